What follows belongs to an exercise in optimizing a design on an open flow for small area, a short achievable clock period and few clock cycles; a production flow would make more cautious choices.
RTL that was checked went through simulation tests only; none was proved equivalent to the original.
Order is by start time. A run may have started before the one above it ended, and the first run may already hold edits.
Some runs may be left out. An edit can pass the tests and still lose a function that they never use.
No functional check of the RTL was part of runs 3 and 4.

===== design.v =====
module palert_dec (
    input             clk,
    input             rst,           
    input      [15:0] cfg_poly,      
    input      [15:0] cfg_init,      
    input      [31:0] cfg_sync,      
    input      [5:0]  cfg_crc_off,   
    input             cfg_tbo,       
    input             req_valid,
    output            req_ready,
    input             req_write,
    input             req_pkt,       
    input      [6:0]  req_addr,
    input      [31:0] req_wdata,
    output reg        rsp_valid,
    output reg [31:0] rsp_data
);
    localparam [16:0] PKT_CAP = 17'd128;
    localparam [2:0] R_CMD = 3'd0, R_STATUS = 3'd1, R_CFG = 3'd2, R_OFF = 3'd3,
                     R_LEN = 3'd4, R_PLEN = 3'd5, R_VAL = 3'd6, R_CRC = 3'd7;
    localparam [2:0] RC_OK = 3'd0, RC_CORRUPT = 3'd1, RC_INVALID = 3'd2,
                     RC_UNKSEL = 3'd3, RC_ILLEGAL = 3'd4;
    localparam [3:0] OP_TINIT = 4'd0, OP_CRC16 = 4'd1, OP_TBLRD = 4'd2,
                     OP_GETB = 4'd3, OP_GETH = 4'd4, OP_GETW = 4'd5,
                     OP_GETSH = 4'd6, OP_GETIP = 4'd7, OP_GETDIO = 4'd8,
                     OP_M4SYNC = 4'd9, OP_M4CRC = 4'd10;
    localparam [2:0] ST_IDLE = 3'd0, ST_BUILD = 3'd1, ST_CRC = 3'd2,
                     ST_READ = 3'd3, ST_FIN = 3'd4;
    reg [7:0]  pkt [0:127];
    reg [15:0] tbl [0:255];
    reg [15:0] off_r;
    reg [16:0] len_r;
    reg [16:0] plen_r;
    reg [31:0] val_r;
    reg [15:0] crc_r;
    reg        tv, match, es;
    reg [2:0]  rc;
    reg [2:0]  state;
    reg [3:0]  op;
    reg [1:0]  ord;       
    reg [3:0]  sel;       
    reg [7:0]  bidx;      
    reg [6:0]  ptr;       
    reg [7:0]  cnt;       
    reg [15:0] cr;        
    reg [1:0]  ridx;      
    reg [1:0]  rlast;     
    reg [7:0]  fb [0:3];  
    assign req_ready = (state == ST_IDLE);
    function [15:0] tblent(input [7:0] i, input [15:0] poly);
        integer k;
        reg [15:0] r;
        begin
            r = {8'd0, i};
            for (k = 0; k < 8; k = k + 1)
                r = r[0] ? ((r >> 1) ^ poly) : (r >> 1);
            tblent = r;
        end
    endfunction
    function inb(input [15:0] o, input [16:0] n, input [16:0] plen);
        inb = (({2'b0, o} + {1'b0, n}) <= {1'b0, plen}) && (plen <= PKT_CAP);
    endfunction
    wire [6:0]  pkt_raddr = (state == ST_IDLE) ? req_addr : ptr;
    wire [7:0]  pkt_rdata = pkt[pkt_raddr];
    wire [7:0]  tbl_raddr = (state == ST_CRC) ? (cr[7:0] ^ pkt_rdata) : off_r[7:0];
    wire [15:0] tbl_rdata = tbl[tbl_raddr];
    wire [15:0] crc_next = {8'd0, cr[15:8]} ^ tbl_rdata;
    wire [31:0] w      = req_wdata;
    wire [7:0]  w_opc  = w[7:0];
    wire [1:0]  w_ord  = w[9:8];
    wire [3:0]  w_sel  = w[15:12];
    wire        w_rsvd = (w[31:16] != 16'd0) || (w[11:10] != 2'd0);
    wire        fmt_n_ok = !w_rsvd && (w_ord == 2'd0) && (w_sel == 4'd0);
    wire        fmt_o_ok = !w_rsvd && (w_ord != 2'd3) && (w_sel == 4'd0);
    wire        fmt_s_ok = !w_rsvd && (w_ord == 2'd0);
    reg         d_legal;
    always @(*) begin
        case (w_opc)
            8'h01, 8'h02, 8'h03, 8'h04, 8'h05, 8'h10,
            8'h20, 8'h21, 8'h22, 8'h23, 8'h24, 8'h30, 8'h31: d_legal = fmt_n_ok;
            8'h11, 8'h12, 8'h13:                             d_legal = fmt_o_ok;
            8'h14, 8'h15:                                    d_legal = fmt_s_ok;
            default:                                         d_legal = 1'b0;
        endcase
    end
    wire inb1  = inb(off_r, 17'd1,  plen_r);
    wire inb2  = inb(off_r, 17'd2,  plen_r);
    wire inb4  = inb(off_r, 17'd4,  plen_r);
    wire inb64 = inb(off_r, 17'd64, plen_r);
    wire inbl  = inb(off_r, len_r,  plen_r);
    reg [31:0] reg_rdata;
    always @(*) begin
        reg_rdata = 32'd0;
        if (req_addr[6:3] == 4'd0) begin
            case (req_addr[2:0])
                R_STATUS: reg_rdata = {25'd0, rc, 1'b0, es, match, tv};
                R_CFG:    reg_rdata = {31'd0, cfg_tbo};
                R_OFF:    reg_rdata = {16'd0, off_r};
                R_LEN:    reg_rdata = {15'd0, len_r};
                R_PLEN:   reg_rdata = {15'd0, plen_r};
                R_VAL:    reg_rdata = val_r;
                R_CRC:    reg_rdata = {16'd0, crc_r};
                default:  reg_rdata = 32'd0;
            endcase
        end
    end
    wire [15:0] f16_le = {fb[1], fb[0]};
    wire [15:0] f16_be = {fb[0], fb[1]};
    wire [31:0] f32_le = {fb[3], fb[2], fb[1], fb[0]};
    wire [31:0] f32_be = {fb[0], fb[1], fb[2], fb[3]};
    wire [15:0] f16    = (ord == 2'd2) ? f16_be : f16_le;
    wire [7:0]  dio_b  = sel[3] ? fb[1] : fb[0];
    wire        host_acc = req_valid && req_ready;
    wire        reg_acc  = host_acc && !req_pkt && (req_addr[6:3] == 4'd0);
    wire        cmd_wr   = reg_acc && req_write && (req_addr[2:0] == R_CMD);
    always @(posedge clk) begin
        if (!rst && host_acc && req_pkt && req_write)
            pkt[req_addr] <= req_wdata[7:0];
    end
    always @(posedge clk) begin
        if (!rst && state == ST_BUILD)
            tbl[bidx] <= tblent(bidx, cfg_poly);
    end
    always @(posedge clk) begin
        if (state == ST_READ)
            fb[ridx] <= pkt_rdata;
    end
    always @(posedge clk) begin
        if (rst) begin
            off_r     <= 16'd0;
            len_r     <= 17'd0;
            plen_r    <= 17'd0;
            val_r     <= 32'd0;
            crc_r     <= 16'd0;
            tv        <= 1'b0;
            match     <= 1'b0;
            es        <= 1'b0;
            rc        <= RC_OK;
            state     <= ST_IDLE;
            op        <= OP_TINIT;
            ord       <= 2'd0;
            sel       <= 4'd0;
            bidx      <= 8'd0;
            ptr       <= 7'd0;
            cnt       <= 8'd0;
            cr        <= 16'd0;
            ridx      <= 2'd0;
            rlast     <= 2'd0;
            rsp_valid <= 1'b0;
            rsp_data  <= 32'd0;
        end else begin
            rsp_valid <= 1'b0;
            case (state)
            ST_IDLE: begin
                if (host_acc && !req_write) begin
                    rsp_valid <= 1'b1;
                    rsp_data  <= req_pkt ? {24'd0, pkt_rdata} : reg_rdata;
                end
                if (reg_acc && req_write) begin
                    case (req_addr[2:0])
                        R_OFF:  off_r  <= req_wdata[15:0];
                        R_LEN:  len_r  <= req_wdata[16:0];
                        R_PLEN: plen_r <= req_wdata[16:0];
                        R_VAL:  val_r  <= req_wdata;
                        default: ;
                    endcase
                end
                if (cmd_wr) begin
                    ord  <= w_ord;
                    sel  <= w_sel;
                    bidx <= 8'd0;
                    ridx <= 2'd0;
                    if (!d_legal) begin
                        rc <= RC_ILLEGAL;
                        es <= 1'b1;
                    end else begin
                        case (w_opc)
                        8'h01: begin                                   
                            op    <= OP_TINIT;
                            state <= ST_BUILD;
                        end
                        8'h02: begin                                   
                            if (len_r != 17'd0 && !inbl) begin
                                rc <= RC_INVALID;
                                es <= 1'b1;
                            end else begin
                                op    <= OP_CRC16;
                                ptr   <= off_r[6:0];
                                cnt   <= len_r[7:0];
                                cr    <= cfg_init;
                                state <= tv ? ST_CRC : ST_BUILD;
                            end
                        end
                        8'h03: begin                                   
                            match <= (crc_r == val_r[15:0]);
                            rc    <= (crc_r == val_r[15:0]) ? RC_OK : RC_CORRUPT;
                        end
                        8'h04: begin                                   
                            if (off_r > 16'd255) begin
                                rc <= RC_INVALID;
                                es <= 1'b1;
                            end else begin
                                op    <= OP_TBLRD;
                                state <= tv ? ST_FIN : ST_BUILD;
                            end
                        end
                        8'h05: begin                                   
                            es <= 1'b0;
                            rc <= RC_OK;
                        end
                        8'h10, 8'h11, 8'h12, 8'h13, 8'h14, 8'h15: begin
                            if (w_opc == 8'h14 && w_sel >= 4'd4) begin
                                rc <= RC_UNKSEL;
                                es <= 1'b1;
                            end else if ((w_opc == 8'h10 && !inb1) ||
                                         ((w_opc == 8'h11 || w_opc == 8'h13 ||
                                           w_opc == 8'h15) && !inb2) ||
                                         ((w_opc == 8'h12 || w_opc == 8'h14) && !inb4)) begin
                                rc <= RC_INVALID;
                                es <= 1'b1;
                            end else begin
                                case (w_opc)
                                    8'h10:   begin op <= OP_GETB;   rlast <= 2'd0; end
                                    8'h11:   begin op <= OP_GETH;   rlast <= 2'd1; end
                                    8'h12:   begin op <= OP_GETW;   rlast <= 2'd3; end
                                    8'h13:   begin op <= OP_GETSH;  rlast <= 2'd1; end
                                    8'h14:   begin op <= OP_GETIP;  rlast <= 2'd3; end
                                    default: begin op <= OP_GETDIO; rlast <= 2'd1; end
                                endcase
                                ptr   <= off_r[6:0];
                                state <= ST_READ;
                            end
                        end
                        8'h20: begin                                   
                            val_r <= {val_r[31:16], val_r[7:0], val_r[15:8]};
                            rc    <= RC_OK;
                        end
                        8'h21: begin                                   
                            val_r <= {val_r[7:0], val_r[15:8], val_r[23:16], val_r[31:24]};
                            rc    <= RC_OK;
                        end
                        8'h22: begin                                   
                            val_r <= {val_r[15:0], val_r[31:16]};
                            rc    <= RC_OK;
                        end
                        8'h23: begin                                   
                            val_r <= {val_r[23:16], val_r[31:24], val_r[7:0], val_r[15:8]};
                            rc    <= RC_OK;
                        end
                        8'h24: begin                                   
                            val_r <= {{16{val_r[15]}}, val_r[15:0]};
                            rc    <= RC_OK;
                        end
                        8'h30: begin                                   
                            if (!inb64) begin
                                rc <= RC_INVALID;
                                es <= 1'b1;
                            end else begin
                                op    <= OP_M4SYNC;
                                ptr   <= off_r[6:0] + 7'd60;
                                rlast <= 2'd3;
                                state <= ST_READ;
                            end
                        end
                        default: begin                                 
                            if (!inb64) begin
                                rc <= RC_INVALID;
                                es <= 1'b1;
                            end else begin
                                op    <= OP_M4CRC;
                                ptr   <= off_r[6:0];
                                cnt   <= 8'd8;
                                cr    <= cfg_init;
                                state <= tv ? ST_CRC : ST_BUILD;
                            end
                        end
                        endcase
                    end
                end
            end
            ST_BUILD: begin
                bidx <= bidx + 8'd1;
                if (bidx == 8'd255) begin
                    tv <= 1'b1;
                    case (op)
                        OP_TINIT: begin
                            rc    <= RC_OK;
                            state <= ST_IDLE;
                        end
                        OP_TBLRD: state <= ST_FIN;
                        default:  state <= ST_CRC;   
                    endcase
                end
            end
            ST_CRC: begin
                if (cnt != 8'd0) begin
                    cr  <= crc_next;
                    ptr <= ptr + 7'd1;
                    cnt <= cnt - 8'd1;
                end else if (op == OP_CRC16) begin
                    crc_r <= cr;
                    rc    <= RC_OK;
                    state <= ST_IDLE;
                end else begin                      
                    ptr   <= off_r[6:0] + {1'b0, cfg_crc_off};
                    rlast <= 2'd1;
                    ridx  <= 2'd0;
                    state <= ST_READ;
                end
            end
            ST_READ: begin
                ptr  <= ptr + 7'd1;
                ridx <= ridx + 2'd1;
                if (ridx == rlast)
                    state <= ST_FIN;
            end
            ST_FIN: begin
                state <= ST_IDLE;
                rc    <= RC_OK;
                case (op)
                    OP_TBLRD:  val_r <= {16'd0, tbl_rdata};
                    OP_GETB:   val_r <= {24'd0, fb[0]};
                    OP_GETH:   val_r <= {16'd0, f16};
                    OP_GETW:   val_r <= (ord == 2'd2) ? f32_be : f32_le;
                    OP_GETSH:  val_r <= {{16{f16[15]}}, f16};
                    OP_GETIP:  val_r <= sel[1] ? {fb[1], fb[0], fb[3], fb[2]} : f32_be;
                    OP_GETDIO: val_r <= {31'd0, dio_b[sel[2:0]]};
                    OP_M4SYNC: begin
                        match <= (f32_le == cfg_sync);
                        rc    <= (f32_le == cfg_sync) ? RC_OK : RC_CORRUPT;
                    end
                    OP_M4CRC: begin
                        crc_r <= cr;
                        val_r <= {16'd0, f16_le};
                        match <= (cr == f16_le);
                        rc    <= (cr == f16_le) ? RC_OK : RC_CORRUPT;
                    end
                    default: ;
                endcase
            end
            default: state <= ST_IDLE;
            endcase
        end
    end
endmodule

===== run.sh =====
#!/bin/bash
# synth_recipe.tcl (not shown) runs the flow's synth.tcl, then flattens the netlist and writes it again
# the make line also repeats each setting of config.mk as NAME=value (left out here)
make -C /OpenROAD-flow-scripts/flow DESIGN_CONFIG=/design/flow/config.mk WORK_HOME=/design/flow/orfs CLKGATE_MAP_FILE= SYNTH_SCRIPT=/design/flow/synth_recipe.tcl finish

===== config.mk =====
export PLATFORM = sky130hd
export DESIGN_NAME = palert_dec
export DESIGN_NICKNAME = palert_dec
export VERILOG_FILES = /design/flow/design.v
export SDC_FILE = /design/flow/constraint.sdc
export NUM_CORES = 4
export LEC_CHECK = 0
export CAP_MARGIN = 40
export CORE_MARGIN = 2
export CORE_UTILIZATION = 40
export SLEW_MARGIN = 20

===== constraint.sdc =====
create_clock -name core_clock -period 12.0 [get_ports {clk}]
set_input_delay 2.4000 -clock core_clock [delete_from_list [all_inputs] [get_ports {clk}]]
set_output_delay 2.4000 -clock core_clock [all_outputs]
set_load 0.01 [all_outputs]

==> run summary, run 1 <==
# TYPE chip_impl_metric gauge
chip_impl_metric{name="final_number_of_setup_violating_endpoints",unit=""} 0
chip_impl_info{name="dominantRegCellSynth",value="edfxtp_1"} 1
chip_impl_metric{name="cts_made_buffers",unit=""} 560
chip_impl_metric{name="worst_slack",unit="ns"} 1.12
chip_impl_metric{name="multi_input_comb_area",unit="um^2"} 61800
chip_impl_metric{name="synth_top_cell_area_share",unit="%"} 68.4
chip_impl_metric{name="area.growth.synth_to_final",unit="%"} 14.6
chip_impl_metric{name="final_nets",unit=""} 18124
chip_impl_metric{name="fp.coreArea",unit="um^2"} 564000
chip_impl_metric{name="placed_area",unit="um^2"} 241000
chip_impl_info{name="critPathLaunchType",value="primary input"} 1
chip_impl_info{name="slowest_stage",value="nor4_1"} 1
chip_impl_metric{name="fmaxAchievable",unit="GHz"} 0.0919
chip_impl_info{name="grt_setup_unrepaired",value="false"} 1
chip_impl_metric{name="drive_gt1_share",unit="%"} 11.7
chip_impl_metric{name="drv.max_cap_violation_count",unit=""} 0
chip_impl_metric{name="postCtsHoldBufs",unit=""} 0
chip_impl_metric{name="synth.cell_area",unit="um^2"} 226000
chip_impl_metric{name="finalWirelength",unit="um"} 802000
chip_impl_info{name="layout.cells.most_common_list",value="5152 x edfxtp_1, 3444 x nand2_1, 1630 x nand3_1"} 1
chip_impl_metric{name="final.period_utilization",unit="%"} 90.7
chip_impl_info{name="worst_path_most_repeated_cell",value="buf_4"} 1
chip_impl_metric{name="clkTransAtPathRegs",unit="ns"} 0.06
chip_impl_metric{name="dp_worst_setup_slack",unit="ns"} 0.545
chip_impl_metric{name="dp_hpwl",unit="um"} 498000
chip_impl_metric{name="groute.usage.overall",unit="%"} 27.0
chip_impl_metric{name="synth_sequential_area_ratio",unit="%"} 70.1
chip_impl_metric{name="num_io_pins",unit=""} 149
chip_impl_metric{name="fraction_of_registers_with_async_set_or_reset_after_synthesis",unit="%"} 0
chip_impl_metric{name="yosys_register_bits",unit=""} 5345
chip_impl_metric{name="detailedRoute.firstIterationViolations",unit=""} 26037
chip_impl_metric{name="avgSynthCellArea",unit="um^2"} 12.9
chip_impl_metric{name="worst_ep_arrival_time",unit="ns"} 11.91
chip_impl_metric{name="post-cts-setup-buffer-count",unit=""} 0
chip_impl_info{name="cts_tree",value="done"} 1
chip_impl_metric{name="timing_max_transition_violations_final",unit=""} 0
chip_impl_metric{name="grt_overflow_total",unit=""} 0
chip_impl_metric{name="clock_sink_count",unit=""} 5345
chip_impl_metric{name="critical_path.max_fanout",unit=""} 33
chip_impl_metric{name="utilization",unit="%"} 45.9
chip_impl_metric{name="first_global_vias",unit=""} 146486
chip_impl_info{name="criticalPathCategory",value="primary input to flip-flop"} 1
chip_impl_metric{name="largest_net_degree_at_the_start_of_global_routing",unit=""} 204
chip_impl_metric{name="dieHeight",unit="um"} 756
chip_impl_metric{name="cp_data_required_time",unit="ns"} 13.03
chip_impl_metric{name="grt_antenna_before_repair",unit=""} 69
chip_impl_metric{name="cts-root-to-sink-buffers",unit=""} 4
chip_impl_metric{name="post_cts_sizing_count",unit=""} 0
chip_impl_metric{name="synth-edff-count",unit=""} 5152
chip_impl_metric{name="grt_pass1_wl",unit="um"} 1120000
chip_impl_metric{name="drc",unit=""} 0
chip_impl_metric{name="final_routed_wire_length_divided_by_cell_count",unit="um"} 31.0
chip_impl_metric{name="vias",unit=""} 159586
chip_impl_metric{name="finalHoldViolations",unit=""} 0
chip_impl_metric{name="synth_nets",unit=""} 17733
chip_impl_info{name="mostFrequentLayoutCell",value="edfxtp_1"} 1
chip_impl_metric{name="fill_cells",unit=""} 49488
chip_impl_metric{name="first_pass_iters",unit=""} 11
chip_impl_metric{name="clk_latency",unit="ns"} 1.11
chip_impl_metric{name="routabilityCongestion",unit=""} 0.931
chip_impl_metric{name="final.min_clock_period",unit="ns"} 10.88
chip_impl_info{name="synth_largest_area_cell",value="edfxtp_1"} 1
chip_impl_info{name="synth_top_cells_by_area",value="edfxtp_1 68%, nand2_1 5.8%, nand3_1 3.6%"} 1
chip_impl_metric{name="slew_headroom",unit="%"} 13.7
chip_impl_metric{name="die_area",unit="um^2"} 571000
chip_impl_info{name="crit_path_end_kind",value="flip-flop"} 1
chip_impl_metric{name="synthCells",unit=""} 17497
chip_impl_metric{name="ys.warnings.count",unit=""} 1
chip_impl_metric{name="htree_levels",unit=""} 6
chip_impl_info{name="status",value="complete, no violations"} 1
chip_impl_info{name="hold_class",value="flip-flop to flip-flop"} 1
chip_impl_metric{name="routed_via_density",unit=""} 6.17
chip_impl_metric{name="postRouteAntennaNets",unit=""} 0
chip_impl_metric{name="port_buffers",unit=""} 148
chip_impl_info{name="clk_root_buffer_cell",value="clkbuf_16"} 1
chip_impl_metric{name="initial_core_util",unit="%"} 40.1
chip_impl_metric{name="cp_slowest_stage_delay",unit="ns"} 0.93
chip_impl_metric{name="slew_of_the_pin_with_the_lowest_slew_margin",unit="ns"} 1.30
chip_impl_metric{name="finalClockSkew",unit="ns"} 0.0773
chip_impl_metric{name="dieWidth",unit="um"} 756
chip_impl_metric{name="regArea",unit="um^2"} 159000
chip_impl_metric{name="fin_area",unit="um^2"} 259000
chip_impl_metric{name="ys_types",unit=""} 106
chip_impl_info{name="path_cells",value="clkdlybuf4s50_1, nor4b_2, nor2_4, buf_4, buf_4, nor2_1, o21ai_0, o2111a_1, nor4_2, buf_4, o2111ai_4, nand2_4, buf_12, buf_4, a31oi_1, a32oi_1, a211oi_1, nor4_1, a22oi_1, a32oi_1, o31ai_1, xor2_1, o211ai_1"} 1
chip_impl_metric{name="std_cell_rows",unit=""} 276
-- final cells by class --
cell class                 instances  area share [%]
clock inverter                   265            1.06
antenna                           37          0.0357
timing repair buffer            1167            4.21
tap                             7506            3.62
multi-input combinational      10627            23.9
inverter                         187           0.271
sequential                      5345            61.2
clock buffer                     718            5.74
-- stage by stage --
step	std cells	hold slack [ns]	setup TNS [ns]
finish	25852	0.453	0
global route	25816	0.475	0
CTS	25761	0.460	0
detailed placement	24778	0.452	0
global placement	24615	0.442	0
floorplan	17497	0.440	-7032.60
-- final timing paths --
kind | cells past startpoint | slack (ns) | start | to
hold / removal | 2 | 0.45 | rsp_data[16] | rsp_data[16]
setup / recovery | 23 | 1.12 | req_addr[3] | cr[0]
hold reg to reg | 2 | 0.45 | rsp_data[16] | rsp_data[16]
setup reg to reg | 23 | 1.54 | state[0] | cr[5]
-- critical path, delay by kind of cell --
kind | cells | cell delay [ns]
buffers and inverters | 6 | 2.32
xor gates and xnor gates | 1 | 0.20
AOI/OAI and AO/OA | 10 | 2.92
and+or+nand+nor | 6 | 3.93
-- cell families (layout without fill, tap and decap cells) --
family | after synthesis | after routing | share of synthesized area [%]
adders and majority gates | 121 | 121 | 0.676
muxes | 581 | 581 | 2.94
DFF | 5345 | 5345 | 70.1
buffers and inverters | 1525 | 2337 | 2.98
other | 0 | 37 | 0
xor gates and xnor gates | 256 | 256 | 0.992
AOI/OAI and AO/OA | 2927 | 2927 | 9.23
and+or+nand+nor | 6742 | 6742 | 13.1
-- cell usage after synthesis (all sizes together) (29+ instances only) --
cell        n
or3        29
ha        119
o211a     126
a311oi    240
o221ai     37
o211ai     55
a21o       39
a32oi     122
xnor2     178
a22oi      68
o21a       30
o31ai      30
nor3      108
and3      345
mux2       61
nor2b      38
o21ai     468
mux4       61
a31oi     288
edfxtp   5152
nor2      790
clkbuf    569
a221oi    110
nor4       85
xor2       78
nand3    1643
inv       187
nand2b     33
a21oi     460
a311o      69
nand4     105
a2111oi    73
dfxtp     193
buf       769
nand2    3473
o22ai     154
a211oi    260
a31o       48
mux2i     459
-- metal layers --
layer | vias up | track usage (%) | share of wire, %
met5 | - | 0 | 0.016
met4 | 20 | 11.2 | 4.7
met3 | 1758 | 7.17 | 13
met2 | 10689 | 40.3 | 44
met1 | 80181 | 37.3 | 39
li1 | 66938 | - | -
-- flip-flops by register name, indices dropped and copies added, names as in the netlist, 3 cells and up --
name and cells:
bidx 8, val_r 32, rc 3, len_r 17, pkt 1024, op 4, cr 16, cnt 8
off_r 16, fb 32, crc_r 16, rsp_data 32, plen_r 17, tbl 4096, sel 4, state 3
ptr 7
Testbench counts, summed over its fixed seeds: cycles 20,502.
Power of run 1 is not shown: the default activity estimate is doubtful for this run.
==> inputs of run 2 (changes only) <==
==> design.v (replaced) <==
module palert_dec (
    input             clk,
    input             rst,           
    input      [15:0] cfg_poly,      
    input      [15:0] cfg_init,      
    input      [31:0] cfg_sync,      
    input      [5:0]  cfg_crc_off,   
    input             cfg_tbo,       
    input             req_valid,
    output            req_ready,
    input             req_write,
    input             req_pkt,       
    input      [6:0]  req_addr,
    input      [31:0] req_wdata,
    output reg        rsp_valid,
    output reg [31:0] rsp_data
);
    localparam [16:0] PKT_CAP = 17'd128;
    localparam [2:0] R_CMD = 3'd0, R_STATUS = 3'd1, R_CFG = 3'd2, R_OFF = 3'd3,
                     R_LEN = 3'd4, R_PLEN = 3'd5, R_VAL = 3'd6, R_CRC = 3'd7;
    localparam [2:0] RC_OK = 3'd0, RC_CORRUPT = 3'd1, RC_INVALID = 3'd2,
                     RC_UNKSEL = 3'd3, RC_ILLEGAL = 3'd4;
    localparam [1:0] M_CRC = 2'd0, M_M4C = 2'd1, M_TBL = 2'd2, M_SYNC = 2'd3;
    reg [7:0]  ln0 [0:31];    
    reg [7:0]  ln1 [0:31];    
    reg [7:0]  ln2 [0:31];    
    reg [7:0]  ln3 [0:31];    
    reg [15:0] off_r;
    reg [16:0] len_r;
    reg [16:0] plen_r;
    reg [31:0] val_r;
    reg [15:0] crc_r;         
    reg        tv, match, es;
    reg [2:0]  rc;
    reg        rdy;
    reg        rq_v, rq_wr, rq_pkt;
    reg [6:0]  rq_addr;
    reg [31:0] rq_wd;
    assign req_ready = rdy;
    reg        busy;
    reg [1:0]  mode;
    reg [6:0]  ptr;           
    reg [6:0]  cnt;           
    reg [7:0]  vb;            
    reg [15:0] poly_r;        
    function [15:0] crcstep(input [15:0] r, input [7:0] v, input [15:0] poly);
        integer k;
        reg [15:0] x;
        begin
            x = r ^ {8'd0, v};
            for (k = 0; k < 8; k = k + 1)
                x = x[0] ? ((x >> 1) ^ poly) : (x >> 1);
            crcstep = x;
        end
    endfunction
    function inb(input [15:0] o, input [16:0] n, input [16:0] plen);
        inb = (({2'b0, o} + {1'b0, n}) <= {1'b0, plen}) && (plen <= PKT_CAP);
    endfunction
    wire [6:0] o  = busy ? ptr : (rq_pkt ? rq_addr : off_r[6:0]);
    wire [1:0] os = o[1:0];
    wire [4:0] w0 = o[6:2];
    wire [4:0] w1 = o[6:2] + 5'd1;
    wire [7:0] l0 = ln0[(os > 2'd0) ? w1 : w0];
    wire [7:0] l1 = ln1[(os > 2'd1) ? w1 : w0];
    wire [7:0] l2 = ln2[(os > 2'd2) ? w1 : w0];
    wire [7:0] l3 = ln3[w0];
    reg [7:0] b0, b1, b2, b3;
    always @(*) begin
        case (os)
            2'd0:    begin b0 = l0; b1 = l1; b2 = l2; b3 = l3; end
            2'd1:    begin b0 = l1; b1 = l2; b2 = l3; b3 = l0; end
            2'd2:    begin b0 = l2; b1 = l3; b2 = l0; b3 = l1; end
            default: begin b0 = l3; b1 = l0; b2 = l1; b3 = l2; end
        endcase
    end
    wire [15:0] step_out = crcstep(crc_r, vb, poly_r);
    wire        x_go   = rq_v && !busy;
    wire        is_reg = !rq_pkt && (rq_addr[6:3] == 4'd0);
    wire        x_rw   = x_go && is_reg && rq_wr;
    wire        x_cmd  = x_rw && (rq_addr[2:0] == R_CMD);
    wire [7:0]  w_opc  = rq_wd[7:0];
    wire [1:0]  w_ord  = rq_wd[9:8];
    wire [3:0]  w_sel  = rq_wd[15:12];
    wire        w_rsvd = (rq_wd[31:16] != 16'd0) || (rq_wd[11:10] != 2'd0);
    wire        fmt_n_ok = !w_rsvd && (w_ord == 2'd0) && (w_sel == 4'd0);
    wire        fmt_o_ok = !w_rsvd && (w_ord != 2'd3) && (w_sel == 4'd0);
    wire        fmt_s_ok = !w_rsvd && (w_ord == 2'd0);
    reg         d_legal;
    always @(*) begin
        case (w_opc)
            8'h01, 8'h02, 8'h03, 8'h04, 8'h05, 8'h10,
            8'h20, 8'h21, 8'h22, 8'h23, 8'h24, 8'h30, 8'h31: d_legal = fmt_n_ok;
            8'h11, 8'h12, 8'h13:                             d_legal = fmt_o_ok;
            8'h14, 8'h15:                                    d_legal = fmt_s_ok;
            default:                                         d_legal = 1'b0;
        endcase
    end
    wire inb1  = inb(off_r, 17'd1,  plen_r);
    wire inb2  = inb(off_r, 17'd2,  plen_r);
    wire inb4  = inb(off_r, 17'd4,  plen_r);
    wire inb64 = inb(off_r, 17'd64, plen_r);
    wire inbl  = inb(off_r, len_r,  plen_r);
    wire crc_run = (len_r != 17'd0) && inbl;
    reg  x_start;
    always @(*) begin
        x_start = 1'b0;
        if (x_cmd && d_legal)
            case (w_opc)
                8'h02:        x_start = crc_run;
                8'h04:        x_start = (off_r[15:8] == 8'd0);
                8'h30, 8'h31: x_start = inb64;
                default:      x_start = 1'b0;
            endcase
    end
    wire eng_last = (cnt == 7'd0);
    wire busy_n   = busy ? !eng_last : x_start;
    wire rq_v_n   = rdy ? req_valid : (rq_v && !x_go);
    reg [31:0] reg_rdata;
    always @(*) begin
        reg_rdata = 32'd0;
        if (rq_addr[6:3] == 4'd0) begin
            case (rq_addr[2:0])
                R_STATUS: reg_rdata = {25'd0, rc, 1'b0, es, match, tv};
                R_CFG:    reg_rdata = {31'd0, cfg_tbo};
                R_OFF:    reg_rdata = {16'd0, off_r};
                R_LEN:    reg_rdata = {15'd0, len_r};
                R_PLEN:   reg_rdata = {15'd0, plen_r};
                R_VAL:    reg_rdata = val_r;
                R_CRC:    reg_rdata = {16'd0, crc_r};
                default:  reg_rdata = 32'd0;
            endcase
        end
    end
    wire [15:0] h_le = {b1, b0};
    wire [15:0] h_o  = (w_ord == 2'd2) ? {b0, b1} : h_le;
    wire [31:0] w_be = {b0, b1, b2, b3};
    wire [31:0] w_le = {b3, b2, b1, b0};
    wire [6:0]  fld_ptr = off_r[6:0] + {1'b0, cfg_crc_off};
    wire pkt_we = x_go && rq_pkt && rq_wr;
    always @(posedge clk) begin
        if (pkt_we && rq_addr[1:0] == 2'd0) ln0[rq_addr[6:2]] <= rq_wd[7:0];
        if (pkt_we && rq_addr[1:0] == 2'd1) ln1[rq_addr[6:2]] <= rq_wd[7:0];
        if (pkt_we && rq_addr[1:0] == 2'd2) ln2[rq_addr[6:2]] <= rq_wd[7:0];
        if (pkt_we && rq_addr[1:0] == 2'd3) ln3[rq_addr[6:2]] <= rq_wd[7:0];
    end
    always @(posedge clk) begin
        if (rdy) begin
            rq_wr   <= req_write;
            rq_pkt  <= req_pkt;
            rq_addr <= req_addr;
            rq_wd   <= req_wdata;
        end
    end
    always @(posedge clk) begin
        rsp_data <= rq_pkt ? {24'd0, b0} : reg_rdata;
        poly_r   <= cfg_poly;
    end
    always @(posedge clk) begin
        if (rst) begin
            off_r     <= 16'd0;
            len_r     <= 17'd0;
            plen_r    <= 17'd0;
            val_r     <= 32'd0;
            crc_r     <= 16'd0;
            tv        <= 1'b0;
            match     <= 1'b0;
            es        <= 1'b0;
            rc        <= RC_OK;
            rdy       <= 1'b1;
            rq_v      <= 1'b0;
            busy      <= 1'b0;
            rsp_valid <= 1'b0;
        end else begin
            rq_v      <= rq_v_n;
            busy      <= busy_n;
            rdy       <= !rq_v_n || !busy_n;
            rsp_valid <= x_go && !rq_wr;
            if (busy) begin
                if (!eng_last) begin
                    vb  <= b0;
                    cnt <= cnt - 7'd1;
                    ptr <= (mode == M_M4C && cnt == 7'd1) ? fld_ptr : ptr + 7'd1;
                end
                if (mode == M_CRC || mode == M_M4C)
                    crc_r <= step_out;
                if (eng_last)
                    case (mode)
                        M_M4C: begin
                            val_r <= {16'd0, h_le};
                            match <= (step_out == h_le);
                            rc    <= (step_out == h_le) ? RC_OK : RC_CORRUPT;
                        end
                        M_TBL:
                            val_r <= {16'd0, step_out ^ {8'd0, crc_r[15:8]}};
                        M_SYNC: begin
                            match <= (w_le == cfg_sync);
                            rc    <= (w_le == cfg_sync) ? RC_OK : RC_CORRUPT;
                        end
                        default: ;
                    endcase
            end
            if (x_rw) begin
                case (rq_addr[2:0])
                    R_OFF:  off_r  <= rq_wd[15:0];
                    R_LEN:  len_r  <= rq_wd[16:0];
                    R_PLEN: plen_r <= rq_wd[16:0];
                    R_VAL:  val_r  <= rq_wd;
                    default: ;
                endcase
            end
            if (x_cmd) begin
                if (!d_legal) begin
                    rc <= RC_ILLEGAL;
                    es <= 1'b1;
                end else begin
                    case (w_opc)
                    8'h01: begin                                   
                        tv <= 1'b1;
                        rc <= RC_OK;
                    end
                    8'h02: begin                                   
                        if (len_r != 17'd0 && !inbl) begin
                            rc <= RC_INVALID;
                            es <= 1'b1;
                        end else begin
                            tv    <= 1'b1;
                            rc    <= RC_OK;
                            crc_r <= cfg_init;
                            mode  <= M_CRC;
                            vb    <= b0;
                            ptr   <= off_r[6:0] + 7'd1;
                            cnt   <= len_r[6:0] - 7'd1;
                        end
                    end
                    8'h03: begin                                   
                        match <= (crc_r == val_r[15:0]);
                        rc    <= (crc_r == val_r[15:0]) ? RC_OK : RC_CORRUPT;
                    end
                    8'h04: begin                                   
                        if (off_r[15:8] != 8'd0) begin
                            rc <= RC_INVALID;
                            es <= 1'b1;
                        end else begin
                            tv   <= 1'b1;
                            rc   <= RC_OK;
                            mode <= M_TBL;
                            vb   <= off_r[7:0] ^ crc_r[7:0];
                            cnt  <= 7'd0;
                        end
                    end
                    8'h05: begin                                   
                        es <= 1'b0;
                        rc <= RC_OK;
                    end
                    8'h10, 8'h11, 8'h12, 8'h13, 8'h14, 8'h15: begin
                        if (w_opc == 8'h14 && w_sel >= 4'd4) begin
                            rc <= RC_UNKSEL;
                            es <= 1'b1;
                        end else if ((w_opc == 8'h10 && !inb1) ||
                                     ((w_opc == 8'h11 || w_opc == 8'h13 ||
                                       w_opc == 8'h15) && !inb2) ||
                                     ((w_opc == 8'h12 || w_opc == 8'h14) && !inb4)) begin
                            rc <= RC_INVALID;
                            es <= 1'b1;
                        end else begin
                            rc <= RC_OK;
                            case (w_opc)
                                8'h10:   val_r <= {24'd0, b0};
                                8'h11:   val_r <= {16'd0, h_o};
                                8'h12:   val_r <= (w_ord == 2'd2) ? w_be : w_le;
                                8'h13:   val_r <= {{16{h_o[15]}}, h_o};
                                8'h14:   val_r <= w_sel[1] ? {b1, b0, b3, b2} : w_be;
                                default: val_r <= {31'd0, h_le[w_sel]};
                            endcase
                        end
                    end
                    8'h20: begin                                   
                        val_r <= {val_r[31:16], val_r[7:0], val_r[15:8]};
                        rc    <= RC_OK;
                    end
                    8'h21: begin                                   
                        val_r <= {val_r[7:0], val_r[15:8], val_r[23:16], val_r[31:24]};
                        rc    <= RC_OK;
                    end
                    8'h22: begin                                   
                        val_r <= {val_r[15:0], val_r[31:16]};
                        rc    <= RC_OK;
                    end
                    8'h23: begin                                   
                        val_r <= {val_r[23:16], val_r[31:24], val_r[7:0], val_r[15:8]};
                        rc    <= RC_OK;
                    end
                    8'h24: begin                                   
                        val_r <= {{16{val_r[15]}}, val_r[15:0]};
                        rc    <= RC_OK;
                    end
                    8'h30: begin                                   
                        if (!inb64) begin
                            rc <= RC_INVALID;
                            es <= 1'b1;
                        end else begin
                            mode <= M_SYNC;
                            ptr  <= off_r[6:0] + 7'd60;
                            cnt  <= 7'd0;
                        end
                    end
                    default: begin                                 
                        if (!inb64) begin
                            rc <= RC_INVALID;
                            es <= 1'b1;
                        end else begin
                            tv    <= 1'b1;
                            crc_r <= cfg_init;
                            mode  <= M_M4C;
                            vb    <= b0;
                            ptr   <= off_r[6:0] + 7'd1;
                            cnt   <= 7'd7;
                        end
                    end
                    endcase
                end
            end
        end
    end
endmodule
==> run 2 against run 1 <==
Net effect:
- still clean on timing, DRC and antenna
- die area decreased by 71%
- critical path depth decreased by 2
- global-route usage is 1.2 points higher
- synthesized cell count shrank 69%
- final cell count decreased by 70%
- worst hold slack gained 0.0071 ns
- via count decreased by 69%
- cell area down 72%
- core utilization increased by 0.22 points
- first-iteration DRC count fell by 70%
- synthesized area fell by 72%
- maximum frequency increased by 25%
==> run summary, run 2 <==
# TYPE chip_impl_metric gauge
chip_impl_metric{name="htree_levels",unit=""} 4
chip_impl_metric{name="final_number_of_setup_violating_endpoints",unit=""} 0
chip_impl_metric{name="final.period_utilization",unit="%"} 72.6
chip_impl_info{name="synth_largest_area_cell",value="edfxtp_1"} 1
chip_impl_metric{name="clkTransAtPathRegs",unit="ns"} 0.06
chip_impl_metric{name="synth_nets",unit=""} 5678
chip_impl_metric{name="synthCells",unit=""} 5443
chip_impl_metric{name="initial_core_util",unit="%"} 40.3
chip_impl_metric{name="area.growth.synth_to_final",unit="%"} 14.5
chip_impl_metric{name="dieHeight",unit="um"} 404
chip_impl_metric{name="finalClockSkew",unit="ns"} 0.0351
chip_impl_metric{name="post_cts_sizing_count",unit=""} 0
chip_impl_metric{name="grt_pass1_wl",unit="um"} 337000
chip_impl_metric{name="fp.coreArea",unit="um^2"} 159000
chip_impl_metric{name="cts-root-to-sink-buffers",unit=""} 3
chip_impl_metric{name="vias",unit=""} 49443
chip_impl_metric{name="postRouteAntennaNets",unit=""} 0
chip_impl_metric{name="slew_of_the_pin_with_the_lowest_slew_margin",unit="ns"} 1.04
chip_impl_metric{name="cts_made_buffers",unit=""} 134
chip_impl_metric{name="ys.warnings.count",unit=""} 1
chip_impl_info{name="slowest_stage",value="edfxtp_1"} 1
chip_impl_metric{name="detailedRoute.firstIterationViolations",unit=""} 7806
chip_impl_metric{name="finalHoldViolations",unit=""} 0
chip_impl_metric{name="routabilityCongestion",unit=""} 1.01
chip_impl_info{name="netlist_top_cells_count",value="1089 x edfxtp_1, 634 x nand2_1, 416 x nor2_1"} 1
chip_impl_metric{name="synth.cell_area",unit="um^2"} 63900
chip_impl_metric{name="num_io_pins",unit=""} 149
chip_impl_metric{name="final_routed_wire_length_divided_by_cell_count",unit="um"} 30.2
chip_impl_metric{name="std_cell_rows",unit=""} 146
chip_impl_metric{name="routed_via_density",unit=""} 6.34
chip_impl_metric{name="first_global_vias",unit=""} 46665
chip_impl_metric{name="drv.max_cap_violation_count",unit=""} 0
chip_impl_info{name="layout.cells.most_common_list",value="1089 x edfxtp_1, 630 x nand2_1, 403 x nor2_1"} 1
chip_impl_metric{name="drive_gt1_share",unit="%"} 12.9
chip_impl_metric{name="first_pass_iters",unit=""} 11
chip_impl_info{name="crit_path_end_kind",value="flip-flop"} 1
chip_impl_metric{name="fraction_of_registers_with_async_set_or_reset_after_synthesis",unit="%"} 0
chip_impl_info{name="synth_most_common_cell",value="edfxtp_1"} 1
chip_impl_metric{name="placed_cells",unit=""} 7541
chip_impl_info{name="worst_path_dominant_cell_family",value="compound AO/OA/AOI/OAI gates"} 1
chip_impl_metric{name="synth_sequential_area_ratio",unit="%"} 56.0
chip_impl_metric{name="drc",unit=""} 0
chip_impl_metric{name="dp_hpwl",unit="um"} 164000
chip_impl_metric{name="ys_types",unit=""} 97
chip_impl_metric{name="gr-usage-met2",unit="%"} 43.3
chip_impl_metric{name="fill_cells",unit=""} 14288
chip_impl_metric{name="cp_data_required_time",unit="ns"} 12.68
chip_impl_info{name="criticalPathCategory",value="flip-flop to flip-flop"} 1
chip_impl_metric{name="port_buffers",unit=""} 148
chip_impl_metric{name="postCtsHoldBufs",unit=""} 0
chip_impl_metric{name="worst_ep_arrival_time",unit="ns"} 9.38
chip_impl_metric{name="final.min_clock_period",unit="ns"} 8.71
chip_impl_metric{name="dieWidth",unit="um"} 404
chip_impl_metric{name="slew_headroom",unit="%"} 29.9
chip_impl_metric{name="grt_overflow_total",unit=""} 0
chip_impl_metric{name="gr-usage-met3",unit="%"} 6.68
chip_impl_metric{name="groute.usage.overall",unit="%"} 28.2
chip_impl_info{name="grt_setup_unrepaired",value="false"} 1
chip_impl_metric{name="timing_max_transition_violations_final",unit=""} 0
chip_impl_metric{name="avgSynthCellArea",unit="um^2"} 11.7
chip_impl_metric{name="final_nets",unit=""} 5852
chip_impl_metric{name="fin_cells",unit=""} 7794
chip_impl_info{name="gr-max-usage-layer",value="met2"} 1
chip_impl_metric{name="clk_latency",unit="ns"} 0.79
chip_impl_info{name="cts_tree",value="done"} 1
chip_impl_metric{name="largest_net_degree_at_the_start_of_global_routing",unit=""} 148
chip_impl_info{name="path_cells",value="mux2_2, o21ai_2, buf_4, inv_4, ha_1, inv_1, a211oi_1, nand2_1, nand2_2, buf_4, mux2_2, a221oi_1, a311oi_1, a21oi_1, a221o_1, xnor2_1, a221o_1, nor4_1, nand4_1, o21a_1, a211o_1"} 1
chip_impl_metric{name="synth-edff-count",unit=""} 1089
chip_impl_metric{name="cp_slowest_stage_delay",unit="ns"} 0.89
chip_impl_metric{name="post-cts-setup-buffer-count",unit=""} 0
chip_impl_info{name="critPathLaunchType",value="flip-flop"} 1
chip_impl_metric{name="fmaxAchievable",unit="GHz"} 0.115
chip_impl_info{name="dominantRegCellSynth",value="edfxtp_1"} 1
chip_impl_info{name="mostFrequentLayoutCell",value="edfxtp_1"} 1
chip_impl_metric{name="critical_path.max_fanout",unit=""} 36
chip_impl_info{name="hold_class",value="flip-flop to flip-flop"} 1
chip_impl_metric{name="synth_top_cell_area_share",unit="%"} 51.2
chip_impl_metric{name="timing.critical_path.buf_inv",unit=""} 4
chip_impl_metric{name="clock_sink_count",unit=""} 1245
chip_impl_metric{name="finalWirelength",unit="um"} 236000
chip_impl_metric{name="yosys_register_bits",unit=""} 1245
chip_impl_metric{name="grt_antenna_before_repair",unit=""} 4
chip_impl_metric{name="die_area",unit="um^2"} 163000
chip_impl_info{name="synth_top_cells_by_area",value="edfxtp_1 51%, mux4_2 5.3%, dfxtp_1 4.9%"} 1
chip_impl_info{name="clk_root_buffer_cell",value="clkbuf_16"} 1
chip_impl_info{name="status",value="complete, no violations"} 1
chip_impl_metric{name="met1_usage",unit="%"} 38.4
chip_impl_metric{name="setup_total_negative_slack",unit="ns"} 0
run 2: worst paths after layout:
path / start / to / slack (ns) / cells past startpoint
max: rq_pkt / rc[0] / 3.29 / 21
min: off_r[5] / off_r[5] / 0.46 / 2
max reg2reg: rq_pkt / rc[0] / 3.29 / 21
min reg2reg: off_r[5] / off_r[5] / 0.46 / 2
run 2: through the flow:
step                hold WS, ns  setup slack, ns  utilization [%]  area (um^2)
CTS                       0.461             3.45             46.1        73000
detailed placement        0.452             3.47             43.4        68800
floorplan                 0.423             5.54                -        63900
global placement          0.444             3.56             42.8        67900
global route              0.503             3.04             46.2        73200
finish                    0.460             3.29             46.2        73200
run 2: worst register-to-register path: cells and delay by family, from the launching register on:
kind,cells,cell delay [ns]
AND/OR/NAND/NOR,4,1.64
XOR/XNOR,1,0.14
adder cells (fa/ha/maj),1,0.44
multiplexers,2,0.88
AO/OA/AOI/OAI,9,3.30
flip-flops,1,0.89
buffers and inverters,4,1.36
run 2: routing by layer:
layer | share of wire [%] | wire (um)
met1 | 40 | 93600
met2 | 44 | 105000
met3 | 11 | 26200
met4 | 4.8 | 11300
met5 | 0.0055 | 13
run 2: logic make-up (layout without fill, tap and decap cells):
group	after synthesis	count (layout)	share of synthesized area (%)
and+or+nand+nor	1691	1691	12.2
buffers and inverters	483	759	3.05
other	0	3	0
adders and majority gates	120	120	2.37
xor gates and xnor gates	285	285	4.21
muxes	320	320	8.02
DFF	1245	1245	56.0
AOI/OAI and AO/OA	1299	1299	14.1
run 2: cell type report:
type	count	area [um^2]	share of cell area, %
Timing Repair Buffer	436	3830	5.23
Multi-Input combinational cell	3715	26400	36.1
Sequential cell	1245	35800	48.9
Antenna cell	3	7.51	0.0103
Inverter	85	324	0.443
Clock inverter	61	644	0.880
Tap cell	2072	2590	3.54
Clock buffer	177	3570	4.87
Testbench counts for the RTL of run 2, summed over its fixed seeds: cycles 14,695.
Power of run 2 is not shown: the default activity estimate is doubtful for this run.
==> inputs of run 3 (changes only) <==
--- a/design.v
+++ b/design.v
@@ -16,5 +16,4 @@
     output reg [31:0] rsp_data
 );
-    localparam [16:0] PKT_CAP = 17'd128;
     localparam [2:0] R_CMD = 3'd0, R_STATUS = 3'd1, R_CFG = 3'd2, R_OFF = 3'd3,
                      R_LEN = 3'd4, R_PLEN = 3'd5, R_VAL = 3'd6, R_CRC = 3'd7;
@@ -33,50 +32,48 @@
     reg        tv, match, es;
     reg [2:0]  rc;
+    reg        f_inb1, f_inb2, f_inb4, f_inb64, f_crcrun, f_crcbad, f_offbig;
     reg        rdy;
     reg        rq_v, rq_wr, rq_pkt;
     reg [6:0]  rq_addr;
     reg [31:0] rq_wd;
+    reg        rq_wofs, rq_wlen, rq_wplen, rq_wval, rq_wcmd;   
     assign req_ready = rdy;
     reg        busy;
     reg [1:0]  mode;
-    reg [6:0]  ptr;           
+    reg        fin;           
     reg [6:0]  cnt;           
     reg [7:0]  vb;            
-    reg [15:0] poly_r;        
-    function [15:0] crcstep(input [15:0] r, input [7:0] v, input [15:0] poly);
-        integer k;
-        reg [15:0] x;
-        begin
-            x = r ^ {8'd0, v};
-            for (k = 0; k < 8; k = k + 1)
-                x = x[0] ? ((x >> 1) ^ poly) : (x >> 1);
-            crcstep = x;
-        end
-    endfunction
-    function inb(input [15:0] o, input [16:0] n, input [16:0] plen);
-        inb = (({2'b0, o} + {1'b0, n}) <= {1'b0, plen}) && (plen <= PKT_CAP);
+    reg [6:0]  fldp;          
+    reg [15:0] tb [0:7];      
+    reg [2:0]  wu_cnt;        
+    reg        wu_done;
+    reg [1:0]  ps;
+    reg [4:0]  lw0, lw1, lw2, lw3;
+    wire [7:0] l0 = ln0[lw0];
+    wire [7:0] l1 = ln1[lw1];
+    wire [7:0] l2 = ln2[lw2];
+    wire [7:0] l3 = ln3[lw3];
+    function [7:0] lane(input [1:0] k, input [7:0] a0, input [7:0] a1,
+                        input [7:0] a2, input [7:0] a3);
+        case (k)
+            2'd0:    lane = a0;
+            2'd1:    lane = a1;
+            2'd2:    lane = a2;
+            default: lane = a3;
+        endcase
     endfunction
-    wire [6:0] o  = busy ? ptr : (rq_pkt ? rq_addr : off_r[6:0]);
-    wire [1:0] os = o[1:0];
-    wire [4:0] w0 = o[6:2];
-    wire [4:0] w1 = o[6:2] + 5'd1;
-    wire [7:0] l0 = ln0[(os > 2'd0) ? w1 : w0];
-    wire [7:0] l1 = ln1[(os > 2'd1) ? w1 : w0];
-    wire [7:0] l2 = ln2[(os > 2'd2) ? w1 : w0];
-    wire [7:0] l3 = ln3[w0];
-    reg [7:0] b0, b1, b2, b3;
+    wire [7:0] b0 = lane(ps,        l0, l1, l2, l3);
+    wire [7:0] b1 = lane(ps + 2'd1, l0, l1, l2, l3);
+    wire [7:0]  cd = crc_r[7:0] ^ vb;
+    reg  [15:0] tx;
+    integer j;
     always @(*) begin
-        case (os)
-            2'd0:    begin b0 = l0; b1 = l1; b2 = l2; b3 = l3; end
-            2'd1:    begin b0 = l1; b1 = l2; b2 = l3; b3 = l0; end
-            2'd2:    begin b0 = l2; b1 = l3; b2 = l0; b3 = l1; end
-            default: begin b0 = l3; b1 = l0; b2 = l1; b3 = l2; end
-        endcase
+        tx = 16'd0;
+        for (j = 0; j < 8; j = j + 1)
+            if (cd[j]) tx = tx ^ tb[j];
     end
-    wire [15:0] step_out = crcstep(crc_r, vb, poly_r);
-    wire        x_go   = rq_v && !busy;
-    wire        is_reg = !rq_pkt && (rq_addr[6:3] == 4'd0);
-    wire        x_rw   = x_go && is_reg && rq_wr;
-    wire        x_cmd  = x_rw && (rq_addr[2:0] == R_CMD);
+    wire [15:0] step_out = {8'd0, crc_r[15:8]} ^ tx;
+    wire        x_go   = rq_v && !busy && (wu_done || rq_pkt);
+    wire        x_cmd  = x_go && rq_wcmd;
     wire [7:0]  w_opc  = rq_wd[7:0];
     wire [1:0]  w_ord  = rq_wd[9:8];
@@ -96,24 +93,47 @@
         endcase
     end
-    wire inb1  = inb(off_r, 17'd1,  plen_r);
-    wire inb2  = inb(off_r, 17'd2,  plen_r);
-    wire inb4  = inb(off_r, 17'd4,  plen_r);
-    wire inb64 = inb(off_r, 17'd64, plen_r);
-    wire inbl  = inb(off_r, len_r,  plen_r);
-    wire crc_run = (len_r != 17'd0) && inbl;
-    reg  x_start;
+    reg x_start;
     always @(*) begin
         x_start = 1'b0;
         if (x_cmd && d_legal)
             case (w_opc)
-                8'h02:        x_start = crc_run;
-                8'h04:        x_start = (off_r[15:8] == 8'd0);
-                8'h30, 8'h31: x_start = inb64;
+                8'h02:        x_start = f_crcrun;
+                8'h04:        x_start = !f_offbig;
+                8'h30, 8'h31: x_start = f_inb64;
                 default:      x_start = 1'b0;
             endcase
     end
-    wire eng_last = (cnt == 7'd0);
-    wire busy_n   = busy ? !eng_last : x_start;
-    wire rq_v_n   = rdy ? req_valid : (rq_v && !x_go);
+    wire eng_done = (mode == M_TBL) || fin || (mode == M_CRC && cnt == 7'd0);
+    wire busy_n   = busy ? !eng_done : x_start;
+    wire       rq_v_n    = rdy ? req_valid : (rq_v && !x_go);
+    wire       rq_pkt_n  = rdy ? req_pkt   : rq_pkt;
+    wire [6:0] rq_addr_n = rdy ? req_addr  : rq_addr;
+    wire       wu_done_n = wu_done || (wu_cnt == 3'd7);
+    wire        wr_off  = x_go && rq_wofs;
+    wire        wr_len  = x_go && rq_wlen;
+    wire        wr_plen = x_go && rq_wplen;
+    wire [15:0] off_n   = wr_off  ? rq_wd[15:0] : off_r;
+    wire [16:0] len_n   = wr_len  ? rq_wd[16:0] : len_r;
+    wire [16:0] plen_n  = wr_plen ? rq_wd[16:0] : plen_r;
+    wire        pl_ok   = (plen_n <= 17'd128) && (off_n[15:8] == 8'd0);
+    wire [8:0]  room    = {1'b0, plen_n[7:0]} - {1'b0, off_n[7:0]};   
+    wire        room_ok = pl_ok && !room[8];
+    wire        inbl_n  = room_ok && (len_n[16:8] == 9'd0) && (room[7:0] >= len_n[7:0]);
+    wire        is_sync = w_opc[4] && !w_opc[0];   
+    reg  [6:0]  na;
+    always @(*) begin
+        if (busy_n) begin
+            if (!busy)
+                na = is_sync ? off_r[6:0] + 7'd60 : off_r[6:0] + 7'd1;
+            else if (mode == M_M4C && cnt == 7'd1)
+                na = fldp;
+            else
+                na = {lw3, ps} + 7'd1;
+        end else if (rq_pkt_n)
+            na = rq_addr_n;
+        else
+            na = off_n[6:0];
+    end
+    wire [4:0] na_w1 = na[6:2] + 5'd1;
     reg [31:0] reg_rdata;
     always @(*) begin
@@ -132,9 +152,51 @@
         end
     end
-    wire [15:0] h_le = {b1, b0};
-    wire [15:0] h_o  = (w_ord == 2'd2) ? {b0, b1} : h_le;
-    wire [31:0] w_be = {b0, b1, b2, b3};
-    wire [31:0] w_le = {b3, b2, b1, b0};
-    wire [6:0]  fld_ptr = off_r[6:0] + {1'b0, cfg_crc_off};
+    reg [1:0] jp0, jp1, jp2, jp3;
+    reg [3:0] zp;         
+    reg       sx;         
+    reg       dio;        
+    always @(*) begin
+        jp0 = 2'd0; jp1 = 2'd1; jp2 = 2'd2; jp3 = 2'd3;
+        zp  = 4'b1100; sx = 1'b0; dio = 1'b0;
+        if (!busy)
+            case (w_opc[2:0])
+                3'd0: zp = 4'b1110;                                    
+                3'd1, 3'd3: begin                                      
+                    if (w_ord == 2'd2) begin jp0 = 2'd1; jp1 = 2'd0; end
+                    sx = w_opc[1];
+                end
+                3'd2: begin                                            
+                    zp = 4'b0000;
+                    if (w_ord == 2'd2) begin jp0 = 2'd3; jp1 = 2'd2; jp2 = 2'd1; jp3 = 2'd0; end
+                end
+                3'd4: begin                                            
+                    zp = 4'b0000;
+                    if (w_sel[1]) begin jp0 = 2'd2; jp1 = 2'd3; jp2 = 2'd0; jp3 = 2'd1; end
+                    else          begin jp0 = 2'd3; jp1 = 2'd2; jp2 = 2'd1; jp3 = 2'd0; end
+                end
+                default: begin                                         
+                    jp0 = {1'b0, w_sel[3]};
+                    dio = 1'b1;
+                end
+            endcase
+    end
+    wire [7:0] vb0 = lane(ps + jp0, l0, l1, l2, l3);
+    wire [7:0] vb1 = lane(ps + jp1, l0, l1, l2, l3);
+    wire [7:0] vb2 = lane(ps + jp2, l0, l1, l2, l3);
+    wire [7:0] vb3 = lane(ps + jp3, l0, l1, l2, l3);
+    wire       sgn = sx & vb1[7];
+    wire [31:0] val_get = dio ? {31'd0, vb0[w_sel[2:0]]} :
+                          { zp[3] ? {8{sgn}} : vb3, zp[2] ? {8{sgn}} : vb2,
+                            zp[1] ? 8'd0 : vb1,     zp[0] ? 8'd0 : vb0 };
+    function [7:0] sbyte(input [1:0] i, input [31:0] s);
+        case (i)
+            2'd0:    sbyte = s[7:0];
+            2'd1:    sbyte = s[15:8];
+            2'd2:    sbyte = s[23:16];
+            default: sbyte = s[31:24];
+        endcase
+    endfunction
+    wire [3:0] sync_eq = { l3 == sbyte(2'd3 - ps, cfg_sync), l2 == sbyte(2'd2 - ps, cfg_sync),
+                           l1 == sbyte(2'd1 - ps, cfg_sync), l0 == sbyte(2'd0 - ps, cfg_sync) };
     wire pkt_we = x_go && rq_pkt && rq_wr;
     always @(posedge clk) begin
@@ -150,9 +212,30 @@
             rq_addr <= req_addr;
             rq_wd   <= req_wdata;
+            rq_wofs  <= req_write && !req_pkt && req_addr == {4'd0, R_OFF};
+            rq_wlen  <= req_write && !req_pkt && req_addr == {4'd0, R_LEN};
+            rq_wplen <= req_write && !req_pkt && req_addr == {4'd0, R_PLEN};
+            rq_wval  <= req_write && !req_pkt && req_addr == {4'd0, R_VAL};
+            rq_wcmd  <= req_write && !req_pkt && req_addr == {4'd0, R_CMD};
         end
     end
+    integer k;
     always @(posedge clk) begin
         rsp_data <= rq_pkt ? {24'd0, b0} : reg_rdata;
-        poly_r   <= cfg_poly;
+        ps  <= na[1:0];
+        lw0 <= (na[1:0] > 2'd0) ? na_w1 : na[6:2];
+        lw1 <= (na[1:0] > 2'd1) ? na_w1 : na[6:2];
+        lw2 <= (na[1:0] > 2'd2) ? na_w1 : na[6:2];
+        lw3 <= na[6:2];
+        f_inb1   <= room_ok && (room[7:0] >= 8'd1);
+        f_inb2   <= room_ok && (room[7:0] >= 8'd2);
+        f_inb4   <= room_ok && (room[7:0] >= 8'd4);
+        f_inb64  <= room_ok && (room[7:0] >= 8'd64);
+        f_crcrun <= (len_n != 17'd0) && inbl_n;
+        f_crcbad <= (len_n != 17'd0) && !inbl_n;
+        f_offbig <= (off_n[15:8] != 8'd0);
+        fldp <= off_r[6:0] + {1'b0, cfg_crc_off};
+        tb[7] <= cfg_poly;
+        for (k = 7; k > 0; k = k - 1)
+            tb[k-1] <= tb[k][0] ? ((tb[k] >> 1) ^ tb[7]) : (tb[k] >> 1);
     end
     always @(posedge clk) begin
@@ -171,43 +254,53 @@
             busy      <= 1'b0;
             rsp_valid <= 1'b0;
+            wu_cnt    <= 3'd0;
+            wu_done   <= 1'b0;
         end else begin
             rq_v      <= rq_v_n;
             busy      <= busy_n;
-            rdy       <= !rq_v_n || !busy_n;
+            rdy       <= !rq_v_n || !(busy_n || (!wu_done_n && !rq_pkt_n));
             rsp_valid <= x_go && !rq_wr;
+            wu_cnt    <= wu_cnt + {2'd0, !wu_done};
+            wu_done   <= wu_done_n;
+            off_r  <= off_n;
+            len_r  <= len_n;
+            plen_r <= plen_n;
+            if (x_go && rq_wval)
+                val_r <= rq_wd;
             if (busy) begin
-                if (!eng_last) begin
+                if (cnt != 7'd0) begin
                     vb  <= b0;
                     cnt <= cnt - 7'd1;
-                    ptr <= (mode == M_M4C && cnt == 7'd1) ? fld_ptr : ptr + 7'd1;
                 end
-                if (mode == M_CRC || mode == M_M4C)
-                    crc_r <= step_out;
-                if (eng_last)
-                    case (mode)
-                        M_M4C: begin
-                            val_r <= {16'd0, h_le};
-                            match <= (step_out == h_le);
-                            rc    <= (step_out == h_le) ? RC_OK : RC_CORRUPT;
+                case (mode)
+                    M_CRC:
+                        crc_r <= step_out;
+                    M_M4C: begin
+                        if (!fin) begin
+                            crc_r <= step_out;
+                            if (cnt == 7'd0) begin
+                                val_r <= {16'd0, b1, b0};
+                                fin   <= 1'b1;
+                            end
+                        end else begin
+                            match <= (crc_r == val_r[15:0]);
+                            rc    <= (crc_r == val_r[15:0]) ? RC_OK : RC_CORRUPT;
                         end
-                        M_TBL:
-                            val_r <= {16'd0, step_out ^ {8'd0, crc_r[15:8]}};
-                        M_SYNC: begin
-                            match <= (w_le == cfg_sync);
-                            rc    <= (w_le == cfg_sync) ? RC_OK : RC_CORRUPT;
+                    end
+                    M_TBL:
+                        val_r <= {16'd0, tx};
+                    default: begin                                
+                        if (!fin) begin
+                            vb[3:0] <= sync_eq;
+                            fin     <= 1'b1;
+                        end else begin
+                            match <= (vb[3:0] == 4'hF);
+                            rc    <= (vb[3:0] == 4'hF) ? RC_OK : RC_CORRUPT;
                         end
-                        default: ;
-                    endcase
-            end
-            if (x_rw) begin
-                case (rq_addr[2:0])
-                    R_OFF:  off_r  <= rq_wd[15:0];
-                    R_LEN:  len_r  <= rq_wd[16:0];
-                    R_PLEN: plen_r <= rq_wd[16:0];
-                    R_VAL:  val_r  <= rq_wd;
-                    default: ;
+                    end
                 endcase
             end
             if (x_cmd) begin
+                fin <= 1'b0;
                 if (!d_legal) begin
                     rc <= RC_ILLEGAL;
@@ -220,5 +313,5 @@
                     end
                     8'h02: begin                                   
-                        if (len_r != 17'd0 && !inbl) begin
+                        if (f_crcbad) begin
                             rc <= RC_INVALID;
                             es <= 1'b1;
@@ -229,5 +322,4 @@
                             mode  <= M_CRC;
                             vb    <= b0;
-                            ptr   <= off_r[6:0] + 7'd1;
                             cnt   <= len_r[6:0] - 7'd1;
                         end
@@ -238,5 +330,5 @@
                     end
                     8'h04: begin                                   
-                        if (off_r[15:8] != 8'd0) begin
+                        if (f_offbig) begin
                             rc <= RC_INVALID;
                             es <= 1'b1;
@@ -257,20 +349,13 @@
                             rc <= RC_UNKSEL;
                             es <= 1'b1;
-                        end else if ((w_opc == 8'h10 && !inb1) ||
+                        end else if ((w_opc == 8'h10 && !f_inb1) ||
                                      ((w_opc == 8'h11 || w_opc == 8'h13 ||
-                                       w_opc == 8'h15) && !inb2) ||
-                                     ((w_opc == 8'h12 || w_opc == 8'h14) && !inb4)) begin
+                                       w_opc == 8'h15) && !f_inb2) ||
+                                     ((w_opc == 8'h12 || w_opc == 8'h14) && !f_inb4)) begin
                             rc <= RC_INVALID;
                             es <= 1'b1;
                         end else begin
-                            rc <= RC_OK;
-                            case (w_opc)
-                                8'h10:   val_r <= {24'd0, b0};
-                                8'h11:   val_r <= {16'd0, h_o};
-                                8'h12:   val_r <= (w_ord == 2'd2) ? w_be : w_le;
-                                8'h13:   val_r <= {{16{h_o[15]}}, h_o};
-                                8'h14:   val_r <= w_sel[1] ? {b1, b0, b3, b2} : w_be;
-                                default: val_r <= {31'd0, h_le[w_sel]};
-                            endcase
+                            rc    <= RC_OK;
+                            val_r <= val_get;
                         end
                     end
@@ -296,15 +381,14 @@
                     end
                     8'h30: begin                                   
-                        if (!inb64) begin
+                        if (!f_inb64) begin
                             rc <= RC_INVALID;
                             es <= 1'b1;
                         end else begin
                             mode <= M_SYNC;
-                            ptr  <= off_r[6:0] + 7'd60;
                             cnt  <= 7'd0;
                         end
                     end
                     default: begin                                 
-                        if (!inb64) begin
+                        if (!f_inb64) begin
                             rc <= RC_INVALID;
                             es <= 1'b1;
@@ -314,5 +398,4 @@
                             mode  <= M_M4C;
                             vb    <= b0;
-                            ptr   <= off_r[6:0] + 7'd1;
                             cnt   <= 7'd7;
                         end
==> flow/run.sh (new file) <==
#!/bin/bash
# Standard layout; the repair steps aim for more setup slack than the
# 12 ns constraint asks, so that the achieved period shrinks.
set -euo pipefail
export SETUP_SLACK_MARGIN=8.6
bash standard.sh > standard.log 2>&1
==> standard.sh (new file) <==
#!/bin/bash
# synth_recipe.tcl (not shown) runs the flow's synth.tcl, then flattens the netlist and writes it again
# the make line also repeats each setting of config.mk as NAME=value (left out here)
make -C /OpenROAD-flow-scripts/flow DESIGN_CONFIG=/design/flow/config.mk WORK_HOME=/design/flow/orfs CLKGATE_MAP_FILE= SYNTH_SCRIPT=/design/flow/synth_recipe.tcl "${@:-finish}"
removed: run.sh
==> run 3 against run 2 <==
Net effect:
- wire length shrank 12%
- global-route usage shrank 2.8 points
- setup slack better by 4.9 ns
- die area fell by 2.5%
- count of clock-buffer cells in the layout rose by 32
- maximum frequency up 130%
- still clean on timing, DRC and antenna
- highest routed layer is now met4
- synthesized area decreased by 2.5%
- first-iteration DRC count decreased by 29%
- synthesized cell count shrank 15%
- clock skew increased by 0.0014 ns
- worst hold slack worse by 0.015 ns
==> run summary, run 3 <==
# TYPE chip_impl_metric gauge
chip_impl_info{name="hold_class",value="flip-flop to flip-flop"} 1
chip_impl_metric{name="slew_headroom",unit="%"} 40.0
chip_impl_metric{name="cts-root-to-sink-buffers",unit=""} 3
chip_impl_metric{name="slew_of_the_pin_with_the_lowest_slew_margin",unit="ns"} 0.893
chip_impl_metric{name="fp.coreArea",unit="um^2"} 154000
chip_impl_info{name="netlist_top_cells_count",value="1080 x edfxtp_1, 542 x nand2_1, 316 x dfxtp_1"} 1
chip_impl_info{name="synth_comb_area_leader",value="multiplexers"} 1
chip_impl_metric{name="setup_total_negative_slack",unit="ns"} 0
chip_impl_info{name="status",value="complete, no violations"} 1
chip_impl_metric{name="die_area",unit="um^2"} 159000
chip_impl_metric{name="ys.warnings.count",unit=""} 2
chip_impl_metric{name="clk_latency",unit="ns"} 0.78
chip_impl_metric{name="final_number_of_setup_violating_endpoints",unit=""} 0
chip_impl_metric{name="grt_antenna_before_repair",unit=""} 4
chip_impl_metric{name="fin_area",unit="um^2"} 75600
chip_impl_metric{name="dp_worst_setup_slack",unit="ns"} 6.96
chip_impl_info{name="cts_tree",value="done"} 1
chip_impl_metric{name="drv.max_cap_violation_count",unit=""} 0
chip_impl_metric{name="timing.critical_path.buf_inv",unit=""} 3
chip_impl_metric{name="initial_core_util",unit="%"} 40.3
chip_impl_metric{name="detailedRoute.firstIterationViolations",unit=""} 5552
chip_impl_metric{name="area.growth.synth_to_final",unit="%"} 21.3
chip_impl_metric{name="routabilityCongestion",unit=""} 0.986
chip_impl_info{name="criticalPathCategory",value="flip-flop to flip-flop"} 1
chip_impl_metric{name="clkTransAtPathRegs",unit="ns"} 0.06
chip_impl_info{name="synth_most_common_cell",value="edfxtp_1"} 1
chip_impl_info{name="clk_root_buffer_cell",value="clkbuf_16"} 1
chip_impl_info{name="grt_setup_unrepaired",value="true"} 1
chip_impl_metric{name="fmaxAchievable",unit="GHz"} 0.261
chip_impl_metric{name="drc",unit=""} 0
chip_impl_info{name="highest-signal-layer",value="met4"} 1
chip_impl_info{name="worst_path_most_repeated_cell",value="buf_12"} 1
chip_impl_metric{name="largest_net_degree_at_the_start_of_global_routing",unit=""} 82
chip_impl_metric{name="grt_pass1_wl",unit="um"} 292000
chip_impl_info{name="synth_largest_area_cell",value="edfxtp_1"} 1
chip_impl_metric{name="post_synthesis_compound_gate_area_fraction",unit="%"} 7.92
chip_impl_metric{name="fraction_of_registers_with_async_set_or_reset_after_synthesis",unit="%"} 0
chip_impl_metric{name="synth-simple-area-share",unit="%"} 8.80
chip_impl_metric{name="worst_ep_arrival_time",unit="ns"} 4.47
chip_impl_metric{name="final_routed_wire_length_divided_by_cell_count",unit="um"} 28.9
chip_impl_metric{name="synth-edff-count",unit=""} 1080
chip_impl_info{name="crit_path_end_kind",value="flip-flop"} 1
chip_impl_metric{name="ys_types",unit=""} 97
chip_impl_metric{name="avgSynthCellArea",unit="um^2"} 13.5
chip_impl_metric{name="final_nets",unit=""} 5172
chip_impl_metric{name="cp_slowest_stage_delay",unit="ns"} 0.35
chip_impl_info{name="layout.cells.most_common_list",value="1080 x edfxtp_1, 526 x nand2_1, 280 x buf_4"} 1
chip_impl_metric{name="placed_area",unit="um^2"} 66800
chip_impl_metric{name="dp_hpwl",unit="um"} 135000
chip_impl_metric{name="dieHeight",unit="um"} 399
chip_impl_info{name="slowest_stage",value="dfxtp_4"} 1
chip_impl_info{name="path_cells",value="buf_12, nor2b_4, a21boi_4, buf_12, nand2_8, buf_12, mux2i_4, ha_1, nor2b_1, o21ai_1, a21boi_2, o21ai_2, a21boi_2, o21a_1, or3_1, and2_4, ha_4, o21ai_2, a21oi_1, o21a_1, nor3b_2"} 1
chip_impl_metric{name="std_cell_rows",unit=""} 144
chip_impl_metric{name="postRouteAntennaNets",unit=""} 0
chip_impl_info{name="mostFrequentLayoutCell",value="edfxtp_1"} 1
chip_impl_metric{name="synth_top_cell_area_share",unit="%"} 52.1
chip_impl_metric{name="synth_sequential_area_ratio",unit="%"} 62.2
chip_impl_metric{name="port_buffers",unit=""} 148
chip_impl_metric{name="yosys_register_bits",unit=""} 1396
chip_impl_metric{name="worst_hold_slack",unit="ns"} 0.445
chip_impl_metric{name="wirelength_met1",unit="um"} 84600
chip_impl_metric{name="synth.cell_area",unit="um^2"} 62300
chip_impl_metric{name="xor_xnor_share_of_the_synthesized_area",unit="%"} 4.67
chip_impl_info{name="worst_path_dominant_cell_family",value="compound AO/OA/AOI/OAI gates"} 1
chip_impl_metric{name="finalClockSkew",unit="ns"} 0.0365
chip_impl_metric{name="htree_levels",unit=""} 4
chip_impl_metric{name="groute.usage.overall",unit="%"} 25.4
chip_impl_metric{name="synth_adder_area_share",unit="%"} 1.01
chip_impl_info{name="dominantRegCellSynth",value="edfxtp_1"} 1
chip_impl_metric{name="cp_data_required_time",unit="ns"} 12.63
chip_impl_metric{name="critical_path.max_fanout",unit=""} 6
chip_impl_metric{name="cts_made_buffers",unit=""} 151
chip_impl_metric{name="grt_overflow_total",unit=""} 0
chip_impl_metric{name="drive_gt1_share",unit="%"} 24.0
chip_impl_metric{name="worst_slack",unit="ns"} 8.16
chip_impl_metric{name="postCtsHoldBufs",unit=""} 0
chip_impl_metric{name="first_pass_iters",unit=""} 12
chip_impl_metric{name="synthCells",unit=""} 4619
chip_impl_metric{name="dieWidth",unit="um"} 399
chip_impl_metric{name="final.min_clock_period",unit="ns"} 3.84
chip_impl_info{name="critPathLaunchType",value="flip-flop"} 1
chip_impl_info{name="synth_top_cells_by_area",value="edfxtp_1 52%, dfxtp_1 10%, mux4_2 8.2%"} 1
chip_impl_metric{name="vias",unit=""} 42329
chip_impl_metric{name="finalHoldViolations",unit=""} 0
chip_impl_metric{name="dr_wl_met2",unit="um"} 91200
chip_impl_metric{name="final.period_utilization",unit="%"} 32.0
chip_impl_metric{name="first_global_vias",unit=""} 40427
chip_impl_metric{name="synthMuxAreaShare",unit="%"} 12.8
chip_impl_metric{name="synth_nets",unit=""} 4783
chip_impl_metric{name="clock_sink_count",unit=""} 1396
chip_impl_metric{name="timing_max_transition_violations_final",unit=""} 0
chip_impl_metric{name="routed_met3_length",unit="um"} 20800
chip_impl_metric{name="num_io_pins",unit=""} 149
chip_impl_metric{name="finalWirelength",unit="um"} 207000
chip_impl_metric{name="routed_via_density",unit=""} 5.90
run 3: cell types whose count changed after synthesis, moves of 74 or more:
cell and delta:
a211oi_1 -98, nand3_1 -90, nand2_1 -92, mux2i_1 +110, dfxtp_1 +160, nor2_1 -111
o21ai_0 -74, clkbuf_1 -77, mux4_2 +77
run 3: timing repair:
action                                  4_1_cts  5_1_grt
gates cloned                                 19        6
pin swaps                                    75       97
resized for setup                           498      187
setup buffers                               105       53
endpoints found under the setup margin      141       99
run 3: stage by stage:
step           utilization [%]  instances
2_1_floorplan                -       4619
3_3_place_gp              42.8       6599
3_5_place_dp              43.3       6664
4_1_cts                   47.9       7060
5_1_grt                   48.9       7171
6_report                  48.9       7174
run 3: layout make-up:
cell class              count  area [um^2]
fillers                 13221        78800
flip-flops and latches   1396        38800
multi-input cells        2847        23400
repair buffers            543         5700
clock buffers             209         4200
well taps                2044         2560
clock inverters            63          541
inverters                  69          270
diodes                      3         7.51
run 3: final timing paths:
| path | startpoint | to | slack [ns] | cells after the start |
|---|---|---|---|---|
| setup / recovery | busy | f_crcrun | 8.16 | 21 |
| setup reg to reg | busy | f_crcrun | 8.16 | 21 |
| hold reg to reg | tb[2][13] | tb[1][12] | 0.44 | 1 |
| hold / removal | tb[2][13] | tb[1][12] | 0.44 | 1 |
run 3: cells by family (layout without fill, tap and decap cells):
| family | Yosys count | count (layout) |
|---|---|---|
| AOI/OAI and AO/OA | 739 | 739 |
| xor gates and xnor gates | 329 | 329 |
| adders and majority gates | 49 | 49 |
| buffers and inverters | 378 | 884 |
| DFF | 1396 | 1396 |
| muxes | 505 | 505 |
| other | 0 | 3 |
| and+or+nand+nor | 1223 | 1225 |
run 3: per-layer routing:
layer / global-route usage (%) / vias up
met2: 38.1 / 2343
met3: 6.02 / 519
met4: 11.3 / 0
li1: - / 18197
met1: 35.1 / 21270
met5: 0 / -
Power of run 3 is not shown: the default activity estimate is doubtful for this run.
==> inputs of run 4 (changes only) <==
==> flow/run.sh (replaced) <==
#!/bin/bash
# Standard layout; the repair steps aim for more setup slack than the
# 12 ns constraint asks, so that the achieved period shrinks.
set -euo pipefail
export SETUP_SLACK_MARGIN=9.0
export TNS_END_PERCENT=20
bash standard.sh > standard.log 2>&1
==> run 4 against run 3 <==
Net effect:
- still clean
- sequential share of layout area is essentially flat
- synthesized area unchanged
- count of clock-buffer cells in the layout is 15 lower
- largest cell class unchanged
==> run summary, run 4 <==
# TYPE chip_impl_metric gauge
chip_impl_metric{name="timing_max_transition_violations_final",unit=""} 0
chip_impl_metric{name="htree_levels",unit=""} 4
chip_impl_metric{name="cts_made_buffers",unit=""} 151
chip_impl_metric{name="first_global_vias",unit=""} 40292
chip_impl_metric{name="vias",unit=""} 42421
chip_impl_metric{name="yosys_register_bits",unit=""} 1396
chip_impl_info{name="criticalPathCategory",value="flip-flop to flip-flop"} 1
chip_impl_metric{name="critical_path.max_fanout",unit=""} 5
chip_impl_info{name="mostFrequentLayoutCell",value="edfxtp_1"} 1
chip_impl_metric{name="fraction_of_registers_with_async_set_or_reset_after_synthesis",unit="%"} 0
chip_impl_metric{name="fill_cells",unit=""} 13215
chip_impl_metric{name="final_nets",unit=""} 5171
chip_impl_metric{name="gr-usage-met3",unit="%"} 6.85
chip_impl_metric{name="largest_net_degree_at_the_start_of_global_routing",unit=""} 82
chip_impl_metric{name="synthCells",unit=""} 4619
chip_impl_metric{name="finalWirelength",unit="um"} 210000
chip_impl_metric{name="cp_data_required_time",unit="ns"} 12.63
chip_impl_metric{name="drc",unit=""} 0
chip_impl_metric{name="postRouteAntennaNets",unit=""} 0
chip_impl_metric{name="dieHeight",unit="um"} 399
chip_impl_metric{name="dieWidth",unit="um"} 399
chip_impl_info{name="status",value="complete, no violations"} 1
chip_impl_metric{name="drv.max_cap_violation_count",unit=""} 0
chip_impl_metric{name="multi_input_comb_area",unit="um^2"} 23200
chip_impl_metric{name="gr-usage-met2",unit="%"} 38.3
chip_impl_metric{name="synth-edff-count",unit=""} 1080
chip_impl_metric{name="fmaxAchievable",unit="GHz"} 0.265
chip_impl_metric{name="ys_types",unit=""} 97
chip_impl_info{name="synth_top_cells_by_area",value="edfxtp_1 52%, dfxtp_1 10%, mux4_2 8.2%"} 1
chip_impl_metric{name="final_number_of_setup_violating_endpoints",unit=""} 0
chip_impl_metric{name="grt_pass1_wl",unit="um"} 296000
chip_impl_metric{name="slew_of_the_pin_with_the_lowest_slew_margin",unit="ns"} 0.890
chip_impl_metric{name="slew_headroom",unit="%"} 40.4
chip_impl_metric{name="ys.warnings.count",unit=""} 2
chip_impl_metric{name="setup_total_negative_slack",unit="ns"} 0
chip_impl_metric{name="grt_antenna_before_repair",unit=""} 9
chip_impl_info{name="dominantRegCellSynth",value="edfxtp_1"} 1
chip_impl_metric{name="finalClockSkew",unit="ns"} 0.0273
chip_impl_metric{name="worst_ep_arrival_time",unit="ns"} 4.41
chip_impl_info{name="synth_largest_area_cell",value="edfxtp_1"} 1
chip_impl_metric{name="avgSynthCellArea",unit="um^2"} 13.5
chip_impl_metric{name="synth_top_cell_area_share",unit="%"} 52.1
chip_impl_metric{name="synth_nets",unit=""} 4783
chip_impl_info{name="hold_class",value="flip-flop to flip-flop"} 1
chip_impl_metric{name="groute.usage.overall",unit="%"} 25.9
chip_impl_metric{name="postCtsHoldBufs",unit=""} 0
chip_impl_metric{name="synth.cell_area",unit="um^2"} 62300
chip_impl_metric{name="cts-root-to-sink-buffers",unit=""} 3
chip_impl_metric{name="final_routed_wire_length_divided_by_cell_count",unit="um"} 29.2
chip_impl_metric{name="std_cell_rows",unit=""} 144
chip_impl_metric{name="met1_usage",unit="%"} 35.3
chip_impl_metric{name="clk_latency",unit="ns"} 0.78
chip_impl_info{name="gr-max-usage-layer",value="met2"} 1
chip_impl_metric{name="initial_core_util",unit="%"} 40.3
chip_impl_metric{name="fin_area",unit="um^2"} 75500
chip_impl_metric{name="die_area",unit="um^2"} 159000
chip_impl_metric{name="regArea",unit="um^2"} 38800
chip_impl_metric{name="fp.coreArea",unit="um^2"} 154000
chip_impl_info{name="crit_path_end_kind",value="flip-flop"} 1
chip_impl_metric{name="dp_worst_setup_slack",unit="ns"} 7.02
chip_impl_metric{name="clkTransAtPathRegs",unit="ns"} 0.06
chip_impl_metric{name="worst_hold_slack",unit="ns"} 0.436
chip_impl_metric{name="area.growth.synth_to_final",unit="%"} 21.2
chip_impl_metric{name="first_pass_iters",unit=""} 9
chip_impl_info{name="clk_root_buffer_cell",value="clkbuf_16"} 1
chip_impl_metric{name="port_buffers",unit=""} 148
chip_impl_metric{name="finalHoldViolations",unit=""} 0
chip_impl_info{name="cts_tree",value="done"} 1
chip_impl_info{name="synth_most_common_cell",value="edfxtp_1"} 1
chip_impl_metric{name="clock_sink_count",unit=""} 1396
chip_impl_metric{name="synth_sequential_area_ratio",unit="%"} 62.2
chip_impl_metric{name="grt_overflow_total",unit=""} 0
chip_impl_info{name="netlist_top_cells_count",value="1080 x edfxtp_1, 542 x nand2_1, 316 x dfxtp_1"} 1
chip_impl_metric{name="dp_hpwl",unit="um"} 135000
chip_impl_metric{name="placed_area",unit="um^2"} 66500
chip_impl_metric{name="detailedRoute.firstIterationViolations",unit=""} 5690
chip_impl_metric{name="routed_via_density",unit=""} 5.90
chip_impl_metric{name="num_io_pins",unit=""} 149
chip_impl_info{name="grt_setup_unrepaired",value="true"} 1
chip_impl_metric{name="final.min_clock_period",unit="ns"} 3.78
chip_impl_metric{name="drive_gt1_share",unit="%"} 23.4
chip_impl_metric{name="final.period_utilization",unit="%"} 31.5
chip_impl_metric{name="worst_slack",unit="ns"} 8.22
chip_impl_info{name="critPathLaunchType",value="flip-flop"} 1
chip_impl_metric{name="routabilityCongestion",unit=""} 1.00
chip_impl_info{name="layout.cells.most_common_list",value="1080 x edfxtp_1, 531 x nand2_1, 284 x nor2_1"} 1
run 4: cell counts after synthesis:
Identical to the previous run, type by type.
run 4: layout make-up:
cell class	count	share of cell area, %
diodes	12	0.0398
inverters	69	0.356
repair buffers	542	7.62
well taps	2044	3.39
flip-flops and latches	1396	51.4
clock inverters	80	0.959
multi-input cells	2847	30.8
clock buffers	194	5.47
run 4: worst paths after layout:
| kind | from | end | slack [ns] | cells past startpoint |
|---|---|---|---|---|
| setup / recovery | rq_v | f_crcrun | 8.22 | 20 |
| hold / removal | tb[2][12] | tb[1][11] | 0.44 | 1 |
| setup reg to reg | rq_v | f_crcrun | 8.22 | 20 |
| hold reg to reg | tb[2][12] | tb[1][11] | 0.44 | 1 |
run 4: logic make-up (layout without fill, tap and decap cells):
logic type      Yosys count  count (layout)  synth area share, %
fa+ha+maj                49              49                 1.01
compound gates          739             740                 7.92
mux                     505             505                 12.8
buf+inv                 378             885                 2.62
xor+xnor                329             329                 4.67
other cells               0              12                    0
flops                  1396            1396                 62.2
simple gates           1223            1224                 8.80
run 4: timing repair:
action / in CTS / in global routing
setup endpoints to repair: 349 / 240
resized for setup: 546 / 146
setup buffers: 154 / 13
pin swaps: 147 / 31
gates cloned: 22 / 1
run 4: layer usage:
metal / wire length (um) / vias to the layer above
li1: - / 18209
met1: 84300 / 21229
met2: 91300 / 2456
met3: 22400 / 525
met4: 11600 / 2
met5: 13 / -
run 4: metrics by stage:
step,utilization [%],cells
finish,48.9,7184
global route,48.9,7172
CTS,48.4,7107
detailed placement,43.1,6657
global placement,42.7,6604
floorplan,-,4619
run 4: worst max-delay path: stages (launching register included):
cell	delay (ns)
dfxtp_2	0.33
nor2b_4	0.14
a21boi_4	0.21
buf_12	0.15
nand2_8	0.06
buf_12	0.17
mux2i_4	0.19
ha_1	0.30
nor2b_1	0.13
o21ai_1	0.17
a21boi_1	0.10
o21ai_1	0.18
a21boi_1	0.11
o21a_1	0.21
or3_4	0.38
and2_4	0.15
ha_4	0.23
o21ai_2	0.05
a21oi_1	0.05
o21a_1	0.20
nor3b_2	0.15
Power of run 4 is not shown: the default activity estimate is doubtful for this run.
==> inputs of run 5 (changes only) <==
--- a/design.v
+++ b/design.v
@@ -45,4 +45,6 @@
     reg [7:0]  vb;            
     reg [6:0]  fldp;          
+    reg [5:0]  coff_r;        
+    reg        xok;           
     reg [15:0] tb [0:7];      
     reg [2:0]  wu_cnt;        
@@ -63,6 +65,4 @@
         endcase
     endfunction
-    wire [7:0] b0 = lane(ps,        l0, l1, l2, l3);
-    wire [7:0] b1 = lane(ps + 2'd1, l0, l1, l2, l3);
     wire [7:0]  cd = crc_r[7:0] ^ vb;
     reg  [15:0] tx;
@@ -110,7 +110,7 @@
     wire [6:0] rq_addr_n = rdy ? req_addr  : rq_addr;
     wire       wu_done_n = wu_done || (wu_cnt == 3'd7);
-    wire        wr_off  = x_go && rq_wofs;
-    wire        wr_len  = x_go && rq_wlen;
-    wire        wr_plen = x_go && rq_wplen;
+    wire        wr_off  = xok && rq_wofs;      
+    wire        wr_len  = xok && rq_wlen;
+    wire        wr_plen = xok && rq_wplen;
     wire [15:0] off_n   = wr_off  ? rq_wd[15:0] : off_r;
     wire [16:0] len_n   = wr_len  ? rq_wd[16:0] : len_r;
@@ -119,5 +119,6 @@
     wire [8:0]  room    = {1'b0, plen_n[7:0]} - {1'b0, off_n[7:0]};   
     wire        room_ok = pl_ok && !room[8];
-    wire        inbl_n  = room_ok && (len_n[16:8] == 9'd0) && (room[7:0] >= len_n[7:0]);
+    wire [9:0]  slack_l = {2'b0, plen_n[7:0]} - {2'b0, off_n[7:0]} - {2'b0, len_n[7:0]};
+    wire        inbl_n  = pl_ok && (len_n[16:8] == 9'd0) && !slack_l[9];
     wire        is_sync = w_opc[4] && !w_opc[0];   
     reg  [6:0]  na;
@@ -159,5 +160,5 @@
         jp0 = 2'd0; jp1 = 2'd1; jp2 = 2'd2; jp3 = 2'd3;
         zp  = 4'b1100; sx = 1'b0; dio = 1'b0;
-        if (!busy)
+        if (!busy && rq_wcmd)
             case (w_opc[2:0])
                 3'd0: zp = 4'b1110;                                    
@@ -186,17 +187,11 @@
     wire [7:0] vb3 = lane(ps + jp3, l0, l1, l2, l3);
     wire       sgn = sx & vb1[7];
+    wire [7:0]  b0 = vb0;
+    wire [7:0]  b1 = vb1;
     wire [31:0] val_get = dio ? {31'd0, vb0[w_sel[2:0]]} :
                           { zp[3] ? {8{sgn}} : vb3, zp[2] ? {8{sgn}} : vb2,
                             zp[1] ? 8'd0 : vb1,     zp[0] ? 8'd0 : vb0 };
-    function [7:0] sbyte(input [1:0] i, input [31:0] s);
-        case (i)
-            2'd0:    sbyte = s[7:0];
-            2'd1:    sbyte = s[15:8];
-            2'd2:    sbyte = s[23:16];
-            default: sbyte = s[31:24];
-        endcase
-    endfunction
-    wire [3:0] sync_eq = { l3 == sbyte(2'd3 - ps, cfg_sync), l2 == sbyte(2'd2 - ps, cfg_sync),
-                           l1 == sbyte(2'd1 - ps, cfg_sync), l0 == sbyte(2'd0 - ps, cfg_sync) };
+    wire [3:0] sync_eq = { vb3 == cfg_sync[31:24], vb2 == cfg_sync[23:16],
+                           vb1 == cfg_sync[15:8],  vb0 == cfg_sync[7:0] };
     wire pkt_we = x_go && rq_pkt && rq_wr;
     always @(posedge clk) begin
@@ -212,9 +207,9 @@
             rq_addr <= req_addr;
             rq_wd   <= req_wdata;
-            rq_wofs  <= req_write && !req_pkt && req_addr == {4'd0, R_OFF};
-            rq_wlen  <= req_write && !req_pkt && req_addr == {4'd0, R_LEN};
-            rq_wplen <= req_write && !req_pkt && req_addr == {4'd0, R_PLEN};
-            rq_wval  <= req_write && !req_pkt && req_addr == {4'd0, R_VAL};
-            rq_wcmd  <= req_write && !req_pkt && req_addr == {4'd0, R_CMD};
+            rq_wofs  <= req_valid && req_write && !req_pkt && req_addr == {4'd0, R_OFF};
+            rq_wlen  <= req_valid && req_write && !req_pkt && req_addr == {4'd0, R_LEN};
+            rq_wplen <= req_valid && req_write && !req_pkt && req_addr == {4'd0, R_PLEN};
+            rq_wval  <= req_valid && req_write && !req_pkt && req_addr == {4'd0, R_VAL};
+            rq_wcmd  <= req_valid && req_write && !req_pkt && req_addr == {4'd0, R_CMD};
         end
     end
@@ -234,5 +229,6 @@
         f_crcbad <= (len_n != 17'd0) && !inbl_n;
         f_offbig <= (off_n[15:8] != 8'd0);
-        fldp <= off_r[6:0] + {1'b0, cfg_crc_off};
+        coff_r <= cfg_crc_off;
+        fldp   <= off_r[6:0] + {1'b0, coff_r};
         tb[7] <= cfg_poly;
         for (k = 7; k > 0; k = k - 1)
@@ -252,4 +248,5 @@
             rdy       <= 1'b1;
             rq_v      <= 1'b0;
+            xok       <= 1'b0;
             busy      <= 1'b0;
             rsp_valid <= 1'b0;
@@ -260,4 +257,5 @@
             busy      <= busy_n;
             rdy       <= !rq_v_n || !(busy_n || (!wu_done_n && !rq_pkt_n));
+            xok       <= !busy_n && wu_done_n;
             rsp_valid <= x_go && !rq_wr;
             wu_cnt    <= wu_cnt + {2'd0, !wu_done};
==> run 5 against run 4 <==
Net effect:
- critical endpoint is now req_ready
- sequential cell count up 7
- final cell count down 2.9%
- global-route usage down 1.7 points
- critical path type is now flip-flop to primary output
- still clean
==> run summary, run 5 <==
# TYPE chip_impl_metric gauge
chip_impl_metric{name="finalClockSkew",unit="ns"} 0.0343
chip_impl_metric{name="timing_max_transition_violations_final",unit=""} 0
chip_impl_metric{name="final.min_clock_period",unit="ns"} 3.78
chip_impl_info{name="hold_class",value="flip-flop to flip-flop"} 1
chip_impl_metric{name="drc",unit=""} 0
chip_impl_metric{name="synth_top_cell_area_share",unit="%"} 53.0
chip_impl_metric{name="final.period_utilization",unit="%"} 31.5
chip_impl_info{name="slowest_stage",value="dfxtp_4"} 1
chip_impl_metric{name="yosys_register_bits",unit=""} 1403
chip_impl_metric{name="fill_cells",unit=""} 12823
chip_impl_metric{name="largest_net_degree_at_the_start_of_global_routing",unit=""} 88
chip_impl_info{name="netlist_top_cells_count",value="1080 x edfxtp_1, 525 x nand2_1, 323 x dfxtp_1"} 1
chip_impl_metric{name="cp_slowest_stage_delay",unit="ns"} 0.35
chip_impl_info{name="status",value="complete, no violations"} 1
chip_impl_info{name="synth_largest_area_cell",value="edfxtp_1"} 1
chip_impl_metric{name="xor_xnor_share_of_the_synthesized_area",unit="%"} 4.99
chip_impl_metric{name="num_io_pins",unit=""} 149
chip_impl_metric{name="finalWirelength",unit="um"} 193000
chip_impl_info{name="worst_path_dominant_cell_family",value="flip-flops"} 1
chip_impl_metric{name="dieWidth",unit="um"} 395
chip_impl_metric{name="synthMuxAreaShare",unit="%"} 12.5
chip_impl_metric{name="htree_levels",unit=""} 4
chip_impl_metric{name="synthCells",unit=""} 4355
chip_impl_metric{name="post_synthesis_compound_gate_area_fraction",unit="%"} 6.53
chip_impl_metric{name="fp.coreArea",unit="um^2"} 152000
chip_impl_info{name="cts_tree",value="done"} 1
chip_impl_metric{name="slew_headroom",unit="%"} 39.8
chip_impl_metric{name="synth-simple-area-share",unit="%"} 9.08
chip_impl_metric{name="final_number_of_setup_violating_endpoints",unit=""} 0
chip_impl_info{name="synth_top_cells_by_area",value="edfxtp_1 53%, dfxtp_1 11%, mux4_2 8.9%"} 1
chip_impl_metric{name="final_routed_wire_length_divided_by_cell_count",unit="um"} 27.7
chip_impl_metric{name="ys_types",unit=""} 90
chip_impl_metric{name="synth.cell_area",unit="um^2"} 61100
chip_impl_metric{name="die_area",unit="um^2"} 156000
chip_impl_info{name="dominantRegCellSynth",value="edfxtp_1"} 1
chip_impl_metric{name="timing.hold.worst_path_depth",unit=""} 1
chip_impl_info{name="grt_setup_unrepaired",value="true"} 1
chip_impl_metric{name="routed_via_density",unit=""} 5.82
chip_impl_metric{name="first_pass_iters",unit=""} 12
chip_impl_metric{name="reg2regPathDepth",unit=""} 14
chip_impl_metric{name="port_buffers",unit=""} 148
chip_impl_metric{name="area.growth.synth_to_final",unit="%"} 23.0
chip_impl_metric{name="cp_data_required_time",unit="ns"} 9.60
chip_impl_metric{name="avgSynthCellArea",unit="um^2"} 14.0
chip_impl_metric{name="critical_path.max_fanout",unit=""} 2
chip_impl_metric{name="synth-edff-count",unit=""} 1080
chip_impl_metric{name="drive_gt1_share",unit="%"} 25.2
chip_impl_metric{name="fraction_of_registers_with_async_set_or_reset_after_synthesis",unit="%"} 0
chip_impl_metric{name="cts-root-to-sink-buffers",unit=""} 3
chip_impl_metric{name="path_depth",unit=""} 2
chip_impl_info{name="criticalPathCategory",value="flip-flop to primary output"} 1
chip_impl_metric{name="grt_pass1_wl",unit="um"} 277000
chip_impl_info{name="clk_root_buffer_cell",value="clkbuf_16"} 1
chip_impl_metric{name="vias",unit=""} 40587
chip_impl_metric{name="routabilityCongestion",unit=""} 0.958
chip_impl_info{name="synth_comb_area_leader",value="multiplexers"} 1
chip_impl_metric{name="setup_total_negative_slack",unit="ns"} 0
chip_impl_metric{name="synth_sequential_area_ratio",unit="%"} 63.6
chip_impl_metric{name="first_global_vias",unit=""} 39420
chip_impl_info{name="layout.cells.most_common_list",value="1080 x edfxtp_1, 518 x nand2_1, 311 x nor2_1"} 1
chip_impl_info{name="synth_most_common_cell",value="edfxtp_1"} 1
chip_impl_metric{name="drv.max_cap_violation_count",unit=""} 0
chip_impl_metric{name="dp_worst_setup_slack",unit="ns"} 7.20
chip_impl_metric{name="clock_sink_count",unit=""} 1403
chip_impl_metric{name="grt_overflow_total",unit=""} 0
chip_impl_metric{name="groute.usage.overall",unit="%"} 24.2
chip_impl_metric{name="finalHoldViolations",unit=""} 0
chip_impl_metric{name="dp_hpwl",unit="um"} 123000
chip_impl_metric{name="dieHeight",unit="um"} 395
chip_impl_metric{name="worst_ep_arrival_time",unit="ns"} 1.38
chip_impl_metric{name="fmaxAchievable",unit="GHz"} 0.264
chip_impl_metric{name="ys.warnings.count",unit=""} 2
chip_impl_info{name="path_cells",value="buf_12, buf_6"} 1
chip_impl_metric{name="postCtsHoldBufs",unit=""} 0
chip_impl_metric{name="placed_area",unit="um^2"} 65400
chip_impl_metric{name="detailedRoute.firstIterationViolations",unit=""} 4959
chip_impl_info{name="crit_path_end_kind",value="primary output"} 1
chip_impl_metric{name="clk_latency",unit="ns"} 0.79
chip_impl_metric{name="final_nets",unit=""} 4982
chip_impl_metric{name="grt_antenna_before_repair",unit=""} 8
chip_impl_metric{name="slew_of_the_pin_with_the_lowest_slew_margin",unit="ns"} 0.896
chip_impl_metric{name="worst_slack",unit="ns"} 8.22
chip_impl_metric{name="initial_core_util",unit="%"} 40.2
chip_impl_info{name="critPathLaunchType",value="flip-flop"} 1
chip_impl_metric{name="synth_adder_area_share",unit="%"} 0.864
chip_impl_metric{name="cts_made_buffers",unit=""} 150
chip_impl_metric{name="timing.critical_path.buf_inv",unit=""} 2
chip_impl_metric{name="postRouteAntennaNets",unit=""} 0
chip_impl_metric{name="synth_nets",unit=""} 4511
chip_impl_metric{name="fin_area",unit="um^2"} 75200
chip_impl_metric{name="clkTransAtPathRegs",unit="ns"} 0.06
chip_impl_info{name="mostFrequentLayoutCell",value="edfxtp_1"} 1
chip_impl_metric{name="std_cell_rows",unit=""} 143
run 5: logic make-up after synthesis:
kind of cell	Yosys count
AND/OR/NAND/NOR	1226
flip-flops	1403
multiplexers	442
AO/OA/AOI/OAI	578
buffers and inverters	331
adder cells (fa/ha/maj)	41
XOR/XNOR	334
run 5: metrics by stage:
stage,std cells,util (%),hold WS (ns)
6_report,6977,49.5,0.450
5_1_grt,6976,49.5,0.463
4_1_cts,6889,48.7,0.448
3_5_place_dp,6407,43.0,0.444
3_3_place_gp,6327,42.6,0.439
2_1_floorplan,4355,-,0.409
run 5: what timing repair did:
item                                    in CTS  in global routing
endpoints found under the setup margin     299                340
gates cloned                                29                  5
resized for setup                          408                210
setup buffers                              181                 48
pin swaps                                   69                 43
run 5: per-layer routing:
layer | share of wire, % | track usage, % | vias to the layer above
met5 | 0.0067 | 0 | -
met4 | 4.0 | 9.39 | 2
met3 | 9.9 | 5.15 | 393
met2 | 46 | 37.6 | 2207
met1 | 40 | 33.5 | 20555
li1 | - | - | 17430
run 5: worst paths after layout:
check / endpoint / from / slack [ns]
setup / recovery: req_ready / rdy / 8.22
hold / removal: tb[5][5] / tb[6][6] / 0.45
setup reg to reg: vb[2] / rq_wd[1] / 8.55
hold reg to reg: tb[5][5] / tb[6][6] / 0.45
run 5: cell type report:
class	instances	area, um^2	share of cell area (%)
flip-flops and latches	1403	39000	51.8
clock buffers	196	4060	5.40
well taps	2030	2540	3.38
multi-input cells	2622	22200	29.5
inverters	55	221	0.294
repair buffers	594	6490	8.63
clock inverters	76	713	0.948
diodes	1	2.50	0.00333
Testbench counts for the RTL of run 5, summed over its fixed seeds: cycles 14,855.
Power of run 5 is not shown: the default activity estimate is doubtful for this run.
==> inputs of run 6 (changes only) <==
--- a/config.mk
+++ b/config.mk
@@ -8,4 +8,4 @@
 export CAP_MARGIN = 40
 export CORE_MARGIN = 2
-export CORE_UTILIZATION = 40
+export CORE_UTILIZATION = 60
 export SLEW_MARGIN = 20
==> run 6 against run 5 <==
Net effect:
- count of clock-buffer cells in the layout decreased by 12
- worst hold slack lost 0.0029 ns
- die area down 33%
- first-iteration DRC count grew 6.9%
- synthesized cell count stayed put
- core utilization rose by 22 points
- global-route usage up 12 points
- cell area is 3.3% lower
- clock skew is 0.010 ns higher
- largest cell class unchanged
==> run summary, run 6 <==
# TYPE chip_impl_metric gauge
chip_impl_metric{name="synth-edff-count",unit=""} 1080
chip_impl_metric{name="fmaxAchievable",unit="GHz"} 0.268
chip_impl_metric{name="postRouteAntennaNets",unit=""} 0
chip_impl_metric{name="final_number_of_setup_violating_endpoints",unit=""} 0
chip_impl_metric{name="setup_total_negative_slack",unit="ns"} 0
chip_impl_info{name="hold_class",value="flip-flop to flip-flop"} 1
chip_impl_metric{name="cts_made_buffers",unit=""} 146
chip_impl_metric{name="worst_ep_arrival_time",unit="ns"} 1.33
chip_impl_metric{name="drive_gt1_share",unit="%"} 21.7
chip_impl_info{name="netlist_top_cells_count",value="1080 x edfxtp_1, 525 x nand2_1, 323 x dfxtp_1"} 1
chip_impl_metric{name="ys_types",unit=""} 90
chip_impl_metric{name="std_cell_rows",unit=""} 117
chip_impl_metric{name="synth_nets",unit=""} 4511
chip_impl_metric{name="cp_slowest_stage_delay",unit="ns"} 0.35
chip_impl_info{name="criticalPathCategory",value="flip-flop to primary output"} 1
chip_impl_metric{name="routabilityCongestion",unit=""} 1.01
chip_impl_metric{name="synth_sequential_area_ratio",unit="%"} 63.6
chip_impl_info{name="status",value="complete, no violations"} 1
chip_impl_metric{name="reg2reg_slack",unit="ns"} 8.42
chip_impl_metric{name="routed_via_density",unit=""} 6.49
chip_impl_metric{name="num_io_pins",unit=""} 149
chip_impl_metric{name="final.period_utilization",unit="%"} 31.1
chip_impl_metric{name="dieWidth",unit="um"} 323
chip_impl_metric{name="largest_net_degree_at_the_start_of_global_routing",unit=""} 77
chip_impl_metric{name="clkTransAtPathRegs",unit="ns"} 0.06
chip_impl_info{name="worst_path_dominant_cell_family",value="flip-flops"} 1
chip_impl_metric{name="synth_top_cell_area_share",unit="%"} 53.0
chip_impl_metric{name="regArea",unit="um^2"} 39000
chip_impl_metric{name="clk_latency",unit="ns"} 0.77
chip_impl_metric{name="detailedRoute.firstIterationViolations",unit=""} 5299
chip_impl_info{name="slowest_stage",value="dfxtp_4"} 1
chip_impl_info{name="synth_most_common_cell",value="edfxtp_1"} 1
chip_impl_metric{name="clock_sink_count",unit=""} 1403
chip_impl_metric{name="slew_headroom",unit="%"} 37.4
chip_impl_metric{name="groute.usage.overall",unit="%"} 35.9
chip_impl_info{name="mostFrequentLayoutCell",value="edfxtp_1"} 1
chip_impl_metric{name="timing.critical_path.buf_inv",unit=""} 2
chip_impl_metric{name="drc",unit=""} 0
chip_impl_metric{name="multi_input_comb_area",unit="um^2"} 21700
chip_impl_metric{name="synthCells",unit=""} 4355
chip_impl_metric{name="htree_levels",unit=""} 4
chip_impl_metric{name="finalHoldViolations",unit=""} 0
chip_impl_info{name="layout.cells.most_common_list",value="1080 x edfxtp_1, 520 x nand2_1, 310 x nor2_1"} 1
chip_impl_metric{name="dp_hpwl",unit="um"} 120000
chip_impl_info{name="synth_top_cells_by_area",value="edfxtp_1 53%, dfxtp_1 11%, mux4_2 8.9%"} 1
chip_impl_metric{name="critical_path.max_fanout",unit=""} 2
chip_impl_metric{name="fp.coreArea",unit="um^2"} 101000
chip_impl_metric{name="finalWirelength",unit="um"} 187000
chip_impl_metric{name="final_routed_wire_length_divided_by_cell_count",unit="um"} 30.1
chip_impl_info{name="synth_largest_area_cell",value="edfxtp_1"} 1
chip_impl_info{name="crit_path_end_kind",value="primary output"} 1
chip_impl_metric{name="finalClockSkew",unit="ns"} 0.0447
chip_impl_metric{name="cp_data_required_time",unit="ns"} 9.60
chip_impl_metric{name="yosys_register_bits",unit=""} 1403
chip_impl_metric{name="cts-root-to-sink-buffers",unit=""} 3
chip_impl_metric{name="final_nets",unit=""} 4899
chip_impl_info{name="clk_root_buffer_cell",value="clkbuf_16"} 1
chip_impl_metric{name="fill_cells",unit=""} 6754
chip_impl_metric{name="fraction_of_registers_with_async_set_or_reset_after_synthesis",unit="%"} 0
chip_impl_metric{name="area.growth.synth_to_final",unit="%"} 19.0
chip_impl_metric{name="ys.warnings.count",unit=""} 2
chip_impl_metric{name="final.min_clock_period",unit="ns"} 3.73
chip_impl_info{name="dominantRegCellSynth",value="edfxtp_1"} 1
chip_impl_metric{name="die_area",unit="um^2"} 104000
chip_impl_metric{name="drv.max_cap_violation_count",unit=""} 0
chip_impl_info{name="cts_tree",value="done"} 1
chip_impl_metric{name="slew_of_the_pin_with_the_lowest_slew_margin",unit="ns"} 0.936
chip_impl_metric{name="synth.cell_area",unit="um^2"} 61100
chip_impl_metric{name="first_pass_iters",unit=""} 9
chip_impl_info{name="grt_setup_unrepaired",value="true"} 1
chip_impl_metric{name="vias",unit=""} 40355
chip_impl_metric{name="grt_overflow_total",unit=""} 0
chip_impl_metric{name="initial_core_util",unit="%"} 60.3
chip_impl_metric{name="postCtsHoldBufs",unit=""} 0
chip_impl_metric{name="dieHeight",unit="um"} 323
chip_impl_info{name="path_cells",value="buf_12, buf_6"} 1
chip_impl_metric{name="grt_pass1_wl",unit="um"} 267000
chip_impl_metric{name="first_global_vias",unit=""} 38506
chip_impl_info{name="critPathLaunchType",value="flip-flop"} 1
chip_impl_metric{name="avgSynthCellArea",unit="um^2"} 14.0
chip_impl_metric{name="port_buffers",unit=""} 148
chip_impl_metric{name="timing_max_transition_violations_final",unit=""} 0
chip_impl_metric{name="grt_antenna_before_repair",unit=""} 8
[run 6: layout make-up]
cell class | instances | share of cell area, %
well taps | 1368 | 2.35
clock buffers | 184 | 5.39
clock inverters | 74 | 1.01
multi-input cells | 2623 | 29.8
inverters | 55 | 0.298
diodes | 1 | 0.00344
repair buffers | 514 | 7.55
flip-flops and latches | 1403 | 53.6
[run 6: final timing paths]
check | startpoint | end | cells past startpoint
max | rdy | req_ready | 2
min | tb[6][6] | tb[5][5] | 1
max reg2reg | flip-flop | val_r[0] | 12
min reg2reg | tb[6][6] | tb[5][5] | 1
[run 6: per-layer routing]
| metal | share of wire [%] | global-route usage [%] | up-vias | routed length (um) |
|---|---|---|---|---|
| met5 | 0.020 | 0 | - | 38 |
| met4 | 5.1 | 16.2 | 6 | 9650 |
| met3 | 9.4 | 6.68 | 477 | 17700 |
| met2 | 47 | 57.0 | 2360 | 88500 |
| met1 | 38 | 48.6 | 20243 | 71600 |
| li1 | - | - | 17269 | - |
[run 6: logic make-up (layout without fill, tap and decap cells)]
logic type                 count (synthesis)  count (layout)  synth area share [%]
adders and majority gates                 41              41                 0.864
and+or+nand+nor                         1226            1226                  9.08
other                                      0               1                     0
xor gates and xnor gates                 334             334                  4.99
buffers and inverters                    331             827                  2.43
muxes                                    442             442                  12.5
DFF                                     1403            1403                  63.6
AOI/OAI and AO/OA                        578             580                  6.53
[run 6: what timing repair did]
| action | in CTS | in global routing |
|---|---|---|
| pin swaps | 44 | 23 |
| setup buffers | 125 | 22 |
| gates cloned | 25 | 1 |
| endpoints found under the setup margin | 151 | 138 |
| resized for setup | 294 | 123 |
[run 6: per-stage QoR]
step / setup slack, ns / utilization [%] / cells / hold slack, ns / cell area (um^2)
5_1_grt: 8.24 / 71.7 / 6221 / 0.460 / 72700
6_report: 8.27 / 71.7 / 6222 / 0.447 / 72700
2_1_floorplan: 7.23 / - / 4355 / 0.409 / 61400
4_1_cts: 8.25 / 70.8 / 6142 / 0.449 / 71800
3_3_place_gp: 7.06 / 62.9 / 5669 / 0.439 / 63800
3_5_place_dp: 7.25 / 63.6 / 5734 / 0.445 / 64500
Power of run 6 is not shown: the default activity estimate is doubtful for this run.
==> inputs of run 7 (changes only) <==
--- a/design.v
+++ b/design.v
@@ -34,4 +34,5 @@
     reg        f_inb1, f_inb2, f_inb4, f_inb64, f_crcrun, f_crcbad, f_offbig;
     reg        rdy;
+    reg        rq_hold;       
     reg        rq_v, rq_wr, rq_pkt;
     reg [6:0]  rq_addr;
@@ -106,7 +107,7 @@
     wire eng_done = (mode == M_TBL) || fin || (mode == M_CRC && cnt == 7'd0);
     wire busy_n   = busy ? !eng_done : x_start;
-    wire       rq_v_n    = rdy ? req_valid : (rq_v && !x_go);
-    wire       rq_pkt_n  = rdy ? req_pkt   : rq_pkt;
-    wire [6:0] rq_addr_n = rdy ? req_addr  : rq_addr;
+    wire       rq_v_n    = !rq_hold ? req_valid : (rq_v && !x_go);
+    wire       rq_pkt_n  = !rq_hold ? req_pkt   : rq_pkt;
+    wire [6:0] rq_addr_n = !rq_hold ? req_addr  : rq_addr;
     wire       wu_done_n = wu_done || (wu_cnt == 3'd7);
     wire        wr_off  = xok && rq_wofs;      
@@ -116,25 +117,49 @@
     wire [16:0] len_n   = wr_len  ? rq_wd[16:0] : len_r;
     wire [16:0] plen_n  = wr_plen ? rq_wd[16:0] : plen_r;
-    wire        pl_ok   = (plen_n <= 17'd128) && (off_n[15:8] == 8'd0);
-    wire [8:0]  room    = {1'b0, plen_n[7:0]} - {1'b0, off_n[7:0]};   
-    wire        room_ok = pl_ok && !room[8];
-    wire [9:0]  slack_l = {2'b0, plen_n[7:0]} - {2'b0, off_n[7:0]} - {2'b0, len_n[7:0]};
-    wire        inbl_n  = pl_ok && (len_n[16:8] == 9'd0) && !slack_l[9];
+    function [6:0] bflags(input [15:0] o, input [16:0] n, input [16:0] pl);
+        reg       ok, inbl;
+        reg [8:0] room;
+        reg [9:0] left;
+        begin
+            ok   = (pl <= 17'd128) && (o[15:8] == 8'd0);
+            room = {1'b0, pl[7:0]} - {1'b0, o[7:0]};
+            left = {2'b0, pl[7:0]} - {2'b0, o[7:0]} - {2'b0, n[7:0]};
+            ok   = ok && !room[8];
+            inbl = ok && (n[16:8] == 9'd0) && !left[9];
+            bflags = { ok && (room[7:0] >= 8'd1), ok && (room[7:0] >= 8'd2),
+                       ok && (room[7:0] >= 8'd4), ok && (room[7:0] >= 8'd64),
+                       (n != 17'd0) && inbl, (n != 17'd0) && !inbl, o[15:8] != 8'd0 };
+        end
+    endfunction
+    wire [6:0] bf_off  = bflags(rq_wd[15:0], len_r, plen_r);
+    wire [6:0] bf_len  = bflags(off_r, rq_wd[16:0], plen_r);
+    wire [6:0] bf_plen = bflags(off_r, len_r, rq_wd[16:0]);
+    wire [6:0] bf_cur  = {f_inb1, f_inb2, f_inb4, f_inb64, f_crcrun, f_crcbad, f_offbig};
+    wire [6:0] bf_n    = wr_off ? bf_off : wr_len ? bf_len : wr_plen ? bf_plen : bf_cur;
     wire        is_sync = w_opc[4] && !w_opc[0];   
-    reg  [6:0]  na;
+    reg  [6:0]  ne;           
     always @(*) begin
-        if (busy_n) begin
-            if (!busy)
-                na = is_sync ? off_r[6:0] + 7'd60 : off_r[6:0] + 7'd1;
-            else if (mode == M_M4C && cnt == 7'd1)
-                na = fldp;
-            else
-                na = {lw3, ps} + 7'd1;
-        end else if (rq_pkt_n)
-            na = rq_addr_n;
+        if (!busy)
+            ne = is_sync ? off_r[6:0] + 7'd60 : off_r[6:0] + 7'd1;
+        else if (mode == M_M4C && cnt == 7'd1)
+            ne = fldp;
         else
-            na = off_n[6:0];
+            ne = {lw3, ps} + 7'd1;
     end
-    wire [4:0] na_w1 = na[6:2] + 5'd1;
+    function [21:0] lform(input [6:0] a);      
+        reg [4:0] w1;
+        begin
+            w1 = a[6:2] + 5'd1;
+            lform = {a[1:0], (a[1:0] > 2'd0) ? w1 : a[6:2], (a[1:0] > 2'd1) ? w1 : a[6:2],
+                     (a[1:0] > 2'd2) ? w1 : a[6:2], a[6:2]};
+        end
+    endfunction
+    wire [21:0] lf_eng  = lform(ne);
+    wire [21:0] lf_off  = lform(off_n[6:0]);
+    wire [21:0] lf_host = {rq_addr_n[1:0], {4{rq_addr_n[6:2]}}};
+    wire        host_a  = !busy_n && !rq_hold;
+    wire        host_b  = !busy_n && rq_hold && rq_pkt;
+    wire        host_n  = (host_a && req_pkt) || host_b;
+    wire [21:0] lf_n    = host_n ? lf_host : busy_n ? lf_eng : lf_off;
     reg [31:0] reg_rdata;
     always @(*) begin
@@ -202,5 +227,5 @@
     end
     always @(posedge clk) begin
-        if (rdy) begin
+        if (!rq_hold) begin
             rq_wr   <= req_write;
             rq_pkt  <= req_pkt;
@@ -217,16 +242,6 @@
     always @(posedge clk) begin
         rsp_data <= rq_pkt ? {24'd0, b0} : reg_rdata;
-        ps  <= na[1:0];
-        lw0 <= (na[1:0] > 2'd0) ? na_w1 : na[6:2];
-        lw1 <= (na[1:0] > 2'd1) ? na_w1 : na[6:2];
-        lw2 <= (na[1:0] > 2'd2) ? na_w1 : na[6:2];
-        lw3 <= na[6:2];
-        f_inb1   <= room_ok && (room[7:0] >= 8'd1);
-        f_inb2   <= room_ok && (room[7:0] >= 8'd2);
-        f_inb4   <= room_ok && (room[7:0] >= 8'd4);
-        f_inb64  <= room_ok && (room[7:0] >= 8'd64);
-        f_crcrun <= (len_n != 17'd0) && inbl_n;
-        f_crcbad <= (len_n != 17'd0) && !inbl_n;
-        f_offbig <= (off_n[15:8] != 8'd0);
+        {ps, lw0, lw1, lw2, lw3} <= lf_n;
+        {f_inb1, f_inb2, f_inb4, f_inb64, f_crcrun, f_crcbad, f_offbig} <= rst ? 7'd0 : bf_n;
         coff_r <= cfg_crc_off;
         fldp   <= off_r[6:0] + {1'b0, coff_r};
@@ -247,4 +262,5 @@
             rc        <= RC_OK;
             rdy       <= 1'b1;
+            rq_hold   <= 1'b0;
             rq_v      <= 1'b0;
             xok       <= 1'b0;
@@ -257,4 +273,5 @@
             busy      <= busy_n;
             rdy       <= !rq_v_n || !(busy_n || (!wu_done_n && !rq_pkt_n));
+            rq_hold   <= rq_v_n && (busy_n || (!wu_done_n && !rq_pkt_n));
             xok       <= !busy_n && wu_done_n;
             rsp_valid <= x_go && !rq_wr;
==> flow/run.sh (replaced) <==
#!/bin/bash
# Standard layout with two changes to how it is optimised:
# - the repair steps aim for more setup slack than the 12 ns constraint
#   asks (the constraint itself is unchanged), so the achieved period shrinks;
# - ports are buffered with buf_4 instead of the delay buffer buffer_ports
#   picks by default, which footprint-matched resizing can never swap out.
set -euo pipefail
export SETUP_SLACK_MARGIN=9.0
export TNS_END_PERCENT=20
export BUFFER_PORTS_ARGS="-buffer_cell sky130_fd_sc_hd__buf_4"
bash standard.sh > standard.log 2>&1
--- a/config.mk
+++ b/config.mk
@@ -8,4 +8,4 @@
 export CAP_MARGIN = 40
 export CORE_MARGIN = 2
-export CORE_UTILIZATION = 60
+export CORE_UTILIZATION = 65
 export SLEW_MARGIN = 20
==> run 7 against run 6 <==
Net effect:
- cell area increased by 3.4%
- sequential share of layout area is 1.7 points lower
- wire length grew 13%
- critical path type unchanged
- die area fell by 4.5%
- first-iteration DRC count grew 33%
- synthesized area increased by 3.4%
- sequential cell count increased by 1
- clock skew decreased by 0.011 ns
- still clean on timing, DRC and antenna
- maximum frequency grew 2.3%
- final cell count grew 3.9%
- worst hold slack improved by 0.0025 ns
- via count is 10% higher
==> run summary, run 7 <==
# TYPE chip_impl_metric gauge
chip_impl_metric{name="final.period_utilization",unit="%"} 30.4
chip_impl_metric{name="routed_via_density",unit=""} 6.89
chip_impl_metric{name="clock_sink_count",unit=""} 1404
chip_impl_metric{name="final_number_of_setup_violating_endpoints",unit=""} 0
chip_impl_info{name="slowest_stage",value="dfxtp_4"} 1
chip_impl_metric{name="initial_core_util",unit="%"} 65.4
chip_impl_metric{name="ys_types",unit=""} 98
chip_impl_metric{name="worst_slack",unit="ns"} 8.35
chip_impl_metric{name="setup_total_negative_slack",unit="ns"} 0
chip_impl_metric{name="timing_max_transition_violations_final",unit=""} 0
chip_impl_metric{name="cp_data_required_time",unit="ns"} 9.60
chip_impl_info{name="synth_top_cells_by_area",value="edfxtp_1 51%, dfxtp_1 10%, mux4_2 7.8%"} 1
chip_impl_metric{name="fp.coreArea",unit="um^2"} 96600
chip_impl_metric{name="synth_top_cell_area_share",unit="%"} 51.3
chip_impl_metric{name="die_area",unit="um^2"} 99700
chip_impl_metric{name="synth_sequential_area_ratio",unit="%"} 61.6
chip_impl_info{name="netlist_top_cells_count",value="1080 x edfxtp_1, 541 x nand2_1, 381 x nor2_1"} 1
chip_impl_metric{name="grt_overflow_total",unit=""} 0
chip_impl_info{name="mostFrequentLayoutCell",value="edfxtp_1"} 1
chip_impl_metric{name="first_global_vias",unit=""} 42622
chip_impl_metric{name="htree_levels",unit=""} 4
chip_impl_info{name="crit_path_end_kind",value="primary output"} 1
chip_impl_metric{name="synth.cell_area",unit="um^2"} 63200
chip_impl_metric{name="cts-root-to-sink-buffers",unit=""} 3
chip_impl_metric{name="fraction_of_registers_with_async_set_or_reset_after_synthesis",unit="%"} 0
chip_impl_metric{name="postCtsHoldBufs",unit=""} 0
chip_impl_metric{name="drc",unit=""} 0
chip_impl_metric{name="regArea",unit="um^2"} 39000
chip_impl_metric{name="finalWirelength",unit="um"} 211000
chip_impl_metric{name="slew_of_the_pin_with_the_lowest_slew_margin",unit="ns"} 0.850
chip_impl_info{name="criticalPathCategory",value="flip-flop to primary output"} 1
chip_impl_metric{name="synth-edff-count",unit=""} 1080
chip_impl_metric{name="reg2reg_slack",unit="ns"} 8.46
chip_impl_metric{name="num_io_pins",unit=""} 149
chip_impl_metric{name="final_nets",unit=""} 5257
chip_impl_metric{name="yosys_register_bits",unit=""} 1404
chip_impl_metric{name="grt_antenna_before_repair",unit=""} 6
chip_impl_info{name="grt_setup_unrepaired",value="true"} 1
chip_impl_metric{name="groute.usage.overall",unit="%"} 42.2
chip_impl_metric{name="cp_slowest_stage_delay",unit="ns"} 0.36
chip_impl_metric{name="dp_hpwl",unit="um"} 126000
chip_impl_info{name="synth_largest_area_cell",value="edfxtp_1"} 1
chip_impl_metric{name="synth_nets",unit=""} 4818
chip_impl_metric{name="dieWidth",unit="um"} 316
chip_impl_metric{name="final.min_clock_period",unit="ns"} 3.65
chip_impl_metric{name="cts_made_buffers",unit=""} 143
chip_impl_info{name="status",value="complete, no violations"} 1
chip_impl_info{name="hold_class",value="flip-flop to flip-flop"} 1
chip_impl_info{name="cts_tree",value="done"} 1
chip_impl_metric{name="multi_input_comb_area",unit="um^2"} 23600
chip_impl_metric{name="vias",unit=""} 44567
chip_impl_info{name="synth_most_common_cell",value="edfxtp_1"} 1
chip_impl_metric{name="fmaxAchievable",unit="GHz"} 0.274
chip_impl_metric{name="dieHeight",unit="um"} 316
chip_impl_info{name="critPathLaunchType",value="flip-flop"} 1
chip_impl_metric{name="clkTransAtPathRegs",unit="ns"} 0.06
chip_impl_metric{name="finalHoldViolations",unit=""} 0
chip_impl_metric{name="clk_latency",unit="ns"} 0.77
chip_impl_metric{name="timing.critical_path.buf_inv",unit=""} 1
chip_impl_info{name="dominantRegCellSynth",value="edfxtp_1"} 1
chip_impl_metric{name="largest_net_degree_at_the_start_of_global_routing",unit=""} 81
chip_impl_info{name="clk_root_buffer_cell",value="clkbuf_16"} 1
chip_impl_metric{name="finalClockSkew",unit="ns"} 0.0340
chip_impl_metric{name="postRouteAntennaNets",unit=""} 0
chip_impl_metric{name="routabilityCongestion",unit=""} 1.02
chip_impl_metric{name="first_pass_iters",unit=""} 7
chip_impl_metric{name="dp_worst_setup_slack",unit="ns"} 7.30
chip_impl_metric{name="critical_path.max_fanout",unit=""} 1
chip_impl_metric{name="drv.max_cap_violation_count",unit=""} 0
chip_impl_metric{name="fin_area",unit="um^2"} 75200
chip_impl_metric{name="port_buffers",unit=""} 148
chip_impl_info{name="layout.cells.most_common_list",value="1080 x edfxtp_1, 528 x nand2_1, 428 x buf_4"} 1
chip_impl_metric{name="grt_pass1_wl",unit="um"} 299000
chip_impl_metric{name="final_routed_wire_length_divided_by_cell_count",unit="um"} 32.6
chip_impl_metric{name="worst_ep_arrival_time",unit="ns"} 1.25
chip_impl_metric{name="fill_cells",unit=""} 5536
chip_impl_metric{name="drive_gt1_share",unit="%"} 25.9
chip_impl_metric{name="avgSynthCellArea",unit="um^2"} 13.7
chip_impl_info{name="path_cells",value="buf_6"} 1
chip_impl_info{name="worst_path_dominant_cell_family",value="flip-flops"} 1
chip_impl_metric{name="ys.warnings.count",unit=""} 2
chip_impl_metric{name="area.growth.synth_to_final",unit="%"} 19.0
chip_impl_metric{name="synthCells",unit=""} 4629
chip_impl_metric{name="placed_area",unit="um^2"} 66100
chip_impl_metric{name="slew_headroom",unit="%"} 41.7
chip_impl_metric{name="detailedRoute.firstIterationViolations",unit=""} 7027
chip_impl_metric{name="std_cell_rows",unit=""} 114
==> run 7: cell count changes after synthesis, sizes merged, moves of 14 or more <==
cell	previous run	this run
nor3	51	73
o21ai	90	117
nand2	525	541
a222oi	44	9
mux2	27	48
mux2i	164	128
nor2	321	383
xor2	68	86
o22ai	54	40
nor3b	29	13
a21oi	139	192
inv	53	80
ha	39	70
==> run 7: what timing repair did <==
action                     4_1_cts  5_1_grt
pin swaps                       72       21
resized for setup              311      112
setup buffers                  158       33
setup endpoints to repair      150      196
cloned                          29        3
==> run 7: worst paths after layout <==
kind / cells past startpoint / from / to
worst max-delay path: 1 / rsp_data[0] / rsp_data[0]
worst min register to register: 1 / tb[3][5] / tb[2][4]
worst min-delay path: 1 / tb[3][5] / tb[2][4]
worst max register to register: 16 / rq_wd[1] / val_r[1]
==> run 7: area by class of cell <==
| class | instances | area share, % |
|---|---|---|
| Timing Repair inverter | 1 | 0.00666 |
| Timing Repair Buffer | 575 | 7.92 |
| Sequential cell | 1404 | 51.9 |
| Inverter | 84 | 0.479 |
| Clock buffer | 196 | 5.20 |
| Multi-Input combinational cell | 2859 | 31.4 |
| Clock inverter | 66 | 1.00 |
| Antenna cell | 4 | 0.0133 |
| Tap cell | 1276 | 2.12 |
==> run 7: metal layers <==
metal	track usage, %	vias to the layer above	wire length [um]
li1	-	18316	-
met5	0	-	51
met1	54.5	21884	72500
met2	64.5	3525	95200
met3	11.8	834	27100
met4	24.9	8	16100
==> run 7: cell families after synthesis <==
group	after synthesis	share of synthesized area (%)
flops	1404	61.6
simple gates	1302	9.16
compound gates	689	7.30
mux	439	12.5
buf+inv	367	2.91
xor+xnor	354	5.02
fa+ha+maj	74	1.51
==> run 7: through the flow <==
step	std cells	hold slack [ns]	util (%)
after floorplan	4629	0.412	-
after global placement	5851	0.439	67.6
after detailed placement	5944	0.440	68.4
after CTS	6393	0.450	76.9
after global routing	6461	0.458	77.9
final	6465	0.450	77.9
Testbench counts for the RTL of run 7, summed over its fixed seeds: cycles 14,855.
Power of run 7 is not shown: the default activity estimate is doubtful for this run.
==> inputs of run 8 (changes only) <==
--- a/config.mk
+++ b/config.mk
@@ -8,4 +8,4 @@
 export CAP_MARGIN = 40
 export CORE_MARGIN = 2
-export CORE_UTILIZATION = 65
+export CORE_UTILIZATION = 75
 export SLEW_MARGIN = 20
==> run 8 against run 7 <==
Net effect:
- the run now fails in clock tree synthesis
- synthesized cell count unchanged
- synthesized area stayed put
==> run summary, run 8 <==
# TYPE chip_impl_metric gauge
chip_impl_metric{name="yosys_register_bits",unit=""} 1404
chip_impl_metric{name="synth_sequential_area_ratio",unit="%"} 61.6
chip_impl_metric{name="port_buffers",unit=""} 148
chip_impl_metric{name="dieHeight",unit="um"} 294
chip_impl_info{name="synth_largest_area_cell",value="edfxtp_1"} 1
chip_impl_metric{name="num_io_pins",unit=""} 149
chip_impl_metric{name="avgSynthCellArea",unit="um^2"} 13.7
chip_impl_metric{name="routabilityCongestion",unit=""} 1.05
chip_impl_metric{name="synthCells",unit=""} 4629
chip_impl_metric{name="initial_core_util",unit="%"} 75.6
chip_impl_metric{name="synth.cell_area",unit="um^2"} 63200
chip_impl_info{name="synth_most_common_cell",value="edfxtp_1"} 1
chip_impl_metric{name="ys_types",unit=""} 98
chip_impl_metric{name="post-cts-setup-buffer-count",unit=""} 185
chip_impl_metric{name="std_cell_rows",unit=""} 106
chip_impl_metric{name="synth-edff-count",unit=""} 1080
chip_impl_metric{name="clock_sink_count",unit=""} 1404
chip_impl_metric{name="dp_hpwl",unit="um"} 132000
chip_impl_metric{name="synth_nets",unit=""} 4818
chip_impl_metric{name="postCtsHoldBufs",unit=""} 0
chip_impl_info{name="status",value="stopped before the end"} 1
chip_impl_metric{name="cts_made_buffers",unit=""} 139
chip_impl_info{name="haltStage",value="clock tree synthesis"} 1
chip_impl_metric{name="htree_levels",unit=""} 4
chip_impl_metric{name="cts-root-to-sink-buffers",unit=""} 3
chip_impl_info{name="dominantRegCellSynth",value="edfxtp_1"} 1
chip_impl_metric{name="synth_top_cell_area_share",unit="%"} 51.3
chip_impl_info{name="synth_top_cells_by_area",value="edfxtp_1 51%, dfxtp_1 10%, mux4_2 7.8%"} 1
chip_impl_metric{name="dieWidth",unit="um"} 294
chip_impl_metric{name="post_cts_sizing_count",unit=""} 462
chip_impl_info{name="error",value="[ERROR DPL-0033] detailed placement checks failed during check placement."} 1
chip_impl_metric{name="ys.warnings.count",unit=""} 2
chip_impl_metric{name="fraction_of_registers_with_async_set_or_reset_after_synthesis",unit="%"} 0
chip_impl_info{name="netlist_top_cells_count",value="1080 x edfxtp_1, 541 x nand2_1, 381 x nor2_1"} 1
chip_impl_info{name="clk_root_buffer_cell",value="clkbuf_16"} 1
==> run 8: logic make-up after synthesis <==
| logic type | Yosys count | synth area share, % |
|---|---|---|
| and+or+nand+nor | 1302 | 9.16 |
| xor gates and xnor gates | 354 | 5.02 |
| DFF | 1404 | 61.6 |
| buffers and inverters | 367 | 2.91 |
| AOI/OAI and AO/OA | 689 | 7.30 |
| adders and majority gates | 74 | 1.51 |
| muxes | 439 | 12.5 |
==> run 8: how the worst min path moves through the flow <==
stage	startpoint	end	slack [ns]	depth (start not counted)
detailed placement	tb[1][9]	tb[0][8]	0.44	1
global placement	tb[3][1]	tb[2][0]	0.44	1
floorplan	rq_wr	rsp_valid	0.41	1
==> run 8: metrics by stage <==
stage	hold WS (ns)	setup slack (ns)	std cells	utilization, %	instance area (um^2)
detailed placement	0.442	7.28	5745	78.8	65800
global placement	0.439	7.18	5651	77.7	65000
floorplan	0.412	7.10	4629	-	63400
==> inputs of run 9 (changes only) <==
--- a/design.v
+++ b/design.v
@@ -39,4 +39,5 @@
     reg [31:0] rq_wd;
     reg        rq_wofs, rq_wlen, rq_wplen, rq_wval, rq_wcmd;   
+    reg        rq_legal;      
     assign req_ready = rdy;
     reg        busy;
@@ -80,27 +81,31 @@
     wire [1:0]  w_ord  = rq_wd[9:8];
     wire [3:0]  w_sel  = rq_wd[15:12];
-    wire        w_rsvd = (rq_wd[31:16] != 16'd0) || (rq_wd[11:10] != 2'd0);
-    wire        fmt_n_ok = !w_rsvd && (w_ord == 2'd0) && (w_sel == 4'd0);
-    wire        fmt_o_ok = !w_rsvd && (w_ord != 2'd3) && (w_sel == 4'd0);
-    wire        fmt_s_ok = !w_rsvd && (w_ord == 2'd0);
-    reg         d_legal;
-    always @(*) begin
-        case (w_opc)
-            8'h01, 8'h02, 8'h03, 8'h04, 8'h05, 8'h10,
-            8'h20, 8'h21, 8'h22, 8'h23, 8'h24, 8'h30, 8'h31: d_legal = fmt_n_ok;
-            8'h11, 8'h12, 8'h13:                             d_legal = fmt_o_ok;
-            8'h14, 8'h15:                                    d_legal = fmt_s_ok;
-            default:                                         d_legal = 1'b0;
-        endcase
-    end
+    wire [4:0]  okey   = {w_opc[5:4], w_opc[2:0]};
+    function legal(input [31:0] w);
+        reg rsvd, fn, fo, fs;
+        begin
+            rsvd = (w[31:16] != 16'd0) || (w[11:10] != 2'd0);
+            fn   = !rsvd && (w[9:8] == 2'd0) && (w[15:12] == 4'd0);
+            fo   = !rsvd && (w[9:8] != 2'd3) && (w[15:12] == 4'd0);
+            fs   = !rsvd && (w[9:8] == 2'd0);
+            case (w[7:0])
+                8'h01, 8'h02, 8'h03, 8'h04, 8'h05, 8'h10,
+                8'h20, 8'h21, 8'h22, 8'h23, 8'h24, 8'h30, 8'h31: legal = fn;
+                8'h11, 8'h12, 8'h13:                             legal = fo;
+                8'h14, 8'h15:                                    legal = fs;
+                default:                                         legal = 1'b0;
+            endcase
+        end
+    endfunction
+    wire        d_legal = rq_legal;
     reg x_start;
     always @(*) begin
         x_start = 1'b0;
         if (x_cmd && d_legal)
-            case (w_opc)
-                8'h02:        x_start = f_crcrun;
-                8'h04:        x_start = !f_offbig;
-                8'h30, 8'h31: x_start = f_inb64;
-                default:      x_start = 1'b0;
+            case (okey)
+                5'b00_010:            x_start = f_crcrun;
+                5'b00_100:            x_start = !f_offbig;
+                5'b11_000, 5'b11_001: x_start = f_inb64;
+                default:              x_start = 1'b0;
             endcase
     end
@@ -237,4 +242,5 @@
             rq_wval  <= req_valid && req_write && !req_pkt && req_addr == {4'd0, R_VAL};
             rq_wcmd  <= req_valid && req_write && !req_pkt && req_addr == {4'd0, R_CMD};
+            rq_legal <= legal(req_wdata);
         end
     end
@@ -322,10 +328,10 @@
                     es <= 1'b1;
                 end else begin
-                    case (w_opc)
-                    8'h01: begin                                   
+                    case (okey)
+                    5'b00_001: begin                               
                         tv <= 1'b1;
                         rc <= RC_OK;
                     end
-                    8'h02: begin                                   
+                    5'b00_010: begin                               
                         if (f_crcbad) begin
                             rc <= RC_INVALID;
@@ -340,9 +346,9 @@
                         end
                     end
-                    8'h03: begin                                   
+                    5'b00_011: begin                               
                         match <= (crc_r == val_r[15:0]);
                         rc    <= (crc_r == val_r[15:0]) ? RC_OK : RC_CORRUPT;
                     end
-                    8'h04: begin                                   
+                    5'b00_100: begin                               
                         if (f_offbig) begin
                             rc <= RC_INVALID;
@@ -356,16 +362,16 @@
                         end
                     end
-                    8'h05: begin                                   
+                    5'b00_101: begin                               
                         es <= 1'b0;
                         rc <= RC_OK;
                     end
-                    8'h10, 8'h11, 8'h12, 8'h13, 8'h14, 8'h15: begin
-                        if (w_opc == 8'h14 && w_sel >= 4'd4) begin
+                    5'b01_000, 5'b01_001, 5'b01_010, 5'b01_011, 5'b01_100, 5'b01_101: begin
+                        if (okey[2:0] == 3'd4 && w_sel >= 4'd4) begin
                             rc <= RC_UNKSEL;
                             es <= 1'b1;
-                        end else if ((w_opc == 8'h10 && !f_inb1) ||
-                                     ((w_opc == 8'h11 || w_opc == 8'h13 ||
-                                       w_opc == 8'h15) && !f_inb2) ||
-                                     ((w_opc == 8'h12 || w_opc == 8'h14) && !f_inb4)) begin
+                        end else if ((okey[2:0] == 3'd0 && !f_inb1) ||
+                                     ((okey[2:0] == 3'd1 || okey[2:0] == 3'd3 ||
+                                       okey[2:0] == 3'd5) && !f_inb2) ||
+                                     ((okey[2:0] == 3'd2 || okey[2:0] == 3'd4) && !f_inb4)) begin
                             rc <= RC_INVALID;
                             es <= 1'b1;
@@ -375,25 +381,25 @@
                         end
                     end
-                    8'h20: begin                                   
+                    5'b10_000: begin                               
                         val_r <= {val_r[31:16], val_r[7:0], val_r[15:8]};
                         rc    <= RC_OK;
                     end
-                    8'h21: begin                                   
+                    5'b10_001: begin                               
                         val_r <= {val_r[7:0], val_r[15:8], val_r[23:16], val_r[31:24]};
                         rc    <= RC_OK;
                     end
-                    8'h22: begin                                   
+                    5'b10_010: begin                               
                         val_r <= {val_r[15:0], val_r[31:16]};
                         rc    <= RC_OK;
                     end
-                    8'h23: begin                                   
+                    5'b10_011: begin                               
                         val_r <= {val_r[23:16], val_r[31:24], val_r[7:0], val_r[15:8]};
                         rc    <= RC_OK;
                     end
-                    8'h24: begin                                   
+                    5'b10_100: begin                               
                         val_r <= {{16{val_r[15]}}, val_r[15:0]};
                         rc    <= RC_OK;
                     end
-                    8'h30: begin                                   
+                    5'b11_000: begin                               
                         if (!f_inb64) begin
                             rc <= RC_INVALID;
--- a/config.mk
+++ b/config.mk
@@ -8,4 +8,4 @@
 export CAP_MARGIN = 40
 export CORE_MARGIN = 2
-export CORE_UTILIZATION = 75
+export CORE_UTILIZATION = 60
 export SLEW_MARGIN = 20
==> run 9 against run 8 <==
Net effect:
- now clean on timing, DRC and antenna
- synthesized cell count shrank 0.73%
- synthesized area shrank 1.4%
==> run summary, run 9 <==
# TYPE chip_impl_metric gauge
chip_impl_metric{name="synthMuxAreaShare",unit="%"} 12.0
chip_impl_metric{name="worst_ep_arrival_time",unit="ns"} 1.27
chip_impl_info{name="worstReg2RegStart",value="lw3[2]"} 1
chip_impl_info{name="crit_path_end_kind",value="primary output"} 1
chip_impl_metric{name="dr_wl_met2",unit="um"} 90100
chip_impl_metric{name="cts_made_buffers",unit=""} 145
chip_impl_metric{name="dp_hpwl",unit="um"} 124000
chip_impl_metric{name="worst_hold_slack",unit="ns"} 0.447
chip_impl_metric{name="vias",unit=""} 41802
chip_impl_metric{name="fmaxAchievable",unit="GHz"} 0.273
chip_impl_info{name="synth_most_common_cell",value="edfxtp_1"} 1
chip_impl_metric{name="routed_via_density",unit=""} 6.46
chip_impl_metric{name="std_cell_rows",unit=""} 118
chip_impl_info{name="synth_top_cells_by_area",value="edfxtp_1 52%, dfxtp_1 10%, mux4_2 9.0%"} 1
chip_impl_metric{name="clk_latency",unit="ns"} 0.80
chip_impl_info{name="clk_root_buffer_cell",value="clkbuf_16"} 1
chip_impl_metric{name="timing_max_transition_violations_final",unit=""} 0
chip_impl_info{name="highest-signal-layer",value="met4"} 1
chip_impl_metric{name="fin_area",unit="um^2"} 74000
chip_impl_metric{name="avgSynthCellArea",unit="um^2"} 13.6
chip_impl_metric{name="grt_antenna_before_repair",unit=""} 1
chip_impl_metric{name="slew_headroom",unit="%"} 39.3
chip_impl_metric{name="finalWirelength",unit="um"} 193000
chip_impl_info{name="critPathLaunchType",value="flip-flop"} 1
chip_impl_info{name="slowest_stage",value="dfxtp_4"} 1
chip_impl_metric{name="synth_adder_area_share",unit="%"} 1.55
chip_impl_metric{name="final_nets",unit=""} 5157
chip_impl_info{name="worst_path_dominant_cell_family",value="flip-flops"} 1
chip_impl_info{name="criticalPathCategory",value="flip-flop to primary output"} 1
chip_impl_metric{name="drive_gt1_share",unit="%"} 24.1
chip_impl_metric{name="die_area",unit="um^2"} 106000
chip_impl_metric{name="placed_area",unit="um^2"} 65600
chip_impl_metric{name="detailedRoute.firstIterationViolations",unit=""} 5148
chip_impl_metric{name="synth_nets",unit=""} 4784
chip_impl_info{name="status",value="complete, no violations"} 1
chip_impl_metric{name="setup_total_negative_slack",unit="ns"} 0
chip_impl_metric{name="area.growth.synth_to_final",unit="%"} 18.9
chip_impl_info{name="netlist_top_cells_count",value="1081 x edfxtp_1, 556 x nand2_1, 325 x nor2_1"} 1
chip_impl_metric{name="fp.coreArea",unit="um^2"} 103000
chip_impl_metric{name="grt_pass1_wl",unit="um"} 277000
chip_impl_metric{name="synth_top_cell_area_share",unit="%"} 52.1
chip_impl_metric{name="xor_xnor_share_of_the_synthesized_area",unit="%"} 5.05
chip_impl_metric{name="grt_overflow_total",unit=""} 0
chip_impl_metric{name="fill_cells",unit=""} 6905
chip_impl_metric{name="critical_path.max_fanout",unit=""} 1
chip_impl_metric{name="wirelength_met1",unit="um"} 73500
chip_impl_metric{name="cts-root-to-sink-buffers",unit=""} 3
chip_impl_metric{name="first_pass_iters",unit=""} 8
chip_impl_metric{name="routabilityCongestion",unit=""} 1.01
chip_impl_metric{name="synth-edff-count",unit=""} 1081
chip_impl_metric{name="final.period_utilization",unit="%"} 30.5
chip_impl_metric{name="num_io_pins",unit=""} 149
chip_impl_info{name="crit_start",value="rsp_data[31]"} 1
chip_impl_metric{name="ys_types",unit=""} 80
chip_impl_info{name="path_cells",value="buf_6"} 1
chip_impl_metric{name="htree_levels",unit=""} 4
chip_impl_info{name="synth_largest_area_cell",value="edfxtp_1"} 1
chip_impl_metric{name="finalHoldViolations",unit=""} 0
chip_impl_metric{name="drv.max_cap_violation_count",unit=""} 0
chip_impl_metric{name="final_routed_wire_length_divided_by_cell_count",unit="um"} 29.9
chip_impl_metric{name="final.min_clock_period",unit="ns"} 3.67
chip_impl_info{name="mostFrequentLayoutCell",value="edfxtp_1"} 1
chip_impl_metric{name="finalClockSkew",unit="ns"} 0.0482
chip_impl_metric{name="first_global_vias",unit=""} 40132
chip_impl_metric{name="synth-simple-area-share",unit="%"} 9.16
chip_impl_metric{name="dieHeight",unit="um"} 326
chip_impl_metric{name="slew_of_the_pin_with_the_lowest_slew_margin",unit="ns"} 0.910
chip_impl_info{name="timing.rr.end",value="vb[0]"} 1
chip_impl_metric{name="path_depth",unit=""} 1
chip_impl_metric{name="final_number_of_setup_violating_endpoints",unit=""} 0
chip_impl_metric{name="port_buffers",unit=""} 148
chip_impl_metric{name="reg2reg_slack",unit="ns"} 8.49
chip_impl_info{name="layout.cells.most_common_list",value="1081 x edfxtp_1, 552 x nand2_1, 386 x buf_4"} 1
chip_impl_metric{name="synthCells",unit=""} 4595
chip_impl_metric{name="routed_met3_length",unit="um"} 18100
chip_impl_metric{name="timing.critical_path.buf_inv",unit=""} 1
chip_impl_metric{name="initial_core_util",unit="%"} 60.4
chip_impl_info{name="timing.critical_path.to",value="rsp_data[31]"} 1
chip_impl_metric{name="fraction_of_registers_with_async_set_or_reset_after_synthesis",unit="%"} 0
chip_impl_metric{name="dieWidth",unit="um"} 326
chip_impl_info{name="dominantRegCellSynth",value="edfxtp_1"} 1
chip_impl_metric{name="clock_sink_count",unit=""} 1405
chip_impl_metric{name="synth_sequential_area_ratio",unit="%"} 62.5
chip_impl_info{name="cts_tree",value="done"} 1
chip_impl_metric{name="ys.warnings.count",unit=""} 2
chip_impl_metric{name="cp_data_required_time",unit="ns"} 9.60
chip_impl_metric{name="postRouteAntennaNets",unit=""} 0
chip_impl_metric{name="clkTransAtPathRegs",unit="ns"} 0.06
chip_impl_metric{name="post_synthesis_compound_gate_area_fraction",unit="%"} 7.40
chip_impl_metric{name="drc",unit=""} 0
chip_impl_info{name="hold_class",value="flip-flop to flip-flop"} 1
chip_impl_metric{name="reg2regPathDepth",unit=""} 9
chip_impl_info{name="synth_comb_area_leader",value="multiplexers"} 1
chip_impl_metric{name="yosys_register_bits",unit=""} 1405
chip_impl_metric{name="cp_slowest_stage_delay",unit="ns"} 0.35
chip_impl_metric{name="largest_net_degree_at_the_start_of_global_routing",unit=""} 130
chip_impl_metric{name="groute.usage.overall",unit="%"} 36.1
chip_impl_metric{name="synth.cell_area",unit="um^2"} 62300
chip_impl_info{name="grt_setup_unrepaired",value="true"} 1
run 9: cell types whose count changed after synthesis, moves of 16 or more:
cell | previous run | this run
a21oi_1 | 190 | 168
o22ai_1 | 40 | 104
a22oi_1 | 65 | 81
nor3_1 | 73 | 35
nand2b_1 | 22 | 41
nor2_1 | 381 | 325
mux2_2 | 48 | 20
clkbuf_1 | 159 | 187
mux2i_1 | 128 | 159
mux4_2 | 220 | 250
mux4_1 | 43 | 0
run 9: logic make-up after synthesis:
| family | after synthesis |
|---|---|
| AOI/OAI and AO/OA | 703 |
| muxes | 429 |
| adders and majority gates | 75 |
| buffers and inverters | 354 |
| DFF | 1405 |
| and+or+nand+nor | 1273 |
| xor gates and xnor gates | 356 |
run 9: area by class of cell:
class	count	area, um^2	area share [%]
sequential	1405	39000	52.7
multi-input combinational	2836	23100	31.2
timing repair buffer	504	5040	6.81
clock buffer	178	3930	5.30
tap	1380	1730	2.33
clock inverter	87	902	1.22
inverter	74	330	0.446
timing repair inverter	2	16.3	0.0220
antenna	1	2.50	0.00338
run 9: worst min-delay path by stage:
stage | from | to | slack (ns) | cells past startpoint
CTS | tb[5][8] | tb[4][7] | 0.45 | 1
finish | tb[5][3] | tb[4][2] | 0.45 | 1
global route | tb[1][4] | tb[0][3] | 0.47 | 1
floorplan | rq_wr | rsp_valid | 0.41 | 1
detailed placement | tb[5][3] | tb[4][2] | 0.44 | 1
global placement | tb[1][8] | tb[0][7] | 0.44 | 1
run 9: what timing repair did:
action / 4_1_cts / 5_1_grt
pin swaps: 43 / 16
setup buffers: 103 / 20
endpoints found under the setup margin: 145 / 129
gates cloned: 20 / 2
hold buffers: 0 / 0
resized for setup: 261 / 83
endpoints found under the hold margin: 0 / 0
run 9: routing by layer:
layer	vias to the layer above	track usage [%]
met1	20880	48.4
li1	18062	-
met3	489	7.00
met5	-	0
met4	0	18.9
met2	2371	56.7
run 9: stage by stage:
step                utilization [%]  std cells  worst slack (ns)
floorplan                         -       4595              7.11
global route                   71.7       6466              8.32
detailed placement             63.6       6007              7.36
finish                         71.7       6467              8.33
global placement               62.9       5940              7.34
CTS                            70.9       6395              8.30
Testbench counts for the RTL of run 9, summed over its fixed seeds: cycles 14,855.
Power of run 9 is not shown: the default activity estimate is doubtful for this run.
==> inputs of run 10 (changes only) <==
--- a/design.v
+++ b/design.v
@@ -166,5 +166,6 @@
     wire        host_b  = !busy_n && rq_hold && rq_pkt;
     wire        host_n  = (host_a && req_pkt) || host_b;
-    wire [21:0] lf_n    = host_n ? lf_host : busy_n ? lf_eng : lf_off;
+    wire [21:0] lf_int  = host_b ? lf_host : busy_n ? lf_eng : lf_off;
+    wire [21:0] lf_n    = (host_a && req_pkt) ? lf_host : lf_int;
     reg [31:0] reg_rdata;
     always @(*) begin
--- a/config.mk
+++ b/config.mk
@@ -9,3 +9,5 @@
 export CORE_MARGIN = 2
 export CORE_UTILIZATION = 60
+export CTS_CLUSTER_DIAMETER = 100
+export CTS_CLUSTER_SIZE = 30
 export SLEW_MARGIN = 20
==> run 10 against run 9 <==
Net effect:
- register-to-register slack about the same
- sequential cell count unchanged
- setup slack improved by 0.081 ns
- first-iteration DRC count increased by 15%
- worst hold slack improved by 0.012 ns
==> run summary, run 10 <==
# TYPE chip_impl_metric gauge
chip_impl_metric{name="detailedRoute.firstIterationViolations",unit=""} 5931
chip_impl_metric{name="slew_headroom",unit="%"} 39.4
chip_impl_metric{name="dieWidth",unit="um"} 328
chip_impl_metric{name="cp_slowest_stage_delay",unit="ns"} 0.34
chip_impl_metric{name="dieHeight",unit="um"} 328
chip_impl_metric{name="path_depth",unit=""} 1
chip_impl_metric{name="timing.hold.worst_path_depth",unit=""} 1
chip_impl_metric{name="routed_met3_length",unit="um"} 22300
chip_impl_info{name="layout.cells.most_common_list",value="1081 x edfxtp_1, 524 x nand2_1, 405 x buf_4"} 1
chip_impl_metric{name="vias",unit=""} 42865
chip_impl_metric{name="multi_input_comb_area",unit="um^2"} 23600
chip_impl_metric{name="yosys_register_bits",unit=""} 1405
chip_impl_metric{name="clock_sink_count",unit=""} 1405
chip_impl_metric{name="dp_hpwl",unit="um"} 131000
chip_impl_metric{name="antennaDiodeCount",unit=""} 0
chip_impl_metric{name="std_cell_rows",unit=""} 118
chip_impl_info{name="netlist_top_cells_count",value="1081 x edfxtp_1, 537 x nand2_1, 328 x nor2_1"} 1
chip_impl_metric{name="synth-edff-count",unit=""} 1081
chip_impl_metric{name="timing_max_transition_violations_final",unit=""} 0
chip_impl_metric{name="postRouteAntennaNets",unit=""} 0
chip_impl_metric{name="avgSynthCellArea",unit="um^2"} 13.3
chip_impl_metric{name="grt_overflow_total",unit=""} 0
chip_impl_metric{name="finalClockSkew",unit="ns"} 0.0474
chip_impl_info{name="criticalPathCategory",value="flip-flop to primary output"} 1
chip_impl_metric{name="timing.critical_path.buf_inv",unit=""} 1
chip_impl_metric{name="synth_nets",unit=""} 4912
chip_impl_metric{name="final_routed_wire_length_divided_by_cell_count",unit="um"} 30.7
chip_impl_info{name="cts_tree",value="done"} 1
chip_impl_info{name="slowest_stage",value="dfxtp_2"} 1
chip_impl_metric{name="largest_net_degree_at_the_start_of_global_routing",unit=""} 91
chip_impl_metric{name="grt_pass1_wl",unit="um"} 285000
chip_impl_metric{name="drive_gt1_share",unit="%"} 22.3
chip_impl_metric{name="htree_levels",unit=""} 2
chip_impl_info{name="path_cells",value="buf_6"} 1
chip_impl_metric{name="wirelength_met1",unit="um"} 77000
chip_impl_metric{name="placed_cells",unit=""} 6126
chip_impl_info{name="mostFrequentLayoutCell",value="edfxtp_1"} 1
chip_impl_metric{name="critical_path.max_fanout",unit=""} 1
chip_impl_metric{name="area.growth.synth_to_final",unit="%"} 14.4
chip_impl_metric{name="final.min_clock_period",unit="ns"} 3.58
chip_impl_metric{name="finalWirelength",unit="um"} 199000
chip_impl_metric{name="groute.usage.overall",unit="%"} 36.7
chip_impl_metric{name="finalHoldViolations",unit=""} 0
chip_impl_info{name="status",value="complete, no violations"} 1
chip_impl_info{name="critPathLaunchType",value="flip-flop"} 1
chip_impl_info{name="timing.rr.end",value="vb[0]"} 1
chip_impl_info{name="clk_root_buffer_cell",value="clkbuf_16"} 1
chip_impl_metric{name="clk_latency",unit="ns"} 0.75
chip_impl_info{name="crit_start",value="rsp_data[4]"} 1
chip_impl_metric{name="num_io_pins",unit=""} 149
chip_impl_metric{name="drc",unit=""} 0
chip_impl_metric{name="die_area",unit="um^2"} 107000
chip_impl_info{name="crit_path_end_kind",value="primary output"} 1
chip_impl_metric{name="reg2regPathDepth",unit=""} 10
chip_impl_metric{name="ys.warnings.count",unit=""} 2
chip_impl_metric{name="clkTransAtPathRegs",unit="ns"} 0.12
chip_impl_info{name="hold_class",value="flip-flop to flip-flop"} 1
chip_impl_metric{name="synth_sequential_area_ratio",unit="%"} 62.0
chip_impl_metric{name="fraction_of_registers_with_async_set_or_reset_after_synthesis",unit="%"} 0
chip_impl_metric{name="synth_top_cell_area_share",unit="%"} 51.6
chip_impl_metric{name="reg2reg_slack",unit="ns"} 8.48
chip_impl_metric{name="final_number_of_setup_violating_endpoints",unit=""} 0
chip_impl_metric{name="grt_antenna_before_repair",unit=""} 7
chip_impl_metric{name="regArea",unit="um^2"} 39000
chip_impl_metric{name="cts-root-to-sink-buffers",unit=""} 3
chip_impl_metric{name="fmaxAchievable",unit="GHz"} 0.279
chip_impl_info{name="dominantRegCellSynth",value="edfxtp_1"} 1
chip_impl_info{name="synth_most_common_cell",value="edfxtp_1"} 1
chip_impl_metric{name="port_buffers",unit=""} 148
chip_impl_metric{name="drv.max_cap_violation_count",unit=""} 0
chip_impl_metric{name="routed_via_density",unit=""} 6.62
chip_impl_metric{name="fill_cells",unit=""} 7335
chip_impl_metric{name="ys_types",unit=""} 83
chip_impl_info{name="synth_top_cells_by_area",value="edfxtp_1 52%, dfxtp_1 10%, mux4_2 7.3%"} 1
chip_impl_metric{name="postCtsHoldBufs",unit=""} 0
chip_impl_metric{name="synth.cell_area",unit="um^2"} 62900
chip_impl_metric{name="fin_cells",unit=""} 6471
chip_impl_metric{name="first_pass_iters",unit=""} 7
chip_impl_metric{name="worst_hold_slack",unit="ns"} 0.458
chip_impl_info{name="grt_setup_unrepaired",value="true"} 1
chip_impl_metric{name="final_nets",unit=""} 5237
chip_impl_metric{name="dr_wl_met2",unit="um"} 88900
chip_impl_metric{name="synthCells",unit=""} 4723
chip_impl_metric{name="cp_data_required_time",unit="ns"} 9.60
chip_impl_info{name="highest-signal-layer",value="met5"} 1
chip_impl_metric{name="first_global_vias",unit=""} 40389
chip_impl_metric{name="cts_made_buffers",unit=""} 54
chip_impl_info{name="timing.critical_path.to",value="rsp_data[4]"} 1
chip_impl_info{name="worst_path_dominant_cell_family",value="flip-flops"} 1
chip_impl_info{name="synth_largest_area_cell",value="edfxtp_1"} 1
chip_impl_metric{name="routabilityCongestion",unit=""} 1.00
chip_impl_metric{name="initial_core_util",unit="%"} 60.6
chip_impl_metric{name="final.period_utilization",unit="%"} 29.9
chip_impl_metric{name="slew_of_the_pin_with_the_lowest_slew_margin",unit="ns"} 0.907
chip_impl_metric{name="worst_ep_arrival_time",unit="ns"} 1.18
chip_impl_metric{name="setup_total_negative_slack",unit="ns"} 0
chip_impl_metric{name="fp.coreArea",unit="um^2"} 104000
==> run 10: per-stage QoR <==
stage	worst slack, ns	util (%)	area [um^2]
after floorplan	7.22	-	63000
after global placement	6.98	63.1	65400
after detailed placement	7.02	63.6	65900
after CTS	8.39	68.8	71300
after global routing	8.40	69.4	71900
final	8.42	69.4	71900
==> run 10: kinds of logic (layout without fill, tap and decap cells) <==
group | Yosys count | after routing | synth area share [%]
AO/OA/AOI/OAI | 813 | 813 | 8.47
XOR/XNOR | 358 | 358 | 5.11
adder cells (fa/ha/maj) | 74 | 74 | 1.52
buffers and inverters | 365 | 732 | 2.52
flip-flops | 1405 | 1405 | 62.0
multiplexers | 469 | 469 | 11.6
AND/OR/NAND/NOR | 1239 | 1240 | 8.84
==> run 10: what timing repair did <==
action                     4_1_cts  5_1_grt
setup endpoints to repair      269      195
pin swaps                      102       18
cloned                          23        1
resized for setup              386       65
setup buffers                  173        3
==> run 10: layout make-up <==
class                           count  share of cell area [%]
Clock inverter                      8                   0.219
Tap cell                         1380                    2.40
Sequential cell                  1405                    54.3
Timing Repair inverter              1                  0.0104
Timing Repair Buffer              551                    7.68
Inverter                           81                   0.471
Clock buffer                       91                    2.13
Multi-Input combinational cell   2954                    32.8
==> run 10: how the worst min path moves through the flow <==
stage,from,to
final,tb[2][11],tb[1][10]
after global placement,tb[1][7],tb[0][6]
after floorplan,rq_wr,rsp_valid
after detailed placement,tb[1][7],tb[0][6]
after CTS,tb[1][7],tb[0][6]
after global routing,tb[1][8],tb[0][7]
==> run 10: layer usage <==
layer	global-route usage, %	up-vias
met3	8.19	477
met4	15.9	14
met2	55.4	2511
met5	0	-
met1	51.7	21496
li1	-	18367
Testbench counts for the RTL of run 10, summed over its fixed seeds: cycles 14,855.
Power of run 10 is not shown: the default activity estimate is doubtful for this run.
==> inputs of run 11 (changes only) <==
--- a/flow/run.sh
+++ b/flow/run.sh
@@ -6,6 +6,6 @@
 #   picks by default, which footprint-matched resizing can never swap out.
 set -euo pipefail
-export SETUP_SLACK_MARGIN=9.0
-export TNS_END_PERCENT=20
+export SETUP_SLACK_MARGIN=8.8
+export TNS_END_PERCENT=100
 export BUFFER_PORTS_ARGS="-buffer_cell sky130_fd_sc_hd__buf_4"
 bash standard.sh > standard.log 2>&1
==> run 11 against run 10 <==
Net effect:
- highest routed layer unchanged
- critical path depth is the same
- register-to-register slack gained 0.09 ns
- count of clock-buffer cells in the layout is the same
- synthesized area is the same
- sequential share of layout area shrank 0.60 points
- core utilization grew 0.78 points
- setup slack gained 0.0034 ns
- first-iteration DRC count grew 3.5%
- final cell count grew 0.46%
- maximum frequency is essentially flat
- non-clock buffer count grew 28
==> run summary, run 11 <==
# TYPE chip_impl_metric gauge
chip_impl_metric{name="die_area",unit="um^2"} 107000
chip_impl_metric{name="dp_worst_setup_slack",unit="ns"} 7.24
chip_impl_metric{name="slew_of_the_pin_with_the_lowest_slew_margin",unit="ns"} 0.888
chip_impl_metric{name="routed_via_density",unit=""} 6.64
chip_impl_metric{name="gr-usage-met3",unit="%"} 8.04
chip_impl_metric{name="fmaxAchievable",unit="GHz"} 0.279
chip_impl_metric{name="post_synthesis_compound_gate_area_fraction",unit="%"} 8.47
chip_impl_metric{name="dieHeight",unit="um"} 328
chip_impl_metric{name="synth-edff-count",unit=""} 1081
chip_impl_info{name="synth_most_common_cell",value="edfxtp_1"} 1
chip_impl_metric{name="clk_latency",unit="ns"} 0.74
chip_impl_info{name="layout.cells.most_common_list",value="1081 x edfxtp_1, 523 x nand2_1, 417 x buf_4"} 1
chip_impl_metric{name="first_global_vias",unit=""} 40515
chip_impl_info{name="slowest_stage",value="dfxtp_2"} 1
chip_impl_metric{name="final.min_clock_period",unit="ns"} 3.58
chip_impl_info{name="critPathLaunchType",value="flip-flop"} 1
chip_impl_metric{name="worst_hold_slack",unit="ns"} 0.459
chip_impl_info{name="synth_largest_area_cell",value="edfxtp_1"} 1
chip_impl_metric{name="yosys_register_bits",unit=""} 1405
chip_impl_metric{name="avgSynthCellArea",unit="um^2"} 13.3
chip_impl_metric{name="reg2regPathDepth",unit=""} 14
chip_impl_metric{name="synth_adder_area_share",unit="%"} 1.52
chip_impl_metric{name="fraction_of_registers_with_async_set_or_reset_after_synthesis",unit="%"} 0
chip_impl_metric{name="worst_slack",unit="ns"} 8.42
chip_impl_info{name="mostFrequentLayoutCell",value="edfxtp_1"} 1
chip_impl_metric{name="fin_cells",unit=""} 6501
chip_impl_metric{name="initial_core_util",unit="%"} 60.6
chip_impl_metric{name="drc",unit=""} 0
chip_impl_metric{name="groute.usage.overall",unit="%"} 36.7
chip_impl_metric{name="final.period_utilization",unit="%"} 29.8
chip_impl_metric{name="routabilityCongestion",unit=""} 0.985
chip_impl_metric{name="final_routed_wire_length_divided_by_cell_count",unit="um"} 30.7
chip_impl_metric{name="critical_path.max_fanout",unit=""} 1
chip_impl_info{name="status",value="complete, no violations"} 1
chip_impl_metric{name="first_pass_iters",unit=""} 9
chip_impl_metric{name="port_buffers",unit=""} 148
chip_impl_metric{name="path_depth",unit=""} 1
chip_impl_info{name="netlist_top_cells_count",value="1081 x edfxtp_1, 537 x nand2_1, 328 x nor2_1"} 1
chip_impl_metric{name="grt_overflow_total",unit=""} 0
chip_impl_metric{name="cts_made_buffers",unit=""} 56
chip_impl_info{name="criticalPathCategory",value="flip-flop to primary output"} 1
chip_impl_metric{name="synth.cell_area",unit="um^2"} 62900
chip_impl_metric{name="finalWirelength",unit="um"} 200000
chip_impl_metric{name="synth-simple-area-share",unit="%"} 8.84
chip_impl_metric{name="std_cell_rows",unit=""} 118
chip_impl_metric{name="vias",unit=""} 43147
chip_impl_metric{name="worst_ep_arrival_time",unit="ns"} 1.18
chip_impl_metric{name="drv.max_cap_violation_count",unit=""} 0
chip_impl_info{name="synth_top_cells_by_area",value="edfxtp_1 52%, dfxtp_1 10%, mux4_2 7.3%"} 1
chip_impl_metric{name="cts-root-to-sink-buffers",unit=""} 3
chip_impl_metric{name="timing_max_transition_violations_final",unit=""} 0
chip_impl_metric{name="detailedRoute.firstIterationViolations",unit=""} 6137
chip_impl_metric{name="final_number_of_setup_violating_endpoints",unit=""} 0
chip_impl_metric{name="synth_sequential_area_ratio",unit="%"} 62.0
chip_impl_metric{name="fp.coreArea",unit="um^2"} 104000
chip_impl_metric{name="setup_total_negative_slack",unit="ns"} 0
chip_impl_metric{name="cp_slowest_stage_delay",unit="ns"} 0.37
chip_impl_metric{name="synthCells",unit=""} 4723
chip_impl_info{name="worst_path_dominant_cell_family",value="flip-flops"} 1
chip_impl_metric{name="synthMuxAreaShare",unit="%"} 11.6
chip_impl_metric{name="largest_net_degree_at_the_start_of_global_routing",unit=""} 86
chip_impl_metric{name="slew_headroom",unit="%"} 40.6
chip_impl_metric{name="final_nets",unit=""} 5266
chip_impl_info{name="dominantRegCellSynth",value="edfxtp_1"} 1
chip_impl_info{name="crit_path_end_kind",value="primary output"} 1
chip_impl_metric{name="dp_hpwl",unit="um"} 131000
chip_impl_metric{name="finalClockSkew",unit="ns"} 0.0385
chip_impl_info{name="cts_tree",value="done"} 1
chip_impl_metric{name="ys_types",unit=""} 83
chip_impl_metric{name="area.growth.synth_to_final",unit="%"} 15.7
chip_impl_metric{name="xor_xnor_share_of_the_synthesized_area",unit="%"} 5.11
chip_impl_metric{name="grt_pass1_wl",unit="um"} 285000
chip_impl_metric{name="clkTransAtPathRegs",unit="ns"} 0.12
chip_impl_metric{name="ys.warnings.count",unit=""} 2
chip_impl_metric{name="drive_gt1_share",unit="%"} 23.7
chip_impl_info{name="hold_class",value="flip-flop to flip-flop"} 1
chip_impl_metric{name="timing.critical_path.buf_inv",unit=""} 1
chip_impl_metric{name="gr-usage-met2",unit="%"} 55.2
chip_impl_metric{name="dieWidth",unit="um"} 328
chip_impl_info{name="synth_comb_area_leader",value="multiplexers"} 1
chip_impl_metric{name="grt_antenna_before_repair",unit=""} 2
chip_impl_metric{name="finalHoldViolations",unit=""} 0
chip_impl_metric{name="placed_cells",unit=""} 6124
chip_impl_info{name="gr-max-usage-layer",value="met2"} 1
chip_impl_info{name="path_cells",value="buf_6"} 1
chip_impl_metric{name="synth_nets",unit=""} 4912
chip_impl_metric{name="timing.hold.worst_path_depth",unit=""} 1
chip_impl_info{name="grt_setup_unrepaired",value="true"} 1
chip_impl_info{name="clk_root_buffer_cell",value="clkbuf_16"} 1
chip_impl_metric{name="synth_top_cell_area_share",unit="%"} 51.6
chip_impl_metric{name="clock_sink_count",unit=""} 1405
chip_impl_metric{name="htree_levels",unit=""} 2
chip_impl_metric{name="cp_data_required_time",unit="ns"} 9.60
chip_impl_metric{name="postRouteAntennaNets",unit=""} 0
chip_impl_metric{name="num_io_pins",unit=""} 149
chip_impl_metric{name="met1_usage",unit="%"} 52.2
==> run 11: what timing repair did <==
item,4_1_cts,5_1_grt
setup buffers,148,60
pin swaps,65,100
endpoints found under the setup margin,133,101
cloned,26,1
hold buffers,0,0
resized for setup,362,158
==> run 11: cell families after synthesis <==
logic type	after synthesis
flops	1405
simple gates	1239
compound gates	813
mux	469
buf+inv	365
xor+xnor	358
fa+ha+maj	74
==> run 11: final timing paths <==
kind | start | end | slack, ns
hold / removal | tb[1][12] | tb[0][11] | 0.46
hold reg to reg | tb[1][12] | tb[0][11] | 0.46
setup reg to reg | flip-flop | val_r[20] | 8.57
setup / recovery | rsp_data[24] | rsp_data[24] | 8.42
==> run 11: per-stage QoR <==
stage	instance area [um^2]	util (%)
6_report	72700	70.2
5_1_grt	72700	70.2
4_1_cts	71200	68.7
3_5_place_dp	66000	63.7
3_3_place_gp	65400	63.1
2_1_floorplan	63100	-
==> run 11: cell type report <==
cell class / count / area [um^2]
timing repair buffer: 579 / 6000
clock inverter: 10 / 170
tap: 1380 / 1730
fill: 7213 / 30900
sequential: 1405 / 39000
inverter: 81 / 347
antenna: 1 / 2.50
timing repair inverter: 1 / 7.51
clock buffer: 91 / 1560
multi-input combinational: 2953 / 23900
==> run 11: metal layers <==
metal	share of wire (%)	wire length (um)
met2	45	89300
met4	5.3	10600
met1	38	76800
met3	12	23000
met5	0.014	28
Power of run 11 is not shown: the default activity estimate is doubtful for this run.
==> inputs of run 12 (changes only) <==
--- a/design.v
+++ b/design.v
@@ -49,5 +49,5 @@
     reg [5:0]  coff_r;        
     reg        xok;           
-    reg [15:0] tb [0:7];      
+    reg [15:0] tbo [0:3];     
     reg [2:0]  wu_cnt;        
     reg        wu_done;
@@ -67,4 +67,16 @@
         endcase
     endfunction
+    function [15:0] st(input [15:0] r);         
+        st = r[0] ? ((r >> 1) ^ tbo[3]) : (r >> 1);
+    endfunction
+    wire [15:0] tbe0 = st(tbo[0]), tbe1 = st(tbo[1]), tbe2 = st(tbo[2]), tbe3 = st(tbo[3]);
+    function [15:0] tb(input integer jj);
+        case (jj)
+            0: tb = tbe0;  1: tb = tbo[0];
+            2: tb = tbe1;  3: tb = tbo[1];
+            4: tb = tbe2;  5: tb = tbo[2];
+            6: tb = tbe3;  default: tb = tbo[3];
+        endcase
+    endfunction
     wire [7:0]  cd = crc_r[7:0] ^ vb;
     reg  [15:0] tx;
@@ -73,5 +85,5 @@
         tx = 16'd0;
         for (j = 0; j < 8; j = j + 1)
-            if (cd[j]) tx = tx ^ tb[j];
+            if (cd[j]) tx = tx ^ tb(j);
     end
     wire [15:0] step_out = {8'd0, crc_r[15:8]} ^ tx;
@@ -141,5 +153,6 @@
     wire [6:0] bf_plen = bflags(off_r, len_r, rq_wd[16:0]);
     wire [6:0] bf_cur  = {f_inb1, f_inb2, f_inb4, f_inb64, f_crcrun, f_crcbad, f_offbig};
-    wire [6:0] bf_n    = wr_off ? bf_off : wr_len ? bf_len : wr_plen ? bf_plen : bf_cur;
+    wire [6:0] bf_n    = wr_off ? bf_off : wr_len ? {bf_cur[6:3], bf_len[2:1], bf_cur[0]} :
+                         wr_plen ? bf_plen : bf_cur;
     wire        is_sync = w_opc[4] && !w_opc[0];   
     reg  [6:0]  ne;           
@@ -246,5 +259,4 @@
         end
     end
-    integer k;
     always @(posedge clk) begin
         rsp_data <= rq_pkt ? {24'd0, b0} : reg_rdata;
@@ -253,7 +265,8 @@
         coff_r <= cfg_crc_off;
         fldp   <= off_r[6:0] + {1'b0, coff_r};
-        tb[7] <= cfg_poly;
-        for (k = 7; k > 0; k = k - 1)
-            tb[k-1] <= tb[k][0] ? ((tb[k] >> 1) ^ tb[7]) : (tb[k] >> 1);
+        tbo[3] <= cfg_poly;
+        tbo[2] <= st(tbe3);
+        tbo[1] <= st(tbe2);
+        tbo[0] <= st(tbe1);
     end
     always @(posedge clk) begin
--- a/flow/run.sh
+++ b/flow/run.sh
@@ -6,6 +6,6 @@
 #   picks by default, which footprint-matched resizing can never swap out.
 set -euo pipefail
-export SETUP_SLACK_MARGIN=8.8
-export TNS_END_PERCENT=100
+export SETUP_SLACK_MARGIN=9.0
+export TNS_END_PERCENT=20
 export BUFFER_PORTS_ARGS="-buffer_cell sky130_fd_sc_hd__buf_4"
 bash standard.sh > standard.log 2>&1
--- a/config.mk
+++ b/config.mk
@@ -9,5 +9,5 @@
 export CORE_MARGIN = 2
 export CORE_UTILIZATION = 60
-export CTS_CLUSTER_DIAMETER = 100
+export CTS_CLUSTER_DIAMETER = 70
 export CTS_CLUSTER_SIZE = 30
 export SLEW_MARGIN = 20
==> run 12 against run 11 <==
Net effect:
- first-iteration DRC count shrank 13%
- largest cell class unchanged
- non-clock buffer count down 81
- maximum frequency shrank 3.4%
- synthesized cell count down 7.1%
- wire length is 8.5% lower
- worst hold slack got worse by 0.010 ns
- still clean
- sequential share of layout area fell by 0.67 points
- register-to-register slack got worse by 0.28 ns
- clock skew up 0.019 ns
- sequential cell count decreased by 64
- core utilization shrank 1.1 points
==> run summary, run 12 <==
# TYPE chip_impl_metric gauge
chip_impl_info{name="status",value="complete, no violations"} 1
chip_impl_metric{name="first_global_vias",unit=""} 38008
chip_impl_metric{name="multi_input_comb_area",unit="um^2"} 23700
chip_impl_metric{name="slew_headroom",unit="%"} 33.4
chip_impl_info{name="synth_largest_area_cell",value="edfxtp_1"} 1
chip_impl_metric{name="synth_nets",unit=""} 4578
chip_impl_info{name="synth_top_cells_by_area",value="edfxtp_1 52%, mux4_2 11%, dfxtp_1 8.4%"} 1
chip_impl_info{name="grt_setup_unrepaired",value="true"} 1
chip_impl_metric{name="largest_net_degree_at_the_start_of_global_routing",unit=""} 97
chip_impl_info{name="worst_path_dominant_cell_family",value="multiplexers"} 1
chip_impl_metric{name="synth-edff-count",unit=""} 1081
chip_impl_metric{name="drive_gt1_share",unit="%"} 25.0
chip_impl_metric{name="placed_cells",unit=""} 5813
chip_impl_metric{name="initial_core_util",unit="%"} 60.3
chip_impl_metric{name="first_pass_iters",unit=""} 6
chip_impl_metric{name="dieHeight",unit="um"} 326
chip_impl_metric{name="final_routed_wire_length_divided_by_cell_count",unit="um"} 29.8
chip_impl_metric{name="regArea",unit="um^2"} 37700
chip_impl_metric{name="ys_types",unit=""} 89
chip_impl_metric{name="postCtsHoldBufs",unit=""} 0
chip_impl_metric{name="dp_worst_setup_slack",unit="ns"} 7.20
chip_impl_metric{name="routed_via_density",unit=""} 6.56
chip_impl_metric{name="fmaxAchievable",unit="GHz"} 0.270
chip_impl_metric{name="ys.warnings.count",unit=""} 2
chip_impl_info{name="worst_path_most_repeated_cell",value="mux4_2"} 1
chip_impl_info{name="hold_class",value="flip-flop to flip-flop"} 1
chip_impl_metric{name="final.period_utilization",unit="%"} 30.9
chip_impl_metric{name="groute.usage.overall",unit="%"} 33.9
chip_impl_metric{name="final.min_clock_period",unit="ns"} 3.71
chip_impl_metric{name="dieWidth",unit="um"} 326
chip_impl_info{name="cts_tree",value="done"} 1
chip_impl_metric{name="setup_total_negative_slack",unit="ns"} 0
chip_impl_metric{name="grt_antenna_before_repair",unit=""} 5
chip_impl_metric{name="clkTransAtPathRegs",unit="ns"} 0.10
chip_impl_metric{name="clk_latency",unit="ns"} 0.71
chip_impl_metric{name="postRouteAntennaNets",unit=""} 0
chip_impl_metric{name="detailedRoute.firstIterationViolations",unit=""} 5352
chip_impl_info{name="mostFrequentLayoutCell",value="edfxtp_1"} 1
chip_impl_metric{name="synth_top_cell_area_share",unit="%"} 52.2
chip_impl_metric{name="slew_of_the_pin_with_the_lowest_slew_margin",unit="ns"} 0.999
chip_impl_metric{name="clock_sink_count",unit=""} 1341
chip_impl_metric{name="worst_ep_arrival_time",unit="ns"} 4.15
chip_impl_metric{name="finalWirelength",unit="um"} 183000
chip_impl_metric{name="yosys_register_bits",unit=""} 1341
chip_impl_metric{name="cp_slowest_stage_delay",unit="ns"} 0.62
chip_impl_metric{name="vias",unit=""} 40268
chip_impl_metric{name="fp.coreArea",unit="um^2"} 103000
chip_impl_metric{name="critical_path.max_fanout",unit=""} 6
chip_impl_metric{name="synthCells",unit=""} 4389
chip_impl_metric{name="dp_hpwl",unit="um"} 123000
chip_impl_metric{name="finalClockSkew",unit="ns"} 0.0573
chip_impl_info{name="dominantRegCellSynth",value="edfxtp_1"} 1
chip_impl_metric{name="worst_slack",unit="ns"} 8.29
chip_impl_metric{name="cp_data_required_time",unit="ns"} 12.44
chip_impl_metric{name="cts-root-to-sink-buffers",unit=""} 3
chip_impl_info{name="slowest_stage",value="mux4_2"} 1
chip_impl_metric{name="synth_sequential_area_ratio",unit="%"} 60.6
chip_impl_info{name="layout.cells.most_common_list",value="1081 x edfxtp_1, 430 x nand2_1, 381 x buf_4"} 1
chip_impl_info{name="clk_root_buffer_cell",value="clkbuf_16"} 1
chip_impl_metric{name="num_io_pins",unit=""} 149
chip_impl_metric{name="synth.cell_area",unit="um^2"} 62100
chip_impl_metric{name="grt_pass1_wl",unit="um"} 262000
chip_impl_metric{name="area.growth.synth_to_final",unit="%"} 14.5
chip_impl_metric{name="drc",unit=""} 0
chip_impl_metric{name="port_buffers",unit=""} 148
chip_impl_info{name="synth_most_common_cell",value="edfxtp_1"} 1
chip_impl_metric{name="die_area",unit="um^2"} 106000
chip_impl_metric{name="drv.max_cap_violation_count",unit=""} 0
chip_impl_metric{name="avgSynthCellArea",unit="um^2"} 14.2
chip_impl_metric{name="final_nets",unit=""} 4882
chip_impl_info{name="criticalPathCategory",value="flip-flop to flip-flop"} 1
chip_impl_info{name="path_cells",value="buf_12, buf_12, buf_6, mux4_2, mux4_2, mux2i_4, inv_2, mux4_2, a32oi_1, o21ai_0, a31o_2"} 1
chip_impl_metric{name="fraction_of_registers_with_async_set_or_reset_after_synthesis",unit="%"} 0
chip_impl_metric{name="finalHoldViolations",unit=""} 0
chip_impl_info{name="critPathLaunchType",value="flip-flop"} 1
chip_impl_metric{name="routabilityCongestion",unit=""} 1.06
chip_impl_metric{name="grt_overflow_total",unit=""} 0
chip_impl_info{name="crit_path_end_kind",value="flip-flop"} 1
chip_impl_metric{name="timing_max_transition_violations_final",unit=""} 0
chip_impl_metric{name="cts_made_buffers",unit=""} 76
chip_impl_metric{name="std_cell_rows",unit=""} 118
chip_impl_metric{name="final_number_of_setup_violating_endpoints",unit=""} 0
chip_impl_metric{name="timing.critical_path.buf_inv",unit=""} 4
chip_impl_info{name="netlist_top_cells_count",value="1081 x edfxtp_1, 439 x nand2_1, 316 x mux4_2"} 1
chip_impl_metric{name="fill_cells",unit=""} 7171
chip_impl_metric{name="fin_cells",unit=""} 6134
chip_impl_metric{name="htree_levels",unit=""} 3
## run 12: changes by cell type in the layout (fill, tap and decap cells not counted), sizes merged, moves of 37 or more
cell    change
o22ai      -59
buf        -66
dfxtp      -64
a21boi     +46
and3b      +50
nand2      -98
o21ai      +75
mux2i     -120
a21oi      -42
a221oi     -37
mux4      +140
## run 12: timing repair
action                                  4_1_cts  5_1_grt
endpoints found under the setup margin      198      201
pin swaps                                    25       49
gates cloned                                 11        5
setup buffers                                80       50
gates resized for setup                     138      140
## run 12: area by class of cell
cell class / instances / area share [%]
sequential: 1341 / 53.0
tap: 1380 / 2.43
multi-input combinational: 2693 / 33.4
timing repair buffer: 498 / 6.99
antenna: 2 / 0.00703
clock inverter: 48 / 0.892
inverter: 82 / 0.477
timing repair inverter: 1 / 0.0106
clock buffer: 89 / 2.82
## run 12: final timing paths
path	start	end	slack (ns)	depth (start not counted)
setup / recovery	flip-flop	vb[1]	8.29	11
hold / removal	coff_r[0]	fldp[0]	0.45	1
setup reg to reg	flip-flop	vb[1]	8.29	11
hold reg to reg	coff_r[0]	fldp[0]	0.45	1
## run 12: cells by family (layout without fill, tap and decap cells)
family / after synthesis / in the layout / share of synthesized area, %
other: 0 / 2 / 0
and+or+nand+nor: 1066 / 1066 / 7.90
DFF: 1341 / 1341 / 60.6
buffers and inverters: 356 / 718 / 2.65
adders and majority gates: 74 / 74 / 1.54
AOI/OAI and AO/OA: 745 / 746 / 7.58
muxes: 508 / 508 / 15.4
xor gates and xnor gates: 299 / 299 / 4.30
## run 12: metal layers
layer  vias up  GRT usage [%]  share of wire (%)
met5         -              0              0.014
met4         4           13.6                4.8
met3       468           6.69                9.2
met2      2190           53.9                 47
met1     20272           46.5                 39
li1      17334              -                  -
## run 12: stage by stage
stage / hold WS, ns / util (%) / area, um^2
2_1_floorplan: 0.412 / - / 62400
3_3_place_gp: 0.445 / 62.5 / 64400
3_5_place_dp: 0.433 / 63.5 / 65400
4_1_cts: 0.451 / 67.7 / 69800
5_1_grt: 0.466 / 69.0 / 71100
6_report: 0.449 / 69.0 / 71100
Testbench counts for the RTL of run 12, summed over its fixed seeds: cycles 14,855.
Power of run 12 is not shown: the default activity estimate is doubtful for this run.
==> inputs of run 13 (changes only) <==
--- a/config.mk
+++ b/config.mk
@@ -6,5 +6,5 @@
 export NUM_CORES = 4
 export LEC_CHECK = 0
-export CAP_MARGIN = 40
+export CAP_MARGIN = 10
 export CORE_MARGIN = 2
 export CORE_UTILIZATION = 60
==> run 13 against run 12 <==
Net effect:
- synthesized cell count did not move
- die area stayed put
- core utilization decreased by 0.72 points
- via count down 1.8%
- critical path depth is the same
==> run summary, run 13 <==
# TYPE chip_impl_metric gauge
chip_impl_info{name="status",value="complete, no violations"} 1
chip_impl_info{name="timing.rr.end",value="vb[7]"} 1
chip_impl_info{name="slowest_stage",value="mux4_2"} 1
chip_impl_info{name="synth_top_cells_by_area",value="edfxtp_1 52%, mux4_2 11%, dfxtp_1 8.4%"} 1
chip_impl_metric{name="fill_cells",unit=""} 7266
chip_impl_metric{name="reg2regPathDepth",unit=""} 11
chip_impl_metric{name="routabilityCongestion",unit=""} 1.06
chip_impl_metric{name="final.period_utilization",unit="%"} 30.6
chip_impl_metric{name="htree_levels",unit=""} 3
chip_impl_metric{name="grt_overflow_total",unit=""} 0
chip_impl_metric{name="timing.critical_path.buf_inv",unit=""} 5
chip_impl_info{name="mostFrequentLayoutCell",value="edfxtp_1"} 1
chip_impl_metric{name="drc",unit=""} 0
chip_impl_metric{name="synth-edff-count",unit=""} 1081
chip_impl_metric{name="yosys_register_bits",unit=""} 1341
chip_impl_metric{name="final_routed_wire_length_divided_by_cell_count",unit="um"} 30.6
chip_impl_metric{name="grt_pass1_wl",unit="um"} 262000
chip_impl_info{name="layout.cells.most_common_list",value="1081 x edfxtp_1, 426 x nand2_1, 320 x mux4_2"} 1
chip_impl_info{name="crit_path_end_kind",value="flip-flop"} 1
chip_impl_metric{name="finalHoldViolations",unit=""} 0
chip_impl_metric{name="initial_core_util",unit="%"} 60.3
chip_impl_metric{name="num_io_pins",unit=""} 149
chip_impl_metric{name="synth_sequential_area_ratio",unit="%"} 60.6
chip_impl_metric{name="routed_via_density",unit=""} 6.60
chip_impl_info{name="min-delay-start",value="coff_r[0]"} 1
chip_impl_metric{name="timing_max_transition_violations_final",unit=""} 0
chip_impl_metric{name="drive_gt1_share",unit="%"} 24.2
chip_impl_metric{name="slew_headroom",unit="%"} 21.8
chip_impl_metric{name="fmaxAchievable",unit="GHz"} 0.272
chip_impl_metric{name="cts_made_buffers",unit=""} 76
chip_impl_metric{name="synth.cell_area",unit="um^2"} 62100
chip_impl_info{name="path_cells",value="buf_12, buf_16, mux4_2, mux4_2, mux2_4, mux4_2, buf_6, buf_6, buf_6, a22oi_2, o21ai_1"} 1
chip_impl_info{name="min_to",value="fldp[0]"} 1
chip_impl_metric{name="cts-root-to-sink-buffers",unit=""} 3
chip_impl_metric{name="grt_antenna_before_repair",unit=""} 2
chip_impl_metric{name="first_pass_iters",unit=""} 12
chip_impl_info{name="criticalPathCategory",value="flip-flop to flip-flop"} 1
chip_impl_metric{name="drv.max_cap_violation_count",unit=""} 0
chip_impl_info{name="critPathLaunchType",value="flip-flop"} 1
chip_impl_metric{name="antennaDiodeCount",unit=""} 0
chip_impl_metric{name="setup_total_negative_slack",unit="ns"} 0
chip_impl_metric{name="slew_of_the_pin_with_the_lowest_slew_margin",unit="ns"} 1.17
chip_impl_metric{name="dieHeight",unit="um"} 326
chip_impl_metric{name="dp_hpwl",unit="um"} 118000
chip_impl_metric{name="dieWidth",unit="um"} 326
chip_impl_metric{name="detailedRoute.firstIterationViolations",unit=""} 5321
chip_impl_metric{name="area.growth.synth_to_final",unit="%"} 13.3
chip_impl_metric{name="finalClockSkew",unit="ns"} 0.0610
chip_impl_metric{name="groute.usage.overall",unit="%"} 33.9
chip_impl_metric{name="worst_hold_slack",unit="ns"} 0.446
chip_impl_info{name="clk_root_buffer_cell",value="clkbuf_16"} 1
chip_impl_metric{name="avgSynthCellArea",unit="um^2"} 14.2
chip_impl_metric{name="clkTransAtPathRegs",unit="ns"} 0.10
chip_impl_metric{name="finalWirelength",unit="um"} 183000
chip_impl_metric{name="synth_nets",unit=""} 4578
chip_impl_metric{name="ys_types",unit=""} 89
chip_impl_info{name="dominantRegCellSynth",value="edfxtp_1"} 1
chip_impl_metric{name="final_number_of_setup_violating_endpoints",unit=""} 0
chip_impl_metric{name="first_global_vias",unit=""} 37644
chip_impl_metric{name="cp_data_required_time",unit="ns"} 12.40
chip_impl_metric{name="reg2reg_slack",unit="ns"} 8.32
chip_impl_metric{name="clock_sink_count",unit=""} 1341
chip_impl_info{name="synth_largest_area_cell",value="edfxtp_1"} 1
chip_impl_metric{name="cp_slowest_stage_delay",unit="ns"} 0.59
chip_impl_info{name="hold_class",value="flip-flop to flip-flop"} 1
chip_impl_info{name="netlist_top_cells_count",value="1081 x edfxtp_1, 439 x nand2_1, 316 x mux4_2"} 1
chip_impl_metric{name="timing.hold.worst_path_depth",unit=""} 1
chip_impl_info{name="worst_path_dominant_cell_family",value="multiplexers"} 1
chip_impl_metric{name="std_cell_rows",unit=""} 118
chip_impl_metric{name="clk_latency",unit="ns"} 0.71
chip_impl_metric{name="postRouteAntennaNets",unit=""} 0
chip_impl_info{name="cts_tree",value="done"} 1
chip_impl_metric{name="fp.coreArea",unit="um^2"} 103000
chip_impl_metric{name="synth_top_cell_area_share",unit="%"} 52.2
chip_impl_metric{name="synthCells",unit=""} 4389
chip_impl_metric{name="die_area",unit="um^2"} 106000
chip_impl_metric{name="fraction_of_registers_with_async_set_or_reset_after_synthesis",unit="%"} 0
chip_impl_info{name="grt_setup_unrepaired",value="true"} 1
chip_impl_info{name="synth_most_common_cell",value="edfxtp_1"} 1
chip_impl_metric{name="critical_path.max_fanout",unit=""} 6
chip_impl_metric{name="port_buffers",unit=""} 148
chip_impl_metric{name="postCtsHoldBufs",unit=""} 0
chip_impl_metric{name="vias",unit=""} 39550
chip_impl_metric{name="largest_net_degree_at_the_start_of_global_routing",unit=""} 128
chip_impl_metric{name="final.min_clock_period",unit="ns"} 3.68
chip_impl_metric{name="final_nets",unit=""} 4746
chip_impl_metric{name="ys.warnings.count",unit=""} 2
chip_impl_metric{name="worst_ep_arrival_time",unit="ns"} 4.07
## run 13: cell count changes in the layout (fill, tap and decap cells not counted), sizes merged
| cell | delta |
|---|---|
| buf | -140 |
| bufbuf | +4 |
| bufinv | +1 |
| clkbuf | +1 |
| clkinv | -5 |
| clkinvlp | +4 |
| diode | -2 |
| inv | -3 |
| nor2 | +2 |
## run 13: per-layer routing
metal,wire [um],track usage [%],vias to the layer above
met5,0,0,-
met4,9280,13.6,0
met3,17500,7.19,432
met2,86400,53.9,2080
met1,70200,46.3,19961
li1,-,-,17077
## run 13: how the worst max path moves through the flow
stage | slack [ns] | to | depth (start not counted)
2_1_floorplan | 7.13 | f_crcrun | 16
3_3_place_gp | 7.26 | vb[1] | 9
3_5_place_dp | 7.19 | vb[1] | 9
4_1_cts | 8.36 | f_crcbad | 15
5_1_grt | 8.25 | vb[2] | 12
6_report | 8.32 | vb[7] | 11
## run 13: area by class of cell
type                    instances  area (um^2)  share of cell area, %
clock buffers                  92         2040                   2.89
flip-flops and latches       1341        37800                   53.6
repair inverters                1         7.51                 0.0107
clock inverters                45          679                  0.965
inverters                      82          345                  0.490
repair buffers                360         3930                   5.58
multi-input cells            2695        23900                   34.0
well taps                    1380         1730                   2.45
## run 13: timing repair
action / 4_1_cts / 5_1_grt
cloned: 15 / 8
pin swaps: 35 / 35
setup buffers: 74 / 47
endpoints found under the hold margin: 0 / 0
setup endpoints to repair: 220 / 327
gates resized for setup: 200 / 207
## run 13: worst register-to-register path: cells and delay by family, from the launching register on
| family | cells | cell delay, ns |
|---|---|---|
| flip-flops | 1 | 0.47 |
| AO/OA/AOI/OAI | 2 | 0.24 |
| multiplexers | 4 | 2.01 |
| buffers and inverters | 5 | 0.67 |
## run 13: logic make-up after synthesis
group | count (synthesis) | share of synthesized area, %
flip-flops | 1341 | 60.6
AND/OR/NAND/NOR | 1066 | 7.90
AO/OA/AOI/OAI | 745 | 7.58
multiplexers | 508 | 15.4
buffers and inverters | 356 | 2.65
XOR/XNOR | 299 | 4.30
adder cells (fa/ha/maj) | 74 | 1.54
## run 13: metrics by stage
stage               instance area, um^2  instances  setup slack (ns)  utilization [%]
CTS                               69200       5941              8.36             67.1
finish                            70400       5996              8.32             68.3
detailed placement                64400       5715              7.19             62.5
global placement                  64400       5715              7.26             62.5
global route                      70400       5996              8.25             68.3
floorplan                         62400       4389              7.13                -
Power of run 13 is not shown: the default activity estimate is doubtful for this run.
==> inputs of run 14 (changes only) <==
--- a/config.mk
+++ b/config.mk
@@ -6,4 +6,5 @@
 export NUM_CORES = 4
 export LEC_CHECK = 0
+export ABC_CLOCK_PERIOD_IN_PS = 3500
 export CAP_MARGIN = 10
 export CORE_MARGIN = 2
==> run 14 against run 13 <==
Net effect:
- non-clock buffer count unchanged
- critical path depth unchanged
- worst hold slack unchanged
- core utilization unchanged
- synthesized area unchanged
- die area unchanged
- clock skew unchanged
- sequential share of layout area unchanged
- critical path type unchanged
==> run summary, run 14 <==
# TYPE chip_impl_metric gauge
chip_impl_info{name="status",value="complete, no violations"} 1
chip_impl_metric{name="routed_via_density",unit=""} 6.60
chip_impl_metric{name="groute.usage.overall",unit="%"} 33.9
chip_impl_metric{name="final_routed_wire_length_divided_by_cell_count",unit="um"} 30.6
chip_impl_metric{name="synth-edff-count",unit=""} 1081
chip_impl_metric{name="postRouteAntennaNets",unit=""} 0
chip_impl_metric{name="avgSynthCellArea",unit="um^2"} 14.2
chip_impl_metric{name="synth_nets",unit=""} 4578
chip_impl_metric{name="synth.cell_area",unit="um^2"} 62100
chip_impl_metric{name="num_io_pins",unit=""} 149
chip_impl_metric{name="clk_latency",unit="ns"} 0.71
chip_impl_info{name="critPathLaunchType",value="flip-flop"} 1
chip_impl_metric{name="routabilityCongestion",unit=""} 1.06
chip_impl_metric{name="slew_headroom",unit="%"} 21.8
chip_impl_metric{name="initial_core_util",unit="%"} 60.3
chip_impl_info{name="hold_class",value="flip-flop to flip-flop"} 1
chip_impl_metric{name="cp_data_required_time",unit="ns"} 12.40
chip_impl_info{name="synth_most_common_cell",value="edfxtp_1"} 1
chip_impl_metric{name="yosys_register_bits",unit=""} 1341
chip_impl_metric{name="reg2regPathDepth",unit=""} 11
chip_impl_metric{name="vias",unit=""} 39550
chip_impl_metric{name="critical_path.max_fanout",unit=""} 6
chip_impl_metric{name="timing.hold.worst_path_depth",unit=""} 1
chip_impl_metric{name="grt_overflow_total",unit=""} 0
chip_impl_metric{name="area.growth.synth_to_final",unit="%"} 13.3
chip_impl_metric{name="ys.warnings.count",unit=""} 2
chip_impl_metric{name="grt_pass1_wl",unit="um"} 262000
chip_impl_metric{name="drc",unit=""} 0
chip_impl_metric{name="grt_antenna_before_repair",unit=""} 2
chip_impl_metric{name="synth_sequential_area_ratio",unit="%"} 60.6
chip_impl_metric{name="gr-usage-met2",unit="%"} 53.9
chip_impl_metric{name="finalClockSkew",unit="ns"} 0.0610
chip_impl_metric{name="fp.coreArea",unit="um^2"} 103000
chip_impl_metric{name="detailedRoute.firstIterationViolations",unit=""} 5321
chip_impl_metric{name="final_number_of_setup_violating_endpoints",unit=""} 0
chip_impl_metric{name="worst_ep_arrival_time",unit="ns"} 4.07
chip_impl_info{name="mostFrequentLayoutCell",value="edfxtp_1"} 1
chip_impl_metric{name="fin_cells",unit=""} 5996
chip_impl_info{name="layout.cells.most_common_list",value="1081 x edfxtp_1, 426 x nand2_1, 320 x mux4_2"} 1
chip_impl_metric{name="port_buffers",unit=""} 148
chip_impl_info{name="clk_root_buffer_cell",value="clkbuf_16"} 1
chip_impl_metric{name="utilization",unit="%"} 68.3
chip_impl_metric{name="std_cell_rows",unit=""} 118
chip_impl_metric{name="fmaxAchievable",unit="GHz"} 0.272
chip_impl_metric{name="dieHeight",unit="um"} 326
chip_impl_metric{name="dp_hpwl",unit="um"} 118000
chip_impl_metric{name="met1_usage",unit="%"} 46.3
chip_impl_info{name="synth_largest_area_cell",value="edfxtp_1"} 1
chip_impl_metric{name="cts_made_buffers",unit=""} 76
chip_impl_metric{name="drv.max_cap_violation_count",unit=""} 0
chip_impl_info{name="gr-max-usage-layer",value="met2"} 1
chip_impl_metric{name="synthCells",unit=""} 4389
chip_impl_metric{name="final.period_utilization",unit="%"} 30.6
chip_impl_metric{name="setup_total_negative_slack",unit="ns"} 0
chip_impl_info{name="dominantRegCellSynth",value="edfxtp_1"} 1
chip_impl_metric{name="finalWirelength",unit="um"} 183000
chip_impl_metric{name="timing_max_transition_violations_final",unit=""} 0
chip_impl_metric{name="clkTransAtPathRegs",unit="ns"} 0.10
chip_impl_info{name="cts_tree",value="done"} 1
chip_impl_metric{name="placed_cells",unit=""} 5715
chip_impl_metric{name="clock_sink_count",unit=""} 1341
chip_impl_metric{name="finalHoldViolations",unit=""} 0
chip_impl_metric{name="fraction_of_registers_with_async_set_or_reset_after_synthesis",unit="%"} 0
chip_impl_metric{name="first_global_vias",unit=""} 37644
chip_impl_metric{name="synth_top_cell_area_share",unit="%"} 52.2
chip_impl_metric{name="gr-usage-met3",unit="%"} 7.19
chip_impl_metric{name="slew_of_the_pin_with_the_lowest_slew_margin",unit="ns"} 1.17
chip_impl_metric{name="cts-root-to-sink-buffers",unit=""} 3
chip_impl_metric{name="dieWidth",unit="um"} 326
chip_impl_info{name="criticalPathCategory",value="flip-flop to flip-flop"} 1
chip_impl_info{name="synth_top_cells_by_area",value="edfxtp_1 52%, mux4_2 11%, dfxtp_1 8.4%"} 1
chip_impl_metric{name="die_area",unit="um^2"} 106000
chip_impl_metric{name="final.min_clock_period",unit="ns"} 3.68
chip_impl_metric{name="ys_types",unit=""} 89
chip_impl_metric{name="largest_net_degree_at_the_start_of_global_routing",unit=""} 128
chip_impl_metric{name="htree_levels",unit=""} 3
chip_impl_info{name="crit_path_end_kind",value="flip-flop"} 1
chip_impl_metric{name="final_nets",unit=""} 4746
chip_impl_metric{name="antennaDiodeCount",unit=""} 0
chip_impl_info{name="grt_setup_unrepaired",value="true"} 1
chip_impl_info{name="netlist_top_cells_count",value="1081 x edfxtp_1, 439 x nand2_1, 316 x mux4_2"} 1
chip_impl_metric{name="first_pass_iters",unit=""} 12
chip_impl_metric{name="drive_gt1_share",unit="%"} 24.2
==> run 14: cell counts in the layout (fill, tap and decap cells not counted) <==
No cell type changed its count.
==> run 14: per-layer routing <==
metal	vias up	routed length, um	part of all wire, %
met5	-	0	0
met4	0	9280	5.1
met3	432	17500	9.5
met2	2080	86400	47
met1	19961	70200	38
li1	17077	-	-
==> run 14: critical path: stages, from the launching register on <==
cell     delay [ns]
dfxtp_4        0.47
buf_12         0.13
buf_16         0.12
mux4_2         0.51
mux4_2         0.53
mux2_4         0.36
mux4_2         0.59
buf_6          0.17
buf_6          0.12
buf_6          0.11
a22oi_2        0.15
o21ai_1        0.09
==> run 14: worst paths after layout <==
kind	to	startpoint	slack, ns
worst min-delay path	fldp[0]	coff_r[0]	0.45
worst min register to register	fldp[0]	coff_r[0]	0.45
worst max register to register	vb[7]	flip-flop	8.32
worst max-delay path	vb[7]	flip-flop	8.32
==> run 14: kinds of logic (layout without fill, tap and decap cells) <==
family / count (synthesis) / after routing / share of synthesized area [%]
adder cells (fa/ha/maj): 74 / 74 / 1.54
AND/OR/NAND/NOR: 1066 / 1068 / 7.90
XOR/XNOR: 299 / 299 / 4.30
buffers and inverters: 356 / 580 / 2.65
multiplexers: 508 / 508 / 15.4
flip-flops: 1341 / 1341 / 60.6
AO/OA/AOI/OAI: 745 / 746 / 7.58
==> run 14: cell type report <==
| type | instances | area (um^2) |
|---|---|---|
| timing repair buffer | 360 | 3930 |
| fill | 7266 | 32600 |
| multi-input combinational | 2695 | 23900 |
| timing repair inverter | 1 | 7.51 |
| sequential | 1341 | 37800 |
| clock buffer | 92 | 2040 |
| clock inverter | 45 | 679 |
| tap | 1380 | 1730 |
| inverter | 82 | 345 |
==> run 14: repair_timing <==
| action | CTS | global route |
|---|---|---|
| pin swaps | 35 | 35 |
| setup buffers | 74 | 47 |
| gates resized for setup | 200 | 207 |
| gates cloned | 15 | 8 |
| setup endpoints to repair | 220 | 327 |
| hold buffers | 0 | 0 |
==> run 14: metrics by stage <==
step	hold WS [ns]	instance area [um^2]	setup slack, ns
final	0.446	70400	8.32
after global routing	0.482	70400	8.25
after CTS	0.450	69200	8.36
after detailed placement	0.431	64400	7.19
after global placement	0.445	64400	7.26
after floorplan	0.412	62400	7.13
Power of run 14 is not shown: the default activity estimate is doubtful for this run.
==> inputs of run 15 (changes only) <==
--- a/config.mk
+++ b/config.mk
@@ -6,5 +6,5 @@
 export NUM_CORES = 4
 export LEC_CHECK = 0
-export ABC_CLOCK_PERIOD_IN_PS = 3500
+export ABC_CLOCK_PERIOD_IN_PS = 2500
 export CAP_MARGIN = 10
 export CORE_MARGIN = 2
==> run 15 against run 14 <==
Net effect:
- still clean on timing, DRC and antenna
- clock skew did not move
- wire length did not move
- synthesized cell count did not move
- via count did not move
- worst hold slack did not move
- synthesized area did not move
==> run summary, run 15 <==
# TYPE chip_impl_metric gauge
chip_impl_info{name="status",value="complete, no violations"} 1
chip_impl_metric{name="worst_ep_arrival_time",unit="ns"} 4.07
chip_impl_metric{name="timing_max_transition_violations_final",unit=""} 0
chip_impl_metric{name="routabilityCongestion",unit=""} 1.06
chip_impl_metric{name="final_nets",unit=""} 4746
chip_impl_metric{name="first_pass_iters",unit=""} 12
chip_impl_metric{name="reg2regPathDepth",unit=""} 11
chip_impl_info{name="mostFrequentLayoutCell",value="edfxtp_1"} 1
chip_impl_metric{name="final.period_utilization",unit="%"} 30.6
chip_impl_metric{name="synth_nets",unit=""} 4578
chip_impl_metric{name="dp_hpwl",unit="um"} 118000
chip_impl_metric{name="std_cell_rows",unit=""} 118
chip_impl_info{name="cts_tree",value="done"} 1
chip_impl_info{name="crit_path_end_kind",value="flip-flop"} 1
chip_impl_metric{name="detailedRoute.firstIterationViolations",unit=""} 5321
chip_impl_metric{name="grt_pass1_wl",unit="um"} 262000
chip_impl_info{name="synth_largest_area_cell",value="edfxtp_1"} 1
chip_impl_metric{name="synth_sequential_area_ratio",unit="%"} 60.6
chip_impl_info{name="netlist_top_cells_count",value="1081 x edfxtp_1, 439 x nand2_1, 316 x mux4_2"} 1
chip_impl_metric{name="area.growth.synth_to_final",unit="%"} 13.3
chip_impl_metric{name="fill_cells",unit=""} 7266
chip_impl_info{name="min_to",value="fldp[0]"} 1
chip_impl_info{name="synth_most_common_cell",value="edfxtp_1"} 1
chip_impl_metric{name="vias",unit=""} 39550
chip_impl_metric{name="multi_input_comb_area",unit="um^2"} 23900
chip_impl_metric{name="setup_total_negative_slack",unit="ns"} 0
chip_impl_metric{name="finalClockSkew",unit="ns"} 0.0610
chip_impl_info{name="clk_root_buffer_cell",value="clkbuf_16"} 1
chip_impl_metric{name="cts_made_buffers",unit=""} 76
chip_impl_metric{name="synthCells",unit=""} 4389
chip_impl_info{name="critPathLaunchType",value="flip-flop"} 1
chip_impl_metric{name="first_global_vias",unit=""} 37644
chip_impl_info{name="min-delay-start",value="coff_r[0]"} 1
chip_impl_metric{name="port_buffers",unit=""} 148
chip_impl_metric{name="drv.max_cap_violation_count",unit=""} 0
chip_impl_metric{name="regArea",unit="um^2"} 37800
chip_impl_metric{name="slew_headroom",unit="%"} 21.8
chip_impl_metric{name="reg2reg_slack",unit="ns"} 8.32
chip_impl_info{name="synth_top_cells_by_area",value="edfxtp_1 52%, mux4_2 11%, dfxtp_1 8.4%"} 1
chip_impl_metric{name="avgSynthCellArea",unit="um^2"} 14.2
chip_impl_metric{name="final_number_of_setup_violating_endpoints",unit=""} 0
chip_impl_metric{name="worst_hold_slack",unit="ns"} 0.446
chip_impl_metric{name="drive_gt1_share",unit="%"} 24.2
chip_impl_metric{name="clkTransAtPathRegs",unit="ns"} 0.10
chip_impl_metric{name="routed_via_density",unit=""} 6.60
chip_impl_metric{name="yosys_register_bits",unit=""} 1341
chip_impl_metric{name="synth-edff-count",unit=""} 1081
chip_impl_metric{name="ys.warnings.count",unit=""} 2
chip_impl_metric{name="drc",unit=""} 0
chip_impl_metric{name="postRouteAntennaNets",unit=""} 0
chip_impl_info{name="criticalPathCategory",value="flip-flop to flip-flop"} 1
chip_impl_metric{name="num_io_pins",unit=""} 149
chip_impl_metric{name="groute.usage.overall",unit="%"} 33.9
chip_impl_metric{name="grt_antenna_before_repair",unit=""} 2
chip_impl_info{name="grt_setup_unrepaired",value="true"} 1
chip_impl_metric{name="fp.coreArea",unit="um^2"} 103000
chip_impl_metric{name="dieHeight",unit="um"} 326
chip_impl_metric{name="fmaxAchievable",unit="GHz"} 0.272
chip_impl_info{name="timing.rr.end",value="vb[7]"} 1
chip_impl_metric{name="finalWirelength",unit="um"} 183000
chip_impl_metric{name="cts-root-to-sink-buffers",unit=""} 3
chip_impl_metric{name="dieWidth",unit="um"} 326
chip_impl_metric{name="die_area",unit="um^2"} 106000
chip_impl_metric{name="antennaDiodeCount",unit=""} 0
chip_impl_metric{name="ys_types",unit=""} 89
chip_impl_info{name="dominantRegCellSynth",value="edfxtp_1"} 1
chip_impl_metric{name="finalHoldViolations",unit=""} 0
chip_impl_metric{name="cp_data_required_time",unit="ns"} 12.40
chip_impl_metric{name="slew_of_the_pin_with_the_lowest_slew_margin",unit="ns"} 1.17
chip_impl_metric{name="final.min_clock_period",unit="ns"} 3.68
chip_impl_metric{name="timing.hold.worst_path_depth",unit=""} 1
chip_impl_metric{name="synth_top_cell_area_share",unit="%"} 52.2
chip_impl_info{name="layout.cells.most_common_list",value="1081 x edfxtp_1, 426 x nand2_1, 320 x mux4_2"} 1
chip_impl_metric{name="critical_path.max_fanout",unit=""} 6
chip_impl_metric{name="final_routed_wire_length_divided_by_cell_count",unit="um"} 30.6
chip_impl_metric{name="htree_levels",unit=""} 3
chip_impl_metric{name="fraction_of_registers_with_async_set_or_reset_after_synthesis",unit="%"} 0
chip_impl_metric{name="grt_overflow_total",unit=""} 0
chip_impl_metric{name="largest_net_degree_at_the_start_of_global_routing",unit=""} 128
chip_impl_info{name="hold_class",value="flip-flop to flip-flop"} 1
chip_impl_metric{name="clk_latency",unit="ns"} 0.71
chip_impl_metric{name="synth.cell_area",unit="um^2"} 62100
chip_impl_metric{name="initial_core_util",unit="%"} 60.3
chip_impl_metric{name="clock_sink_count",unit=""} 1341
run 15: kinds of logic (layout without fill, tap and decap cells):
kind of cell / Yosys count / in the layout / synth area share, %
xor gates and xnor gates: 299 / 299 / 4.30
DFF: 1341 / 1341 / 60.6
AOI/OAI and AO/OA: 745 / 746 / 7.58
buffers and inverters: 356 / 580 / 2.65
adders and majority gates: 74 / 74 / 1.54
muxes: 508 / 508 / 15.4
and+or+nand+nor: 1066 / 1068 / 7.90
run 15: stage by stage:
step | util [%] | cells | instance area (um^2) | setup WS (ns)
final | 68.3 | 5996 | 70400 | 8.32
after global routing | 68.3 | 5996 | 70400 | 8.25
after CTS | 67.1 | 5941 | 69200 | 8.36
after detailed placement | 62.5 | 5715 | 64400 | 7.19
after global placement | 62.5 | 5715 | 64400 | 7.26
after floorplan | - | 4389 | 62400 | 7.13
run 15: area by class of cell:
class	count	share of cell area, %
clock buffers	92	2.89
clock inverters	45	0.965
inverters	82	0.490
multi-input cells	2695	34.0
flip-flops and latches	1341	53.6
well taps	1380	2.45
repair buffers	360	5.58
repair inverters	1	0.0107
run 15: critical path: stages (launching register included):
cell and delay, ns:
dfxtp_4 0.47, buf_12 0.13, buf_16 0.12, mux4_2 0.51, mux4_2 0.53, mux2_4 0.36
mux4_2 0.59, buf_6 0.17, buf_6 0.12, buf_6 0.11, a22oi_2 0.15, o21ai_1 0.09
run 15: what timing repair did:
| action | CTS | global route |
|---|---|---|
| pin swaps | 35 | 35 |
| hold endpoints to repair | 0 | 0 |
| resized for setup | 200 | 207 |
| endpoints found under the setup margin | 220 | 327 |
| cloned | 15 | 8 |
| hold buffers | 0 | 0 |
| setup buffers | 74 | 47 |
run 15: per-layer routing:
layer	track usage, %	vias up	wire length [um]
met4	13.6	0	9280
met5	0	-	0
li1	-	17077	-
met2	53.9	2080	86400
met1	46.3	19961	70200
met3	7.19	432	17500
run 15: how the worst max path moves through the flow:
stage                         start        to  slack [ns]  cells after the start
after floorplan            rq_wd[0]  f_crcrun        7.13                     16
after global placement    flip-flop     vb[1]        7.26                      9
after detailed placement  flip-flop     vb[1]        7.19                      9
after CTS                  rq_wd[0]  f_crcbad        8.36                     15
after global routing       rq_wd[2]     vb[2]        8.25                     12
final                     flip-flop     vb[7]        8.32                     11
Power of run 15 is not shown: the default activity estimate is doubtful for this run.

[port drivers added, routing unchanged]
The results above use ideal ports. As a check the final layouts listed here were re-extracted and re-timed, cells and wires unchanged.
Step 1 sets driving cells, clkbuf_16 on the clock port and buf_2 on the other inputs (assumed; they add their load-dependent delay and slew).
Step 2, shift: input delay + t, output delay - t, t = (earliest + latest rising clock arrival at the registers) / 2. This alone moves slack from input paths to output paths.
Three values: ideal ports, drivers, drivers and shift; two values: the first two.
| run | t, ns | slack for setup (ns) | worst slew at a driven data input, ns |
|---|---|---|---|
| run 1 | 1.204 | 1.121 / 1.121 / -0.083 | 0.12 |
| run 2 | 0.851 | 3.291 / 3.291 / 3.291 | 0.17 |
| run 3 | 0.841 | 8.163 / 8.163 / 7.608 | 0.06 |
| run 4 | 0.841 | 8.225 / 8.175 / 7.640 | 0.06 |
| run 5 | 0.851 | 8.217 / 8.142 / 7.853 | 0.05 |
| run 6 | 0.825 | 8.267 / 8.189 / 8.025 | 0.06 |
| run 7 | 0.833 | 8.350 / 8.274 / 8.125 | 0.08 |
| run 9 | 0.855 | 8.334 / 8.256 / 8.060 | 0.05 |
| run 10 | 0.795 | 8.415 / 8.342 / 7.945 | 0.07 |
| run 11 | 0.797 | 8.419 / 8.341 / 7.908 | 0.10 |
| run 12 | 0.757 | 8.293 / 8.293 / 7.839 | 0.07 |
| run 13 | 0.753 | 8.324 / 8.324 / 7.799 | 0.05 |
| run 14 | 0.753 | 8.324 / 8.324 / 7.799 | 0.05 |
| run 15 | 0.753 | 8.324 / 8.324 / 7.799 | 0.05 |
With both steps, setup timing fails in run 1, where it was met with ideal ports. For run 1, which loses most, drivers alone change the setup slack by 0.000 ns; drivers and shift together by -1.204 ns.
